This is an optimization exercise on Yosys and OpenROAD, whose aim is small area, a short achievable clock period and few clock cycles, not a production implementation. In this exercise RTL edits were held to simulation tests only and were not proved equivalent to the original. Runs are listed by start time; runs that overlapped did not see each other's results, and the first one shown may already differ from the original design. Some runs may be left out. An edit can pass the tests and still lose a function that they never use.

==> design/flow/run.sh <==
#!/bin/bash
# synth_recipe.tcl (not shown) runs the flow's synth.tcl, then flattens the netlist and writes it again
# the make line also repeats each setting of config.mk as NAME=value (left out here)
make -C /OpenROAD-flow-scripts/flow DESIGN_CONFIG=/design/flow/config.mk WORK_HOME=/design/flow/orfs CLKGATE_MAP_FILE= SYNTH_SCRIPT=/design/flow/synth_recipe.tcl finish
==> design/flow/config.mk <==
export PLATFORM = sky130hd
export DESIGN_NAME = tsc2046_cfp
export DESIGN_NICKNAME = tsc2046_cfp
export VERILOG_FILES = /design/flow/design.v
export SDC_FILE = /design/flow/constraint.sdc
export NUM_CORES = 4
export LEC_CHECK = 0
export CAP_MARGIN = 20
export CORE_MARGIN = 2
export CORE_UTILIZATION = 40
export SLEW_MARGIN = 20
==> design/flow/constraint.sdc <==
create_clock -name core_clock -period 18.0 [get_ports {clk}]
set_input_delay 3.6000 -clock core_clock [delete_from_list [all_inputs] [get_ports {clk}]]
set_output_delay 3.6000 -clock core_clock [all_outputs]
set_load 0.01 [all_outputs]
==> design/flow/design.v <==
module tsc_fp_div (
    input  wire        clk,
    input  wire        start,
    input  wire [31:0] a,
    input  wire [31:0] b,
    output reg         busy,
    output reg         done,
    output reg  [31:0] y
);
    reg        sign;
    reg        zero;
    reg [9:0]  ediff;
    reg [24:0] rem;
    reg [23:0] divisor;
    reg [25:0] q;
    reg [4:0]  count;
    wire [24:0] trial = rem - {1'b0, divisor};
    wire        fits  = rem >= {1'b0, divisor};
    reg  [23:0] mant;
    reg         g, st, inc;
    reg  [9:0]  e;
    reg  [31:0] sum;
    always @* begin
        if (q[25]) begin
            mant = q[25:2];
            g    = q[1];
            st   = q[0] | (rem != 25'd0);
            e    = ediff + 10'd127;
        end else begin
            mant = q[24:1];
            g    = q[0];
            st   = (rem != 25'd0);
            e    = ediff + 10'd126;
        end
        inc = g & (st | mant[0]);
        sum = {e[8:0], mant[22:0]} + {31'd0, inc};
    end
    always @(posedge clk) begin
        done <= 1'b0;
        if (start) begin
            sign    <= a[31] ^ b[31];
            zero    <= (a[30:0] == 31'd0);
            ediff   <= {2'b00, a[30:23]} - {2'b00, b[30:23]};
            rem     <= {1'b0, 1'b1, a[22:0]};
            divisor <= {1'b1, b[22:0]};
            q       <= 26'd0;
            count   <= 5'd0;
            busy    <= 1'b1;
        end else if (busy) begin
            q   <= {q[24:0], fits};
            rem <= (fits ? trial : rem) << 1;
            if (count == 5'd25) begin
                busy <= 1'b0;
                done <= 1'b1;
            end
            count <= count + 5'd1;
        end
    end
    always @* begin
        if (zero) y = {sign, 31'd0};
        else      y = {sign, sum[30:0]};
    end
endmodule
module tsc_fp_mul (
    input  wire [31:0] a,
    input  wire [31:0] b,
    output reg  [31:0] y
);
    wire        sa = a[31];
    wire        sb = b[31];
    wire [7:0]  xa = a[30:23];
    wire [7:0]  xb = b[30:23];
    wire [23:0] ma = {xa != 8'd0, a[22:0]};
    wire [23:0] mb = {xb != 8'd0, b[22:0]};
    wire [9:0]  ea = (xa == 8'd0) ? 10'd1 : {2'b00, xa};
    wire [9:0]  eb = (xb == 8'd0) ? 10'd1 : {2'b00, xb};
    wire [47:0] prod = ma * mb;
    wire        sign = sa ^ sb;
    reg  [5:0]  lz;
    reg  [47:0] pn;
    reg  signed [11:0] eres;
    reg  [6:0]  sh;
    reg  [95:0] wide;
    reg  [23:0] mant;
    reg         g, st, inc;
    reg  [8:0]  expf;
    reg  [31:0] sum;
    integer     i;
    always @* begin
        lz = 6'd0;
        for (i = 0; i < 48; i = i + 1)
            if (prod[i]) lz = 6'd47 - i[5:0];
        pn   = prod << lz;
        eres = $signed({2'b00, ea}) + $signed({2'b00, eb}) - 12'sd126 - $signed({6'd0, lz});
        wide = 96'd0;
        sh   = 7'd0;
        if (eres >= 12'sd1) begin
            mant = pn[47:24];
            g    = pn[23];
            st   = |pn[22:0];
            expf = (eres > 12'sd255) ? 9'd255 : eres[8:0];
        end else begin
            if (eres < -12'sd60) sh = 7'd61;
            else                 sh = 7'd1 - eres[6:0];
            wide = {pn, 48'd0} >> sh;
            mant = wide[95:72];
            g    = wide[71];
            st   = |wide[70:0];
            expf = 9'd0;
        end
        inc = g & (st | mant[0]);
        sum = {expf, mant[22:0]} + {31'd0, inc};
        if (prod == 48'd0)
            y = {sign, 31'd0};
        else if (sum[31:23] >= 9'd255)
            y = {sign, 8'hFF, 23'd0};
        else
            y = {sign, sum[30:0]};
    end
endmodule
module tsc_fp_add (
    input  wire [31:0] a,
    input  wire [31:0] b,
    output reg  [31:0] y
);
    wire        swap  = b[30:0] > a[30:0];
    wire [31:0] big   = swap ? b : a;
    wire [31:0] lesser = swap ? a : b;
    wire        sub   = big[31] ^ lesser[31];
    wire [7:0]  xb = big[30:23];
    wire [7:0]  xs = lesser[30:23];
    wire [23:0] mbig   = {xb != 8'd0, big[22:0]};
    wire [23:0] mlesser = {xs != 8'd0, lesser[22:0]};
    wire [8:0]  eb = (xb == 8'd0) ? 9'd1 : {1'b0, xb};
    wire [8:0]  es = (xs == 8'd0) ? 9'd1 : {1'b0, xs};
    wire [8:0]  d  = eb - es;
    reg  [27:0] opa, opb, shifted, s;
    reg         lost;
    reg  [4:0]  lz;
    reg  [8:0]  e, nsh;
    reg  [23:0] mant;
    reg         g, r, st, inc;
    reg  [8:0]  expf;
    reg  [31:0] sum;
    integer     i;
    always @* begin
        opa = {1'b0, mbig, 3'b000};
        opb = {1'b0, mlesser, 3'b000};
        if (d >= 9'd28) begin
            shifted = 28'd0;
            lost    = |mlesser;
        end else begin
            shifted = opb >> d;
            lost    = |(opb & ~(28'hFFFFFFF << d));
        end
        shifted[0] = shifted[0] | lost;
        s = sub ? (opa - shifted) : (opa + shifted);
        e = eb;
        nsh = 9'd0;
        lz = 5'd0;
        if (s[27]) begin
            s = {1'b0, s[27:2], s[1] | s[0]};
            e = e + 9'd1;
        end else begin
            lz = 5'd27;
            for (i = 0; i < 27; i = i + 1)
                if (s[i]) lz = 5'd26 - i[4:0];
            nsh = ({4'd0, lz} < e - 9'd1) ? {4'd0, lz} : e - 9'd1;
            s = s << nsh;
            e = e - nsh;
        end
        mant = s[26:3];
        g    = s[2];
        r    = s[1];
        st   = s[0];
        inc  = g & (r | st | mant[0]);
        expf = s[26] ? e : 9'd0;
        sum  = {expf, mant[22:0]} + {31'd0, inc};
        if (s == 28'd0)
            y = {big[31] & lesser[31], 31'd0};
        else if (sum[31:23] >= 9'd255)
            y = {big[31], 8'hFF, 23'd0};
        else
            y = {big[31], sum[30:0]};
    end
endmodule
module tsc2046_cfp (
    input  wire        clk,
    input  wire        rst,
    input  wire        cmd_valid,
    output wire        cmd_ready,
    input  wire [31:0] cmd,
    input  wire [31:0] din0,
    input  wire [31:0] din1,
    input  wire [31:0] din2,
    input  wire [31:0] din3,
    output reg         done,
    output reg  [7:0]  status,
    output reg  [31:0] dout0,
    output reg  [31:0] dout1,
    output reg  [31:0] dout2,
    output reg  [31:0] dout3,
    output reg         bus_cs,
    output reg         bus_req,
    output reg  [7:0]  bus_cb,
    output reg         bus_mode,
    input  wire        bus_rsp,
    input  wire        bus_err,
    input  wire [31:0] bus_rdata
);
    localparam [7:0] ST_OK         = 8'h00;
    localparam [7:0] ST_ILLEGAL    = 8'h01;
    localparam [7:0] ST_NOT_CONFIG = 8'h02;
    localparam [7:0] ST_LOCKED     = 8'h03;
    localparam [7:0] ST_CFG_ERR    = 8'h04;
    localparam [7:0] ST_BUS_ERR    = 8'h05;
    localparam [2:0] OP_CONFIG   = 3'd1;
    localparam [2:0] OP_ENCODE   = 3'd2;
    localparam [2:0] OP_DECODE12 = 3'd3;
    localparam [2:0] OP_DECODE8  = 3'd4;
    localparam [2:0] OP_EXCHANGE = 3'd5;
    localparam [2:0] OP_SAMPLE   = 3'd6;
    localparam [2:0] OP_EVALUATE = 3'd7;
    localparam [3:0] S_IDLE   = 4'd0;
    localparam [3:0] S_EXEC   = 4'd1;
    localparam [3:0] S_XREQ   = 4'd2;
    localparam [3:0] S_XWAIT  = 4'd3;
    localparam [3:0] S_XDESEL = 4'd4;
    localparam [3:0] S_MEAN   = 4'd5;
    localparam [3:0] S_EVDIV  = 4'd6;
    localparam [3:0] S_EVMUL1 = 4'd7;
    localparam [3:0] S_EVMUL2 = 4'd8;
    localparam [3:0] S_EVFIN  = 4'd9;
    reg [3:0] state;
    assign cmd_ready = (state == S_IDLE);
    reg [31:0] cmd_r, din0_r, din1_r, din2_r, din3_r;
    reg [31:0] cfg_rx, cfg_ceil;
    reg [7:0]  cfg_avg;
    reg        cfg_settle_mode;
    reg [4:0]  cfg_settle_mask;
    reg        cfg_gating;
    reg        configured;
    wire [2:0] op   = cmd_r[2:0];
    wire [2:0] ch   = cmd_r[5:3];
    wire       mode = cmd_r[6];
    wire       rref = cmd_r[7];
    wire [1:0] pd   = cmd_r[9:8];
    wire [7:0] n    = cmd_r[17:10];
    reg cmd_legal;
    always @* begin
        cmd_legal = 1'b0;
        if (cmd_r[31:18] == 14'd0) begin
            case (op)
                OP_CONFIG, OP_DECODE12, OP_DECODE8, OP_EVALUATE:
                    cmd_legal = (cmd_r[17:3] == 15'd0);
                OP_ENCODE, OP_EXCHANGE:
                    cmd_legal = (cmd_r[17:10] == 8'd0) && (ch <= 3'd4);
                OP_SAMPLE:
                    cmd_legal = (ch <= 3'd4);
                default:
                    cmd_legal = 1'b0;
            endcase
        end
    end
    reg din_legal;
    always @* begin
        case (op)
            OP_CONFIG:   din_legal = (din2_r[31:15] == 17'd0);
            OP_DECODE12: din_legal = (din0_r[31:8] == 24'd0) && (din1_r[31:8] == 24'd0);
            OP_DECODE8:  din_legal = (din0_r[31:8] == 24'd0);
            OP_EVALUATE: din_legal = (din0_r[31:12] == 20'd0) && (din1_r[31:12] == 20'd0) &&
                                     (din2_r[31:12] == 20'd0) && (din3_r[31:12] == 20'd0);
            default:     din_legal = 1'b1;
        endcase
    end
    reg [2:0] chan_code;
    always @* begin
        case (ch)
            3'd0:    chan_code = 3'b001;    
            3'd1:    chan_code = 3'b101;    
            3'd2:    chan_code = 3'b011;    
            3'd3:    chan_code = 3'b100;    
            default: chan_code = 3'b110;    
        endcase
    end
    wire [7:0] ctrl_byte = {1'b1, chan_code, mode, rref, pd};
    wire rx_valid   = (din0_r[30:23] != 8'hFF) && !din0_r[31] && (din0_r[30:0] != 31'd0);
    wire ceil_valid = (din1_r[30:23] != 8'hFF) && (!din1_r[31] || din1_r[30:0] == 31'd0);
    reg [19:0] acc;
    reg [8:0]  cnt;
    reg [8:0]  left;        
    reg        dummy;       
    reg [11:0] xsample;     
    reg        xerr;
    reg [31:0] xerr_code;
    wire [11:0] rsp_sample = mode ? {4'd0, bus_rdata[7:0]} : bus_rdata[14:3];
    reg [19:0] mnum;
    reg [8:0]  mrem;
    reg [4:0]  mcount;
    wire [8:0] mrem_sh = {mrem[7:0], mnum[19]};
    wire       mfits   = mrem_sh >= {1'b0, n};
    wire [11:0] raw_x  = din0_r[11:0];
    wire [11:0] raw_y  = din1_r[11:0];
    wire [11:0] raw_z1 = din2_r[11:0];
    wire [11:0] raw_z2 = din3_r[11:0];
    wire [31:0] f_x, f_z1, f_z2;
    tsc_int_to_fp u_cvt_x  (.i(raw_x),  .y(f_x));
    tsc_int_to_fp u_cvt_z1 (.i(raw_z1), .y(f_z1));
    tsc_int_to_fp u_cvt_z2 (.i(raw_z2), .y(f_z2));
    reg         div_start;
    wire        div1_busy, div1_done, div2_busy, div2_done;
    wire [31:0] t1, t3;
    reg         div1_fin, div2_fin;
    tsc_fp_div u_div1 (.clk(clk), .start(div_start), .a(f_x), .b(32'h457FF000),
                       .busy(div1_busy), .done(div1_done), .y(t1));
    tsc_fp_div u_div2 (.clk(clk), .start(div_start), .a(f_z2), .b(f_z1),
                       .busy(div2_busy), .done(div2_done), .y(t3));
    reg  [31:0] t1_r, t3_r, t2_r, t4_r, p_r;
    wire [31:0] t2, t4, p;
    tsc_fp_mul u_mul1 (.a(t1_r), .b(cfg_rx), .y(t2));
    tsc_fp_add u_sub  (.a(t3_r), .b(32'hBF800000), .y(t4));
    tsc_fp_mul u_mul2 (.a(t2_r), .b(t4_r), .y(p));
    wire p_neg = p_r[31] && (p_r[30:0] != 31'd0);
    wire p_gt  = p_r[30:0] > cfg_ceil[30:0];
    always @(posedge clk) begin
        done      <= 1'b0;
        bus_req   <= 1'b0;
        div_start <= 1'b0;
        if (rst) begin
            state           <= S_IDLE;
            status          <= ST_OK;
            dout0           <= 32'd0;
            dout1           <= 32'd0;
            dout2           <= 32'd0;
            dout3           <= 32'd0;
            bus_cs          <= 1'b0;
            cfg_rx          <= 32'd0;
            cfg_ceil        <= 32'd0;
            cfg_avg         <= 8'd0;
            cfg_settle_mode <= 1'b1;
            cfg_settle_mask <= 5'b01111;
            cfg_gating      <= 1'b0;
            configured      <= 1'b0;
        end else begin
            case (state)
                S_IDLE: begin
                    if (cmd_valid) begin
                        cmd_r  <= cmd;
                        din0_r <= din0;
                        din1_r <= din1;
                        din2_r <= din2;
                        din3_r <= din3;
                        state  <= S_EXEC;
                    end
                end
                S_EXEC: begin
                    state  <= S_IDLE;
                    done   <= 1'b1;
                    status <= ST_OK;
                    dout0  <= 32'd0;
                    dout1  <= 32'd0;
                    dout2  <= 32'd0;
                    dout3  <= 32'd0;
                    if (!cmd_legal || !din_legal) begin
                        status <= ST_ILLEGAL;
                    end else begin
                        case (op)
                            OP_CONFIG: begin
                                if (configured)
                                    status <= ST_LOCKED;
                                else if (!rx_valid) begin
                                    status <= ST_CFG_ERR;
                                    dout0  <= 32'd1;
                                end else if (din2_r[7:0] == 8'd0) begin
                                    status <= ST_CFG_ERR;
                                    dout0  <= 32'd2;
                                end else if (!ceil_valid) begin
                                    status <= ST_CFG_ERR;
                                    dout0  <= 32'd3;
                                end else begin
                                    cfg_rx          <= din0_r;
                                    cfg_ceil        <= din1_r;
                                    cfg_avg         <= din2_r[7:0];
                                    cfg_settle_mode <= din2_r[8];
                                    cfg_settle_mask <= din2_r[13:9];
                                    cfg_gating      <= din2_r[14];
                                    configured      <= 1'b1;
                                end
                            end
                            OP_ENCODE:
                                dout0 <= {24'd0, ctrl_byte};
                            OP_DECODE12:
                                dout0 <= {20'd0, din0_r[6:0], din1_r[7:3]};
                            OP_DECODE8:
                                dout0 <= {24'd0, din0_r[7:0]};
                            OP_EXCHANGE: begin
                                done     <= 1'b0;
                                state    <= S_XREQ;
                                bus_cs   <= 1'b1;
                                bus_req  <= 1'b1;
                                bus_cb   <= ctrl_byte;
                                bus_mode <= mode;
                                dummy    <= 1'b0;
                                left     <= 9'd1;
                                acc      <= 20'd0;
                                cnt      <= 9'd0;
                            end
                            OP_SAMPLE: begin
                                if (!configured)
                                    status <= ST_NOT_CONFIG;
                                else if (n == 8'd0) begin
                                    status <= ST_CFG_ERR;
                                    dout0  <= 32'd2;
                                end else begin
                                    done     <= 1'b0;
                                    state    <= S_XREQ;
                                    bus_cs   <= 1'b1;
                                    bus_req  <= 1'b1;
                                    bus_cb   <= ctrl_byte;
                                    bus_mode <= mode;
                                    dummy    <= cfg_settle_mode & cfg_settle_mask[ch];
                                    left     <= {1'b0, n};
                                    acc      <= 20'd0;
                                    cnt      <= 9'd0;
                                end
                            end
                            default: begin  
                                if (!configured)
                                    status <= ST_NOT_CONFIG;
                                else if (raw_z1 != 12'd0) begin
                                    done      <= 1'b0;
                                    state     <= S_EVDIV;
                                    div_start <= 1'b1;
                                    div1_fin  <= 1'b0;
                                    div2_fin  <= 1'b0;
                                end
                            end
                        endcase
                    end
                end
                S_XREQ: begin
                    state <= S_XWAIT;
                end
                S_XWAIT: begin
                    if (bus_rsp) begin
                        bus_cs    <= 1'b0;
                        state     <= S_XDESEL;
                        xerr      <= bus_err;
                        xerr_code <= bus_rdata;
                        xsample   <= rsp_sample;
                        cnt       <= cnt + 9'd1;
                        if (!bus_err && !dummy) begin
                            acc  <= acc + {8'd0, rsp_sample};
                            left <= left - 9'd1;
                        end
                        dummy <= 1'b0;
                    end
                end
                S_XDESEL: begin
                    if (xerr) begin
                        state  <= S_IDLE;
                        done   <= 1'b1;
                        status <= ST_BUS_ERR;
                        dout0  <= xerr_code;
                    end else if (op == OP_EXCHANGE) begin
                        state  <= S_IDLE;
                        done   <= 1'b1;
                        dout0  <= {20'd0, xsample};
                        dout1  <= {24'd0, bus_cb};
                    end else if (left != 9'd0) begin
                        state   <= S_XREQ;
                        bus_cs  <= 1'b1;
                        bus_req <= 1'b1;
                    end else begin
                        state  <= S_MEAN;
                        mnum   <= acc + {13'd0, n[7:1]};
                        mrem   <= 9'd0;
                        mcount <= 5'd0;
                    end
                end
                S_MEAN: begin
                    mrem   <= mfits ? (mrem_sh - {1'b0, n}) : mrem_sh;
                    mnum   <= {mnum[18:0], mfits};
                    mcount <= mcount + 5'd1;
                    if (mcount == 5'd19) begin
                        state <= S_IDLE;
                        done  <= 1'b1;
                        dout0 <= {12'd0, mnum[18:0], mfits};
                        dout1 <= {23'd0, cnt};
                        dout2 <= {12'd0, acc};
                    end
                end
                S_EVDIV: begin
                    if (div1_done) begin
                        div1_fin <= 1'b1;
                        t1_r     <= t1;
                    end
                    if (div2_done) begin
                        div2_fin <= 1'b1;
                        t3_r     <= t3;
                    end
                    if ((div1_fin || div1_done) && (div2_fin || div2_done))
                        state <= S_EVMUL1;
                end
                S_EVMUL1: begin
                    t2_r  <= t2;
                    t4_r  <= t4;
                    state <= S_EVMUL2;
                end
                S_EVMUL2: begin
                    p_r   <= p;
                    state <= S_EVFIN;
                end
                S_EVFIN: begin
                    state <= S_IDLE;
                    done  <= 1'b1;
                    if (p_neg || p_gt) begin
                        dout0 <= 32'd0;
                        dout1 <= 32'd0;
                        dout2 <= 32'd0;
                        dout3 <= 32'd0;
                    end else begin
                        dout0 <= 32'd1;
                        dout1 <= {20'd0, raw_x};
                        dout2 <= {20'd0, raw_y};
                        dout3 <= {1'b0, p_r[30:0]};
                    end
                end
                default: state <= S_IDLE;
            endcase
        end
    end
endmodule
module tsc_int_to_fp (
    input  wire [11:0] i,
    output reg  [31:0] y
);
    reg [3:0]  lz;
    reg [11:0] norm;
    integer    k;
    always @* begin
        lz = 4'd0;
        for (k = 0; k < 12; k = k + 1)
            if (i[k]) lz = 4'd11 - k[3:0];
        norm = i << lz;
        if (i == 12'd0)
            y = 32'd0;
        else
            y = {1'b0, 8'd127 + 8'd11 - {4'd0, lz}, norm[10:0], 12'd0};
    end
endmodule
==> metrics.md, run 1 <==
| Metric | Value |
|---|---|
| Final Cycle Share | `94.3%` |
| Unrepaired setup endpoints after global routing | `no` |
| GRT Residual Overflow | `0` |
| Largest net degree at the start of global routing | `146` |
| H-tree depth | `3` |
| Die height | `512 um` |
| Crit path time final | `16.98 ns` |
| Routed via count | `95600` |
| CP Data Required Time | `18.45 ns` |
| Wire per inst | `23.9 um` |
| First-pass GRT wire length | `579000 um` |
| Iteration-0 DRC Markers | `9835` |
| Flop2flop setup slack | `1.02 ns` |
| Inserted Clock Buffers | `84` |
| Setup CP Type | `reg -> reg` |
| Top-count cell post-synth | `nand2_1` |
| Biggest area consumer among synthesized cells | `fa_1` |
| Final setup vio count | `0` |
| Final Hold Viols | `0` |
| Final HPWL DP | `296000 um` |
| Share of layout cells above drive strength 1 | `5.56%` |
| Min-delay src | `cfg_ceil[12]$_SDFFE_PP0P_` |
| Worst hold endpoint | `cfg_ceil[12]$_SDFFE_PP0P_` |
| Crit path DAT | `17.43 ns` |
| Seq cells post-synth | `741` |
| CP dominant cell by count | `fa_1` |
| Worst setup SP type | `flop` |
| Total GRT Usage | `28.1%` |
| RD Place Congestion | `1.02` |
| Vias/cell | `6.02` |
| # nets final | `14100` |
| IO Count | `346` |
| Final setup TNS | `0 ns` |
| Worst-path maximum fanout | `25` |
| Slowest stage delay, CP | `1.04 ns` |
| Core ar. | `257000 um^2` |
| Reg-to-reg startpoint | `t2_r[11]$_SDFFCE_PP0P_` |
| Fillers | `26000` |
| Detailed-router iteration count before antenna repair | `7` |
| Reg-to-Reg End | `p_r[9]$_SDFFCE_PP0P_` |
| Slew headroom | `12.2%` |
| Reg2Reg Depth | `56` |
| Hold-fix buffers at CTS | `0` |
| PostCTS Resize Cnt | `0` |
| Worst skew pair latency | `0.74 ns` |
| Clk root buf | `clkbuf_16` |
| Post-CTS setup buffers | `0` |
| Worst-margin pin slew | `1.32 ns` |
| CP endpoint kind | `flop` |
| Run status | `no timing/DRC/antenna violations` |
| P&R area growth vs syn | `8.53%` |
| Peak Freq | `0.0589 GHz` |
| CTS tree | `done` |
| Die span in x | `512 um` |
| Sink Count | `741` |
| MaxCap Viol Count | `0` |
| Avg Cell Area, Syn | `8.22 um^2` |
| Syn Inst Count | `12600` |
| Post-synth top cells | `1684 x nand2_1, 1246 x inv_1, 979 x nor2_1, 975 x fa_1, 646 x a21oi_1` |
| Worst-path clk slew | `0.06 ns` |
| WL final | `379000 um` |
| Count of pins over their slew limit | `0` |
| Asr flop ratio synth | `0%` |
| Ys flop type | `edfxtp_1` |
| # port buffers | `306` |
| Initial antenna violation count | `8` |
| Antenna Violating Nets Remaining | `0` |
| Row count | `186` |
| Area contributors post-synth | `fa_1 19%, edfxtp_1 14%, ha_1 6.5%, nand2_1 6.1%, dfxtp_1 4.8%` |
| Vias in the first global route | `93800` |
| Share of the yosys chip area belonging to registers | `19.2%` |
| Netlist cell types | `145` |
| Yosys warns | `5` |
| Number of synthesized flops with an enable pin | `495` |
| Clk buf depth | `3` |
| Post-Syn Area | `103000 um^2` |
| Slowest-stage cell, CP | `edfxtp_1` |
| Full die area | `262000 um^2` |
| Top-area cell type share of the netlist area | `18.9%` |
| Hold-critical path depth | `2` |
| Clock Skew | `0.0699 ns` |
| Remaining routing DRC violations | `0` |
| Starting Density | `40.2%` |
| Worst Hold Class | `reg -> reg` |
[routing by layer]
layer	vias up	track usage, %	routed length [um]
met5	-	0	51
li1	43600	-	-
met4	8	10.3	15600
met1	46700	37.9	161000
met3	866	5.24	32400
met2	4508	44.8	170000
[cell families after synthesis]
| logic type | Yosys count | synth area share (%) |
|---|---|---|
| simple gates | 4677 | 21.7 |
| compound gates | 2909 | 19.5 |
| buf+inv | 2083 | 8.05 |
| fa+ha+maj | 1514 | 25.4 |
| flops | 741 | 19.2 |
| xor+xnor | 354 | 3.04 |
| mux | 283 | 3.08 |
| other cells | 2 | 0.00727 |
[worst max path at each step]
stage | from | endpoint | slack [ns]
2_1_floorplan | rst | cmd_r[0]$_DFFE_PP_ | 1.49
3_3_place_gp | t4_r[0]$_SDFFCE_PP0P_ | p_r[18]$_SDFFCE_PP0P_ | 1.57
3_5_place_dp | t4_r[9]$_SDFFCE_PP0P_ | p_r[18]$_SDFFCE_PP0P_ | 1.37
4_1_cts | t4_r[9]$_SDFFCE_PP0P_ | p_r[9]$_SDFFCE_PP0P_ | 1.33
5_1_grt | t2_r[11]$_SDFFCE_PP0P_ | p_r[9]$_SDFFCE_PP0P_ | 0.08
6_report | t2_r[11]$_SDFFCE_PP0P_ | p_r[9]$_SDFFCE_PP0P_ | 1.02
[state kept, by name, indices dropped and copies added, names as in the netlist, 32 cells and up]
name and cells:
dout0 32, din0_r 32, t4_r 32, cmd_r 32, din2_r 32, cfg_rx 32
xerr_code 32, t2_r 32, din3_r 32, p_r 32, din1_r 32
[final cells by class]
type	instances	area [um^2]	area share (%)
Inverter	1258	4720	4.21
Timing Repair Buffer	550	4930	4.40
Tap cell	3384	4230	3.78
Clock buffer	113	2280	2.04
Antenna cell	6	15.0	0.0134
Clock inverter	44	571	0.509
Sequential cell	741	19800	17.7
Multi-Input combinational cell	9778	75600	67.4
[critical path, delay by kind of cell (launching register included)]
kind,cells,cell delay (ns)
AO/OA/AOI/OAI,18,4.88
adder cells (fa/ha/maj),12,4.89
flip-flops,1,1.04
AND/OR/NAND/NOR,15,4.46
buffers and inverters,11,1.38
[cells in the final DEF, fill, tap and decap left out, types with 47 or more instances in the layout]
| cell type | netlist | final |
|---|---|---|
| a221oi_1 | 63 | 63 |
| dfxtp_1 | 246 | 236 |
| a21oi_1 | 646 | 643 |
| nand2_1 | 1684 | 1683 |
| xor2_1 | 140 | 140 |
| clkbuf_16 | 0 | 85 |
| inv_1 | 1246 | 1246 |
| clkdlybuf4s50_1 | 0 | 305 |
| nor2_1 | 979 | 967 |
| a21o_1 | 144 | 144 |
| a211oi_1 | 221 | 220 |
| nand4_1 | 121 | 121 |
| nor4_1 | 156 | 153 |
| xnor2_1 | 210 | 209 |
| ha_1 | 539 | 539 |
| a211o_1 | 49 | 49 |
| nor2b_1 | 91 | 90 |
| o21bai_1 | 47 | 47 |
| and2_1 | 511 | 510 |
| a31oi_1 | 96 | 94 |
| fa_1 | 975 | 974 |
| mux2i_1 | 211 | 211 |
| buf_4 | 62 | 239 |
| mux2_2 | 48 | 48 |
| or3_1 | 80 | 80 |
| o211ai_1 | 151 | 151 |
| o31ai_1 | 70 | 70 |
| o21ai_0 | 457 | 455 |
| nand2b_1 | 87 | 85 |
| o22ai_1 | 95 | 95 |
| a22oi_1 | 122 | 122 |
| nand3_1 | 293 | 293 |
| edfxtp_1 | 495 | 495 |
| o21a_1 | 73 | 73 |
| and3_1 | 85 | 84 |
| nor3_1 | 321 | 317 |
[through the flow]
step / hold WS, ns / cells / util (%) / cell area [um^2] / setup slack (ns)
after CTS: 0.445 / 15900 / 43.6 / 112000 / 1.33
after global placement: 0.430 / 15700 / 42.5 / 109000 / 1.57
after global routing: 0.452 / 15900 / 43.6 / 112000 / 0.0793
after detailed placement: 0.435 / 15700 / 42.5 / 109000 / 1.37
final: 0.451 / 15900 / 43.6 / 112000 / 1.02
after floorplan: 0.400 / 12600 / - / 103000 / 1.49
Testbench counts, summed over its fixed seeds: cycles 20,591.
Power of run 1 is not shown: the default activity estimate is doubtful for this run.
==> run 2: changes to the inputs <==
==> design/flow/design.v (replaced) <==
module tsc2046_cfp (
    input  wire        clk,
    input  wire        rst,
    input  wire        cmd_valid,
    output wire        cmd_ready,
    input  wire [31:0] cmd,
    input  wire [31:0] din0,
    input  wire [31:0] din1,
    input  wire [31:0] din2,
    input  wire [31:0] din3,
    output reg         done,
    output wire [7:0]  status,
    output wire [31:0] dout0,
    output wire [31:0] dout1,
    output wire [31:0] dout2,
    output wire [31:0] dout3,
    output reg         bus_cs,
    output reg         bus_req,
    output reg  [7:0]  bus_cb,
    output reg         bus_mode,
    input  wire        bus_rsp,
    input  wire        bus_err,
    input  wire [31:0] bus_rdata
);
    localparam [2:0] ST_OK         = 3'd0;
    localparam [2:0] ST_ILLEGAL    = 3'd1;
    localparam [2:0] ST_NOT_CONFIG = 3'd2;
    localparam [2:0] ST_LOCKED     = 3'd3;
    localparam [2:0] ST_CFG_ERR    = 3'd4;
    localparam [2:0] ST_BUS_ERR    = 3'd5;
    localparam [2:0] OP_CONFIG   = 3'd1;
    localparam [2:0] OP_ENCODE   = 3'd2;
    localparam [2:0] OP_DECODE12 = 3'd3;
    localparam [2:0] OP_DECODE8  = 3'd4;
    localparam [2:0] OP_EXCHANGE = 3'd5;
    localparam [2:0] OP_SAMPLE   = 3'd6;
    localparam [2:0] OP_EVALUATE = 3'd7;
    localparam [3:0] S_IDLE  = 4'd0;
    localparam [3:0] S_EXEC  = 4'd1;    
    localparam [3:0] S_XFER  = 4'd2;    
    localparam [3:0] S_GAP   = 4'd3;    
    localparam [3:0] S_MD    = 4'd4;    
    localparam [3:0] S_ESET  = 4'd5;    
    localparam [3:0] S_EMUL1 = 4'd6;    
    localparam [3:0] S_ET2   = 4'd7;    
    localparam [3:0] S_ET4   = 4'd8;    
    localparam [3:0] S_EMUL2 = 4'd9;    
    localparam [3:0] S_EP    = 4'd10;   
    localparam [3:0] S_EFIN  = 4'd11;   
    function [32:0] padd;
        input [31:0] a, b;
        input        ci;
        reg   [31:0] g, p, gg, pp, c;
        integer      i, d;
        begin
            g = a & b;
            p = a ^ b;
            gg = g;
            gg[0] = g[0] | (p[0] & ci);
            pp = p;
            for (d = 1; d < 32; d = d * 2)
                for (i = 31; i >= d; i = i - 1) begin
                    gg[i] = gg[i] | (pp[i] & gg[i-d]);
                    pp[i] = pp[i] & pp[i-d];
                end
            c = {gg[30:0], ci};
            padd = {gg[31], p ^ c};
        end
    endfunction
    reg [3:0] state;
    reg       ready_r;
    assign cmd_ready = ready_r;
    reg [2:0]  st_r;
    reg [31:0] d0r;           
    reg [11:0] d1r;
    reg [19:0] d2r;           
    reg [30:0] d3r;
    assign status = {5'd0, st_r};
    assign dout0  = d0r;
    assign dout1  = {20'd0, d1r};
    assign dout2  = {12'd0, d2r};
    assign dout3  = {1'b0, d3r};
    reg [30:0] cfg_rx;
    reg [30:0] cfg_ceil;
    reg        cfg_settle;
    reg [4:0]  cfg_mask;
    reg        configured;
    reg        f_rxbad, f_cnt0, f_ceilbad;
    reg [2:0]  opr;
    reg        lg;            
    reg        dmy;           
    reg [7:0]  left;          
    wire [2:0] i_op = cmd[2:0];
    wire [2:0] i_ch = cmd[5:3];
    wire [7:0] i_n  = cmd[17:10];
    reg i_cmd_legal;
    always @* begin
        i_cmd_legal = 1'b0;
        if (cmd[31:18] == 14'd0) begin
            case (i_op)
                OP_CONFIG, OP_DECODE12, OP_DECODE8, OP_EVALUATE:
                    i_cmd_legal = (cmd[17:3] == 15'd0);
                OP_ENCODE, OP_EXCHANGE:
                    i_cmd_legal = (cmd[17:10] == 8'd0) && (i_ch <= 3'd4);
                OP_SAMPLE:
                    i_cmd_legal = (i_ch <= 3'd4);
                default:
                    i_cmd_legal = 1'b0;
            endcase
        end
    end
    reg i_din_legal;
    always @* begin
        case (i_op)
            OP_CONFIG:   i_din_legal = (din2[31:15] == 17'd0);
            OP_DECODE12: i_din_legal = (din0[31:8] == 24'd0) && (din1[31:8] == 24'd0);
            OP_DECODE8:  i_din_legal = (din0[31:8] == 24'd0);
            OP_EVALUATE: i_din_legal = (din0[31:12] == 20'd0) && (din1[31:12] == 20'd0) &&
                                       (din2[31:12] == 20'd0) && (din3[31:12] == 20'd0);
            default:     i_din_legal = 1'b1;
        endcase
    end
    wire i_legal = i_cmd_legal & i_din_legal;
    reg [2:0] i_chan;
    always @* begin
        case (i_ch)
            3'd0:    i_chan = 3'b001;    
            3'd1:    i_chan = 3'b101;    
            3'd2:    i_chan = 3'b011;    
            3'd3:    i_chan = 3'b100;    
            default: i_chan = 3'b110;    
        endcase
    end
    wire [7:0] i_cb = {1'b1, i_chan, cmd[6], cmd[7], cmd[9:8]};
    wire go_x = i_legal && (i_op == OP_EXCHANGE);
    wire go_s = i_legal && (i_op == OP_SAMPLE) && configured && (i_n != 8'd0);
    wire go_e = i_legal && (i_op == OP_EVALUATE) && configured && (din2[11:0] != 12'd0);
    wire [11:0] rsp_sample = bus_mode ? {4'd0, bus_rdata[7:0]} : bus_rdata[14:3];
    wire [32:0] acc_sum    = padd({12'd0, d2r}, {20'd0, rsp_sample}, 1'b0);
    reg  [11:0] dr;
    reg  [11:0] dv;
    reg  [13:0] dv3;
    reg  [2:0]  dcnt;
    reg         drun;
    reg  [11:0] q_r  [0:2];
    reg  [31:0] q_q  [0:2];
    reg  [13:0] q_t;
    reg  [32:0] q_s1, q_s2, q_s3;
    integer     qi;
    always @* begin
        q_r[0] = dr;
        q_q[0] = d0r;
        for (qi = 0; qi < 2; qi = qi + 1) begin
            q_t  = {q_r[qi], q_q[qi][31:30]};
            q_s1 = padd({18'd0, q_t}, ~{18'd0, 2'd0, dv}, 1'b1);
            q_s2 = padd({18'd0, q_t}, ~{18'd0, 1'd0, dv, 1'b0}, 1'b1);
            q_s3 = padd({18'd0, q_t}, ~{18'd0, dv3}, 1'b1);
            if (q_s3[32]) begin
                q_r[qi+1] = q_s3[11:0];
                q_q[qi+1] = {q_q[qi][29:0], 2'd3};
            end else if (q_s2[32]) begin
                q_r[qi+1] = q_s2[11:0];
                q_q[qi+1] = {q_q[qi][29:0], 2'd2};
            end else if (q_s1[32]) begin
                q_r[qi+1] = q_s1[11:0];
                q_q[qi+1] = {q_q[qi][29:0], 2'd1};
            end else begin
                q_r[qi+1] = q_t[11:0];
                q_q[qi+1] = {q_q[qi][29:0], 2'd0};
            end
        end
    end
    function [15:0] norm12;
        input [11:0] v;
        input        rot;
        reg   [11:0] w;
        reg   [3:0]  s;
        begin
            w = v;
            s = 4'd0;
            if (w[11:4] == 8'd0) begin w = rot ? {w[3:0], w[11:4]} : {w[3:0], 8'd0}; s[3] = 1'b1; end
            if (w[11:8] == 4'd0) begin w = rot ? {w[7:0], w[11:8]} : {w[7:0], 4'd0}; s[2] = 1'b1; end
            if (w[11:10] == 2'd0) begin w = rot ? {w[9:0], w[11:10]} : {w[9:0], 2'd0}; s[1] = 1'b1; end
            if (w[11] == 1'b0) begin w = rot ? {w[10:0], w[11]} : {w[10:0], 1'b0}; s[0] = 1'b1; end
            norm12 = {4'd11 - s, w};
        end
    endfunction
    wire [15:0] nx  = norm12(d1r, 1'b1);
    wire [15:0] nz1 = norm12(d3r[11:0], 1'b0);
    wire [15:0] nz2 = norm12(d3r[23:12], 1'b0);
    wire        x0  = (d1r == 12'd0);
    wire [32:0] n1x3 = padd({18'd0, 2'd0, nz1[11:0]}, {18'd0, 1'd0, nz1[11:0], 1'b0}, 1'b0);
    wire [32:0] dvx3 = padd({18'd0, 2'd0, dv}, {18'd0, 1'd0, dv, 1'b0}, 1'b0);
    wire [32:0] accn = padd({12'd0, d2r}, ~{12'd0, 13'd0, dv[7:1]}, 1'b1);    
    reg  [23:0] mhi, mb;
    reg  [2:0]  mcnt;
    reg  signed [10:0] eb;    
    reg  signed [5:0]  e3b;   
    reg         z2f;          
    reg         z4f;          
    reg         s4;           
    wire [23:0] rxa = {cfg_rx[30:23] != 8'd0, cfg_rx[22:0]};
    wire [7:0]  rxe = (cfg_rx[30:23] == 8'd0) ? 8'd1 : cfg_rx[30:23];
    reg  [23:0] um;
    reg         ug, us;
    reg  signed [10:0] ue;
    reg  [1:0]  uph;
    wire [23:0] ma = (state == S_EMUL2) ? um : rxa;
    wire [27:0] pp0 = {4'd0, ma} & {28{mb[0]}};
    wire [27:0] pp1 = {3'd0, ma, 1'b0} & {28{mb[1]}};
    wire [27:0] pp2 = {2'd0, ma, 2'b0} & {28{mb[2]}};
    wire [27:0] pp3 = {1'd0, ma, 3'b0} & {28{mb[3]}};
    wire [27:0] ph  = {4'd0, mhi};
    wire [27:0] cs1s = pp0 ^ pp1 ^ pp2;
    wire [27:0] cs1c = {((pp0 & pp1) | (pp0 & pp2) | (pp1 & pp2)), 1'b0};
    wire [27:0] cs2s = pp3 ^ ph ^ cs1s;
    wire [27:0] cs2c = {((pp3 & ph) | (pp3 & cs1s) | (ph & cs1s)), 1'b0};
    wire [27:0] cs3s = cs1c ^ cs2s ^ cs2c;
    wire [27:0] cs3c = {((cs1c & cs2s) | (cs1c & cs2c) | (cs2s & cs2c)), 1'b0};
    wire [32:0] mstep = padd({4'd0, cs3s}, {4'd0, cs3c}, 1'b0);
    wire signed [10:0] ew1 = $signed({3'd0, eb[7:0]}) + $signed({3'd0, rxe}) - 11'sd126;     
    wire signed [10:0] ew2 = eb + ue - 11'sd126;                                             
    wire signed [10:0] ew  = (state == S_EMUL2) ? ew2 : ew1;
    reg  signed [10:0] ewr, ewr_m1, qe0;
    reg         ewr_ge1, ewr_ge2;
    wire        wl   = !mhi[23] && ewr_ge2;
    wire [23:0] wm   = wl ? {mhi[22:0], mb[23]} : mhi;
    wire        wg   = wl ? mb[22] : mb[23];
    wire        ws   = wl ? (mb[21:0] != 22'd0) : (mb[22:0] != 23'd0);
    wire signed [10:0] we = wl ? ewr_m1 : ewr;
    wire        we_ge1 = wl ? ewr_ge2 : ewr_ge1;
    wire        ql   = d0r[27];
    wire [23:0] qm   = ql ? d0r[27:4] : d0r[26:3];
    wire        qg   = ql ? d0r[3] : d0r[2];
    wire        qs   = (ql ? (d0r[2:0] != 3'd0) : (d0r[1:0] != 2'd0)) | (dr != 12'd0);
    wire signed [10:0] qe = ql ? qe0 : qe0 - 11'sd1;
    reg  [23:0] rm;
    reg         rg, rs;
    wire        rsel_w = (uph == 2'd0);    
    always @* begin
        rm = rsel_w ? wm : qm;
        rg = rsel_w ? wg : qg;
        rs = rsel_w ? ws : qs;
    end
    wire        rinc = rg & (rs | rm[0]);
    wire [32:0] rsum = padd({8'd0, rm}, 32'd0, rinc);
    wire [23:0] dm   = {1'b0, um[23:1]};
    wire        dg   = um[0];
    wire        ds   = us | ug;
    wire        dinc = dg & (ds | dm[0]);
    wire [32:0] dsum = padd({8'd0, dm}, 32'd0, dinc);
    wire        t3ge1 = (ue >= 11'sd127);
    wire [3:0]  s3    = ue[3:0] - 4'd15;
    wire [23:0] one3  = 24'h800000 >> s3;
    wire [32:0] t4sum = padd({8'd0, t3ge1 ? um : ~um}, {8'd0, t3ge1 ? ~one3 : 24'd0}, 1'b1);
    wire [8:0]  pexp  = um[23] ? ue[8:0] : 9'd0;
    wire        pinf  = (ue > 11'sd254);
    wire [30:0] pbits = pinf ? {8'hFF, 23'd0} : {pexp[7:0], um[22:0]};
    wire [32:0] pcmp  = padd({1'b0, cfg_ceil}, ~{1'b0, pbits}, 1'b1);    
    wire        p_gt  = ~pcmp[32];
    wire        p_nz  = (um != 24'd0);
    always @(posedge clk) begin
        done    <= 1'b0;
        bus_req <= 1'b0;
        if (rst) begin
            state      <= S_IDLE;
            ready_r    <= 1'b1;
            st_r       <= ST_OK;
            d0r        <= 32'd0;
            d1r        <= 12'd0;
            d2r        <= 20'd0;
            d3r        <= 31'd0;
            bus_cs     <= 1'b0;
            cfg_settle <= 1'b1;
            cfg_mask   <= 5'b01111;
            configured <= 1'b0;
            drun       <= 1'b0;
        end else begin
            if (drun) begin
                dr   <= q_r[2];
                d0r  <= q_q[2];
                dcnt <= dcnt + 3'd1;
                if (dcnt == 3'd6) drun <= 1'b0;
            end
            case (state)
                S_IDLE: begin
                    opr      <= i_op;
                    lg       <= i_legal;
                    bus_cb   <= i_cb;
                    bus_mode <= cmd[6];
                    dmy      <= (i_op == OP_SAMPLE) & cfg_settle & cfg_mask[i_ch];
                    left     <= i_n;
                    dv       <= {4'd0, i_n};
                    st_r     <= ST_OK;
                    d0r      <= 32'd0;
                    d1r      <= din0[11:0];
                    d2r      <= {8'd0, din1[11:0]};
                    d3r      <= {7'd0, din3[11:0], din2[11:0]};
                    if (!configured && i_op == OP_CONFIG) begin
                        cfg_rx     <= din0[30:0];
                        cfg_ceil   <= din1[30:0];
                        cfg_settle <= din2[8];
                        cfg_mask   <= din2[13:9];
                        f_rxbad    <= (din0[30:23] == 8'hFF) | din0[31] | (din0[30:0] == 31'd0);
                        f_cnt0     <= (din2[7:0] == 8'd0);
                        f_ceilbad  <= (din1[30:23] == 8'hFF) | (din1[31] & (din1[30:0] != 31'd0));
                    end
                    if (i_op == OP_SAMPLE) begin
                        d1r <= 12'd0;
                        d2r <= {13'd0, i_n[7:1]};
                    end
                    if (cmd_valid) begin
                        ready_r <= 1'b0;
                        if (go_x | go_s) begin
                            state   <= S_XFER;
                            bus_cs  <= 1'b1;
                            bus_req <= 1'b1;
                        end else if (go_e)
                            state <= S_ESET;
                        else
                            state <= S_EXEC;
                    end
                end
                S_EXEC: begin
                    state   <= S_IDLE;
                    ready_r <= 1'b1;
                    done    <= 1'b1;
                    d1r     <= 12'd0;
                    d2r     <= 20'd0;
                    d3r     <= 31'd0;
                    if (!lg) begin
                        st_r <= ST_ILLEGAL;
                    end else begin
                        case (opr)
                            OP_CONFIG: begin
                                if (configured)
                                    st_r <= ST_LOCKED;
                                else if (f_rxbad) begin
                                    st_r <= ST_CFG_ERR;
                                    d0r  <= 32'd1;
                                end else if (f_cnt0) begin
                                    st_r <= ST_CFG_ERR;
                                    d0r  <= 32'd2;
                                end else if (f_ceilbad) begin
                                    st_r <= ST_CFG_ERR;
                                    d0r  <= 32'd3;
                                end else
                                    configured <= 1'b1;
                            end
                            OP_ENCODE:
                                d0r <= {24'd0, bus_cb};
                            OP_DECODE12:
                                d0r <= {20'd0, d1r[6:0], d2r[7:3]};
                            OP_DECODE8:
                                d0r <= {24'd0, d1r[7:0]};
                            OP_SAMPLE: begin
                                if (!configured)
                                    st_r <= ST_NOT_CONFIG;
                                else begin
                                    st_r <= ST_CFG_ERR;    
                                    d0r  <= 32'd2;
                                end
                            end
                            OP_EVALUATE: begin
                                if (!configured)
                                    st_r <= ST_NOT_CONFIG;
                            end
                            default: ;
                        endcase
                    end
                end
                S_XFER: begin
                    dv3 <= dvx3[13:0];
                    if (bus_rsp) begin
                        bus_cs <= 1'b0;
                        d1r    <= d1r + 12'd1;
                        if (bus_err) begin
                            state   <= S_IDLE;
                            ready_r <= 1'b1;
                            done    <= 1'b1;
                            st_r    <= ST_BUS_ERR;
                            d0r     <= bus_rdata;
                            d1r     <= 12'd0;
                            d2r     <= 20'd0;
                            d3r     <= 31'd0;
                        end else if (opr == OP_EXCHANGE) begin
                            state   <= S_IDLE;
                            ready_r <= 1'b1;
                            done    <= 1'b1;
                            d0r     <= {20'd0, rsp_sample};
                            d1r     <= {4'd0, bus_cb};
                            d2r     <= 20'd0;
                            d3r     <= 31'd0;
                        end else begin
                            dmy <= 1'b0;
                            if (!dmy) begin
                                d2r  <= acc_sum[19:0];
                                left <= left - 8'd1;
                            end
                            dr  <= {4'd0, acc_sum[19:12]};
                            d0r <= {acc_sum[11:0], 20'd0};
                            if (!dmy && left == 8'd1) begin
                                state <= S_MD;
                                dcnt  <= 3'd0;
                            end else
                                state <= S_GAP;
                        end
                    end
                end
                S_GAP: begin
                    state   <= S_XFER;
                    bus_cs  <= 1'b1;
                    bus_req <= 1'b1;
                end
                S_MD: begin
                    dr   <= q_r[2];
                    d0r  <= q_q[2];
                    dcnt <= dcnt + 3'd1;
                    d3r  <= 31'd0;
                    if (dcnt == 3'd0)
                        d2r <= accn[19:0];
                    if (dcnt == 3'd2) begin
                        state   <= S_IDLE;
                        ready_r <= 1'b1;
                        done    <= 1'b1;
                    end
                end
                S_ESET: begin
                    mb    <= {nx[11:0], nx[11:0]};
                    mhi   <= x0 ? 24'd0 : rxa;
                    eb    <= 11'sd115 + $signed({7'd0, nx[15:12]});
                    z2f   <= x0;
                    mcnt  <= 3'd0;
                    dr    <= {1'b0, nz2[11:1]};
                    d0r   <= {nz2[0], 31'd0};
                    dv    <= nz1[11:0];
                    dv3   <= n1x3[13:0];
                    dcnt  <= 3'd0;
                    drun  <= 1'b1;
                    e3b   <= $signed({2'd0, nz2[15:12]}) - $signed({2'd0, nz1[15:12]});
                    state <= S_EMUL1;
                end
                S_EMUL1: begin
                    ewr     <= ew;
                    ewr_m1  <= ew - 11'sd1;
                    ewr_ge1 <= (ew >= 11'sd1);
                    ewr_ge2 <= (ew >= 11'sd2);
                    qe0     <= 11'sd127 + $signed({{5{e3b[5]}}, e3b});
                    mhi  <= mstep[27:4];
                    mb   <= {mstep[3:0], mb[23:4]};
                    mcnt <= mcnt + 3'd1;
                    if (mcnt == 3'd5) begin
                        state <= S_ET2;
                        uph   <= 2'd0;
                    end
                end
                S_ET2: begin
                    case (uph)
                        2'd0: begin
                            if (we_ge1) begin
                                uph <= 2'd2;
                                ug  <= 1'b0;
                                us  <= 1'b0;
                                if (rsum[24]) begin
                                    um <= 24'h800000;
                                    ue <= we + 11'sd1;
                                end else begin
                                    um <= rsum[23:0];
                                    ue <= we;
                                end
                            end else begin
                                uph <= 2'd1;
                                um  <= wm;
                                ug  <= wg;
                                us  <= ws;
                                ue  <= we;
                            end
                        end
                        2'd1: begin
                            ue <= ue + 11'sd1;
                            if (ue == 11'sd0) begin
                                uph <= 2'd2;
                                um  <= dsum[23:0];
                                ug  <= 1'b0;
                                us  <= 1'b0;
                            end else begin
                                um <= dm;
                                ug <= dg;
                                us <= ds;
                            end
                        end
                        default: begin
                            if (um == 24'd0 || um[23]) begin
                                mb    <= um;
                                eb    <= ue;
                                z2f   <= z2f | (um == 24'd0);
                                uph   <= 2'd0;
                                state <= S_ET4;
                                if (d0r[27:26] == 2'd0) begin
                                    um  <= 24'h800000;
                                    ue  <= 11'sd127;
                                    s4  <= 1'b1;
                                    uph <= 2'd1;
                                end else if (rsum[24]) begin
                                    um <= 24'h800000;
                                    ue <= qe + 11'sd1;
                                end else begin
                                    um <= rsum[23:0];
                                    ue <= qe;
                                end
                            end else begin
                                um <= {um[22:0], 1'b0};
                                ue <= ue - 11'sd1;
                            end
                        end
                    endcase
                end
                S_ET4: begin
                    case (uph)
                        2'd0: begin
                            s4 <= !t3ge1;
                            um <= t4sum[23:0];
                            if (t3ge1 || ue == 11'sd126) begin
                                uph <= 2'd1;
                            end else begin
                                uph <= 2'd2;
                                ug  <= 1'b0;
                                us  <= 1'b0;
                            end
                        end
                        2'd1: begin
                            if (um == 24'd0 || um[23]) begin
                                z4f   <= (um == 24'd0);
                                mhi   <= 24'd0;
                                mcnt  <= 3'd0;
                                state <= S_EMUL2;
                            end else begin
                                um <= {um[22:0], 1'b0};
                                ue <= ue - 11'sd1;
                            end
                        end
                        default: begin
                            if (ue != 11'sd126) begin
                                um <= {1'b1, um[23:1]};
                                ug <= um[0];
                                us <= us | ug;
                                ue <= ue + 11'sd1;
                            end else begin
                                uph <= 2'd1;
                                ug  <= 1'b0;
                                us  <= 1'b0;
                                if (rsum_u[24]) begin
                                    um <= 24'h800000;
                                    ue <= 11'sd127;
                                end else
                                    um <= rsum_u[23:0];
                            end
                        end
                    endcase
                end
                S_EMUL2: begin
                    ewr     <= ew;
                    ewr_m1  <= ew - 11'sd1;
                    ewr_ge1 <= (ew >= 11'sd1);
                    ewr_ge2 <= (ew >= 11'sd2);
                    mhi  <= mstep[27:4];
                    mb   <= {mstep[3:0], mb[23:4]};
                    mcnt <= mcnt + 3'd1;
                    if (mcnt == 3'd5) begin
                        state <= S_EP;
                        uph   <= 2'd0;
                    end
                end
                S_EP: begin
                    case (uph)
                        2'd0: begin
                            ug <= 1'b0;
                            us <= 1'b0;
                            if (we_ge1) begin
                                state <= S_EFIN;
                                if (rsum[24]) begin
                                    um <= 24'h800000;
                                    ue <= we + 11'sd1;
                                end else begin
                                    um <= rsum[23:0];
                                    ue <= we;
                                end
                            end else begin
                                uph <= 2'd1;
                                um  <= wm;
                                ug  <= wg;
                                us  <= ws;
                                ue  <= we;
                            end
                        end
                        default: begin
                            ue <= ue + 11'sd1;
                            if (ue == 11'sd0) begin
                                state <= S_EFIN;
                                um    <= dsum[23:0];
                                ug    <= 1'b0;
                                us    <= 1'b0;
                            end else begin
                                um <= dm;
                                ug <= dg;
                                us <= ds;
                            end
                        end
                    endcase
                end
                S_EFIN: begin
                    state   <= S_IDLE;
                    ready_r <= 1'b1;
                    done    <= 1'b1;
                    if (z2f | z4f) begin
                        d0r <= 32'd1;
                        d3r <= 31'd0;
                    end else if ((s4 && p_nz) || p_gt) begin
                        d0r <= 32'd0;
                        d1r <= 12'd0;
                        d2r <= 20'd0;
                        d3r <= 31'd0;
                    end else begin
                        d0r <= 32'd1;
                        d3r <= pbits;
                    end
                end
                default: begin
                    state   <= S_IDLE;
                    ready_r <= 1'b1;
                end
            endcase
        end
    end
    wire        uinc   = ug & (us | um[0]);
    wire [32:0] rsum_u = padd({8'd0, um}, 32'd0, uinc);
endmodule
==> design/flow/flow/run.sh (new file) <==
#!/bin/bash
set -euo pipefail
bash standard.sh SETUP_SLACK_MARGIN=12.5 finish > make_finish.log 2>&1
==> design/flow/standard.sh (new file) <==
#!/bin/bash
# synth_recipe.tcl (not shown) runs the flow's synth.tcl, then flattens the netlist and writes it again
# the make line also repeats each setting of config.mk as NAME=value (left out here)
make -C /OpenROAD-flow-scripts/flow DESIGN_CONFIG=/design/flow/config.mk WORK_HOME=/design/flow/orfs CLKGATE_MAP_FILE= SYNTH_SCRIPT=/design/flow/synth_recipe.tcl "${@:-finish}"
removed: design/flow/run.sh
==> metrics.md, run 2 <==
| Metric | Value |
|---|---|
| Worst-path cell chain | `dlygate4sd2_1 -> mux2_2 -> ha_4 -> a21boi_2 -> nor4_4 -> o31ai_2 -> buf_4 -> buf_6 -> a211oi_4 -> or3_4 -> xnor2_4 -> a222oi_1 -> nand3_1` |
| Vias/cell | `6.35 (was 6.02)` |
| Reg2Reg Depth | `27 (was 56)` |
| Yosys warns | `3 (was 5)` |
| IO Count | `346 (unchanged)` |
| Reg-to-reg startpoint | `state[1]$_SDFFE_PP0P_ (was t2_r[11]$_SDFFCE_PP0P_)` |
| Worst Hold Class | `reg -> reg (unchanged)` |
| Top-area cell type share of the netlist area | `20.7% (was 18.9%)` |
| MaxCap Viol Count | `0 (unchanged)` |
| Worst setup SP type | `input port (was flop)` |
| Vias in the first global route | `38400 (was 93800)` |
| Worst-path clk slew | `0.06 ns (about the same)` |
| Cell family with most CP delay | `compound AO/OA/AOI/OAI gates (was adder cells)` |
| H-tree depth | `2 (was 3)` |
| Netlist cell types | `91 (was 145)` |
| Clk root buf | `clkbuf_16 (unchanged)` |
| Avg Cell Area, Syn | `8.11 um^2 (was 8.22 um^2)` |
| Worst skew pair latency | `0.67 ns (was 0.74 ns)` |
| Seq cells post-synth | `381 (was 741)` |
| Post-route cell area | `49000 um^2 (was 112000 um^2)` |
| Hold_ws | `0.495 ns (was 0.451 ns)` |
| First-pass GRT wire length | `254000 um (was 579000 um)` |
| Number of synthesized flops with an enable pin | `267 (was 495)` |
| Die span in x | `315 um (was 512 um)` |
| Crit path launch | `bus_rdata[7] (was t2_r[11]$_SDFFCE_PP0P_)` |
| Initial antenna violation count | `9 (was 8)` |
| Worst-path maximum fanout | `4 (was 25)` |
| Run status | `no timing/DRC/antenna violations (unchanged)` |
| Post-synth top cells | `506 x nand2_1, 419 x nor2_1, 319 x a21oi_1, 290 x o21ai_0, 277 x inv_1 (was 1684 x nand2_1, 1246 x inv_1, 979 x nor2_1, 975 x fa_1, 646 x a21oi_1)` |
| Final Hold Viols | `0 (unchanged)` |
| Met2 wire len | `78200 um (was 170000 um)` |
| Slowest stage delay, CP | `0.42 ns (was 1.04 ns)` |
| Most frequent cells in the layout | `493 x nand2_1, 401 x nor2_1, 289 x a21oi_1 (was 1683 x nand2_1, 1246 x inv_1, 974 x fa_1)` |
| # nets final | `5708 (was 14100)` |
| Crit path time final | `5.97 ns (was 16.98 ns)` |
| Asr flop ratio synth | `0% (unchanged)` |
| GRT Residual Overflow | `0 (unchanged)` |
| Slowest-stage cell, CP | `or3_4 (was edfxtp_1)` |
| Wire per inst | `27.6 um (was 23.9 um)` |
| Area after DPL | `43200 um^2 (was 109000 um^2)` |
| Peak Freq | `0.168 GHz (was 0.0589 GHz)` |
| Full die area | `99200 um^2 (was 262000 um^2)` |
| Starting Density | `40.2% (about the same)` |
| Top-count cell post-synth | `nand2_1 (unchanged)` |
| P&R area growth vs syn | `26.8% (was 8.53%)` |
| Final Cycle Share | `33.1% (was 94.3%)` |
| Inserted Clock Buffers | `49 (was 84)` |
| # port buffers | `306 (unchanged)` |
| Final setup TNS | `0 ns (unchanged)` |
| Sink Count | `381 (was 741)` |
| CP endpoint kind | `flop (unchanged)` |
| Slew headroom | `21.5% (was 12.2%)` |
| Antenna Violating Nets Remaining | `0 (unchanged)` |
| Clk buf depth | `3 (unchanged)` |
| Core ar. | `96300 um^2 (was 257000 um^2)` |
| Largest net degree at the start of global routing | `57 (was 146)` |
| Syn Inst Count | `4768 (was 12600)` |
| Wire length on met3 | `20100 um (was 32400 um)` |
| Final HPWL DP | `130000 um (was 296000 um)` |
| CP Buf/Inv Count | `3 (was 11)` |
| Share of layout cells above drive strength 1 | `16.8% (was 5.56%)` |
| Row count | `114 (was 186)` |
| Share of the yosys chip area belonging to registers | `26.6% (was 19.2%)` |
| WL final | `178000 um (was 379000 um)` |
| Worst-margin pin slew | `1.17 ns (was 1.32 ns)` |
| Ys flop type | `edfxtp_1 (unchanged)` |
| CP Depth | `13 (was 56)` |
| Iteration-0 DRC Markers | `5092 (was 9835)` |
| Commonest non-fill, non-tap cell in the layout | `nand2_1 (unchanged)` |
| Unrepaired setup endpoints after global routing | `yes (was no)` |
| Clock Skew | `0.0447 ns (was 0.0699 ns)` |
| CP endpoint | `dr[6]$_DFFE_PN_ (was p_r[9]$_SDFFCE_PP0P_)` |
| Reg with most FFs | `d0r` |
| Remaining routing DRC violations | `0 (unchanged)` |
| CTS tree | `done (unchanged)` |
| Die height | `315 um (was 512 um)` |
| Met1 WL | `67300 um (was 161000 um)` |
| Crit path DAT | `6.38 ns (was 17.43 ns)` |
| Detailed-router iteration count before antenna repair | `7 (unchanged)` |
| Uppermost layer routed | `met5 (unchanged)` |
| Count of pins over their slew limit | `0 (unchanged)` |
| Final setup vio count | `0 (unchanged)` |
| RD Place Congestion | `1.01 (was 1.02)` |
| Total GRT Usage | `34.3% (was 28.1%)` |
| Biggest area consumer among synthesized cells | `edfxtp_1 (was fa_1)` |
| Post-Syn Area | `38700 um^2 (was 103000 um^2)` |
| Reg-to-Reg End | `mhi[23]$_DFFE_PP_ (was p_r[9]$_SDFFCE_PP0P_)` |
| Max FFs per register | `32` |
| Area contributors post-synth | `edfxtp_1 21%, ha_1 8.9%, dfxtp_1 5.9%, nand2_1 4.9%, xnor2_1 4.5% (was fa_1 19%, edfxtp_1 14%, ha_1 6.5%, nand2_1 6.1%, dfxtp_1 4.8%)` |
| CP Data Required Time | `18.41 ns (was 18.45 ns)` |
| Hold-fix buffers at CTS | `0 (unchanged)` |
| Routed via count | `41200 (was 95600)` |
| Setup CP Type | `in -> reg (was reg -> reg)` |
| Flop2flop setup slack | `12.31 ns (was 1.02 ns)` |
## run 2: cells by family (layout without fill, tap and decap cells)
family,after synthesis,count (layout),synth area share (%)
XOR/XNOR,293,293,6.64
multiplexers,153,153,4.17
AO/OA/AOI/OAI,1348,1350,23.1
other,2,42,0.0194
adder cells (fa/ha/maj),354,354,13.0
flip-flops,381,381,26.6
buffers and inverters,600,990,6.26
AND/OR/NAND/NOR,1637,1638,20.2
## run 2: layout make-up
cell class,instances,area (um^2)
inverters,281,1100
diodes,3,7.51
well taps,1276,1600
clock inverters,21,279
repair buffers,617,5770
flip-flops and latches,381,10400
multi-input cells,3827,28500
fillers,9149,47300
clock buffers,71,1430
## run 2: worst min-delay path by stage
stage,from,to,slack (ns),cells after the start
floorplan,cfg_settle$_SDFFE_PP1P_,cfg_settle$_SDFFE_PP1P_,0.44,2
global placement,cfg_settle$_SDFFE_PP1P_,cfg_settle$_SDFFE_PP1P_,0.47,2
detailed placement,d3r[24]$_SDFFE_PP0P_,d3r[24]$_SDFFE_PP0P_,0.47,2
CTS,d3r[24]$_SDFFE_PP0P_,d3r[24]$_SDFFE_PP0P_,0.49,2
global route,cfg_settle$_SDFFE_PP1P_,cfg_settle$_SDFFE_PP1P_,0.53,2
finish,d3r[29]$_SDFFE_PP0P_,d3r[29]$_SDFFE_PP0P_,0.49,2
## run 2: per-stage QoR
stage / std cells / utilization (%) / setup WS (ns)
finish: 6477 / 50.9 / 12.03
global route: 6477 / 50.9 / 11.96
CTS: 6375 / 49.0 / 12.00
detailed placement: 6169 / 44.9 / 10.40
global placement: 6169 / 44.9 / 10.44
floorplan: 4805 / - / 11.57
## run 2: tightest hold or removal path: cells and delay by family (launching register included)
family | cells | cell delay (ns)
AO/OA/AOI/OAI | 1 | 0.06
flip-flops | 1 | 0.33
AND/OR/NAND/NOR | 1 | 0.07
## run 2: per-layer routing
layer	global-route usage (%)	up-vias
met2	53.7	2582
li1	-	18100
met4	19.6	8
met5	0	-
met3	8.39	630
met1	43.2	19800
## run 2: repair_timing
action / in CTS / in global routing
pin swaps: 102 / 130
resized for setup: 474 / 266
hold endpoints to repair: 0 / 0
endpoints found under the setup margin: 220 / 128
cloned: 6 / 6
setup buffers: 108 / 91
Testbench counts for the RTL of run 2, summed over its fixed seeds: cycles 12,684.
Power of run 2 is not shown: the default activity estimate is doubtful for this run.
==> run 3: changes to the inputs <==
--- a/design/flow/design.v
+++ b/design/flow/design.v
@@ -132,8 +132,10 @@
         endcase
     end
     wire [7:0] i_cb = {1'b1, i_chan, cmd[6], cmd[7], cmd[9:8]};
-    wire go_x = i_legal && (i_op == OP_EXCHANGE);
-    wire go_s = i_legal && (i_op == OP_SAMPLE) && configured && (i_n != 8'd0);
+    wire i_hi0 = (cmd[31:18] == 14'd0);
+    wire i_chok = !i_ch[2] || (i_ch[1:0] == 2'd0);
+    wire go_x = i_hi0 && (i_op == OP_EXCHANGE) && i_chok && (i_n == 8'd0);
+    wire go_s = i_hi0 && (i_op == OP_SAMPLE) && i_chok && configured && (i_n != 8'd0);
     wire go_e = i_legal && (i_op == OP_EVALUATE) && configured && (din2[11:0] != 12'd0);
     wire [11:0] rsp_sample = bus_mode ? {4'd0, bus_rdata[7:0]} : bus_rdata[14:3];
     wire [32:0] acc_sum    = padd({12'd0, d2r}, {20'd0, rsp_sample}, 1'b0);
@@ -147,11 +149,18 @@
     reg  [13:0] q_t;
     reg  [32:0] q_s1, q_s2, q_s3;
     integer     qi;
+    reg  [2:0]  mdph;         
+    wire        mdn = ~|mdph;
+    wire [1:0]  q_in [0:1];
+    assign q_in[0] = ({2{mdn}} & d0r[31:30]) | ({2{mdph[0]}} & d2r[11:10]) |
+                     ({2{mdph[1]}} & d2r[7:6]) | ({2{mdph[2]}} & d2r[3:2]);
+    assign q_in[1] = ({2{mdn}} & d0r[29:28]) | ({2{mdph[0]}} & d2r[9:8]) |
+                     ({2{mdph[1]}} & d2r[5:4]) | ({2{mdph[2]}} & d2r[1:0]);
     always @* begin
         q_r[0] = dr;
         q_q[0] = d0r;
         for (qi = 0; qi < 2; qi = qi + 1) begin
-            q_t  = {q_r[qi], q_q[qi][31:30]};
+            q_t  = {q_r[qi], q_in[qi]};
             q_s1 = padd({18'd0, q_t}, ~{18'd0, 2'd0, dv}, 1'b1);
             q_s2 = padd({18'd0, q_t}, ~{18'd0, 1'd0, dv, 1'b0}, 1'b1);
             q_s3 = padd({18'd0, q_t}, ~{18'd0, dv3}, 1'b1);
@@ -205,7 +214,8 @@
     reg         ug, us;
     reg  signed [10:0] ue;
     reg  [1:0]  uph;
-    wire [23:0] ma = (state == S_EMUL2) ? um : rxa;
+    reg         m2;           
+    wire [23:0] ma = m2 ? um : rxa;
     wire [27:0] pp0 = {4'd0, ma} & {28{mb[0]}};
     wire [27:0] pp1 = {3'd0, ma, 1'b0} & {28{mb[1]}};
     wire [27:0] pp2 = {2'd0, ma, 2'b0} & {28{mb[2]}};
@@ -221,38 +231,49 @@
     wire signed [10:0] ew1 = $signed({3'd0, eb[7:0]}) + $signed({3'd0, rxe}) - 11'sd126;     
     wire signed [10:0] ew2 = eb + ue - 11'sd126;                                             
     wire signed [10:0] ew  = (state == S_EMUL2) ? ew2 : ew1;
-    reg  signed [10:0] ewr, ewr_m1, qe0;
+    reg  signed [10:0] ewr;
     reg         ewr_ge1, ewr_ge2;
     wire        wl   = !mhi[23] && ewr_ge2;
     wire [23:0] wm   = wl ? {mhi[22:0], mb[23]} : mhi;
     wire        wg   = wl ? mb[22] : mb[23];
     wire        ws   = wl ? (mb[21:0] != 22'd0) : (mb[22:0] != 23'd0);
-    wire signed [10:0] we = wl ? ewr_m1 : ewr;
+    wire signed [10:0] we = wl ? ewr - 11'sd1 : ewr;
     wire        we_ge1 = wl ? ewr_ge2 : ewr_ge1;
     wire        ql   = d0r[27];
     wire [23:0] qm   = ql ? d0r[27:4] : d0r[26:3];
     wire        qg   = ql ? d0r[3] : d0r[2];
     wire        qs   = (ql ? (d0r[2:0] != 3'd0) : (d0r[1:0] != 2'd0)) | (dr != 12'd0);
-    wire signed [10:0] qe = ql ? qe0 : qe0 - 11'sd1;
-    reg  [23:0] rm;
-    reg         rg, rs;
-    wire        rsel_w = (uph == 2'd0);    
-    always @* begin
-        rm = rsel_w ? wm : qm;
-        rg = rsel_w ? wg : qg;
-        rs = rsel_w ? ws : qs;
-    end
-    wire        rinc = rg & (rs | rm[0]);
-    wire [32:0] rsum = padd({8'd0, rm}, 32'd0, rinc);
+    wire signed [10:0] qe = 11'sd127 + $signed({{5{e3b[5]}}, e3b}) - $signed({10'd0, ~ql});
     wire [23:0] dm   = {1'b0, um[23:1]};
     wire        dg   = um[0];
     wire        ds   = us | ug;
-    wire        dinc = dg & (ds | dm[0]);
-    wire [32:0] dsum = padd({8'd0, dm}, 32'd0, dinc);
     wire        t3ge1 = (ue >= 11'sd127);
     wire [3:0]  s3    = ue[3:0] - 4'd15;
     wire [23:0] one3  = 24'h800000 >> s3;
-    wire [32:0] t4sum = padd({8'd0, t3ge1 ? um : ~um}, {8'd0, t3ge1 ? ~one3 : 24'd0}, 1'b1);
+    wire        in_ep  = (state == S_EP);
+    wire        a_win  = (state == S_ET2 || in_ep) && (uph == 2'd0);
+    wire        a_den  = (state == S_ET2 || in_ep) && (uph == 2'd1);
+    wire        a_quo  = (state == S_ET2) && (uph == 2'd2);
+    wire        a_t4   = (state == S_ET4) && (uph == 2'd0);
+    reg  [23:0] ax, ay;
+    reg         ag, as_;
+    always @* begin
+        ay = 24'd0;
+        if (a_win) begin
+            ax = wm; ag = wg; as_ = ws;
+        end else if (a_den) begin
+            ax = dm; ag = dg; as_ = ds;
+        end else if (a_quo) begin
+            ax = qm; ag = qg; as_ = qs;
+        end else if (a_t4) begin
+            ax = t3ge1 ? um : ~um; ay = t3ge1 ? ~one3 : 24'd0; ag = 1'b1; as_ = 1'b1;
+        end else begin
+            ax = um; ag = ug; as_ = us;
+        end
+    end
+    wire        acin = a_t4 ? 1'b1 : (ag & (as_ | ax[0]));
+    wire [32:0] asum = padd({8'd0, ax}, {8'd0, ay}, acin);
+    wire [32:0] rsum = asum, dsum = asum, rsum_u = asum, t4sum = asum;
     wire [8:0]  pexp  = um[23] ? ue[8:0] : 9'd0;
     wire        pinf  = (ue > 11'sd254);
     wire [30:0] pbits = pinf ? {8'hFF, 23'd0} : {pexp[7:0], um[22:0]};
@@ -275,7 +296,9 @@
             cfg_mask   <= 5'b01111;
             configured <= 1'b0;
             drun       <= 1'b0;
+            mdph       <= 3'd0;
         end else begin
+            mdph <= {mdph[1:0], 1'b0};
             if (drun) begin
                 dr   <= q_r[2];
                 d0r  <= q_q[2];
@@ -398,10 +421,10 @@
                                 left <= left - 8'd1;
                             end
                             dr  <= {4'd0, acc_sum[19:12]};
-                            d0r <= {acc_sum[11:0], 20'd0};
                             if (!dmy && left == 8'd1) begin
                                 state <= S_MD;
                                 dcnt  <= 3'd0;
+                                mdph  <= 3'b001;
                             end else
                                 state <= S_GAP;
                         end
@@ -417,9 +440,8 @@
                     d0r  <= q_q[2];
                     dcnt <= dcnt + 3'd1;
                     d3r  <= 31'd0;
-                    if (dcnt == 3'd0)
-                        d2r <= accn[19:0];
                     if (dcnt == 3'd2) begin
+                        d2r     <= accn[19:0];
                         state   <= S_IDLE;
                         ready_r <= 1'b1;
                         done    <= 1'b1;
@@ -427,6 +449,7 @@
                 end
                 S_ESET: begin
                     mb    <= {nx[11:0], nx[11:0]};
+                    m2    <= 1'b0;
                     mhi   <= x0 ? 24'd0 : rxa;
                     eb    <= 11'sd115 + $signed({7'd0, nx[15:12]});
                     z2f   <= x0;
@@ -442,10 +465,8 @@
                 end
                 S_EMUL1: begin
                     ewr     <= ew;
-                    ewr_m1  <= ew - 11'sd1;
                     ewr_ge1 <= (ew >= 11'sd1);
                     ewr_ge2 <= (ew >= 11'sd2);
-                    qe0     <= 11'sd127 + $signed({{5{e3b[5]}}, e3b});
                     mhi  <= mstep[27:4];
                     mb   <= {mstep[3:0], mb[23:4]};
                     mcnt <= mcnt + 3'd1;
@@ -531,6 +552,7 @@
                         2'd1: begin
                             if (um == 24'd0 || um[23]) begin
                                 z4f   <= (um == 24'd0);
+                                m2    <= 1'b1;
                                 mhi   <= 24'd0;
                                 mcnt  <= 3'd0;
                                 state <= S_EMUL2;
@@ -560,7 +582,6 @@
                 end
                 S_EMUL2: begin
                     ewr     <= ew;
-                    ewr_m1  <= ew - 11'sd1;
                     ewr_ge1 <= (ew >= 11'sd1);
                     ewr_ge2 <= (ew >= 11'sd2);
                     mhi  <= mstep[27:4];
@@ -632,6 +653,4 @@
             endcase
         end
     end
-    wire        uinc   = ug & (us | um[0]);
-    wire [32:0] rsum_u = padd({8'd0, um}, 32'd0, uinc);
 endmodule
==> design/flow/flow/run.sh (replaced) <==
#!/bin/bash
set -euo pipefail
bash standard.sh SETUP_SLACK_MARGIN=12.0 finish > make_finish.log 2>&1
==> metrics.md, run 3 <==
| Metric | Value |
|---|---|
| Run status | `no timing/DRC/antenna violations (unchanged)` |
| Reg with most FFs | `d0r (unchanged)` |
| Peak Freq | `0.162 GHz (was 0.168 GHz)` |
| Share of layout cells above drive strength 1 | `11.6% (was 16.8%)` |
| Reg-to-reg startpoint | `state[0]$_SDFFE_PP0P_ (was state[1]$_SDFFE_PP0P_)` |
| Max FFs per register | `32 (unchanged)` |
| Final setup vio count | `0 (unchanged)` |
| Commonest non-fill, non-tap cell in the layout | `nor2_1 (was nand2_1)` |
| Sink Count | `366 (was 381)` |
| Final HPWL DP | `127000 um (was 130000 um)` |
| Reg-to-Reg End | `ue[6]$_DFFE_PP_ (was mhi[23]$_DFFE_PP_)` |
| Most frequent cells in the layout | `431 x nor2_1, 426 x nand2_1, 353 x a21oi_1 (was 493 x nand2_1, 401 x nor2_1, 289 x a21oi_1)` |
| Worst-path maximum fanout | `3 (was 4)` |
| Worst-path clk slew | `0.07 ns (was 0.06 ns)` |
| Routed via count | `39100 (was 41200)` |
| Starting Density | `40.4% (was 40.2%)` |
| Biggest area consumer among synthesized cells | `edfxtp_1 (unchanged)` |
| Crit path DAT | `6.50 ns (was 6.38 ns)` |
| Row count | `111 (was 114)` |
| # port buffers | `306 (unchanged)` |
| Die span in x | `309 um (was 315 um)` |
| Inserted Clock Buffers | `48 (was 49)` |
| Final Cycle Share | `34.2% (was 33.1%)` |
| Largest net degree at the start of global routing | `66 (was 57)` |
| Antenna Violating Nets Remaining | `0 (unchanged)` |
| MaxCap Viol Count | `0 (unchanged)` |
| Worst setup SP type | `input port (unchanged)` |
| Pre-CTS WS | `10.48 ns (was 10.40 ns)` |
| Slowest-stage cell, CP | `a21oi_1 (was or3_4)` |
| Clock Skew | `0.0272 ns (was 0.0447 ns)` |
| Unrepaired setup endpoints after global routing | `yes (unchanged)` |
| Worst-margin pin slew | `1.14 ns (was 1.17 ns)` |
| Worst skew pair latency | `0.64 ns (was 0.67 ns)` |
| Netlist cell types | `98 (was 91)` |
| Setup CP Type | `in -> reg (unchanged)` |
| CP Data Required Time | `18.34 ns (was 18.41 ns)` |
| Min-delay src | `st_r[1]$_SDFFE_PP0P_ (was d3r[29]$_SDFFE_PP0P_)` |
| IO Count | `346 (unchanged)` |
| Flop2flop setup slack | `12.07 ns (was 12.31 ns)` |
| Hold-fix buffers at CTS | `0 (unchanged)` |
| Yosys warns | `3 (unchanged)` |
| Count of pins over their slew limit | `0 (unchanged)` |
| Seq cells post-synth | `366 (was 381)` |
| Slew headroom | `23.6% (was 21.5%)` |
| Worst hold endpoint | `st_r[1]$_SDFFE_PP0P_ (was d3r[29]$_SDFFE_PP0P_)` |
| Vias in the first global route | `36300 (was 38400)` |
| Worst Hold Class | `reg -> reg (unchanged)` |
| Clk buf depth | `3 (unchanged)` |
| Initial antenna violation count | `5 (was 9)` |
| Total GRT Usage | `34.6% (was 34.3%)` |
| Syn Inst Count | `4593 (was 4768)` |
| Ys flop type | `edfxtp_1 (unchanged)` |
| Post-Syn Area | `37200 um^2 (was 38700 um^2)` |
| Number of synthesized flops with an enable pin | `249 (was 267)` |
| Hold-critical path depth | `2 (unchanged)` |
| Share of the yosys chip area belonging to registers | `26.4% (was 26.6%)` |
| Full die area | `95400 um^2 (was 99200 um^2)` |
| Detailed-router iteration count before antenna repair | `10 (was 7)` |
| Wire per inst | `27.7 um (was 27.6 um)` |
| Area contributors post-synth | `edfxtp_1 20%, ha_1 9.2%, dfxtp_1 6.3%, a21oi_1 5.1%, nor2_1 4.5% (was edfxtp_1 21%, ha_1 8.9%, dfxtp_1 5.9%, nand2_1 4.9%, xnor2_1 4.5%)` |
| Final setup TNS | `0 ns (unchanged)` |
| CTS tree | `done (unchanged)` |
| Final core occ | `49.1% (was 50.9%)` |
| Die height | `309 um (was 315 um)` |
| Top-count cell post-synth | `nor2_1 (was nand2_1)` |
| Post-synth top cells | `443 x nor2_1, 432 x nand2_1, 382 x a21oi_1, 326 x o21ai_0, 274 x ha_1 (was 506 x nand2_1, 419 x nor2_1, 319 x a21oi_1, 290 x o21ai_0, 277 x inv_1)` |
| CP endpoint kind | `flop (unchanged)` |
| Worst-path cell chain | `clkdlybuf4s15_1 -> mux2_2 -> ha_2 -> a21oi_2 -> nor2b_2 -> nor4_4 -> a211oi_2 -> buf_4 -> buf_4 -> nor3_1 -> xnor2_1 -> a21oi_1 -> o221a_1 -> a21oi_1 (was dlygate4sd2_1 -> mux2_2 -> ha_4 -> a21boi_2 -> nor4_4 -> o31ai_2 -> buf_4 -> buf_6 -> a211oi_4 -> or3_4 -> xnor2_4 -> a222oi_1 -> nand3_1)` |
| Asr flop ratio synth | `0% (unchanged)` |
| Fillers | `9099 (was 9149)` |
| Slowest stage delay, CP | `0.37 ns (was 0.42 ns)` |
| Core ar. | `91900 um^2 (was 96300 um^2)` |
| Final Hold Viols | `0 (unchanged)` |
| Clk root buf | `clkbuf_16 (unchanged)` |
| Iteration-0 DRC Markers | `5470 (was 5092)` |
| Top-area cell type share of the netlist area | `20.1% (was 20.7%)` |
| H-tree depth | `2 (unchanged)` |
| Vias/cell | `6.35 (about the same)` |
| Remaining routing DRC violations | `0 (unchanged)` |
| Avg Cell Area, Syn | `8.09 um^2 (was 8.11 um^2)` |
| Crit path time final | `6.16 ns (was 5.97 ns)` |
| Final worst slack | `11.84 ns (was 12.03 ns)` |
| Reg2Reg Depth | `21 (was 27)` |
| P&R area growth vs syn | `21.5% (was 26.8%)` |
| WL final | `171000 um (was 178000 um)` |
| Hold_ws | `0.461 ns (was 0.495 ns)` |
| GRT Residual Overflow | `0 (unchanged)` |
| RD Place Congestion | `0.998 (was 1.01)` |
| First-pass GRT wire length | `245000 um (was 254000 um)` |
| # nets final | `5430 (was 5708)` |
[run 3: cell types whose count changed in the layout (fill, tap and decap cells not counted), moves of 27 or more]
| cell | delta |
|---|---|
| nand3_1 | -41 |
| buf_6 | -40 |
| a22oi_1 | -35 |
| a31oi_1 | -27 |
| o21ai_0 | +46 |
| nor2_1 | +30 |
| nand2_1 | -67 |
| a21oi_1 | +64 |
| xnor2_1 | -61 |
| mux2i_1 | +28 |
| dlygate4sd2_1 | -29 |
| clkdlybuf4s50_1 | +79 |
| buf_4 | -64 |
[run 3: timing repair]
item                                    in CTS  in global routing
gates resized for setup                    165                125
gates cloned                                 2                  1
pin swaps                                   34                 47
setup buffers                               62                 39
endpoints found under the setup margin     128                122
[run 3: kinds of logic after synthesis]
logic type | synth area share (%)
AO/OA/AOI/OAI | 24.8
XOR/XNOR | 5.21
adder cells (fa/ha/maj) | 13.7
buffers and inverters | 6.40
flip-flops | 26.4
multiplexers | 4.54
other | 0.0202
AND/OR/NAND/NOR | 18.9
[run 3: final cells by class]
type,instances,area [um^2],share of cell area [%]
multi-input combinational,3680,26400,58.4
sequential,366,9840,21.8
timing repair buffer,505,4670,10.3
antenna,3,7.51,0.0166
clock buffer,55,1280,2.83
inverter,276,1040,2.31
tap,1243,1560,3.44
clock inverter,33,409,0.906
[run 3: per-layer routing]
metal	GRT usage, %	vias to the layer above	wire length (um)
li1	-	17400	-
met1	46.1	18600	68300
met2	50.5	2585	71200
met3	8.61	566	19900
met4	20.4	8	11400
met5	0	-	63
[run 3: worst max path at each step]
| stage | start | cells after the start | to |
|---|---|---|---|
| after floorplan | bus_rdata[3] | 15 | dr[6]$_DFFE_PN_ |
| after global routing | bus_rdata[3] | 17 | dr[0]$_DFFE_PN_ |
| after CTS | bus_rdata[3] | 16 | dr[6]$_DFFE_PN_ |
| after detailed placement | mdph[1]$_SDFF_PP0_ | 24 | dr[7]$_DFFE_PN_ |
| final | bus_rdata[7] | 14 | dr[0]$_DFFE_PN_ |
| after global placement | ue[2]$_DFFE_PP_ | 25 | ue[3]$_DFFE_PP_ |
[run 3: per-stage QoR]
stage	area [um^2]	cells
2_1_floorplan	37400	4630
3_3_place_gp	41500	5966
3_5_place_dp	41500	5966
4_1_cts	44200	6118
5_1_grt	45200	6158
6_report	45200	6161
[run 3: worst max-delay path: cells and delay by family]
kind | cells | cell delay (ns)
multiplexers | 1 | 0.32
AND/OR/NAND/NOR | 3 | 0.64
adder cells (fa/ha/maj) | 1 | 0.20
AO/OA/AOI/OAI | 5 | 0.94
XOR/XNOR | 1 | 0.24
buffers and inverters | 3 | 0.55
Testbench counts for the RTL of run 3, summed over its fixed seeds: cycles 12,684.
Power of run 3 is not shown: the default activity estimate is doubtful for this run.
==> run 4: changes to the inputs <==
==> design/flow/flow/run.sh (replaced) <==
#!/bin/bash
set -euo pipefail
bash standard.sh SETUP_SLACK_MARGIN=12.5 finish > make_finish.log 2>&1
==> metrics.md, run 4 <==
| Metric | Value |
|---|---|
| MaxCap Viol Count | `0 (unchanged)` |
| Run status | `no timing/DRC/antenna violations (unchanged)` |
| Antenna Violating Nets Remaining | `0 (unchanged)` |
| Max FFs per register | `32 (unchanged)` |
| Initial antenna violation count | `5 (unchanged)` |
| Worst-path maximum fanout | `3 (unchanged)` |
| P&R area growth vs syn | `27.2% (was 21.5%)` |
| Die span in x | `309 um (unchanged)` |
| Total GRT Usage | `35.3% (was 34.6%)` |
| Wire per inst | `27.9 um (was 27.7 um)` |
| Unrepaired setup endpoints after global routing | `yes (unchanged)` |
| Reg with most FFs | `d0r (unchanged)` |
| Final worst slack | `11.79 ns (was 11.84 ns)` |
| Sink Count | `366 (unchanged)` |
| Row count | `111 (unchanged)` |
| Final core occ | `51.4% (was 49.1%)` |
| Post-Syn Area | `37200 um^2 (unchanged)` |
| Crit path DAT | `6.59 ns (was 6.50 ns)` |
| Flop2flop setup slack | `12.31 ns (was 12.07 ns)` |
| Starting Density | `40.4% (unchanged)` |
| Worst-path clk slew | `0.06 ns (was 0.07 ns)` |
| Crit path time final | `6.21 ns (was 6.16 ns)` |
| Ys flop type | `edfxtp_1 (unchanged)` |
| GRT Residual Overflow | `0 (unchanged)` |
| Min-delay src | `cfg_mask[2]$_SDFFE_PP1P_ (was st_r[1]$_SDFFE_PP0P_)` |
| Hold-critical path depth | `2 (unchanged)` |
| Detailed-router iteration count before antenna repair | `9 (was 10)` |
| Largest net degree at the start of global routing | `66 (unchanged)` |
| Reg2Reg Depth | `24 (was 21)` |
| Share of the yosys chip area belonging to registers | `26.4% (unchanged)` |
| Clock Skew | `0.0377 ns (was 0.0272 ns)` |
| Fillers | `8747 (was 9099)` |
| Setup CP Type | `in -> reg (unchanged)` |
| H-tree depth | `2 (unchanged)` |
| CP Data Required Time | `18.38 ns (was 18.34 ns)` |
| Vias in the first global route | `36900 (was 36300)` |
| Clk buf depth | `3 (unchanged)` |
| Final Hold Viols | `0 (unchanged)` |
| Final HPWL DP | `128000 um (was 127000 um)` |
| Reg-to-Reg End | `dr[7]$_DFFE_PN_ (was ue[6]$_DFFE_PP_)` |
| Asr flop ratio synth | `0% (unchanged)` |
| Final setup vio count | `0 (unchanged)` |
| Worst-margin pin slew | `1.23 ns (was 1.14 ns)` |
| Die height | `309 um (unchanged)` |
| Yosys warns | `3 (unchanged)` |
| Full die area | `95400 um^2 (unchanged)` |
| Iteration-0 DRC Markers | `5281 (was 5470)` |
| Hold-fix buffers at CTS | `0 (unchanged)` |
| RD Place Congestion | `1.03 (was 0.998)` |
| Area contributors post-synth | `edfxtp_1 20%, ha_1 9.2%, dfxtp_1 6.3%, a21oi_1 5.1%, nor2_1 4.5% (unchanged)` |
| Remaining routing DRC violations | `0 (unchanged)` |
| CP endpoint kind | `flop (unchanged)` |
| Count of pins over their slew limit | `0 (unchanged)` |
| Core ar. | `91900 um^2 (unchanged)` |
| IO Count | `346 (unchanged)` |
| # nets final | `5521 (was 5430)` |
| Final Cycle Share | `34.5% (was 34.2%)` |
| # port buffers | `306 (unchanged)` |
| Syn Inst Count | `4593 (unchanged)` |
| Worst hold endpoint | `cfg_mask[2]$_SDFFE_PP1P_ (was st_r[1]$_SDFFE_PP0P_)` |
| Seq cells post-synth | `366 (unchanged)` |
| Slew headroom | `18.3% (was 23.6%)` |
| Number of synthesized flops with an enable pin | `249 (unchanged)` |
| Peak Freq | `0.161 GHz (was 0.162 GHz)` |
| Top-count cell post-synth | `nor2_1 (unchanged)` |
| Worst skew pair latency | `0.65 ns (was 0.64 ns)` |
| Avg Cell Area, Syn | `8.09 um^2 (unchanged)` |
| Commonest non-fill, non-tap cell in the layout | `nor2_1 (unchanged)` |
| Share of layout cells above drive strength 1 | `16.8% (was 11.6%)` |
| Netlist cell types | `98 (unchanged)` |
| WL final | `174000 um (was 171000 um)` |
| Clk root buf | `clkbuf_16 (unchanged)` |
| First-pass GRT wire length | `250000 um (was 245000 um)` |
| Top-area cell type share of the netlist area | `20.1% (unchanged)` |
| Worst setup SP type | `input port (unchanged)` |
| Reg-to-reg startpoint | `mdph[1]$_SDFF_PP0_ (was state[0]$_SDFFE_PP0P_)` |
| Pre-CTS WS | `10.65 ns (was 10.48 ns)` |
| Most frequent cells in the layout | `418 x nor2_1, 416 x nand2_1, 342 x a21oi_1 (was 431 x nor2_1, 426 x nand2_1, 353 x a21oi_1)` |
| Vias/cell | `6.35 (about the same)` |
| Post-synth top cells | `443 x nor2_1, 432 x nand2_1, 382 x a21oi_1, 326 x o21ai_0, 274 x ha_1 (unchanged)` |
| Biggest area consumer among synthesized cells | `edfxtp_1 (unchanged)` |
| Worst Hold Class | `reg -> reg (unchanged)` |
| Routed via count | `39700 (was 39100)` |
| Final setup TNS | `0 ns (unchanged)` |
| Inserted Clock Buffers | `47 (was 48)` |
| CTS tree | `done (unchanged)` |
-- run 4: cell counts after synthesis --
No cell type changed its count.
-- run 4: worst max path at each step --
stage	startpoint	end	slack, ns	depth (start not counted)
2_1_floorplan	bus_rdata[3]	dr[6]$_DFFE_PN_	11.67	15
3_3_place_gp	bus_rdata[5]	dr[6]$_DFFE_PN_	10.65	14
3_5_place_dp	bus_rdata[5]	dr[6]$_DFFE_PN_	10.65	14
4_1_cts	bus_rdata[0]	dr[6]$_DFFE_PN_	11.91	16
5_1_grt	bus_rdata[3]	dr[6]$_DFFE_PN_	11.72	16
6_report	bus_rdata[2]	dr[6]$_DFFE_PN_	11.79	14
-- run 4: logic make-up after synthesis --
family	after synthesis	synth area share [%]
and+or+nand+nor	1487	18.9
AOI/OAI and AO/OA	1413	24.8
buffers and inverters	585	6.40
DFF	366	26.4
adders and majority gates	357	13.7
xor gates and xnor gates	221	5.21
muxes	162	4.54
other	2	0.0202
-- run 4: stage by stage --
| step | hold WS (ns) | instances | cell area, um^2 |
|---|---|---|---|
| after floorplan | 0.439 | 4630 | 37600 |
| after global placement | 0.456 | 5965 | 41600 |
| after detailed placement | 0.452 | 5965 | 41600 |
| after CTS | 0.468 | 6168 | 45500 |
| after global routing | 0.499 | 6250 | 47300 |
| final | 0.471 | 6254 | 47300 |
-- run 4: worst max-delay path, cell delays in order --
cell	delay (ns)
clkdlybuf4s15_2	0.21
mux2_4	0.30
ha_4	0.26
nor2b_4	0.12
o21ai_2	0.17
a21boi_2	0.09
o21ai_2	0.24
a211oi_4	0.11
o311ai_2	0.34
xor2_1	0.30
a21oi_2	0.12
or3_4	0.36
a21o_1	0.17
a22o_1	0.20
-- run 4: cell type report --
type                            instances  area, um^2  area share, %
Clock buffer                           57        1250           2.65
Timing Repair Buffer                  597        5570           11.8
Antenna cell                            4        10.0         0.0212
Inverter                              276        1050           2.22
Tap cell                             1243        1560           3.29
Sequential cell                       366        9890           20.9
Clock inverter                         31         410          0.868
Multi-Input combinational cell       3680       27600           58.3
-- run 4: metal layers --
metal / vias to the layer above / part of all wire, % / global-route usage, %
li1: 17600 / - / -
met1: 18900 / 39 / 46.4
met2: 2680 / 43 / 54.2
met3: 551 / 11 / 8.69
met4: 10 / 5.8 / 17.2
met5: - / 0.093 / 0
-- run 4: what timing repair did --
action / 4_1_cts / 5_1_grt
setup buffers: 110 / 81
gates cloned: 5 / 0
hold endpoints to repair: 0 / 0
gates resized for setup: 338 / 316
endpoints found under the setup margin: 177 / 212
pin swaps: 82 / 150
Power of run 4 is not shown: the default activity estimate is doubtful for this run.
==> run 5: changes to the inputs <==
--- a/design/flow/design.v
+++ b/design/flow/design.v
@@ -141,9 +141,9 @@
     wire [32:0] acc_sum    = padd({12'd0, d2r}, {20'd0, rsp_sample}, 1'b0);
     reg  [11:0] dr;
     reg  [11:0] dv;
-    reg  [13:0] dv3;
-    reg  [2:0]  dcnt;
+    reg  [3:0]  dcnt;
     reg         drun;
+    reg  [13:0] dv3;
     reg  [11:0] q_r  [0:2];
     reg  [31:0] q_q  [0:2];
     reg  [13:0] q_t;
@@ -151,16 +151,13 @@
     integer     qi;
     reg  [2:0]  mdph;         
     wire        mdn = ~|mdph;
-    wire [1:0]  q_in [0:1];
-    assign q_in[0] = ({2{mdn}} & d0r[31:30]) | ({2{mdph[0]}} & d2r[11:10]) |
-                     ({2{mdph[1]}} & d2r[7:6]) | ({2{mdph[2]}} & d2r[3:2]);
-    assign q_in[1] = ({2{mdn}} & d0r[29:28]) | ({2{mdph[0]}} & d2r[9:8]) |
-                     ({2{mdph[1]}} & d2r[5:4]) | ({2{mdph[2]}} & d2r[1:0]);
+    wire [3:0]  q_in = ({4{mdn}} & d0r[31:28]) | ({4{mdph[0]}} & d2r[11:8]) |
+                       ({4{mdph[1]}} & d2r[7:4]) | ({4{mdph[2]}} & d2r[3:0]);
     always @* begin
-        q_r[0] = dr;
+        q_r[0] = ({12{~mdph[0]}} & dr) | ({12{mdph[0]}} & {4'd0, d2r[19:12]});
         q_q[0] = d0r;
         for (qi = 0; qi < 2; qi = qi + 1) begin
-            q_t  = {q_r[qi], q_in[qi]};
+            q_t  = {q_r[qi], (qi == 0) ? q_in[3:2] : q_in[1:0]};
             q_s1 = padd({18'd0, q_t}, ~{18'd0, 2'd0, dv}, 1'b1);
             q_s2 = padd({18'd0, q_t}, ~{18'd0, 1'd0, dv, 1'b0}, 1'b1);
             q_s3 = padd({18'd0, q_t}, ~{18'd0, dv3}, 1'b1);
@@ -197,9 +194,9 @@
     wire [15:0] nx  = norm12(d1r, 1'b1);
     wire [15:0] nz1 = norm12(d3r[11:0], 1'b0);
     wire [15:0] nz2 = norm12(d3r[23:12], 1'b0);
-    wire        x0  = (d1r == 12'd0);
     wire [32:0] n1x3 = padd({18'd0, 2'd0, nz1[11:0]}, {18'd0, 1'd0, nz1[11:0], 1'b0}, 1'b0);
     wire [32:0] dvx3 = padd({18'd0, 2'd0, dv}, {18'd0, 1'd0, dv, 1'b0}, 1'b0);
+    wire        x0  = (d1r == 12'd0);
     wire [32:0] accn = padd({12'd0, d2r}, ~{12'd0, 13'd0, dv[7:1]}, 1'b1);    
     reg  [23:0] mhi, mb;
     reg  [2:0]  mcnt;
@@ -237,14 +234,22 @@
     wire [23:0] wm   = wl ? {mhi[22:0], mb[23]} : mhi;
     wire        wg   = wl ? mb[22] : mb[23];
     wire        ws   = wl ? (mb[21:0] != 22'd0) : (mb[22:0] != 23'd0);
-    wire signed [10:0] we = wl ? ewr - 11'sd1 : ewr;
+    wire signed [10:0] ewr_p1 = ewr + 11'sd1;
+    wire signed [10:0] ewr_m1 = ewr - 11'sd1;
+    wire signed [10:0] we  = wl ? ewr_m1 : ewr;
+    wire signed [10:0] we1 = wl ? ewr : ewr_p1;       
     wire        we_ge1 = wl ? ewr_ge2 : ewr_ge1;
     wire        ql   = d0r[27];
     wire [23:0] qm   = ql ? d0r[27:4] : d0r[26:3];
     wire        qg   = ql ? d0r[3] : d0r[2];
     wire        qs   = (ql ? (d0r[2:0] != 3'd0) : (d0r[1:0] != 2'd0)) | (dr != 12'd0);
-    wire signed [10:0] qe = 11'sd127 + $signed({{5{e3b[5]}}, e3b}) - $signed({10'd0, ~ql});
-    wire [23:0] dm   = {1'b0, um[23:1]};
+    wire signed [10:0] qe0 = 11'sd127 + $signed({{5{e3b[5]}}, e3b});
+    wire signed [10:0] qe0_m1 = 11'sd126 + $signed({{5{e3b[5]}}, e3b});
+    wire signed [10:0] qe0_p1 = 11'sd128 + $signed({{5{e3b[5]}}, e3b});
+    wire signed [10:0] qe  = ql ? qe0 : qe0_m1;
+    wire signed [10:0] qe1 = ql ? qe0_p1 : qe0;       
+    wire        a_jsh = (state == S_ET4) && (uph == 2'd2) && (ue != 11'sd126);
+    wire [23:0] dm   = {a_jsh, um[23:1]};
     wire        dg   = um[0];
     wire        ds   = us | ug;
     wire        t3ge1 = (ue >= 11'sd127);
@@ -252,8 +257,11 @@
     wire [23:0] one3  = 24'h800000 >> s3;
     wire        in_ep  = (state == S_EP);
     wire        a_win  = (state == S_ET2 || in_ep) && (uph == 2'd0);
-    wire        a_den  = (state == S_ET2 || in_ep) && (uph == 2'd1);
-    wire        a_quo  = (state == S_ET2) && (uph == 2'd2);
+    wire        a_den0 = (state == S_ET2 || in_ep) && (uph == 2'd1);
+    wire        a_den  = a_den0 || a_jsh;
+    wire        u_nrm  = (um == 24'd0) || um[23];
+    wire        a_dbl  = ((state == S_ET2 && uph == 2'd2) || (state == S_ET4 && uph == 2'd1)) && !u_nrm;
+    wire        a_quo  = (state == S_ET2) && (uph == 2'd2) && u_nrm;
     wire        a_t4   = (state == S_ET4) && (uph == 2'd0);
     reg  [23:0] ax, ay;
     reg         ag, as_;
@@ -267,11 +275,14 @@
             ax = qm; ag = qg; as_ = qs;
         end else if (a_t4) begin
             ax = t3ge1 ? um : ~um; ay = t3ge1 ? ~one3 : 24'd0; ag = 1'b1; as_ = 1'b1;
+        end else if (a_dbl) begin
+            ax = um; ay = um; ag = 1'b0; as_ = 1'b0;
         end else begin
             ax = um; ag = ug; as_ = us;
         end
     end
-    wire        acin = a_t4 ? 1'b1 : (ag & (as_ | ax[0]));
+    wire        a_raw = (a_win && !we_ge1) || (a_den0 && ue != 11'sd0) || a_jsh || a_dbl;
+    wire        acin = a_t4 ? 1'b1 : (!a_raw & ag & (as_ | ax[0]));
     wire [32:0] asum = padd({8'd0, ax}, {8'd0, ay}, acin);
     wire [32:0] rsum = asum, dsum = asum, rsum_u = asum, t4sum = asum;
     wire [8:0]  pexp  = um[23] ? ue[8:0] : 9'd0;
@@ -302,8 +313,8 @@
             if (drun) begin
                 dr   <= q_r[2];
                 d0r  <= q_q[2];
-                dcnt <= dcnt + 3'd1;
-                if (dcnt == 3'd6) drun <= 1'b0;
+                dcnt <= dcnt + 4'd1;
+                if (dcnt == 4'd6) drun <= 1'b0;
             end
             case (state)
                 S_IDLE: begin
@@ -420,10 +431,9 @@
                                 d2r  <= acc_sum[19:0];
                                 left <= left - 8'd1;
                             end
-                            dr  <= {4'd0, acc_sum[19:12]};
                             if (!dmy && left == 8'd1) begin
                                 state <= S_MD;
-                                dcnt  <= 3'd0;
+                                dcnt  <= 4'd0;
                                 mdph  <= 3'b001;
                             end else
                                 state <= S_GAP;
@@ -438,9 +448,9 @@
                 S_MD: begin
                     dr   <= q_r[2];
                     d0r  <= q_q[2];
-                    dcnt <= dcnt + 3'd1;
+                    dcnt <= dcnt + 4'd1;
                     d3r  <= 31'd0;
-                    if (dcnt == 3'd2) begin
+                    if (dcnt == 4'd2) begin
                         d2r     <= accn[19:0];
                         state   <= S_IDLE;
                         ready_r <= 1'b1;
@@ -458,7 +468,7 @@
                     d0r   <= {nz2[0], 31'd0};
                     dv    <= nz1[11:0];
                     dv3   <= n1x3[13:0];
-                    dcnt  <= 3'd0;
+                    dcnt  <= 4'd0;
                     drun  <= 1'b1;
                     e3b   <= $signed({2'd0, nz2[15:12]}) - $signed({2'd0, nz1[15:12]});
                     state <= S_EMUL1;
@@ -484,14 +494,14 @@
                                 us  <= 1'b0;
                                 if (rsum[24]) begin
                                     um <= 24'h800000;
-                                    ue <= we + 11'sd1;
+                                    ue <= we1;
                                 end else begin
                                     um <= rsum[23:0];
                                     ue <= we;
                                 end
                             end else begin
                                 uph <= 2'd1;
-                                um  <= wm;
+                                um  <= asum[23:0];
                                 ug  <= wg;
                                 us  <= ws;
                                 ue  <= we;
@@ -505,13 +515,16 @@
                                 ug  <= 1'b0;
                                 us  <= 1'b0;
                             end else begin
-                                um <= dm;
+                                um <= asum[23:0];
                                 ug <= dg;
                                 us <= ds;
                             end
                         end
                         default: begin
-                            if (um == 24'd0 || um[23]) begin
+                            if (!u_nrm) begin
+                                um <= asum[23:0];
+                                ue <= ue - 11'sd1;
+                            end else if (!drun) begin
                                 mb    <= um;
                                 eb    <= ue;
                                 z2f   <= z2f | (um == 24'd0);
@@ -524,14 +537,11 @@
                                     uph <= 2'd1;
                                 end else if (rsum[24]) begin
                                     um <= 24'h800000;
-                                    ue <= qe + 11'sd1;
+                                    ue <= qe1;
                                 end else begin
                                     um <= rsum[23:0];
                                     ue <= qe;
                                 end
-                            end else begin
-                                um <= {um[22:0], 1'b0};
-                                ue <= ue - 11'sd1;
                             end
                         end
                     endcase
@@ -557,13 +567,13 @@
                                 mcnt  <= 3'd0;
                                 state <= S_EMUL2;
                             end else begin
-                                um <= {um[22:0], 1'b0};
+                                um <= asum[23:0];
                                 ue <= ue - 11'sd1;
                             end
                         end
                         default: begin
                             if (ue != 11'sd126) begin
-                                um <= {1'b1, um[23:1]};
+                                um <= asum[23:0];
                                 ug <= um[0];
                                 us <= us | ug;
                                 ue <= ue + 11'sd1;
@@ -601,14 +611,14 @@
                                 state <= S_EFIN;
                                 if (rsum[24]) begin
                                     um <= 24'h800000;
-                                    ue <= we + 11'sd1;
+                                    ue <= we1;
                                 end else begin
                                     um <= rsum[23:0];
                                     ue <= we;
                                 end
                             end else begin
                                 uph <= 2'd1;
-                                um  <= wm;
+                                um  <= asum[23:0];
                                 ug  <= wg;
                                 us  <= ws;
                                 ue  <= we;
@@ -622,7 +632,7 @@
                                 ug    <= 1'b0;
                                 us    <= 1'b0;
                             end else begin
-                                um <= dm;
+                                um <= asum[23:0];
                                 ug <= dg;
                                 us <= ds;
                             end
==> design/flow/flow/run.sh (replaced) <==
#!/bin/bash
set -euo pipefail
bash standard.sh SETUP_SLACK_MARGIN=12.0 \
    "BUFFER_PORTS_ARGS=-buffer_cell sky130_fd_sc_hd__buf_2" \
    finish > make_finish.log 2>&1
==> metrics.md, run 5 <==
| Metric | Value |
|---|---|
| Run status | `no timing/DRC/antenna violations (unchanged)` |
| Row count | `109 (was 111)` |
| Post-synth top cells | `394 x nor2_1, 391 x nand2_1, 284 x a21oi_1, 277 x inv_1, 270 x ha_1 (was 443 x nor2_1, 432 x nand2_1, 382 x a21oi_1, 326 x o21ai_0, 274 x ha_1)` |
| Full die area | `90900 um^2 (was 95400 um^2)` |
| Post-synthesis compound-gate area fraction | `22.7% (was 24.8%)` |
| # nets final | `5056 (was 5521)` |
| WL final | `147000 um (was 174000 um)` |
| Starting Density | `40.2% (was 40.4%)` |
| Post-route cell area | `41200 um^2 (was 47300 um^2)` |
| Remaining routing DRC violations | `0 (unchanged)` |
| Clk root buf | `clkbuf_16 (unchanged)` |
| # port buffers | `306 (unchanged)` |
| Max FFs per register | `32 (unchanged)` |
| Most frequent cells in the layout | `384 x nand2_1, 376 x nor2_1, 306 x buf_2 (was 418 x nor2_1, 416 x nand2_1, 342 x a21oi_1)` |
| Total GRT Usage | `31.3% (was 35.3%)` |
| Worst-path maximum fanout | `11 (was 3)` |
| CTS tree | `done (unchanged)` |
| Clk buf depth | `3 (unchanged)` |
| Worst-margin pin slew | `1.24 ns (was 1.23 ns)` |
| Simple-gate share of the synthesized area | `19.1% (was 18.9%)` |
| Area contributors post-synth | `edfxtp_1 21%, ha_1 9.5%, dfxtp_1 6.6%, fa_1 4.6%, nor2_1 4.2% (was edfxtp_1 20%, ha_1 9.2%, dfxtp_1 6.3%, a21oi_1 5.1%, nor2_1 4.5%)` |
| Commonest non-fill, non-tap cell in the layout | `nand2_1 (was nor2_1)` |
| Detailed-router iteration count before antenna repair | `6 (was 9)` |
| Worst-path cell chain | `mux2_2 -> ha_1 -> nor2b_1 -> o31a_1 -> o41ai_4 -> o21ai_2 -> a221o_1 -> buf_12 -> a211oi_4 -> a21oi_4 -> ha_4 -> o21a_1 -> o31a_1 -> o41a_1 -> o41ai_4 -> o21ai_2 -> a2bb2oi_4 -> o21ai_4 -> nor2_4 -> buf_4 -> a2111oi_4 -> a211oi_1 (was clkdlybuf4s15_2 -> mux2_4 -> ha_4 -> nor2b_4 -> o21ai_2 -> a21boi_2 -> o21ai_2 -> a211oi_4 -> o311ai_2 -> xor2_1 -> a21oi_2 -> or3_4 -> a21o_1 -> a22o_1)` |
| Die span in x | `302 um (was 309 um)` |
| Slowest-stage cell, CP | `dfxtp_1 (was or3_4)` |
| Mux contribution to synthesized area | `4.91% (was 4.54%)` |
| Top-count cell post-synth | `nor2_1 (unchanged)` |
| Hold_ws | `0.469 ns (was 0.471 ns)` |
| Adder-Cell Fraction of Synth Area | `14.1% (was 13.7%)` |
| Iteration-0 DRC Markers | `4291 (was 5281)` |
| RD Place Congestion | `1.01 (was 1.03)` |
| Wire per inst | `25.8 um (was 27.9 um)` |
| Number of synthesized flops with an enable pin | `250 (was 249)` |
| CP Data Required Time | `18.46 ns (was 18.38 ns)` |
| Final setup vio count | `0 (unchanged)` |
| Largest family of logic cells by synthesized area | `compound AO/OA/AOI/OAI gates (unchanged)` |
| Crit path time final | `5.98 ns (was 6.21 ns)` |
| Initial antenna violation count | `9 (was 5)` |
| Avg Cell Area, Syn | `8.37 um^2 (was 8.09 um^2)` |
| H-tree depth | `2 (unchanged)` |
| GRT Residual Overflow | `0 (unchanged)` |
| Clock Skew | `0.0512 ns (was 0.0377 ns)` |
| P&R area growth vs syn | `16.5% (was 27.2%)` |
| Asr flop ratio synth | `0% (unchanged)` |
| Netlist cell types | `115 (was 98)` |
| Area after DPL | `38000 um^2 (was 41600 um^2)` |
| IO Count | `346 (unchanged)` |
| Final HPWL DP | `112000 um (was 128000 um)` |
| Die height | `302 um (was 309 um)` |
| Post-synthesis xor/xnor area fraction | `4.90% (was 5.21%)` |
| Peak Freq | `0.167 GHz (was 0.161 GHz)` |
| Hold-critical path depth | `2 (unchanged)` |
| MaxCap Viol Count | `0 (unchanged)` |
| Final setup TNS | `0 ns (unchanged)` |
| Syn Inst Count | `4232 (was 4593)` |
| Worst-path clk slew | `0.06 ns (about the same)` |
| Post-Syn Area | `35400 um^2 (was 37200 um^2)` |
| Antenna Violating Nets Remaining | `0 (unchanged)` |
| Vias in the first global route | `32600 (was 36900)` |
| Final Hold Viols | `0 (unchanged)` |
| Worst Hold Class | `reg -> reg (unchanged)` |
| Count of pins over their slew limit | `0 (unchanged)` |
| Slowest stage delay, CP | `0.61 ns (was 0.36 ns)` |
| Setup CP Type | `reg -> reg (was in -> reg)` |
| Biggest area consumer among synthesized cells | `edfxtp_1 (unchanged)` |
| Yosys warns | `3 (unchanged)` |
| Crit path DAT | `6.44 ns (was 6.59 ns)` |
| Ys flop type | `edfxtp_1 (unchanged)` |
| Worst setup SP type | `flop (was input port)` |
| Worst skew pair latency | `0.65 ns (about the same)` |
| Reg with most FFs | `d0r (unchanged)` |
| Core ar. | `88100 um^2 (was 91900 um^2)` |
| Unrepaired setup endpoints after global routing | `yes (unchanged)` |
| Share of layout cells above drive strength 1 | `17.7% (was 16.8%)` |
| Inserted Clock Buffers | `48 (was 47)` |
| Sink Count | `367 (was 366)` |
| Seq cells post-synth | `367 (was 366)` |
| Top-area cell type share of the netlist area | `21.2% (was 20.1%)` |
| Reg2Reg Depth | `22 (was 24)` |
| Largest net degree at the start of global routing | `72 (was 66)` |
| First-pass GRT wire length | `213000 um (was 250000 um)` |
| Routed via count | `35100 (was 39700)` |
| Slew headroom | `16.3% (was 18.3%)` |
| Hold-fix buffers at CTS | `0 (unchanged)` |
| Fillers | `8712 (was 8747)` |
| Share of the yosys chip area belonging to registers | `27.8% (was 26.4%)` |
| CP endpoint kind | `flop (unchanged)` |
| Vias/cell | `6.14 (was 6.35)` |
| Final Cycle Share | `33.2% (was 34.5%)` |
==> run 5: critical path, delay by kind of cell, from the launching register on <==
kind                     cells  cell delay [ns]
AO/OA/AOI/OAI               15             3.57
multiplexers                 1             0.31
buffers and inverters        2             0.34
AND/OR/NAND/NOR              2             0.43
adder cells (fa/ha/maj)      2             0.52
flip-flops                   1             0.61
==> run 5: layout make-up <==
class                   instances  area [um^2]  area share (%)
well taps                    1165         1460            3.53
inverters                     282         1070            2.58
diodes                          2         5.00          0.0121
repair buffers                459         2780            6.75
multi-input cells            3350        24300            58.9
flip-flops and latches        367         9880            24.0
clock buffers                  59         1310            3.19
clock inverters                31          452            1.10
==> run 5: worst paths after layout <==
check	end	from	slack (ns)
max	dr[7]$_DFFE_PP_	d2r[12]$_SDFFE_PP0P_	12.02
min	st_r[1]$_SDFFE_PP0P_	st_r[1]$_SDFFE_PP0P_	0.47
max reg2reg	dr[7]$_DFFE_PP_	d2r[12]$_SDFFE_PP0P_	12.02
min reg2reg	st_r[1]$_SDFFE_PP0P_	st_r[1]$_SDFFE_PP0P_	0.47
==> run 5: logic make-up (layout without fill, tap and decap cells) <==
kind of cell             after synthesis  after routing
AO/OA/AOI/OAI                       1186           1187
XOR/XNOR                             198            198
adder cells (fa/ha/maj)              351            351
buffers and inverters                553            831
flip-flops                           367            367
multiplexers                         164            164
other                                  2             41
AND/OR/NAND/NOR                     1411           1411
==> run 5: layer usage <==
metal / global-route usage [%] / vias up / wire [um]
met5: 0 / - / 39
met4: 15.0 / 6 / 8240
met3: 6.15 / 357 / 14700
met2: 48.8 / 1945 / 65100
met1: 41.4 / 16800 / 59400
li1: - / 16000 / -
==> run 5: metrics by stage <==
step | util, % | instances | setup WS (ns)
finish | 46.8 | 5715 | 12.02
CTS | 45.8 | 5661 | 12.01
detailed placement | 43.1 | 5537 | 10.59
global route | 46.8 | 5714 | 11.92
global placement | 43.1 | 5536 | 10.80
floorplan | - | 4269 | 11.77
==> run 5: repair_timing <==
item                       in CTS  in global routing
gates resized for setup        71                118
pin swaps                      10                 39
setup endpoints to repair      91                111
gates cloned                    0                  2
setup buffers                  34                 50
Testbench counts for the RTL of run 5, summed over its fixed seeds: cycles 12,684.
Power of run 5 is not shown: the default activity estimate is doubtful for this run.
==> run 6: changes to the inputs <==
==> design/flow/flow/run.sh (replaced) <==
#!/bin/bash
set -euo pipefail
bash standard.sh SETUP_SLACK_MARGIN=12.5 \
    "BUFFER_PORTS_ARGS=-buffer_cell sky130_fd_sc_hd__buf_2" \
    finish > make_finish.log 2>&1
==> metrics.md, run 6 <==
| Metric | Value |
|---|---|
| Yosys warns | `3 (unchanged)` |
| Clk root buf | `clkbuf_16 (unchanged)` |
| Clk buf depth | `3 (unchanged)` |
| Unrepaired setup endpoints after global routing | `yes (unchanged)` |
| Top-area cell type share of the netlist area | `21.2% (unchanged)` |
| Worst Hold Class | `reg -> reg (unchanged)` |
| Die height | `302 um (unchanged)` |
| Slew headroom | `12.8% (was 16.3%)` |
| CP Data Required Time | `18.40 ns (was 18.46 ns)` |
| Final Cycle Share | `32.9% (was 33.2%)` |
| Inserted Clock Buffers | `51 (was 48)` |
| Final setup vio count | `0 (unchanged)` |
| P&R area growth vs syn | `24.6% (was 16.5%)` |
| Area contributors post-synth | `edfxtp_1 21%, ha_1 9.5%, dfxtp_1 6.6%, fa_1 4.6%, nor2_1 4.2% (unchanged)` |
| Crit path time final | `5.92 ns (was 5.98 ns)` |
| Top-count cell post-synth | `nor2_1 (unchanged)` |
| Run status | `no timing/DRC/antenna violations (unchanged)` |
| Most frequent cells in the layout | `377 x nand2_1, 365 x nor2_1, 303 x buf_2 (was 384 x nand2_1, 376 x nor2_1, 306 x buf_2)` |
| Ys flop type | `edfxtp_1 (unchanged)` |
| Worst-margin pin slew | `1.30 ns (was 1.24 ns)` |
| Worst setup SP type | `flop (unchanged)` |
| Total GRT Usage | `32.1% (was 31.3%)` |
| Worst-path maximum fanout | `5 (was 11)` |
| Setup CP Type | `reg -> reg (unchanged)` |
| Final HPWL DP | `112000 um (about the same)` |
| Slowest stage delay, CP | `0.46 ns (was 0.61 ns)` |
| Final Hold Viols | `0 (unchanged)` |
| Worst skew pair latency | `0.66 ns (was 0.65 ns)` |
| Antenna Violating Nets Remaining | `0 (unchanged)` |
| RD Place Congestion | `1.01 (unchanged)` |
| Sink Count | `367 (unchanged)` |
| Slowest-stage cell, CP | `a221o_2 (was dfxtp_1)` |
| Remaining routing DRC violations | `0 (unchanged)` |
| Final setup TNS | `0 ns (unchanged)` |
| Count of pins over their slew limit | `0 (unchanged)` |
| Full die area | `90900 um^2 (unchanged)` |
| Layout Cells excl Fill | `5894 (was 5715)` |
| # diodes | `0 (was 2)` |
| Cell family with most CP delay | `compound AO/OA/AOI/OAI gates (unchanged)` |
| Final core occ | `50.1% (was 46.8%)` |
| Cell Count Post-Placement | `5543 (was 5537)` |
| Core ar. | `88100 um^2 (unchanged)` |
| Share of the yosys chip area belonging to registers | `27.8% (unchanged)` |
| CTS tree | `done (unchanged)` |
| Row count | `109 (unchanged)` |
| Die span in x | `302 um (unchanged)` |
| Post-synth top cells | `394 x nor2_1, 391 x nand2_1, 284 x a21oi_1, 277 x inv_1, 270 x ha_1 (unchanged)` |
| Reg with most FFs | `d0r (unchanged)` |
| # nets final | `5235 (was 5056)` |
| Worst-path cell chain | `buf_4 -> mux2_2 -> ha_4 -> nor2b_2 -> o31a_1 -> o41ai_4 -> o21ai_2 -> a221o_2 -> a211oi_4 -> a21oi_4 -> ha_4 -> o21a_1 -> o31a_1 -> o41a_1 -> o41ai_4 -> o21ai_2 -> a2bb2oi_2 -> o21ai_2 -> buf_4 -> buf_6 -> or2_1 -> o211ai_1 -> o221ai_1 (was mux2_2 -> ha_1 -> nor2b_1 -> o31a_1 -> o41ai_4 -> o21ai_2 -> a221o_1 -> buf_12 -> a211oi_4 -> a21oi_4 -> ha_4 -> o21a_1 -> o31a_1 -> o41a_1 -> o41ai_4 -> o21ai_2 -> a2bb2oi_4 -> o21ai_4 -> nor2_4 -> buf_4 -> a2111oi_4 -> a211oi_1)` |
| MaxCap Viol Count | `0 (unchanged)` |
| Crit path DAT | `6.31 ns (was 6.44 ns)` |
| # port buffers | `306 (unchanged)` |
| Syn Inst Count | `4232 (unchanged)` |
| CP dominant cell by count | `o21ai_2` |
| Iteration-0 DRC Markers | `4800 (was 4291)` |
| Seq cells post-synth | `367 (unchanged)` |
| Number of synthesized flops with an enable pin | `250 (unchanged)` |
| Share of layout cells above drive strength 1 | `24.1% (was 17.7%)` |
| Fillers | `8424 (was 8712)` |
| Wire per inst | `26.3 um (was 25.8 um)` |
| Peak Freq | `0.169 GHz (was 0.167 GHz)` |
| IO Count | `346 (unchanged)` |
| Worst-path clk slew | `0.07 ns (was 0.06 ns)` |
| Max FFs per register | `32 (unchanged)` |
| Biggest area consumer among synthesized cells | `edfxtp_1 (unchanged)` |
| Post-Syn Area | `35400 um^2 (unchanged)` |
| GRT Residual Overflow | `0 (unchanged)` |
| Initial antenna violation count | `6 (was 9)` |
| CP endpoint kind | `flop (unchanged)` |
| Clock Skew | `0.0411 ns (was 0.0512 ns)` |
| Detailed-router iteration count before antenna repair | `16 (was 6)` |
| Largest net degree at the start of global routing | `70 (was 72)` |
| Routed via count | `36500 (was 35100)` |
| WL final | `155000 um (was 147000 um)` |
| Asr flop ratio synth | `0% (unchanged)` |
| Starting Density | `40.2% (unchanged)` |
| Commonest non-fill, non-tap cell in the layout | `nand2_1 (unchanged)` |
| Vias/cell | `6.20 (was 6.14)` |
| First-pass GRT wire length | `219000 um (was 213000 um)` |
| Vias in the first global route | `33400 (was 32600)` |
| CP Buf/Inv Count | `3 (was 2)` |
| Hold-fix buffers at CTS | `0 (unchanged)` |
| Hold_ws | `0.463 ns (was 0.469 ns)` |
| Avg Cell Area, Syn | `8.37 um^2 (unchanged)` |
| Netlist cell types | `115 (unchanged)` |
| H-tree depth | `2 (unchanged)` |
run 6: cell type report:
| cell class | count | area (um^2) | share of cell area [%] |
|---|---|---|---|
| inverters | 282 | 1080 | 2.45 |
| clock inverters | 32 | 358 | 0.811 |
| multi-input cells | 3353 | 25400 | 57.6 |
| repair buffers | 632 | 4480 | 10.1 |
| flip-flops and latches | 367 | 9880 | 22.4 |
| well taps | 1165 | 1460 | 3.30 |
| clock buffers | 63 | 1460 | 3.31 |
run 6: kinds of logic after synthesis:
kind of cell,after synthesis,synth area share (%)
and+or+nand+nor,1411,19.1
AOI/OAI and AO/OA,1186,22.7
buffers and inverters,553,6.45
DFF,367,27.8
adders and majority gates,351,14.1
xor gates and xnor gates,198,4.90
muxes,164,4.91
other,2,0.0212
run 6: final timing paths:
| kind | start | endpoint | slack (ns) | depth (start not counted) |
|---|---|---|---|---|
| max | mdph[0]$_SDFF_PP0_ | dr[1]$_DFFE_PP_ | 12.08 | 23 |
| min | st_r[1]$_SDFFE_PP0P_ | st_r[1]$_SDFFE_PP0P_ | 0.46 | 2 |
| max reg2reg | mdph[0]$_SDFF_PP0_ | dr[1]$_DFFE_PP_ | 12.08 | 23 |
| min reg2reg | st_r[1]$_SDFFE_PP0P_ | st_r[1]$_SDFFE_PP0P_ | 0.46 | 2 |
run 6: worst register-to-register path, cell delays in order, from the launching register on:
cell	delay, ns
dfxtp_4	0.40
buf_4	0.14
mux2_2	0.39
ha_4	0.24
nor2b_2	0.16
o31a_1	0.31
o41ai_4	0.40
o21ai_2	0.15
a221o_2	0.46
a211oi_4	0.35
a21oi_4	0.09
ha_4	0.25
o21a_1	0.20
o31a_1	0.14
o41a_1	0.41
o41ai_4	0.43
o21ai_2	0.10
a2bb2oi_2	0.15
o21ai_2	0.08
buf_4	0.16
buf_6	0.12
or2_1	0.24
o211ai_1	0.14
o221ai_1	0.14
run 6: stage by stage:
stage                     instance area [um^2]  worst slack, ns
after floorplan                          35800            12.22
after global placement                   38200            10.97
after detailed placement                 38200            10.85
after CTS                                41900            12.34
after global routing                     44100            11.98
final                                    44100            12.08
run 6: routing by layer:
metal	vias up	track usage (%)	wire, um
met5	-	0	0
li1	16400	-	-
met3	443	5.88	16500
met1	17500	42.9	61100
met2	2262	50.2	68200
met4	0	14.7	9140
run 6: repair_timing:
| item | 4_1_cts | 5_1_grt |
|---|---|---|
| endpoints found under the setup margin | 228 | 153 |
| pin swaps | 58 | 154 |
| gates resized for setup | 198 | 242 |
| setup buffers | 117 | 118 |
| gates cloned | 8 | 13 |
| hold endpoints to repair | 0 | 0 |
Power of run 6 is not shown: the default activity estimate is doubtful for this run.
==> run 7: changes to the inputs <==
--- a/design/flow/design.v
+++ b/design/flow/design.v
@@ -40,7 +40,6 @@
     localparam [3:0] S_XFER  = 4'd2;    
     localparam [3:0] S_GAP   = 4'd3;    
     localparam [3:0] S_MD    = 4'd4;    
-    localparam [3:0] S_ESET  = 4'd5;    
     localparam [3:0] S_EMUL1 = 4'd6;    
     localparam [3:0] S_ET2   = 4'd7;    
     localparam [3:0] S_ET4   = 4'd8;    
@@ -149,12 +148,9 @@
     reg  [13:0] q_t;
     reg  [32:0] q_s1, q_s2, q_s3;
     integer     qi;
-    reg  [2:0]  mdph;         
-    wire        mdn = ~|mdph;
-    wire [3:0]  q_in = ({4{mdn}} & d0r[31:28]) | ({4{mdph[0]}} & d2r[11:8]) |
-                       ({4{mdph[1]}} & d2r[7:4]) | ({4{mdph[2]}} & d2r[3:0]);
+    wire [3:0]  q_in = d0r[31:28];
     always @* begin
-        q_r[0] = ({12{~mdph[0]}} & dr) | ({12{mdph[0]}} & {4'd0, d2r[19:12]});
+        q_r[0] = dr;
         q_q[0] = d0r;
         for (qi = 0; qi < 2; qi = qi + 1) begin
             q_t  = {q_r[qi], (qi == 0) ? q_in[3:2] : q_in[1:0]};
@@ -191,12 +187,12 @@
             norm12 = {4'd11 - s, w};
         end
     endfunction
-    wire [15:0] nx  = norm12(d1r, 1'b1);
+    wire [15:0] nx  = norm12(din0[11:0], 1'b1);
     wire [15:0] nz1 = norm12(d3r[11:0], 1'b0);
     wire [15:0] nz2 = norm12(d3r[23:12], 1'b0);
     wire [32:0] n1x3 = padd({18'd0, 2'd0, nz1[11:0]}, {18'd0, 1'd0, nz1[11:0], 1'b0}, 1'b0);
     wire [32:0] dvx3 = padd({18'd0, 2'd0, dv}, {18'd0, 1'd0, dv, 1'b0}, 1'b0);
-    wire        x0  = (d1r == 12'd0);
+    wire        x0  = (din0[11:0] == 12'd0);
     wire [32:0] accn = padd({12'd0, d2r}, ~{12'd0, 13'd0, dv[7:1]}, 1'b1);    
     reg  [23:0] mhi, mb;
     reg  [2:0]  mcnt;
@@ -212,6 +208,7 @@
     reg  signed [10:0] ue;
     reg  [1:0]  uph;
     reg         m2;           
+    reg         dset;         
     wire [23:0] ma = m2 ? um : rxa;
     wire [27:0] pp0 = {4'd0, ma} & {28{mb[0]}};
     wire [27:0] pp1 = {3'd0, ma, 1'b0} & {28{mb[1]}};
@@ -225,7 +222,7 @@
     wire [27:0] cs3s = cs1c ^ cs2s ^ cs2c;
     wire [27:0] cs3c = {((cs1c & cs2s) | (cs1c & cs2c) | (cs2s & cs2c)), 1'b0};
     wire [32:0] mstep = padd({4'd0, cs3s}, {4'd0, cs3c}, 1'b0);
-    wire signed [10:0] ew1 = $signed({3'd0, eb[7:0]}) + $signed({3'd0, rxe}) - 11'sd126;     
+    wire signed [10:0] ew1 = $signed({7'd0, eb[3:0]}) + $signed({3'd0, rxe}) - 11'sd11;   
     wire signed [10:0] ew2 = eb + ue - 11'sd126;                                             
     wire signed [10:0] ew  = (state == S_EMUL2) ? ew2 : ew1;
     reg  signed [10:0] ewr;
@@ -259,7 +256,7 @@
     wire        a_win  = (state == S_ET2 || in_ep) && (uph == 2'd0);
     wire        a_den0 = (state == S_ET2 || in_ep) && (uph == 2'd1);
     wire        a_den  = a_den0 || a_jsh;
-    wire        u_nrm  = (um == 24'd0) || um[23];
+    wire        u_nrm  = um[23] || ((state == S_ET2) ? z2f : z4f);
     wire        a_dbl  = ((state == S_ET2 && uph == 2'd2) || (state == S_ET4 && uph == 2'd1)) && !u_nrm;
     wire        a_quo  = (state == S_ET2) && (uph == 2'd2) && u_nrm;
     wire        a_t4   = (state == S_ET4) && (uph == 2'd0);
@@ -307,9 +304,7 @@
             cfg_mask   <= 5'b01111;
             configured <= 1'b0;
             drun       <= 1'b0;
-            mdph       <= 3'd0;
         end else begin
-            mdph <= {mdph[1:0], 1'b0};
             if (drun) begin
                 dr   <= q_r[2];
                 d0r  <= q_q[2];
@@ -339,6 +334,12 @@
                         f_cnt0     <= (din2[7:0] == 8'd0);
                         f_ceilbad  <= (din1[30:23] == 8'hFF) | (din1[31] & (din1[30:0] != 31'd0));
                     end
+                    mb   <= {nx[11:0], nx[11:0]};
+                    mhi  <= x0 ? 24'd0 : rxa;
+                    eb   <= {7'd0, nx[15:12]};
+                    z2f  <= x0;
+                    m2   <= 1'b0;
+                    mcnt <= 3'd0;
                     if (i_op == OP_SAMPLE) begin
                         d1r <= 12'd0;
                         d2r <= {13'd0, i_n[7:1]};
@@ -349,8 +350,10 @@
                             state   <= S_XFER;
                             bus_cs  <= 1'b1;
                             bus_req <= 1'b1;
-                        end else if (go_e)
-                            state <= S_ESET;
+                        end else if (go_e) begin
+                            state <= S_EMUL1;
+                            dset  <= 1'b1;
+                        end
                         else
                             state <= S_EXEC;
                     end
@@ -431,10 +434,11 @@
                                 d2r  <= acc_sum[19:0];
                                 left <= left - 8'd1;
                             end
+                            dr  <= {4'd0, acc_sum[19:12]};
+                            d0r <= {acc_sum[11:0], 20'd0};
                             if (!dmy && left == 8'd1) begin
                                 state <= S_MD;
                                 dcnt  <= 4'd0;
-                                mdph  <= 3'b001;
                             end else
                                 state <= S_GAP;
                         end
@@ -457,23 +461,17 @@
                         done    <= 1'b1;
                     end
                 end
-                S_ESET: begin
-                    mb    <= {nx[11:0], nx[11:0]};
-                    m2    <= 1'b0;
-                    mhi   <= x0 ? 24'd0 : rxa;
-                    eb    <= 11'sd115 + $signed({7'd0, nx[15:12]});
-                    z2f   <= x0;
-                    mcnt  <= 3'd0;
-                    dr    <= {1'b0, nz2[11:1]};
-                    d0r   <= {nz2[0], 31'd0};
-                    dv    <= nz1[11:0];
-                    dv3   <= n1x3[13:0];
-                    dcnt  <= 4'd0;
-                    drun  <= 1'b1;
-                    e3b   <= $signed({2'd0, nz2[15:12]}) - $signed({2'd0, nz1[15:12]});
-                    state <= S_EMUL1;
-                end
                 S_EMUL1: begin
+                    if (dset) begin
+                        dset  <= 1'b0;
+                        dr    <= {1'b0, nz2[11:1]};
+                        d0r   <= {nz2[0], 31'd0};
+                        dv    <= nz1[11:0];
+                        dv3   <= n1x3[13:0];
+                        dcnt  <= 4'd0;
+                        drun  <= 1'b1;
+                        e3b   <= $signed({2'd0, nz2[15:12]}) - $signed({2'd0, nz1[15:12]});
+                    end
                     ewr     <= ew;
                     ewr_ge1 <= (ew >= 11'sd1);
                     ewr_ge2 <= (ew >= 11'sd2);
@@ -522,12 +520,13 @@
                         end
                         default: begin
                             if (!u_nrm) begin
-                                um <= asum[23:0];
-                                ue <= ue - 11'sd1;
+                                um  <= asum[23:0];
+                                ue  <= ue - 11'sd1;
+                                z2f <= (um == 24'd0);
                             end else if (!drun) begin
                                 mb    <= um;
                                 eb    <= ue;
-                                z2f   <= z2f | (um == 24'd0);
+                                z4f   <= 1'b0;
                                 uph   <= 2'd0;
                                 state <= S_ET4;
                                 if (d0r[27:26] == 2'd0) begin
@@ -560,15 +559,15 @@
                             end
                         end
                         2'd1: begin
-                            if (um == 24'd0 || um[23]) begin
-                                z4f   <= (um == 24'd0);
+                            if (u_nrm) begin
                                 m2    <= 1'b1;
                                 mhi   <= 24'd0;
                                 mcnt  <= 3'd0;
                                 state <= S_EMUL2;
                             end else begin
-                                um <= asum[23:0];
-                                ue <= ue - 11'sd1;
+                                um  <= asum[23:0];
+                                ue  <= ue - 11'sd1;
+                                z4f <= (um == 24'd0);
                             end
                         end
                         default: begin
==> design/flow/flow/run.sh (replaced) <==
#!/bin/bash
set -euo pipefail
bash standard.sh SETUP_SLACK_MARGIN=12.0 \
    "BUFFER_PORTS_ARGS=-buffer_cell sky130_fd_sc_hd__buf_2" \
    finish > make_finish.log 2>&1
==> metrics.md, run 7 <==
| Metric | Value |
|---|---|
| Die span in x | `301 um (was 302 um)` |
| Worst setup SP type | `input port (was flop)` |
| Setup CP Type | `in -> reg (was reg -> reg)` |
| Slew headroom | `32.7% (was 12.8%)` |
| Count of pins over their slew limit | `0 (unchanged)` |
| Asr flop ratio synth | `0% (unchanged)` |
| Flop2flop setup slack | `12.21 ns (was 12.08 ns)` |
| Top-count cell post-synth | `nand2_1 (was nor2_1)` |
| Number of synthesized flops with an enable pin | `251 (was 250)` |
| Initial antenna violation count | `8 (was 6)` |
| Biggest area consumer among synthesized cells | `edfxtp_1 (unchanged)` |
| Unrepaired setup endpoints after global routing | `no (was yes)` |
| Post-synth top cells | `420 x nand2_1, 366 x nor2_1, 311 x a21oi_1, 304 x inv_1, 264 x ha_1 (was 394 x nor2_1, 391 x nand2_1, 284 x a21oi_1, 277 x inv_1, 270 x ha_1)` |
| P&R area growth vs syn | `16.0% (was 24.6%)` |
| Max FFs per register | `32 (unchanged)` |
| Worst skew pair latency | `0.62 ns (was 0.66 ns)` |
| Share of the yosys chip area belonging to registers | `27.9% (was 27.8%)` |
| Row count | `108 (was 109)` |
| CTS tree | `done (unchanged)` |
| Clk root buf | `clkbuf_16 (unchanged)` |
| Ys flop type | `edfxtp_1 (unchanged)` |
| Clock Skew | `0.0527 ns (was 0.0411 ns)` |
| Final Cycle Share | `32.9% (about the same)` |
| Starting Density | `40.5% (was 40.2%)` |
| Final setup vio count | `0 (unchanged)` |
| # port buffers | `306 (unchanged)` |
| Syn Inst Count | `4218 (was 4232)` |
| Final worst slack | `12.07 ns (was 12.08 ns)` |
| Reg with most FFs | `d0r (unchanged)` |
| CP Buf/Inv Count | `1 (was 3)` |
| Routed via count | `35200 (was 36500)` |
| Run status | `no timing/DRC/antenna violations (unchanged)` |
| Hold-fix buffers at CTS | `0 (unchanged)` |
| Worst-path clk slew | `0.06 ns (was 0.07 ns)` |
| Area contributors post-synth | `edfxtp_1 21%, ha_1 9.4%, dfxtp_1 6.5%, fa_1 4.6%, nand2_1 4.5% (was edfxtp_1 21%, ha_1 9.5%, dfxtp_1 6.6%, fa_1 4.6%, nor2_1 4.2%)` |
| Antenna Violating Nets Remaining | `0 (unchanged)` |
| Final core occ | `47.0% (was 50.1%)` |
| Detailed-router iteration count before antenna repair | `10 (was 16)` |
| Fillers | `8523 (was 8424)` |
| Vias in the first global route | `32400 (was 33400)` |
| Core ar. | `87000 um^2 (was 88100 um^2)` |
| Avg Cell Area, Syn | `8.36 um^2 (was 8.37 um^2)` |
| Clk buf depth | `3 (unchanged)` |
| Worst Hold Class | `reg -> reg (unchanged)` |
| Share of layout cells above drive strength 1 | `17.1% (was 24.1%)` |
| Crit path DAT | `6.37 ns (was 6.31 ns)` |
| Yosys warns | `3 (unchanged)` |
| CP endpoint kind | `flop (unchanged)` |
| Pre-CTS WS | `10.14 ns (was 10.85 ns)` |
| Full die area | `90500 um^2 (was 90900 um^2)` |
| Post-Syn Area | `35200 um^2 (was 35400 um^2)` |
| First-pass GRT wire length | `214000 um (was 219000 um)` |
| GRT Residual Overflow | `0 (unchanged)` |
| MaxCap Viol Count | `0 (unchanged)` |
| RD Place Congestion | `0.986 (was 1.01)` |
| Worst-path cell chain | `buf_2 -> o22ai_1 -> a311o_1 -> a311oi_1 -> o21ai_1 -> nor3_1 -> a221oi_1 (was buf_4 -> mux2_2 -> ha_4 -> nor2b_2 -> o31a_1 -> o41ai_4 -> o21ai_2 -> a221o_2 -> a211oi_4 -> a21oi_4 -> ha_4 -> o21a_1 -> o31a_1 -> o41a_1 -> o41ai_4 -> o21ai_2 -> a2bb2oi_2 -> o21ai_2 -> buf_4 -> buf_6 -> or2_1 -> o211ai_1 -> o221ai_1)` |
| Slowest-stage cell, CP | `a311oi_1 (was a221o_2)` |
| Most frequent cells in the layout | `415 x nand2_1, 347 x nor2_1, 306 x a21oi_1 (was 377 x nand2_1, 365 x nor2_1, 303 x buf_2)` |
| H-tree depth | `2 (unchanged)` |
| Cell family with most CP delay | `compound AO/OA/AOI/OAI gates (unchanged)` |
| Crit path time final | `5.93 ns (was 5.92 ns)` |
| Die height | `301 um (was 302 um)` |
| Worst-margin pin slew | `1.01 ns (was 1.30 ns)` |
| Total GRT Usage | `31.3% (was 32.1%)` |
| Vias/cell | `6.18 (was 6.20)` |
| Final HPWL DP | `112000 um (about the same)` |
| Final Hold Viols | `0 (unchanged)` |
| CP Data Required Time | `18.44 ns (was 18.40 ns)` |
| Slowest stage delay, CP | `0.72 ns (was 0.46 ns)` |
| IO Count | `346 (unchanged)` |
| Iteration-0 DRC Markers | `4454 (was 4800)` |
| Peak Freq | `0.169 GHz (about the same)` |
| Worst-path maximum fanout | `26 (was 5)` |
| Top-area cell type share of the netlist area | `21.4% (was 21.2%)` |
| Sink Count | `365 (was 367)` |
| Commonest non-fill, non-tap cell in the layout | `nand2_1 (unchanged)` |
| Wire per inst | `25.9 um (was 26.3 um)` |
| Remaining routing DRC violations | `0 (unchanged)` |
| Inserted Clock Buffers | `47 (was 51)` |
| Netlist cell types | `99 (was 115)` |
| Hold_ws | `0.476 ns (was 0.463 ns)` |
| Seq cells post-synth | `365 (was 367)` |
| WL final | `147000 um (was 155000 um)` |
| Final setup TNS | `0 ns (unchanged)` |
| # nets final | `5044 (was 5235)` |
| Largest net degree at the start of global routing | `63 (was 70)` |
[run 7: through the flow]
stage	cells	cell area, um^2
2_1_floorplan	4255	35500
5_1_grt	5695	40900
6_report	5697	40900
3_5_place_dp	5514	37800
3_3_place_gp	5514	37800
4_1_cts	5637	40000
[run 7: worst min-delay path, stage by stage (launching register included)]
cell,delay (ns)
dfxtp_1,0.32
mux2i_1,0.07
nand2_1,0.06
[run 7: cell families (layout without fill, tap and decap cells)]
group | Yosys count | after routing | synth area share [%]
adders and majority gates | 347 | 347 | 14.0
AOI/OAI and AO/OA | 1209 | 1210 | 23.3
buffers and inverters | 586 | 869 | 6.89
muxes | 156 | 156 | 4.68
DFF | 365 | 365 | 27.9
xor gates and xnor gates | 207 | 207 | 5.14
other | 2 | 41 | 0.0213
and+or+nand+nor | 1346 | 1347 | 18.0
[run 7: layout make-up]
cell class / instances / area [um^2] / area share (%)
multi-input cells: 3306 / 23800 / 58.3
inverters: 308 / 1180 / 2.89
well taps: 1155 / 1450 / 3.54
repair buffers: 474 / 2940 / 7.18
diodes: 2 / 5.00 / 0.0122
clock buffers: 63 / 1350 / 3.30
clock inverters: 24 / 304 / 0.744
flip-flops and latches: 365 / 9840 / 24.1
[run 7: final timing paths]
kind,from,end,cells past startpoint
min,cfg_mask[3]$_SDFFE_PP1P_,cfg_mask[3]$_SDFFE_PP1P_,2
max,bus_rsp,state[0]$_SDFFE_PP0P_,7
min reg2reg,cfg_mask[3]$_SDFFE_PP1P_,cfg_mask[3]$_SDFFE_PP1P_,2
max reg2reg,dr[1]$_DFFE_PN_,dr[1]$_DFFE_PN_,21
[run 7: repair_timing]
item,in CTS,in global routing
setup endpoints to repair,94,122
cloned,4,2
pin swaps,8,20
gates resized for setup,66,99
setup buffers,32,56
[run 7: layer usage]
metal | track usage [%] | part of all wire [%] | wire length (um)
met2 | 46.5 | 42 | 62300
met5 | 0 | 0.058 | 85
met1 | 43.5 | 42 | 61700
met3 | 8.23 | 12 | 17100
met4 | 11.5 | 4.2 | 6260
Testbench counts for the RTL of run 7, summed over its fixed seeds: cycles 12,588.
Power of run 7 is not shown: the default activity estimate is doubtful for this run.
==> run 8: changes to the inputs <==
==> design/flow/flow/run.sh (replaced) <==
#!/bin/bash
set -euo pipefail
bash standard.sh SETUP_SLACK_MARGIN=12.0 CORE_UTILIZATION=55 PLACE_DENSITY=0.70 \
    "BUFFER_PORTS_ARGS=-buffer_cell sky130_fd_sc_hd__buf_2" \
    finish > make_finish.log 2>&1
==> metrics.md, run 8 <==
| Metric | Value |
|---|---|
| Seq cells post-synth | `365 (unchanged)` |
| Reg with most FFs | `d0r (unchanged)` |
| Share of the yosys chip area belonging to registers | `27.9% (unchanged)` |
| Starting Density | `55.8% (was 40.5%)` |
| RD Place Congestion | `1.01 (was 0.986)` |
| First-pass GRT wire length | `206000 um (was 214000 um)` |
| Post-Syn Area | `35200 um^2 (unchanged)` |
| Peak Freq | `0.168 GHz (was 0.169 GHz)` |
| Clk buf depth | `3 (unchanged)` |
| Final worst slack | `12.03 ns (was 12.07 ns)` |
| Uppermost layer routed | `met5 (unchanged)` |
| Crit path time final | `5.97 ns (was 5.93 ns)` |
| Core ar. | `63200 um^2 (was 87000 um^2)` |
| Final Cycle Share | `33.1% (was 32.9%)` |
| Initial antenna violation count | `5 (was 8)` |
| Final setup TNS | `0 ns (unchanged)` |
| Met1 WL | `55700 um (was 61700 um)` |
| Unrepaired setup endpoints after global routing | `yes (was no)` |
| Commonest non-fill, non-tap cell in the layout | `nand2_1 (unchanged)` |
| Most frequent cells in the layout | `415 x nand2_1, 346 x nor2_1, 306 x buf_2 (was 415 x nand2_1, 347 x nor2_1, 306 x a21oi_1)` |
| Netlist cell types | `99 (unchanged)` |
| Sink Count | `365 (unchanged)` |
| Wire length on met3 | `19100 um (was 17100 um)` |
| Fillers | `5540 (was 8523)` |
| Final Hold Viols | `0 (unchanged)` |
| Vias in the first global route | `32500 (was 32400)` |
| Reg-to-Reg End | `dr[1]$_DFFE_PN_ (unchanged)` |
| Routed via count | `35800 (was 35200)` |
| Remaining routing DRC violations | `0 (unchanged)` |
| Die span in x | `257 um (was 301 um)` |
| Total GRT Usage | `40.9% (was 31.3%)` |
| Row count | `92 (was 108)` |
| Worst-path maximum fanout | `41 (was 26)` |
| Slowest stage delay, CP | `0.62 ns (was 0.72 ns)` |
| Hold-critical path depth | `2 (unchanged)` |
| Flop2flop setup slack | `12.15 ns (was 12.21 ns)` |
| Top-area cell type share of the netlist area | `21.4% (unchanged)` |
| # port buffers | `306 (unchanged)` |
| Post-synth top cells | `420 x nand2_1, 366 x nor2_1, 311 x a21oi_1, 304 x inv_1, 264 x ha_1 (unchanged)` |
| Final setup vio count | `0 (unchanged)` |
| Max FFs per register | `32 (unchanged)` |
| Worst-path clk slew | `0.06 ns (about the same)` |
| Worst hold endpoint | `cfg_mask[3]$_SDFFE_PP1P_ (unchanged)` |
| Detailed-router iteration count before antenna repair | `9 (was 10)` |
| Area after DPL | `37400 um^2 (was 37800 um^2)` |
| Hold-fix buffers at CTS | `0 (unchanged)` |
| Run status | `no timing/DRC/antenna violations (unchanged)` |
| Full die area | `66100 um^2 (was 90500 um^2)` |
| Biggest area consumer among synthesized cells | `edfxtp_1 (unchanged)` |
| Worst Hold Class | `reg -> reg (unchanged)` |
| Top-count cell post-synth | `nand2_1 (unchanged)` |
| Ys flop type | `edfxtp_1 (unchanged)` |
| Count of pins over their slew limit | `0 (unchanged)` |
| CTS tree | `done (unchanged)` |
| Die height | `257 um (was 301 um)` |
| Setup CP Type | `in -> reg (unchanged)` |
| Iteration-0 DRC Markers | `5089 (was 4454)` |
| CP Data Required Time | `18.54 ns (was 18.44 ns)` |
| Antenna Violating Nets Remaining | `0 (unchanged)` |
| IO Count | `346 (unchanged)` |
| MaxCap Viol Count | `0 (unchanged)` |
| Met2 wire len | `58400 um (was 62300 um)` |
| Worst setup SP type | `input port (unchanged)` |
| Post-route cell area | `40700 um^2 (was 40900 um^2)` |
| Number of synthesized flops with an enable pin | `251 (unchanged)` |
| Layout Cells excl Fill | `5410 (was 5697)` |
| Worst-margin pin slew | `1.14 ns (was 1.01 ns)` |
| Share of layout cells above drive strength 1 | `17.7% (was 17.1%)` |
| Reg2Reg Depth | `22 (was 21)` |
| Cell Count Post-Placement | `5202 (was 5514)` |
| Vias/cell | `6.62 (was 6.18)` |
| Asr flop ratio synth | `0% (unchanged)` |
| H-tree depth | `2 (unchanged)` |
| Slew headroom | `23.7% (was 32.7%)` |
| Min-delay src | `cfg_mask[3]$_SDFFE_PP1P_ (unchanged)` |
| Largest net degree at the start of global routing | `71 (was 63)` |
| Inserted Clock Buffers | `45 (was 47)` |
| Worst skew pair latency | `0.61 ns (was 0.62 ns)` |
| P&R area growth vs syn | `15.3% (was 16.0%)` |
| # nets final | `5067 (was 5044)` |
| WL final | `142000 um (was 147000 um)` |
| Slowest-stage cell, CP | `and2_2 (was a311oi_1)` |
| Crit path DAT | `6.51 ns (was 6.37 ns)` |
| Yosys warns | `3 (unchanged)` |
| Area contributors post-synth | `edfxtp_1 21%, ha_1 9.4%, dfxtp_1 6.5%, fa_1 4.6%, nand2_1 4.5% (unchanged)` |
| Clock Skew | `0.0198 ns (was 0.0527 ns)` |
| Reg-to-reg startpoint | `dr[0]$_DFFE_PN_ (was dr[1]$_DFFE_PN_)` |
| Pre-CTS WS | `10.12 ns (was 10.14 ns)` |
| Clk root buf | `clkbuf_16 (unchanged)` |
| CP endpoint kind | `flop (unchanged)` |
| Worst-path cell chain | `buf_4 -> nand2b_1 -> a21oi_1 -> nor2_1 -> nand2_1 -> nor4_4 -> and2_2 -> a222oi_1 -> inv_1 (was buf_2 -> o22ai_1 -> a311o_1 -> a311oi_1 -> o21ai_1 -> nor3_1 -> a221oi_1)` |
| Final HPWL DP | `105000 um (was 112000 um)` |
| Syn Inst Count | `4218 (unchanged)` |
| Avg Cell Area, Syn | `8.36 um^2 (unchanged)` |
| GRT Residual Overflow | `0 (unchanged)` |
| Wire per inst | `26.2 um (was 25.9 um)` |
run 8: cell counts after synthesis:
Identical to the previous run, type by type.
run 8: area by class of cell:
cell class	instances	area (um^2)	area share [%]
diodes	2	5.00	0.0123
clock buffers	62	1300	3.21
clock inverters	22	225	0.554
inverters	308	1190	2.93
multi-input cells	3307	23900	58.8
flip-flops and latches	365	9830	24.2
well taps	846	1060	2.60
repair buffers	498	3120	7.66
run 8: layer usage:
layer  track usage (%)  vias to the layer above
li1                  -                    16000
met1              57.2                    16900
met2              59.0                     2489
met3              9.41                      433
met4              20.6                        4
met5                 0                        -
run 8: cells by family after synthesis:
| kind of cell | count (synthesis) | synth area share [%] |
|---|---|---|
| mux | 156 | 4.68 |
| other cells | 2 | 0.0213 |
| simple gates | 1346 | 18.0 |
| flops | 365 | 27.9 |
| buf+inv | 586 | 6.89 |
| compound gates | 1209 | 23.3 |
| xor+xnor | 207 | 5.14 |
| fa+ha+maj | 347 | 14.0 |
run 8: critical path, delay by kind of cell:
| kind | cells | cell delay (ns) |
|---|---|---|
| and+or+nand+nor | 5 | 2.08 |
| buffers and inverters | 2 | 0.45 |
| AOI/OAI and AO/OA | 2 | 0.32 |
run 8: timing repair:
item / 4_1_cts / 5_1_grt
setup buffers: 35 / 77
pin swaps: 6 / 29
endpoints found under the setup margin: 101 / 81
resized for setup: 63 / 118
cloned: 4 / 6
run 8: metrics by stage:
stage / util [%] / hold WS [ns]
2_1_floorplan: - / 0.439
3_3_place_gp: 59.2 / 0.454
3_5_place_dp: 59.2 / 0.465
4_1_cts: 62.4 / 0.482
5_1_grt: 64.3 / 0.495
6_report: 64.3 / 0.480
run 8: worst max-delay path by stage:
| stage | end | cells past startpoint | slack, ns | from |
|---|---|---|---|---|
| 2_1_floorplan | cfg_ceil[0]$_DFFE_PP_ | 3 | 11.57 | rst |
| 5_1_grt | um[21]$_DFFE_PP_ | 26 | 11.87 | ue[0]$_DFFE_PP_ |
| 3_5_place_dp | ue[5]$_DFFE_PP_ | 18 | 10.12 | state[0]$_SDFFE_PP0P_ |
| 6_report | d3r[20]$_SDFFE_PP0P_ | 9 | 12.03 | bus_err |
| 3_3_place_gp | ue[5]$_DFFE_PP_ | 18 | 10.40 | state[0]$_SDFFE_PP0P_ |
| 4_1_cts | dr[4]$_DFFE_PN_ | 16 | 12.00 | bus_rdata[3] |
Power of run 8 is not shown: the default activity estimate is doubtful for this run.
==> run 9: changes to the inputs <==
==> design/flow/flow/run.sh (replaced) <==
#!/bin/bash
set -euo pipefail
bash standard.sh SETUP_SLACK_MARGIN=12.0 \
    "BUFFER_PORTS_ARGS=-buffer_cell sky130_fd_sc_hd__buf_2" \
    "CTS_BUF_LIST=sky130_fd_sc_hd__clkbuf_8" \
    finish > make_finish.log 2>&1
==> metrics.md, run 9 <==
| Metric | Value |
|---|---|
| Crit path time final | `5.90 ns (was 5.97 ns)` |
| Crit path DAT | `6.34 ns (was 6.51 ns)` |
| CP Data Required Time | `18.44 ns (was 18.54 ns)` |
| Post-Syn Area | `35200 um^2 (unchanged)` |
| Clk buf depth | `3 (unchanged)` |
| Netlist cell types | `99 (unchanged)` |
| Vias/cell | `6.14 (was 6.62)` |
| Antenna Violating Nets Remaining | `0 (unchanged)` |
| Final HPWL DP | `112000 um (was 105000 um)` |
| Biggest area consumer among synthesized cells | `edfxtp_1 (unchanged)` |
| Vias in the first global route | `32600 (was 32500)` |
| Final Hold Viols | `0 (unchanged)` |
| Post-route cell area | `40800 um^2 (was 40700 um^2)` |
| CTS tree | `done (unchanged)` |
| Max FFs per register | `32 (unchanged)` |
| Asr flop ratio synth | `0% (unchanged)` |
| WL final | `149000 um (was 142000 um)` |
| Initial antenna violation count | `11 (was 5)` |
| Remaining routing DRC violations | `0 (unchanged)` |
| Share of layout cells above drive strength 1 | `17.6% (was 17.7%)` |
| Final Cycle Share | `32.8% (was 33.1%)` |
| Routed via count | `35300 (was 35800)` |
| Syn Inst Count | `4218 (unchanged)` |
| Setup CP Type | `in -> reg (unchanged)` |
| IO Count | `346 (unchanged)` |
| P&R area growth vs syn | `15.7% (was 15.3%)` |
| First-pass GRT wire length | `214000 um (was 206000 um)` |
| RD Place Congestion | `0.986 (was 1.01)` |
| Avg Cell Area, Syn | `8.36 um^2 (unchanged)` |
| Area after DPL | `37800 um^2 (was 37400 um^2)` |
| # nets final | `5077 (was 5067)` |
| Top-area cell type share of the netlist area | `21.4% (unchanged)` |
| Worst-path clk slew | `0.06 ns (about the same)` |
| Top-count cell post-synth | `nand2_1 (unchanged)` |
| Run status | `no timing/DRC/antenna violations (unchanged)` |
| Row count | `108 (was 92)` |
| Iteration-0 DRC Markers | `4503 (was 5089)` |
| Inserted Clock Buffers | `74 (was 45)` |
| Wire per inst | `25.9 um (was 26.2 um)` |
| Die span in x | `301 um (was 257 um)` |
| Most frequent cells in the layout | `413 x nand2_1, 346 x nor2_1, 319 x inv_1 (was 415 x nand2_1, 346 x nor2_1, 306 x buf_2)` |
| Hold-fix buffers at CTS | `0 (unchanged)` |
| Reg with most FFs | `d0r (unchanged)` |
| Clock Skew | `0.0557 ns (was 0.0198 ns)` |
| Slew headroom | `30.1% (was 23.7%)` |
| Worst-margin pin slew | `1.04 ns (was 1.14 ns)` |
| Commonest non-fill, non-tap cell in the layout | `nand2_1 (unchanged)` |
| Full die area | `90500 um^2 (was 66100 um^2)` |
| Detailed-router iteration count before antenna repair | `9 (unchanged)` |
| Count of pins over their slew limit | `0 (unchanged)` |
| Final setup vio count | `0 (unchanged)` |
| CP endpoint kind | `flop (unchanged)` |
| Total GRT Usage | `31.5% (was 40.9%)` |
| MaxCap Viol Count | `0 (unchanged)` |
| Largest net degree at the start of global routing | `63 (was 71)` |
| Worst Hold Class | `reg -> reg (unchanged)` |
| Seq cells post-synth | `365 (unchanged)` |
| H-tree depth | `3 (was 2)` |
| Sink Count | `365 (unchanged)` |
| Peak Freq | `0.170 GHz (was 0.168 GHz)` |
| Core ar. | `87000 um^2 (was 63200 um^2)` |
| Yosys warns | `3 (unchanged)` |
| Worst skew pair latency | `0.72 ns (was 0.61 ns)` |
| Starting Density | `40.5% (was 55.8%)` |
| Post-synth top cells | `420 x nand2_1, 366 x nor2_1, 311 x a21oi_1, 304 x inv_1, 264 x ha_1 (unchanged)` |
| Unrepaired setup endpoints after global routing | `yes (unchanged)` |
| GRT Residual Overflow | `0 (unchanged)` |
| Worst setup SP type | `input port (unchanged)` |
| # port buffers | `306 (unchanged)` |
| Final setup TNS | `0 ns (unchanged)` |
| Clk root buf | `clkbuf_8 (was clkbuf_16)` |
| Die height | `301 um (was 257 um)` |
| Ys flop type | `edfxtp_1 (unchanged)` |
| Worst-path maximum fanout | `5 (was 41)` |
| Number of synthesized flops with an enable pin | `251 (unchanged)` |
| Hold_ws | `0.475 ns (was 0.480 ns)` |
| Share of the yosys chip area belonging to registers | `27.9% (unchanged)` |
| Area contributors post-synth | `edfxtp_1 21%, ha_1 9.4%, dfxtp_1 6.5%, fa_1 4.6%, nand2_1 4.5% (unchanged)` |
[run 9: cell counts after synthesis]
Identical to the previous run, type by type.
[run 9: critical path: stages]
cell and delay [ns]:
buf_2 0.14, mux2i_4 0.19, inv_1 0.07, ha_1 0.26
a21o_1 0.17, a21oi_1 0.21, o21ai_1 0.12, a21oi_1 0.20
a211oi_2 0.05, buf_4 0.17, a41oi_4 0.33, nor2_4 0.08
nand3_1 0.10, xor2_1 0.30, o211ai_1 0.13, a31o_1 0.19
[run 9: path summary, 6_finish.rpt]
kind / start / to / slack (ns) / depth (start not counted)
setup / recovery: bus_rdata[1] / dr[7]$_DFFE_PN_ / 12.10 / 16
hold / removal: cfg_mask[0]$_SDFFE_PP1P_ / cfg_mask[0]$_SDFFE_PP1P_ / 0.48 / 2
setup reg to reg: state[1]$_SDFFE_PP0P_ / um[21]$_DFFE_PP_ / 12.18 / 24
hold reg to reg: cfg_mask[0]$_SDFFE_PP1P_ / cfg_mask[0]$_SDFFE_PP1P_ / 0.48 / 2
[run 9: metrics by stage]
step | util [%] | worst slack [ns] | instances
2_1_floorplan | - | 11.57 | 4255
3_3_place_gp | 43.4 | 10.40 | 5514
3_5_place_dp | 43.4 | 10.14 | 5514
4_1_cts | 45.7 | 12.00 | 5683
5_1_grt | 46.9 | 11.97 | 5747
6_report | 46.9 | 12.10 | 5750
[run 9: final cells by class]
cell class / instances / area, um^2
fill: 8581 / 46200
multi-input combinational: 3307 / 23800
sequential: 365 / 9840
timing repair buffer: 479 / 2960
tap: 1155 / 1450
clock buffer: 86 / 1180
inverter: 308 / 1180
clock inverter: 46 / 329
antenna: 4 / 10.0
[run 9: kinds of logic (layout without fill, tap and decap cells)]
family | Yosys count | in the layout | share of synthesized area [%]
compound gates | 1209 | 1211 | 23.3
xor+xnor | 207 | 207 | 5.14
fa+ha+maj | 347 | 347 | 14.0
buf+inv | 586 | 919 | 6.89
flops | 365 | 365 | 27.9
mux | 156 | 156 | 4.68
other cells | 2 | 43 | 0.0213
simple gates | 1346 | 1347 | 18.0
[run 9: repair_timing]
| item | CTS | global route |
|---|---|---|
| setup buffers | 34 | 57 |
| endpoints found under the setup margin | 88 | 127 |
| pin swaps | 8 | 20 |
| gates resized for setup | 57 | 116 |
| cloned | 3 | 6 |
| hold endpoints to repair | 0 | 0 |
[run 9: per-layer routing]
metal / global-route usage (%) / routed length, um
met5: 0 / 115
met4: 12.9 / 6590
met3: 9.03 / 17900
met2: 46.4 / 62300
met1: 43.0 / 62100
Power of run 9 is not shown: the default activity estimate is doubtful for this run.
==> run 10: changes to the inputs <==
==> design/flow/flow/run.sh (replaced) <==
#!/bin/bash
set -euo pipefail
bash standard.sh SETUP_SLACK_MARGIN=12.0 \
    "BUFFER_PORTS_ARGS=-buffer_cell sky130_fd_sc_hd__buf_2" \
    "CTS_BUF_LIST=sky130_fd_sc_hd__clkbuf_8" CTS_CLUSTER_SIZE=20 \
    finish > make_finish.log 2>&1
==> metrics.md, run 10 <==
| Metric | Value |
|---|---|
| Yosys warns | `3 (unchanged)` |
| Vias/cell | `6.13 (was 6.14)` |
| Share of layout cells above drive strength 1 | `17.5% (was 17.6%)` |
| Max FFs per register | `32 (unchanged)` |
| Final Hold Viols | `0 (unchanged)` |
| Unrepaired setup endpoints after global routing | `no (was yes)` |
| Area contributors post-synth | `edfxtp_1 21%, ha_1 9.4%, dfxtp_1 6.5%, fa_1 4.6%, nand2_1 4.5% (unchanged)` |
| Worst skew pair latency | `0.71 ns (was 0.72 ns)` |
| Crit path time final | `5.90 ns (about the same)` |
| Reg2Reg Depth | `25 (was 24)` |
| Final worst slack | `12.10 ns (about the same)` |
| Final setup TNS | `0 ns (unchanged)` |
| Detailed-router iteration count before antenna repair | `8 (was 9)` |
| Top-area cell type share of the netlist area | `21.4% (unchanged)` |
| Pre-CTS WS | `10.14 ns (unchanged)` |
| Met2 wire len | `62800 um (was 62300 um)` |
| Iteration-0 DRC Markers | `4614 (was 4503)` |
| Reg-to-Reg End | `um[21]$_DFFE_PP_ (unchanged)` |
| Wire length on met3 | `18100 um (was 17900 um)` |
| Fillers | `8574 (was 8581)` |
| Final setup vio count | `0 (unchanged)` |
| Post-synth top cells | `420 x nand2_1, 366 x nor2_1, 311 x a21oi_1, 304 x inv_1, 264 x ha_1 (unchanged)` |
| Final HPWL DP | `112000 um (unchanged)` |
| Met1 WL | `61600 um (was 62100 um)` |
| Avg Cell Area, Syn | `8.36 um^2 (unchanged)` |
| Starting Density | `40.5% (unchanged)` |
| Worst hold endpoint | `cfg_mask[3]$_SDFFE_PP1P_ (was cfg_mask[0]$_SDFFE_PP1P_)` |
| Worst-path cell chain | `buf_2 -> mux2_4 -> ha_4 -> inv_2 -> fa_2 -> nor2b_1 -> o21ai_1 -> a21boi_1 -> o21ai_1 -> a21oi_2 -> o221ai_2 -> nor2b_2 -> buf_4 -> nand2_1 -> xor2_1 -> o221ai_1 -> a21o_1 (was buf_2 -> mux2i_4 -> inv_1 -> ha_1 -> a21o_1 -> a21oi_1 -> o21ai_1 -> a21oi_1 -> a211oi_2 -> buf_4 -> a41oi_4 -> nor2_4 -> nand3_1 -> xor2_1 -> o211ai_1 -> a31o_1)` |
| Crit path DAT | `6.32 ns (was 6.34 ns)` |
| Run status | `no timing/DRC/antenna violations (unchanged)` |
| Worst setup SP type | `input port (unchanged)` |
| First-pass GRT wire length | `214000 um (about the same)` |
| # port buffers | `306 (unchanged)` |
| GRT Residual Overflow | `0 (unchanged)` |
| Full die area | `90500 um^2 (unchanged)` |
| Slowest stage delay, CP | `0.39 ns (was 0.33 ns)` |
| Syn Inst Count | `4218 (unchanged)` |
| CP dominant cell by count | `o21ai_1 (was a21oi_1)` |
| Routed via count | `35200 (was 35300)` |
| Post-route cell area | `40800 um^2 (about the same)` |
| Reg-to-reg startpoint | `ue[1]$_DFFE_PP_ (was state[1]$_SDFFE_PP0P_)` |
| Min-delay src | `cfg_mask[3]$_SDFFE_PP1P_ (was cfg_mask[0]$_SDFFE_PP1P_)` |
| Worst Hold Class | `reg -> reg (unchanged)` |
| Flop2flop setup slack | `12.17 ns (was 12.18 ns)` |
| Slew headroom | `25.0% (was 30.1%)` |
| CTS tree | `done (unchanged)` |
| Top-count cell post-synth | `nand2_1 (unchanged)` |
| Remaining routing DRC violations | `0 (unchanged)` |
| Core ar. | `87000 um^2 (unchanged)` |
| P&R area growth vs syn | `15.7% (about the same)` |
| Hold-critical path depth | `2 (unchanged)` |
| Largest net degree at the start of global routing | `63 (unchanged)` |
| Seq cells post-synth | `365 (unchanged)` |
| Worst-path maximum fanout | `3 (was 5)` |
| Initial antenna violation count | `10 (was 11)` |
| Slowest-stage cell, CP | `fa_2 (was a41oi_4)` |
| RD Place Congestion | `0.986 (unchanged)` |
| Die span in x | `301 um (unchanged)` |
| Most frequent cells in the layout | `415 x nand2_1, 347 x nor2_1, 321 x inv_1 (was 413 x nand2_1, 346 x nor2_1, 319 x inv_1)` |
| Die height | `301 um (unchanged)` |
| Worst-margin pin slew | `1.12 ns (was 1.04 ns)` |
| Number of synthesized flops with an enable pin | `251 (unchanged)` |
| Reg with most FFs | `d0r (unchanged)` |
| Sink Count | `365 (unchanged)` |
| Netlist cell types | `99 (unchanged)` |
| Vias in the first global route | `32500 (was 32600)` |
| Antenna Violating Nets Remaining | `0 (unchanged)` |
| Area of the multi-input gates | `23800 um^2 (about the same)` |
| IO Count | `346 (unchanged)` |
| Clk buf depth | `3 (unchanged)` |
| Row count | `108 (unchanged)` |
| Hold-fix buffers at CTS | `0 (unchanged)` |
| Inserted Clock Buffers | `74 (unchanged)` |
| Setup CP Type | `in -> reg (unchanged)` |
| Reg area | `9840 um^2 (unchanged)` |
| Count of pins over their slew limit | `0 (unchanged)` |
| Share of the yosys chip area belonging to registers | `27.9% (unchanged)` |
| Final Cycle Share | `32.8% (about the same)` |
| Biggest area consumer among synthesized cells | `edfxtp_1 (unchanged)` |
| CP Data Required Time | `18.43 ns (was 18.44 ns)` |
| Asr flop ratio synth | `0% (unchanged)` |
| # nets final | `5077 (unchanged)` |
| MaxCap Viol Count | `0 (unchanged)` |
| Commonest non-fill, non-tap cell in the layout | `nand2_1 (unchanged)` |
| Post-Syn Area | `35200 um^2 (unchanged)` |
| Area after DPL | `37800 um^2 (unchanged)` |
| Total GRT Usage | `31.5% (about the same)` |
| Worst-path clk slew | `0.06 ns (about the same)` |
| Wire per inst | `25.9 um (about the same)` |
| Clock Skew | `0.0662 ns (was 0.0557 ns)` |
| CP endpoint kind | `flop (unchanged)` |
| H-tree depth | `3 (unchanged)` |
| Peak Freq | `0.170 GHz (about the same)` |
| Uppermost layer routed | `met5 (unchanged)` |
| Ys flop type | `edfxtp_1 (unchanged)` |
| WL final | `149000 um (about the same)` |
| Clk root buf | `clkbuf_8 (unchanged)` |
-- run 10: how the worst max path moves through the flow --
stage                                startpoint               endpoint  slack, ns  cells past startpoint
after floorplan                             rst  cfg_ceil[0]$_DFFE_PP_      11.57                      3
after global placement    state[1]$_SDFFE_PP0P_        ue[4]$_DFFE_PP_      10.40                     21
after detailed placement  state[1]$_SDFFE_PP0P_        ue[4]$_DFFE_PP_      10.14                     21
after CTS                       dv[2]$_DFFE_PP_        dr[8]$_DFFE_PN_      11.98                     20
after global routing            ue[1]$_DFFE_PP_       um[21]$_DFFE_PP_      11.97                     26
final                              bus_rdata[3]        dr[2]$_DFFE_PN_      12.10                     17
-- run 10: layer usage --
metal  up-vias  GRT usage [%]
met4        14           12.3
met5         -              0
met2      2060           46.6
met3       332           9.03
li1      16000              -
met1     16800           43.0
-- run 10: critical path, delay by kind of cell --
kind	cells	cell delay, ns
compound gates	7	1.15
fa+ha+maj	2	0.52
simple gates	3	0.38
buf+inv	3	0.30
xor+xnor	1	0.20
mux	1	0.17
-- run 10: what timing repair did --
action	CTS	global route
gates resized for setup	54	116
pin swaps	6	18
setup buffers	32	61
cloned	3	4
endpoints found under the setup margin	89	128
-- run 10: cell type report --
type                    count  area share, %
diodes                      4         0.0246
clock buffers              88           2.97
clock inverters            42          0.666
inverters                 308           2.90
multi-input cells        3307           58.5
flip-flops and latches    365           24.1
well taps                1155           3.54
repair buffers            479           7.27
-- run 10: per-stage QoR --
step	hold slack (ns)	instances	util, %
global placement	0.453	5514	43.4
detailed placement	0.459	5514	43.4
global route	0.504	5745	46.8
finish	0.476	5748	46.8
floorplan	0.439	4255	-
CTS	0.474	5679	45.7
-- run 10: cells by family (layout without fill, tap and decap cells) --
group           after synthesis  after routing  share of synthesized area, %
fa+ha+maj                   347            347                          14.0
buf+inv                     586            917                          6.89
compound gates             1209           1211                          23.3
xor+xnor                    207            207                          5.14
mux                         156            156                          4.68
other cells                   2             43                        0.0213
simple gates               1346           1347                          18.0
flops                       365            365                          27.9
Power of run 10 is not shown: the default activity estimate is doubtful for this run.
==> run 11: changes to the inputs <==
==> design/flow/flow/run.sh (replaced) <==
#!/bin/bash
set -euo pipefail
bash standard.sh SETUP_SLACK_MARGIN=12.0 TNS_END_PERCENT=30 \
    "BUFFER_PORTS_ARGS=-buffer_cell sky130_fd_sc_hd__buf_2" \
    finish > make_finish.log 2>&1
==> metrics.md, run 11 <==
| Metric | Value |
|---|---|
| Vias in the first global route | `32300 (was 32500)` |
| Clk root buf | `clkbuf_16 (was clkbuf_8)` |
| Peak Freq | `0.164 GHz (was 0.170 GHz)` |
| Sink Count | `365 (unchanged)` |
| Setup CP Type | `in -> reg (unchanged)` |
| Netlist cell types | `99 (unchanged)` |
| # nets final | `5055 (was 5077)` |
| First-pass GRT wire length | `215000 um (was 214000 um)` |
| Worst Hold Class | `reg -> reg (unchanged)` |
| Core ar. | `87000 um^2 (unchanged)` |
| WL final | `150000 um (was 149000 um)` |
| CP endpoint kind | `flop (unchanged)` |
| Ys flop type | `edfxtp_1 (unchanged)` |
| Cell family with most CP delay | `simple AND/OR/NAND/NOR gates (was compound AO/OA/AOI/OAI gates)` |
| Seq cells post-synth | `365 (unchanged)` |
| IO Count | `346 (unchanged)` |
| Count of pins over their slew limit | `0 (unchanged)` |
| Worst-path maximum fanout | `4 (was 3)` |
| Reg2Reg Depth | `22 (was 25)` |
| Die span in x | `301 um (unchanged)` |
| Layout Cells excl Fill | `5710 (was 5748)` |
| H-tree depth | `2 (was 3)` |
| Worst-margin pin slew | `1.20 ns (was 1.12 ns)` |
| Inserted Clock Buffers | `48 (was 74)` |
| GRT Residual Overflow | `0 (unchanged)` |
| Hold-critical path depth | `2 (unchanged)` |
| Post-Syn Area | `35200 um^2 (unchanged)` |
| Top-area cell type share of the netlist area | `21.4% (unchanged)` |
| Final setup TNS | `0 ns (unchanged)` |
| Cell Count Post-Placement | `5503 (was 5514)` |
| Reg area | `9840 um^2 (about the same)` |
| Syn Inst Count | `4218 (unchanged)` |
| Final setup vio count | `0 (unchanged)` |
| Remaining routing DRC violations | `0 (unchanged)` |
| Antenna Violating Nets Remaining | `0 (unchanged)` |
| Share of layout cells above drive strength 1 | `17.3% (was 17.5%)` |
| Slowest stage delay, CP | `0.58 ns (was 0.39 ns)` |
| CTS tree | `done (unchanged)` |
| Final HPWL DP | `113000 um (was 112000 um)` |
| MaxCap Viol Count | `0 (unchanged)` |
| Asr flop ratio synth | `0% (unchanged)` |
| CP Depth | `12 (was 17)` |
| Max FFs per register | `32 (unchanged)` |
| Row count | `108 (unchanged)` |
| Number of synthesized flops with an enable pin | `251 (unchanged)` |
| Worst-path clk slew | `0.06 ns (about the same)` |
| Initial antenna violation count | `5 (was 10)` |
| Crit path DAT | `6.60 ns (was 6.32 ns)` |
| Final Cycle Share | `33.8% (was 32.8%)` |
| CP Data Required Time | `18.51 ns (was 18.43 ns)` |
| Post-synth top cells | `420 x nand2_1, 366 x nor2_1, 311 x a21oi_1, 304 x inv_1, 264 x ha_1 (unchanged)` |
| Area of the multi-input gates | `23900 um^2 (was 23800 um^2)` |
| Largest net degree at the start of global routing | `59 (was 63)` |
| Most frequent cells in the layout | `414 x nand2_1, 354 x nor2_1, 305 x buf_2 (was 415 x nand2_1, 347 x nor2_1, 321 x inv_1)` |
| Commonest non-fill, non-tap cell in the layout | `nand2_1 (unchanged)` |
| Post-route cell area | `40900 um^2 (was 40800 um^2)` |
| Reg with most FFs | `d0r (unchanged)` |
| Avg Cell Area, Syn | `8.36 um^2 (unchanged)` |
| Full die area | `90500 um^2 (unchanged)` |
| Clock Skew | `0.0593 ns (was 0.0662 ns)` |
| Final Hold Viols | `0 (unchanged)` |
| Area contributors post-synth | `edfxtp_1 21%, ha_1 9.4%, dfxtp_1 6.5%, fa_1 4.6%, nand2_1 4.5% (unchanged)` |
| Total GRT Usage | `31.6% (was 31.5%)` |
| Detailed-router iteration count before antenna repair | `8 (unchanged)` |
| Routed via count | `35400 (was 35200)` |
| Slowest-stage cell, CP | `and3_1 (was fa_2)` |
| CP Buf/Inv Count | `1 (was 3)` |
| Wire per inst | `26.3 um (was 25.9 um)` |
| Area after DPL | `37700 um^2 (was 37800 um^2)` |
| RD Place Congestion | `1.00 (was 0.986)` |
| Unrepaired setup endpoints after global routing | `yes (was no)` |
| Slew headroom | `19.2% (was 25.0%)` |
| Vias/cell | `6.21 (was 6.13)` |
| Run status | `no timing/DRC/antenna violations (unchanged)` |
| Worst-path cell chain | `buf_2 -> nor4_1 -> and3_1 -> nand2_1 -> nor4_1 -> o21ai_0 -> a221oi_1 -> o2111a_1 -> o21ai_1 -> nand2_1 -> a31oi_1 -> o41ai_1 (was buf_2 -> mux2_4 -> ha_4 -> inv_2 -> fa_2 -> nor2b_1 -> o21ai_1 -> a21boi_1 -> o21ai_1 -> a21oi_2 -> o221ai_2 -> nor2b_2 -> buf_4 -> nand2_1 -> xor2_1 -> o221ai_1 -> a21o_1)` |
| Starting Density | `40.5% (unchanged)` |
| Die height | `301 um (unchanged)` |
| Worst setup SP type | `input port (unchanged)` |
| Worst skew pair latency | `0.64 ns (was 0.71 ns)` |
| Biggest area consumer among synthesized cells | `edfxtp_1 (unchanged)` |
| Clk buf depth | `3 (unchanged)` |
| Crit path time final | `6.09 ns (was 5.90 ns)` |
| Fillers | `8649 (was 8574)` |
| P&R area growth vs syn | `16.0% (was 15.7%)` |
| Share of the yosys chip area belonging to registers | `27.9% (unchanged)` |
| Yosys warns | `3 (unchanged)` |
| # port buffers | `306 (unchanged)` |
| Iteration-0 DRC Markers | `4584 (was 4614)` |
| Top-count cell post-synth | `nand2_1 (unchanged)` |
==> run 11: cell counts after synthesis <==
Identical to the previous run, type by type.
==> run 11: per-stage QoR <==
stage	util, %	hold slack (ns)	setup WS [ns]
global route	47.0	0.503	11.77
CTS	45.7	0.474	11.82
global placement	43.3	0.455	10.17
finish	47.0	0.476	11.91
floorplan	-	0.439	11.57
detailed placement	43.3	0.460	9.99
==> run 11: repair_timing <==
item,in CTS,in global routing
setup buffers,31,76
endpoints found under the setup margin,172,193
hold buffers,0,0
cloned,4,4
pin swaps,16,25
gates resized for setup,71,112
==> run 11: layout make-up <==
cell class                      count  area share [%]
Multi-Input combinational cell   3309            58.4
Sequential cell                   365            24.1
Timing Repair Buffer              481            7.20
Tap cell                         1155            3.54
Clock buffer                       64            3.29
Inverter                          308            2.87
Clock inverter                     26           0.649
Antenna cell                        2          0.0122
==> run 11: worst paths after layout <==
kind                                  from                        to  slack [ns]
hold reg to reg   cfg_mask[0]$_SDFFE_PP1P_  cfg_mask[0]$_SDFFE_PP1P_        0.48
setup / recovery                  din1[21]     state[1]$_SDFFE_PP0P_       11.91
hold / removal    cfg_mask[0]$_SDFFE_PP1P_  cfg_mask[0]$_SDFFE_PP1P_        0.48
setup reg to reg           dr[2]$_DFFE_PN_           dr[8]$_DFFE_PN_       12.10
==> run 11: cells by family after synthesis <==
group / after synthesis / share of synthesized area [%]
xor gates and xnor gates: 207 / 5.14
other: 2 / 0.0213
muxes: 156 / 4.68
AOI/OAI and AO/OA: 1209 / 23.3
and+or+nand+nor: 1346 / 18.0
DFF: 365 / 27.9
buffers and inverters: 586 / 6.89
adders and majority gates: 347 / 14.0
==> run 11: worst reg2reg max path: cells and delay by family (launching register included) <==
family | cells | cell delay [ns]
fa+ha+maj | 2 | 0.61
buf+inv | 3 | 0.54
flops | 1 | 0.40
simple gates | 2 | 0.28
mux | 3 | 0.96
compound gates | 12 | 2.81
==> run 11: per-layer routing <==
layer  global-route usage [%]  vias to the layer above  wire (um)
li1                         -                    16000          -
met1                     44.8                    16900      63300
met5                        0                        -          0
met3                     7.44                      330      17800
met2                     46.5                     2238      62600
met4                     12.0                        0       6240
Power of run 11 is not shown: the default activity estimate is doubtful for this run.
==> run 12: changes to the inputs <==
==> design/flow/flow/run.sh (replaced) <==
#!/bin/bash
set -euo pipefail
bash standard.sh SETUP_SLACK_MARGIN=12.0 \
    "BUFFER_PORTS_ARGS=-buffer_cell sky130_fd_sc_hd__buf_2" \
    "CTS_BUF_LIST=sky130_fd_sc_hd__clkbuf_4" \
    finish > make_finish.log 2>&1
==> metrics.md, run 12 <==
| Metric | Value |
|---|---|
| Run status | `no timing/DRC/antenna violations (unchanged)` |
| Vias/cell | `6.12 (was 6.21)` |
| IO Count | `346 (unchanged)` |
| Share of layout cells above drive strength 1 | `18.6% (was 17.3%)` |
| CP endpoint kind | `flop (unchanged)` |
| Worst-path maximum fanout | `5 (was 4)` |
| Unrepaired setup endpoints after global routing | `yes (unchanged)` |
| Post-Syn Area | `35200 um^2 (unchanged)` |
| Worst skew pair latency | `0.98 ns (was 0.64 ns)` |
| Netlist cell types | `99 (unchanged)` |
| Ys flop type | `edfxtp_1 (unchanged)` |
| Worst Hold Class | `reg -> reg (unchanged)` |
| Clk buf depth | `3 (unchanged)` |
| Top-area cell type share of the netlist area | `21.4% (unchanged)` |
| Wire per inst | `25.6 um (was 26.3 um)` |
| Number of synthesized flops with an enable pin | `251 (unchanged)` |
| Detailed-router iteration count before antenna repair | `9 (was 8)` |
| Clk root buf | `clkbuf_4 (was clkbuf_16)` |
| Peak Freq | `0.170 GHz (was 0.164 GHz)` |
| Routed via count | `35500 (was 35400)` |
| Die span in x | `301 um (unchanged)` |
| Worst-path clk slew | `0.07 ns (was 0.06 ns)` |
| Met1 WL | `62200 um (was 63300 um)` |
| Final setup TNS | `0 ns (unchanged)` |
| H-tree depth | `3 (was 2)` |
| Core ar. | `87000 um^2 (unchanged)` |
| Total GRT Usage | `31.5% (was 31.6%)` |
| Area of the multi-input gates | `23700 um^2 (was 23900 um^2)` |
| Clock Skew | `0.0831 ns (was 0.0593 ns)` |
| Final Cycle Share | `32.7% (was 33.8%)` |
| Worst-margin pin slew | `1.10 ns (was 1.20 ns)` |
| Inserted Clock Buffers | `105 (was 48)` |
| Crit path time final | `5.89 ns (was 6.09 ns)` |
| Reg with most FFs | `d0r (unchanged)` |
| Count of pins over their slew limit | `0 (unchanged)` |
| Die height | `301 um (unchanged)` |
| First-pass GRT wire length | `214000 um (was 215000 um)` |
| # nets final | `5103 (was 5055)` |
| Avg Cell Area, Syn | `8.36 um^2 (unchanged)` |
| Top-count cell post-synth | `nand2_1 (unchanged)` |
| Commonest non-fill, non-tap cell in the layout | `nand2_1 (unchanged)` |
| Slew headroom | `25.8% (was 19.2%)` |
| Sink Count | `365 (unchanged)` |
| Largest net degree at the start of global routing | `63 (was 59)` |
| Initial antenna violation count | `9 (was 5)` |
| Uppermost layer routed | `met5 (was met4)` |
| Share of the yosys chip area belonging to registers | `27.9% (unchanged)` |
| WL final | `148000 um (was 150000 um)` |
| Most frequent cells in the layout | `416 x nand2_1, 348 x nor2_1, 307 x a21oi_1, 307 x buf_2, 293 x inv_1 (was 414 x nand2_1, 354 x nor2_1, 305 x buf_2)` |
| P&R area growth vs syn | `14.9% (was 16.0%)` |
| Row count | `108 (unchanged)` |
| GRT Residual Overflow | `0 (unchanged)` |
| Asr flop ratio synth | `0% (unchanged)` |
| Worst setup SP type | `input port (unchanged)` |
| Yosys warns | `3 (unchanged)` |
| Met2 wire len | `61900 um (was 62600 um)` |
| Crit path DAT | `6.56 ns (was 6.60 ns)` |
| Full die area | `90500 um^2 (unchanged)` |
| Final Hold Viols | `0 (unchanged)` |
| CTS tree | `done (unchanged)` |
| Antenna Violating Nets Remaining | `0 (unchanged)` |
| Post-synth top cells | `420 x nand2_1, 366 x nor2_1, 311 x a21oi_1, 304 x inv_1, 264 x ha_1 (unchanged)` |
| Final HPWL DP | `112000 um (was 113000 um)` |
| Seq cells post-synth | `365 (unchanged)` |
| Cell Count Post-Placement | `5514 (was 5503)` |
| Starting Density | `40.5% (unchanged)` |
| Reg area | `9840 um^2 (about the same)` |
| Hold-fix buffers at CTS | `0 (unchanged)` |
| Setup CP Type | `in -> reg (unchanged)` |
| Wire length on met3 | `17600 um (was 17800 um)` |
| # port buffers | `306 (unchanged)` |
| Fillers | `8640 (was 8649)` |
| CP Data Required Time | `18.68 ns (was 18.51 ns)` |
| Iteration-0 DRC Markers | `4470 (was 4584)` |
| Final setup vio count | `0 (unchanged)` |
| Biggest area consumer among synthesized cells | `edfxtp_1 (unchanged)` |
| Area contributors post-synth | `edfxtp_1 21%, ha_1 9.4%, dfxtp_1 6.5%, fa_1 4.6%, nand2_1 4.5% (unchanged)` |
| RD Place Congestion | `0.986 (was 1.00)` |
| Syn Inst Count | `4218 (unchanged)` |
| Max FFs per register | `32 (unchanged)` |
| Vias in the first global route | `32800 (was 32300)` |
| MaxCap Viol Count | `0 (unchanged)` |
| Layout Cells excl Fill | `5803 (was 5710)` |
| Remaining routing DRC violations | `0 (unchanged)` |
## run 12: cell types whose count changed in the layout (fill, tap and decap cells not counted), moves of 8 or more
cell | before | now
a21oi_1 | 299 | 307
clkinv_1 | 8 | 20
clkbuf_1 | 10 | 0
a21oi_2 | 14 | 4
clkbuf_4 | 2 | 161
clkbuf_16 | 51 | 1
## run 12: logic make-up (layout without fill, tap and decap cells)
kind of cell             after synthesis  count (layout)  synth area share (%)
XOR/XNOR                             207             207                  5.14
multiplexers                         156             156                  4.68
AO/OA/AOI/OAI                       1209            1210                  23.3
other                                  2              40                0.0213
flip-flops                           365             365                  27.9
buffers and inverters                586             976                  6.89
AND/OR/NAND/NOR                     1346            1347                  18.0
adder cells (fa/ha/maj)              347             347                  14.0
## run 12: final timing paths
path	start	endpoint	slack, ns	cells past startpoint
worst min-delay path	cfg_mask[3]$_SDFFE_PP1P_	cfg_mask[3]$_SDFFE_PP1P_	0.48	2
worst max register to register	state[1]$_SDFFE_PP0P_	um[21]$_DFFE_PP_	12.16	24
worst max-delay path	bus_rdata[0]	dr[4]$_DFFE_PN_	12.11	16
worst min register to register	cfg_mask[3]$_SDFFE_PP1P_	cfg_mask[3]$_SDFFE_PP1P_	0.48	2
## run 12: worst max-delay path, cell delays in order
cell and delay, ns:
buf_2 0.11, mux2_4 0.17, ha_4 0.13, inv_2 0.04, fa_2 0.39, nor2b_1 0.13, o21ai_1 0.10, a21boi_1 0.18
o21ai_1 0.17, a21oi_1 0.25, o221ai_1 0.19, nor2b_2 0.30, nand4_1 0.24, xor2_2 0.32, o22a_1 0.16, o211ai_1 0.08
## run 12: through the flow
step | util (%) | setup WS, ns | hold slack, ns | area (um^2)
3_5_place_dp | 43.4 | 10.14 | 0.459 | 37800
2_1_floorplan | - | 11.57 | 0.439 | 35500
3_3_place_gp | 43.4 | 10.40 | 0.453 | 37800
5_1_grt | 46.6 | 11.94 | 0.507 | 40500
4_1_cts | 45.6 | 12.00 | 0.475 | 39700
6_report | 46.6 | 12.11 | 0.476 | 40500
## run 12: cell type report
class | instances | share of cell area [%]
Multi-Input combinational cell | 3306 | 58.6
Sequential cell | 365 | 24.3
Timing Repair Buffer | 475 | 7.14
Tap cell | 1155 | 3.57
Clock buffer | 161 | 2.98
Inverter | 308 | 2.92
Clock inverter | 32 | 0.528
Antenna cell | 1 | 0.00618
## run 12: timing repair
| item | in CTS | in global routing |
|---|---|---|
| setup buffers | 33 | 56 |
| resized for setup | 54 | 93 |
| gates cloned | 3 | 3 |
| pin swaps | 7 | 17 |
| setup endpoints to repair | 86 | 104 |
## run 12: layer usage
layer / vias up / global-route usage, %
li1: 16100 / -
met1: 16900 / 43.5
met2: 2145 / 46.1
met3: 370 / 8.66
met4: 12 / 12.9
met5: - / 0
Power of run 12 is not shown: the default activity estimate is doubtful for this run.
==> run 13: changes to the inputs <==
==> design/flow/flow/run.sh (replaced) <==
#!/bin/bash
set -euo pipefail
bash standard.sh SETUP_SLACK_MARGIN=12.0 \
    "BUFFER_PORTS_ARGS=-buffer_cell sky130_fd_sc_hd__buf_1" \
    "CTS_BUF_LIST=sky130_fd_sc_hd__clkbuf_8" \
    finish > make_finish.log 2>&1
==> metrics.md, run 13 <==
| Metric | Value |
|---|---|
| Number of synthesized flops with an enable pin | `251 (unchanged)` |
| Worst-path cell chain | `clkbuf_2 -> buf_4 -> or2_2 -> nor2_1 -> buf_4 -> a211oi_1 -> nand2_1 -> a221oi_1 -> a211oi_1 (was buf_2 -> mux2_4 -> ha_4 -> inv_2 -> fa_2 -> nor2b_1 -> o21ai_1 -> a21boi_1 -> o21ai_1 -> a21oi_1 -> o221ai_1 -> nor2b_2 -> nand4_1 -> xor2_2 -> o22a_1 -> o211ai_1)` |
| GRT Residual Overflow | `0 (unchanged)` |
| Yosys warns | `3 (unchanged)` |
| Slew headroom | `30.6% (was 25.8%)` |
| Reg2Reg Depth | `22 (was 24)` |
| Final setup vio count | `0 (unchanged)` |
| Peak Freq | `0.167 GHz (was 0.170 GHz)` |
| Reg with most FFs | `d0r (unchanged)` |
| Final HPWL DP | `112000 um (about the same)` |
| Sink Count | `365 (unchanged)` |
| Final Cycle Share | `33.3% (was 32.7%)` |
| Ys flop type | `edfxtp_1 (unchanged)` |
| H-tree depth | `3 (unchanged)` |
| Worst-margin pin slew | `1.04 ns (was 1.10 ns)` |
| Starting Density | `40.5% (unchanged)` |
| Largest net degree at the start of global routing | `59 (was 63)` |
| Netlist cell types | `99 (unchanged)` |
| Vias in the first global route | `32600 (was 32800)` |
| Biggest area consumer among synthesized cells | `edfxtp_1 (unchanged)` |
| Hold-critical path depth | `2 (unchanged)` |
| Clk buf depth | `3 (unchanged)` |
| Flop2flop setup slack | `12.24 ns (was 12.16 ns)` |
| CTS tree | `done (unchanged)` |
| # port buffers | `306 (unchanged)` |
| # nets final | `5079 (was 5103)` |
| WL final | `149000 um (was 148000 um)` |
| P&R area growth vs syn | `14.7% (was 14.9%)` |
| Max FFs per register | `32 (unchanged)` |
| Cell family with most CP delay | `compound AO/OA/AOI/OAI gates (unchanged)` |
| Unrepaired setup endpoints after global routing | `yes (unchanged)` |
| Top-area cell type share of the netlist area | `21.4% (unchanged)` |
| First-pass GRT wire length | `215000 um (was 214000 um)` |
| Setup CP Type | `in -> reg (unchanged)` |
| Post-synth top cells | `420 x nand2_1, 366 x nor2_1, 311 x a21oi_1, 304 x inv_1, 264 x ha_1 (unchanged)` |
| Die span in x | `301 um (unchanged)` |
| Routed via count | `35600 (was 35500)` |
| Worst setup SP type | `input port (unchanged)` |
| Slowest stage delay, CP | `0.68 ns (was 0.39 ns)` |
| Post-Syn Area | `35200 um^2 (unchanged)` |
| CP Data Required Time | `18.53 ns (was 18.68 ns)` |
| Worst Hold Class | `reg -> reg (unchanged)` |
| Top-count cell post-synth | `nand2_1 (unchanged)` |
| Initial antenna violation count | `11 (was 9)` |
| Iteration-0 DRC Markers | `4490 (was 4470)` |
| Full die area | `90500 um^2 (unchanged)` |
| Vias/cell | `6.18 (was 6.12)` |
| Commonest non-fill, non-tap cell in the layout | `nand2_1 (unchanged)` |
| Die height | `301 um (unchanged)` |
| Remaining routing DRC violations | `0 (unchanged)` |
| Detailed-router iteration count before antenna repair | `9 (unchanged)` |
| Min-delay src | `cfg_mask[3]$_SDFFE_PP1P_ (unchanged)` |
| Final worst slack | `12.01 ns (was 12.11 ns)` |
| Pre-CTS WS | `10.38 ns (was 10.14 ns)` |
| CP Buf/Inv Count | `3 (was 2)` |
| Antenna Violating Nets Remaining | `0 (unchanged)` |
| Worst skew pair latency | `0.71 ns (was 0.98 ns)` |
| Run status | `no timing/DRC/antenna violations (unchanged)` |
| Asr flop ratio synth | `0% (unchanged)` |
| Area contributors post-synth | `edfxtp_1 21%, ha_1 9.4%, dfxtp_1 6.5%, fa_1 4.6%, nand2_1 4.5% (unchanged)` |
| Core ar. | `87000 um^2 (unchanged)` |
| Clock Skew | `0.0497 ns (was 0.0831 ns)` |
| Clk root buf | `clkbuf_8 (was clkbuf_4)` |
| Reg-to-reg startpoint | `mhi[23]$_DFFE_PP_ (was state[1]$_SDFFE_PP0P_)` |
| Crit path time final | `5.99 ns (was 5.89 ns)` |
| Most frequent cells in the layout | `414 x nand2_1, 352 x nor2_1, 314 x inv_1 (was 416 x nand2_1, 348 x nor2_1, 307 x a21oi_1, 307 x buf_2, 293 x inv_1)` |
| Worst-path clk slew | `0.05 ns (was 0.07 ns)` |
| CP Depth | `9 (was 16)` |
| Worst-path maximum fanout | `41 (was 5)` |
| Count of pins over their slew limit | `0 (unchanged)` |
| Final Hold Viols | `0 (unchanged)` |
| Inserted Clock Buffers | `73 (was 105)` |
| Reg-to-Reg End | `ue[3]$_DFFE_PP_ (was um[21]$_DFFE_PP_)` |
| Slowest-stage cell, CP | `a211oi_1 (was fa_2)` |
| Syn Inst Count | `4218 (unchanged)` |
| Share of layout cells above drive strength 1 | `11.1% (was 18.6%)` |
| IO Count | `346 (unchanged)` |
| Wire per inst | `25.9 um (was 25.6 um)` |
| Seq cells post-synth | `365 (unchanged)` |
| CP endpoint kind | `flop (unchanged)` |
| MaxCap Viol Count | `0 (unchanged)` |
| RD Place Congestion | `0.984 (was 0.986)` |
| Share of the yosys chip area belonging to registers | `27.9% (unchanged)` |
| Crit path DAT | `6.53 ns (was 6.56 ns)` |
| Worst hold endpoint | `cfg_mask[3]$_SDFFE_PP1P_ (unchanged)` |
| Total GRT Usage | `31.6% (was 31.5%)` |
| Final setup TNS | `0 ns (unchanged)` |
| Avg Cell Area, Syn | `8.36 um^2 (unchanged)` |
| Row count | `108 (unchanged)` |
==> run 13: cell counts after synthesis <==
No cell type changed its count.
==> run 13: per-layer routing <==
layer,global-route usage [%],wire (um),up-vias
met5,0,21,-
met2,46.0,62200,2189
met3,8.04,17300,347
met4,13.6,6810,4
met1,44.1,62600,17000
li1,-,-,16000
==> run 13: timing repair <==
action,4_1_cts,5_1_grt
hold buffers,0,0
setup endpoints to repair,143,173
gates cloned,2,5
pin swaps,6,25
setup buffers,29,65
resized for setup,53,124
==> run 13: through the flow <==
stage	cell area (um^2)	util (%)	instances	hold slack [ns]
after floorplan	35500	-	4255	0.439
after global placement	37400	43.0	5516	0.455
after detailed placement	37400	43.0	5516	0.460
after CTS	39300	45.2	5681	0.474
after global routing	40400	46.5	5753	0.492
final	40400	46.5	5757	0.474
==> run 13: worst max path at each step <==
stage / start / to / slack, ns
after floorplan: rst / cfg_ceil[0]$_DFFE_PP_ / 11.57
after global placement: state[1]$_SDFFE_PP0P_ / um[21]$_DFFE_PP_ / 10.58
after detailed placement: state[1]$_SDFFE_PP0P_ / um[21]$_DFFE_PP_ / 10.38
after CTS: ue[6]$_DFFE_PP_ / um[21]$_DFFE_PP_ / 11.99
after global routing: state[2]$_SDFFE_PP0P_ / ue[7]$_DFFE_PP_ / 11.93
final: bus_err / d2r[16]$_SDFFE_PP0P_ / 12.01
==> run 13: cell type report <==
| type | instances | area (um^2) |
|---|---|---|
| Clock inverter | 55 | 368 |
| Multi-Input combinational cell | 3306 | 23800 |
| Timing Repair Buffer | 483 | 2660 |
| Antenna cell | 6 | 15.0 |
| Fill cell | 8729 | 46600 |
| Clock buffer | 79 | 1090 |
| Tap cell | 1155 | 1450 |
| Inverter | 308 | 1190 |
| Sequential cell | 365 | 9830 |
==> run 13: cell families (layout without fill, tap and decap cells) <==
| group | after synthesis | count (layout) | share of synthesized area, % |
|---|---|---|---|
| AOI/OAI and AO/OA | 1209 | 1210 | 23.3 |
| xor gates and xnor gates | 207 | 207 | 5.14 |
| adders and majority gates | 347 | 347 | 14.0 |
| buffers and inverters | 586 | 925 | 6.89 |
| DFF | 365 | 365 | 27.9 |
| muxes | 156 | 156 | 4.68 |
| other | 2 | 45 | 0.0213 |
| and+or+nand+nor | 1346 | 1347 | 18.0 |
==> run 13: worst reg2reg max path: cells and delay by family (launching register included) <==
kind            cells  cell delay, ns
buf+inv             4            0.54
simple gates        3            1.04
xor+xnor            1            0.15
flops               1            0.43
fa+ha+maj           2            0.65
compound gates     12            2.66
Power of run 13 is not shown: the default activity estimate is doubtful for this run.

[static timing again, ports no longer ideal]
In the flow no input, the clock included, has a driving cell. The finished layouts below were timed again as built, in two steps.
Step 1 (the two cells are an assumption about what drives the block):
set clk [get_ports {clk}]
set_driving_cell -lib_cell sky130_fd_sc_hd__clkbuf_16 $clk
set_driving_cell -lib_cell sky130_fd_sc_hd__buf_2 [delete_from_list [all_inputs] $clk]
Step 2, shift: input delay + t, output delay - t, t = (earliest + latest rising clock arrival at the registers) / 2. This alone moves slack from input paths to output paths.
a / b / c = ideal / step 1 / step 2; a / b = the first two.
| run | shift t [ns] | slack for setup (ns) | worst setup path after step 2 | worst slew at a driven data input, ns | pins driven straight from the clock port |
|---|---|---|---|---|---|
| run 1 | 0.788 | 1.019 / 1.019 / 1.019 | register to register | 0.16 | 1 |
| run 2 | 0.722 | 12.034 / 12.080 / 11.359 | input to register | 0.11 | 1 |
| run 3 | 0.704 | 11.843 / 11.887 / 11.183 | input to register | 0.08 | 1 |
| run 4 | 0.696 | 11.790 / 11.815 / 11.119 | input to register | 0.07 | 1 |
| run 5 | 0.695 | 12.023 / 12.023 / 11.519 | input to register | 0.07 | 1 |
| run 6 | 0.716 | 12.083 / 12.083 / 11.772 | input to register | 0.08 | 1 |
| run 7 | 0.658 | 12.072 / 12.075 / 11.417 | input to register | 0.15 | 1 |
| run 8 | 0.675 | 12.035 / 12.078 / 11.404 | input to register | 0.07 | 1 |
| run 9 | 0.766 | 12.102 / 12.151 / 11.385 | input to register | 0.15 | 1 |
| run 10 | 0.735 | 12.102 / 12.134 / 11.399 | input to register | 0.14 | 1 |
| run 11 | 0.672 | 11.914 / 11.957 / 11.285 | input to register | 0.18 | 1 |
| run 12 | 1.007 | 12.112 / 12.156 / 11.149 | input to register | 0.14 | 1 |
| run 13 | 0.750 | 12.007 / 12.042 / 11.292 | input to register | 0.14 | 1 |
After both steps every run listed still meets setup and hold. The setup slack of run 12, which loses most, moves by +0.044 ns with the drivers and by -0.963 ns with both steps.
